What follows belongs to an exercise in optimizing a design on an open flow for small area, a short achievable clock period and few clock cycles; a production flow would make more cautious choices.
In this exercise RTL edits were held to simulation tests only and were not proved equivalent to the original.
Order is by start time. A run may have started before the one above it ended, and the first run may already hold edits.
Some runs may be left out. An edit can pass the tests and still lose a function that they never use.

==> flow/design.v <==
module bh83_b83codec (
    input  wire        clk,
    input  wire        rst_n,       
    input  wire        start,
    input  wire        op,          
    input  wire [3:0]  len,         
    input  wire [63:0] value,       
    input  wire [79:0] chars_in,    
    output wire        ready,
    output reg         done,
    output reg  [3:0]  err_code,    
    output reg  [15:0] err_info,
    output reg  [63:0] res,         
    output reg  [79:0] chars_out    
);
    localparam [3:0] E_OK       = 4'd0;
    localparam [3:0] E_INV_LEN  = 4'd2;
    localparam [3:0] E_INV_CHAR = 4'd3;
    localparam [3:0] E_ILLEGAL  = 4'd6;
    function [7:0] alpha;
        input [6:0] d;
        begin
            if (d < 7'd10)      alpha = 8'h30 + {1'b0, d};
            else if (d < 7'd36) alpha = 8'h41 + {1'b0, d} - 8'd10;
            else if (d < 7'd62) alpha = 8'h61 + {1'b0, d} - 8'd36;
            else begin
                case (d)
                    7'd62: alpha = 8'h23;   
                    7'd63: alpha = 8'h24;   
                    7'd64: alpha = 8'h25;   
                    7'd65: alpha = 8'h2A;   
                    7'd66: alpha = 8'h2B;   
                    7'd67: alpha = 8'h2C;   
                    7'd68: alpha = 8'h2D;   
                    7'd69: alpha = 8'h2E;   
                    7'd70: alpha = 8'h3A;   
                    7'd71: alpha = 8'h3B;   
                    7'd72: alpha = 8'h3D;   
                    7'd73: alpha = 8'h3F;   
                    7'd74: alpha = 8'h40;   
                    7'd75: alpha = 8'h5B;   
                    7'd76: alpha = 8'h5D;   
                    7'd77: alpha = 8'h5E;   
                    7'd78: alpha = 8'h5F;   
                    7'd79: alpha = 8'h7B;   
                    7'd80: alpha = 8'h7C;   
                    7'd81: alpha = 8'h7D;   
                    default: alpha = 8'h7E;  
                endcase
            end
        end
    endfunction
    function [7:0] digit_of;
        input [7:0] b;
        begin
            if (b >= 8'h30 && b <= 8'h39)      digit_of = b - 8'h30;
            else if (b >= 8'h41 && b <= 8'h5A) digit_of = b - 8'h41 + 8'd10;
            else if (b >= 8'h61 && b <= 8'h7A) digit_of = b - 8'h61 + 8'd36;
            else begin
                case (b)
                    8'h23: digit_of = 8'd62;
                    8'h24: digit_of = 8'd63;
                    8'h25: digit_of = 8'd64;
                    8'h2A: digit_of = 8'd65;
                    8'h2B: digit_of = 8'd66;
                    8'h2C: digit_of = 8'd67;
                    8'h2D: digit_of = 8'd68;
                    8'h2E: digit_of = 8'd69;
                    8'h3A: digit_of = 8'd70;
                    8'h3B: digit_of = 8'd71;
                    8'h3D: digit_of = 8'd72;
                    8'h3F: digit_of = 8'd73;
                    8'h40: digit_of = 8'd74;
                    8'h5B: digit_of = 8'd75;
                    8'h5D: digit_of = 8'd76;
                    8'h5E: digit_of = 8'd77;
                    8'h5F: digit_of = 8'd78;
                    8'h7B: digit_of = 8'd79;
                    8'h7C: digit_of = 8'd80;
                    8'h7D: digit_of = 8'd81;
                    8'h7E: digit_of = 8'd82;
                    default: digit_of = 8'h80;
                endcase
            end
        end
    endfunction
    reg        busy;
    reg        op_r;
    reg [3:0]  len_r;
    reg [3:0]  cnt;
    reg [63:0] acc;      
    reg [79:0] sreg;     
    assign ready = ~busy;
    reg [63:0] q;
    reg [6:0]  r;
    reg [7:0]  t;
    integer    i;
    always @(*) begin
        r = 7'd0;
        q = 64'd0;
        for (i = 63; i >= 0; i = i - 1) begin
            t = {r, acc[i]};
            if (t >= 8'd83) begin
                r    = t - 8'd83;
                q[i] = 1'b1;
            end else begin
                r    = t[6:0];
            end
        end
    end
    wire [7:0]  cur_char = sreg[7:0];
    wire [7:0]  cur_dig  = digit_of(cur_char);
    wire        cur_bad  = cur_dig[7];
    wire [63:0] acc_mac  = acc * 64'd83 + {57'd0, cur_dig[6:0]};
    always @(posedge clk) begin
        if (!rst_n) begin
            busy      <= 1'b0;
            done      <= 1'b0;
            op_r      <= 1'b0;
            len_r     <= 4'd0;
            cnt       <= 4'd0;
            acc       <= 64'd0;
            sreg      <= 80'd0;
            err_code  <= E_OK;
            err_info  <= 16'd0;
            res       <= 64'd0;
            chars_out <= 80'd0;
        end else begin
            done <= 1'b0;
            if (!busy) begin
                if (start) begin
                    if (len > 4'd10) begin
                        done      <= 1'b1;
                        err_code  <= E_ILLEGAL;
                        err_info  <= {12'd0, len};
                        res       <= 64'd0;
                        chars_out <= 80'd0;
                    end else begin
                        busy  <= 1'b1;
                        op_r  <= op;
                        len_r <= len;
                        cnt   <= 4'd0;
                        if (op) begin
                            acc  <= 64'd0;
                            sreg <= chars_in;
                        end else begin
                            acc  <= value;
                            sreg <= 80'd0;
                        end
                    end
                end
            end else if (cnt == len_r) begin
                busy      <= 1'b0;
                done      <= 1'b1;
                err_info  <= 16'd0;
                if (op_r) begin
                    err_code  <= E_OK;
                    res       <= acc;
                    chars_out <= 80'd0;
                end else begin
                    res       <= 64'd0;
                    chars_out <= sreg;
                    if (acc != 64'd0) begin
                        err_code <= E_INV_LEN;
                        err_info <= {12'd0, len_r};
                    end else begin
                        err_code <= E_OK;
                    end
                end
            end else if (op_r) begin
                if (cur_bad) begin
                    busy      <= 1'b0;
                    done      <= 1'b1;
                    err_code  <= E_INV_CHAR;
                    err_info  <= {4'd0, cnt, cur_char};
                    res       <= 64'd0;
                    chars_out <= 80'd0;
                end else begin
                    acc  <= acc_mac;
                    sreg <= {8'd0, sreg[79:8]};
                    cnt  <= cnt + 4'd1;
                end
            end else begin
                acc  <= q;
                sreg <= {sreg[71:0], alpha(r)};
                cnt  <= cnt + 4'd1;
            end
        end
    end
endmodule
==> flow/run.sh <==
#!/bin/bash
# synth_recipe.tcl (not shown) runs the flow's synth.tcl, then flattens the netlist and writes it again
# the make line also repeats each setting of config.mk as NAME=value (left out here)
make -C /OpenROAD-flow-scripts/flow DESIGN_CONFIG=/design/flow/config.mk WORK_HOME=/design/flow/orfs CLKGATE_MAP_FILE= SYNTH_SCRIPT=/design/flow/synth_recipe.tcl finish
==> flow/config.mk <==
export PLATFORM = sky130hd
export DESIGN_NAME = bh83_b83codec
export DESIGN_NICKNAME = bh83_b83codec
export VERILOG_FILES = /design/flow/design.v
export SDC_FILE = /design/flow/constraint.sdc
export NUM_CORES = 4
export LEC_CHECK = 0
export CAP_MARGIN = 20
export CORE_MARGIN = 2
export CORE_UTILIZATION = 40
export SLEW_MARGIN = 20
==> flow/constraint.sdc <==
create_clock -name core_clock -period 80.0 [get_ports {clk}]
set_input_delay 16.0000 -clock core_clock [delete_from_list [all_inputs] [get_ports {clk}]]
set_output_delay 16.0000 -clock core_clock [all_outputs]
set_load 0.01 [all_outputs]
==> impl_metrics.csv, run 1 <==
group,metric,value,unit
synth,synth-adder-area-share,12.1,%
synth,synthArstFlopShare,0,%
sta,clock.fmax,13.2,MHz
drt,ant_nets,0,
drt,drc,0,
sta,worst_hold_slack,0.465,ns
clocking,clkSlewWorstSetupHoldPaths,0.06,ns
synth,synth_compound_area_share,36.9,%
synth,synth_cell_types,217,
synth,synth_edf_count,0,
finish,syn_to_final_growth,14.4,%
sta,relSlewSlack,28.2,%
global_routing,grt_pass1_vias,43100,
global_routing,grt_usage,25.4,%
worst_setup_path,path_max_fanout,13,
sta,finalCriticalPeriod,75.60,ns
floorplanning,dieArea,121000,µm²
floorplanning,core,118000,µm²
clocking,clock_sinks,314,
drt,firstDrtPassIters,6,
finish,nNetsFinal,6287,
global_routing,grt_max_degree,109,
synth,synth_ff_type,"dfxtp_1",
synth,synth_area,47300,µm²
drt,avgViaCountPerCell,6.27,
status,outcome,"no timing/DRC/antenna violations",
place,io_buffer_count,312,
run,max-cap-violations,0,
worst_setup_path,crit_type,"flip-flop to flip-flop",
worst_setup_path,reg2reg_from,"acc[57]",
sta,final_hold_viol_count,0,
synth,synthMuxAreaShare,5.64,%
finish,final_common_cell,"inv_1",
synth,yosysSeqAreaShare,13.3,%
worst_setup_path,end_kind,"flip-flop",
floorplanning,io_pins,318,
synth,avgSynthCellArea,8.68,µm²
clocking,cts_tree,"done",
finish,final_cell_mix,"387 x inv_1, 366 x nor2_1, 311 x clkdlybuf4s50_1",
clocking,numCtsBuffers,43,
floorplanning,start_util,40.2,%
drt,wl_per_cell,22.1,µm
worst_setup_path,critPathArrivalTime,76.13,ns
drt,drtIter0Drc,4152,
place,dp_hpwl,121000,µm
drt,wl,162000,µm
finish,drive_gt1_share,23.0,%
worst_setup_path,r2r_end,"sreg[5]",
clocking,cts_root_buf,"clkbuf_16",
synth,ys_ff_latch,314,
clocking,clock_path_buffers,3,
worst_setup_path,crit_slowest_cell,"or4_1",
synth,synth_warnings,1,
sta,skew,0.0586,ns
global_routing,antenna_found_initial,7,
floorplanning,dieHeight,348,µm
place,gp_congestion,0.955,
floorplanning,num_rows,126,
clocking,h-tree-depth,2,
global_routing,globalRoute.totalOverflow,0,
clocking,insertion_delay,0.67,ns
worst_setup_path,required,80.53,ns
hold_path,hp-class,"flip-flop to flip-flop",
sta,setup_viol,0,
synth,synth_comb_area_leader,"compound AO/OA/AOI/OAI gates",
sta,final_max_slew_viol_count,0,
global_routing,grt_pass1_wl,251000,µm
worst_setup_path,critPathLaunchType,"flip-flop",
hold_path,worstHoldStart,"err_info[1]",
synth,yosys.area_share.simple,19.1,%
synth,synth_cells,5457,
sta,tightest_slew,1.08,ns
synth,synth-xor-area-share,5.40,%
finish,fillers,11400,
worst_setup_path,crit_top_cell,"ha_1",
sta,fin_crit_sh,94.5,%
worst_setup_path,rr_worst_depth,365,
hold_path,hold-path-cell-count,2,
floorplanning,die_w,348,µm
finish,n_antenna_cell,0,
worst_setup_path,rrSetupSlack,4.40,ns
drt,vias,45900,
worst_setup_path,crit_path_max_incr_delay,0.59,ns
hold_path,holdPathEnd,"err_info[1]",
==> stage by stage <==
stage	setup slack, ns	TNS [ns]	cells	cell area, µm²	util (%)
final	4.40	0	7322	54200	46.0
after global routing	-0.367	-1.71	7322	54200	46.0
after CTS	0.0302	0	7276	53200	45.2
after detailed placement	-2.09	-13.78	7189	51500	43.8
after global placement	1.03	0	7189	51500	43.8
after floorplan	1.92	0	5461	47400	-
==> cell families after synthesis <==
logic type	count (synthesis)
AO/OA/AOI/OAI	2021
AND/OR/NAND/NOR	1593
flip-flops	314
XOR/XNOR	251
adder cells (fa/ha/maj)	384
buffers and inverters	669
multiplexers	224
other	1
==> layout make-up <==
class	count	area [µm²]	area share (%)
inverter	400	1530	2.82
timing repair buffer	514	4650	8.58
sequential	314	6300	11.6
clock inverter	24	307	0.566
multi-input combinational	4478	38300	70.6
tap	1536	1920	3.55
clock buffer	56	1210	2.24
==> critical path, delay by kind of cell (launching register included) <==
family	cells	cell delay, ns
mux	16	3.61
simple gates	103	20.74
xor+xnor	44	7.54
flops	1	0.42
fa+ha+maj	59	14.37
buf+inv	16	2.09
compound gates	127	26.62
==> cells in the mapped netlist, types with 36 or more instances <==
library cell / number / area share, %
inv_1: 387 / 3.1
nor2_1: 371 / 2.9
dfxtp_1: 314 / 13
nand2_1: 279 / 2.2
ha_1: 263 / 6.9
a21oi_1: 247 / 2.6
nor3_1: 210 / 2.2
o21ai_0: 167 / 1.8
a221oi_1: 154 / 2.8
a22o_1: 154 / 2.8
xnor2_1: 152 / 2.8
nand3_1: 122 / 1.3
clkbuf_1: 121 / 0.96
fa_1: 121 / 5.1
a211oi_1: 88 / 1.4
mux2i_1: 82 / 1.7
mux2_2: 76 / 1.8
o211ai_1: 76 / 1.2
nor4_1: 70 / 0.92
buf_6: 58 / 1.4
xor2_1: 55 / 1.0
a31oi_1: 54 / 0.71
a21o_1: 52 / 0.82
o21ai_1: 46 / 0.49
nand4_1: 45 / 0.59
o21a_1: 43 / 0.68
o22ai_1: 40 / 0.53
o21bai_1: 39 / 0.62
a211oi_2: 38 / 1.0
o31ai_1: 37 / 0.59
a21o_2: 36 / 0.67
o211a_1: 36 / 0.76
==> timing repair <==
| item | 4_1_cts | 5_1_grt |
|---|---|---|
| gates resized for setup | 26 | 100 |
| setup buffers | 7 | 46 |
| endpoints found under the setup margin | 8 | 11 |
| hold buffers | 0 | 0 |
| pin swaps | 4 | 27 |
==> how the worst max path moves through the flow <==
stage            start  endpoint  slack, ns  depth (start not counted)
6_report       acc[57]   sreg[5]       4.40                        365
5_1_grt        acc[57]   sreg[5]      -0.37                        365
4_1_cts        acc[57]   sreg[6]       0.03                        364
3_5_place_dp   acc[57]   sreg[3]      -2.09                        359
3_3_place_gp   acc[57]   sreg[3]       1.03                        361
2_1_floorplan  acc[57]   sreg[3]       1.92                        371
==> flip-flops by register name, summed over array words and instances, names as in the netlist <==
name and flops:
res 64, err_info 12, cnt 4, busy 1
op_r 1, err_code 3, len_r 4, done 1
acc 64, chars_out 80, sreg 80
==> per-layer routing <==
metal | up-vias | global-route usage (%) | routed length (µm)
met3 | 249 | 3.62 | 10400
met1 | 22300 | 36.1 | 75000
met2 | 1659 | 39.9 | 72400
met4 | 8 | 6.77 | 4180
met5 | - | 0 | 54
li1 | 21700 | - | -
Testbench counts, summed over its fixed seeds: cycles 14,621.
Power of run 1 is left out: the tool's default activity adds up to more than one toggle a clock period on the data nets, which glitch-free logic cannot reach.
==> run 2: changes to the inputs <==
==> flow/design.v (replaced) <==
module bh83_b83codec (
    input  wire        clk,
    input  wire        rst_n,       
    input  wire        start,
    input  wire        op,          
    input  wire [3:0]  len,         
    input  wire [63:0] value,       
    input  wire [79:0] chars_in,    
    output wire        ready,
    output reg         done,
    output reg  [3:0]  err_code,    
    output wire [15:0] err_info,
    output wire [63:0] res,         
    output wire [79:0] chars_out    
);
    localparam [3:0] E_OK       = 4'd0;
    localparam [3:0] E_INV_LEN  = 4'd2;
    localparam [3:0] E_INV_CHAR = 4'd3;
    localparam [3:0] E_ILLEGAL  = 4'd6;
    function [7:0] alpha;
        input [6:0] d;
        begin
            if (d < 7'd10)      alpha = 8'h30 + {1'b0, d};
            else if (d < 7'd36) alpha = 8'h41 + {1'b0, d} - 8'd10;
            else if (d < 7'd62) alpha = 8'h61 + {1'b0, d} - 8'd36;
            else begin
                case (d)
                    7'd62: alpha = 8'h23;   
                    7'd63: alpha = 8'h24;   
                    7'd64: alpha = 8'h25;   
                    7'd65: alpha = 8'h2A;   
                    7'd66: alpha = 8'h2B;   
                    7'd67: alpha = 8'h2C;   
                    7'd68: alpha = 8'h2D;   
                    7'd69: alpha = 8'h2E;   
                    7'd70: alpha = 8'h3A;   
                    7'd71: alpha = 8'h3B;   
                    7'd72: alpha = 8'h3D;   
                    7'd73: alpha = 8'h3F;   
                    7'd74: alpha = 8'h40;   
                    7'd75: alpha = 8'h5B;   
                    7'd76: alpha = 8'h5D;   
                    7'd77: alpha = 8'h5E;   
                    7'd78: alpha = 8'h5F;   
                    7'd79: alpha = 8'h7B;   
                    7'd80: alpha = 8'h7C;   
                    7'd81: alpha = 8'h7D;   
                    default: alpha = 8'h7E;  
                endcase
            end
        end
    endfunction
    function [7:0] digit_of;
        input [7:0] b;
        begin
            if (b >= 8'h30 && b <= 8'h39)      digit_of = b - 8'h30;
            else if (b >= 8'h41 && b <= 8'h5A) digit_of = b - 8'h41 + 8'd10;
            else if (b >= 8'h61 && b <= 8'h7A) digit_of = b - 8'h61 + 8'd36;
            else begin
                case (b)
                    8'h23: digit_of = 8'd62;
                    8'h24: digit_of = 8'd63;
                    8'h25: digit_of = 8'd64;
                    8'h2A: digit_of = 8'd65;
                    8'h2B: digit_of = 8'd66;
                    8'h2C: digit_of = 8'd67;
                    8'h2D: digit_of = 8'd68;
                    8'h2E: digit_of = 8'd69;
                    8'h3A: digit_of = 8'd70;
                    8'h3B: digit_of = 8'd71;
                    8'h3D: digit_of = 8'd72;
                    8'h3F: digit_of = 8'd73;
                    8'h40: digit_of = 8'd74;
                    8'h5B: digit_of = 8'd75;
                    8'h5D: digit_of = 8'd76;
                    8'h5E: digit_of = 8'd77;
                    8'h5F: digit_of = 8'd78;
                    8'h7B: digit_of = 8'd79;
                    8'h7C: digit_of = 8'd80;
                    8'h7D: digit_of = 8'd81;
                    8'h7E: digit_of = 8'd82;
                    default: digit_of = 8'h80;
                endcase
            end
        end
    endfunction
    function [7:0] dstep;
        input [7:0] t;
        reg ge;
        reg [7:0] bw;
        begin
            ge    = t[7] | (t[6] & (t[5] | (t[4] & (t[3] | t[2] | (t[1] & t[0])))));
            bw[1] = ~t[0];
            bw[2] = ~t[1] | bw[1];
            bw[3] = ~t[2] & bw[2];
            bw[4] = ~t[3] & bw[3];
            bw[5] = ~t[4] | bw[4];
            bw[6] = ~t[5] & bw[5];
            dstep = {ge,
                     t[6] ^ (ge & ~bw[6]),
                     t[5] ^ (ge &  bw[5]),
                     t[4] ^ (ge & ~bw[4]),
                     t[3] ^ (ge &  bw[3]),
                     t[2] ^ (ge &  bw[2]),
                     t[1] ^ (ge & ~bw[1]),
                     t[0] ^ ge};
        end
    endfunction
    reg        in_v;      
    reg        in_op;
    reg [3:0]  in_len;
    reg [79:0] dat;       
    reg        first;     
    reg        last_r;    
    reg [1:0]  wp;        
    reg [3:0]  cnt;       
    reg [6:0]  rem;       
    reg        perr;      
    reg [3:0]  ecode;
    reg [79:0] r;         
    assign ready     = ~in_v | last_r;
    assign res       = r[63:0];
    assign chars_out = r;
    assign err_info  = r[15:0];
    wire [15:0] win = (wp == 2'd0) ? dat[15:0]  :
                      (wp == 2'd1) ? dat[31:16] :
                      (wp == 2'd2) ? dat[47:32] : dat[63:48];
    reg  [15:0] qw;
    reg  [6:0]  rq;
    reg  [7:0]  st;
    integer     i;
    always @(*) begin
        rq = rem;
        for (i = 15; i >= 0; i = i - 1) begin
            st    = dstep({rq, win[i]});
            qw[i] = st[7];
            rq    = st[6:0];
        end
    end
    wire nz1 = |dat[31:16];
    wire nz2 = |dat[47:32];
    wire nz3 = |dat[63:48];
    wire [1:0] wtop = nz3 ? 2'd3 : nz2 ? 2'd2 : nz1 ? 2'd1 : 2'd0;
    wire too_wide = (wp == 2'd1) ? (nz2 | nz3) : (wp == 2'd2) ? nz3 : 1'b0;
    wire [7:0] ch_r   = alpha((in_len == 4'd1) ? dat[6:0] : rq);
    wire [6:0] msd    = (in_len == 4'd1) ? dat[6:0] : qw[6:0];
    wire [7:0] ch_msd = alpha(qw[6:0]);
    wire       msd_bad = (msd >= 7'd83) |
                         ((in_len == 4'd1) ? (|dat[15:7]) : (|qw[15:7])) |
                         nz1 | nz2 | nz3;
    wire [79:0] r_base = first ? 80'd0 : r;
    wire [7:0] ga = digit_of(dat[7:0]);
    wire [7:0] cb = first ? ((in_len == 4'd1) ? dat[7:0] : dat[15:8]) :
                    (cnt == 4'd2) ? dat[23:16] :
                    (cnt == 4'd3) ? dat[31:24] :
                    (cnt == 4'd4) ? dat[39:32] :
                    (cnt == 4'd5) ? dat[47:40] :
                    (cnt == 4'd6) ? dat[55:48] :
                    (cnt == 4'd7) ? dat[63:56] :
                    (cnt == 4'd8) ? dat[71:64] : dat[79:72];
    wire [7:0] gb = digit_of(cb);
    wire [63:0] ma = first ? {57'd0, (in_len > 4'd1) ? ga[6:0] : 7'd0} : r[63:0];
    wire [63:0] mac;
    mac83 u_mac (.a(ma), .d(gb[6:0]), .y(mac));
    wire fb0 = ga[7] & (in_len != 4'd0);
    wire fb1 = gb[7] & (in_len > 4'd1);
    wire [15:0] fbad_info = fb0 ? {8'd0, dat[7:0]} : {8'd1, dat[15:8]};
    wire [15:0] kbad_info = {4'd0, cnt, cb};
    reg [79:0] r_n;
    reg [79:0] dat_n;
    reg [1:0]  wp_n;
    reg [3:0]  cnt_n;
    reg [6:0]  rem_n;
    reg        perr_n;
    reg [3:0]  ecode_n;
    reg        last_n;
    reg [3:0]  code_f;    
    always @(*) begin
        r_n     = r;
        dat_n   = dat;
        wp_n    = wp;
        cnt_n   = cnt;
        rem_n   = rem;
        perr_n  = perr;
        ecode_n = ecode;
        last_n  = 1'b0;
        code_f  = E_OK;
        if (last_r) begin
            if (in_len > 4'd10) begin
                code_f     = E_ILLEGAL;
                r_n[15:0]  = {12'd0, in_len};
            end else if (perr) begin
                code_f     = ecode;
            end else if (!in_op) begin
                if (in_len == 4'd0) begin
                    r_n = 80'd0;
                    if (|dat[63:0]) begin
                        code_f = E_INV_LEN;
                    end
                end else if (in_len == 4'd1) begin
                    r_n = {72'd0, ch_r};
                    if (msd_bad) begin
                        code_f    = E_INV_LEN;
                        r_n[15:0] = {12'd0, in_len};
                    end
                end else begin
                    r_n = {r_base[63:0], ch_r, ch_msd};
                    if (msd_bad) begin
                        code_f    = E_INV_LEN;
                        r_n[15:0] = {12'd0, in_len};
                    end
                end
            end else begin
                r_n = (first & (in_len == 4'd0)) ? 80'd0 : {16'd0, mac};
                if (first) begin
                    if (fb0 | fb1) begin
                        code_f    = E_INV_CHAR;
                        r_n[15:0] = fbad_info;
                    end
                end else if (gb[7]) begin
                    code_f    = E_INV_CHAR;
                    r_n[15:0] = kbad_info;
                end
            end
        end else if (!in_op) begin
            case (wp)
                2'd0: dat_n[15:0]  = qw;
                2'd1: dat_n[31:16] = qw;
                2'd2: dat_n[47:32] = qw;
                default: dat_n[63:48] = qw;
            endcase
            if (wp == 2'd0) begin
                r_n   = {r_base[71:0], ch_r};
                cnt_n = cnt - 4'd1;
                rem_n = 7'd0;
                wp_n  = wtop;
            end else begin
                r_n   = r_base;
                rem_n = rq;
                wp_n  = wp - 2'd1;
            end
            last_n = (cnt_n == 4'd1) & (wp_n == 2'd0);
            if (first & too_wide) begin
                perr_n    = 1'b1;
                ecode_n   = E_INV_LEN;
                r_n[15:0] = {12'd0, in_len};
                last_n    = 1'b1;
            end
        end else begin
            r_n = {16'd0, mac};
            if (first) begin
                cnt_n = 4'd2;
                if (fb0 | fb1) begin
                    perr_n    = 1'b1;
                    ecode_n   = E_INV_CHAR;
                    r_n[15:0] = fbad_info;
                end
            end else begin
                cnt_n = cnt + 4'd1;
                if (gb[7]) begin
                    perr_n    = 1'b1;
                    ecode_n   = E_INV_CHAR;
                    r_n[15:0] = kbad_info;
                end
            end
            last_n = perr_n | (cnt_n == in_len - 4'd1);
        end
    end
    always @(posedge clk) begin
        if (!rst_n) begin
            in_v <= 1'b0;
            done <= 1'b0;
        end else begin
            done <= in_v & last_r;
            if (ready) in_v <= start;
        end
        if (in_v) begin
            r <= r_n;
            if (last_r) err_code <= code_f;
        end
        if (ready) begin
            in_op  <= op;
            in_len <= len;
            dat    <= op ? chars_in : {16'd0, value};
            first  <= 1'b1;
            last_r <= (len > 4'd10) | (len <= 4'd2);
            wp     <= (len <= 4'd2) ? 2'd0 : (len <= 4'd5) ? 2'd1 :
                      (len <= 4'd7) ? 2'd2 : 2'd3;
            cnt    <= len - 4'd1;
            rem    <= 7'd0;
            perr   <= 1'b0;
        end else if (in_v) begin
            dat    <= dat_n;
            first  <= 1'b0;
            last_r <= last_n;
            wp     <= wp_n;
            cnt    <= cnt_n;
            rem    <= rem_n;
            perr   <= perr_n;
            ecode  <= ecode_n;
        end
    end
endmodule
module mac83 (
    input  wire [63:0] a,
    input  wire [6:0]  d,
    output wire [63:0] y
);
    wire [63:0] p0 = a;
    wire [63:0] p1 = {a[62:0], 1'b0};
    wire [63:0] p2 = {a[59:0], 4'd0};
    wire [63:0] p3 = {a[57:0], 6'd0} | {58'd0, d[5:0]};
    wire [63:0] s1 = p0 ^ p1 ^ p2;
    wire [63:0] c1 = {(p0 & p1) | (p0 & p2) | (p1 & p2), 1'b0};
    wire [63:0] s2 = s1 ^ c1 ^ p3;
    wire [63:0] c2 = {(s1 & c1) | (s1 & p3) | (c1 & p3), 1'b0};
    wire [63:0] w  = {57'd0, d[6], 6'd0};
    wire [63:0] s3 = s2 ^ c2 ^ w;
    wire [63:0] c3 = {(s2 & c2) | (s2 & w) | (c2 & w), 1'b0};
    reg [63:0] sum;
    reg [63:0] s0;
    reg [64:0] c;
    reg        cin;
    reg        all1;
    integer    i, b;
    always @(*) begin
        cin = 1'b0;
        for (b = 0; b < 4; b = b + 1) begin
            c[16*b] = 1'b0;
            for (i = 16*b; i < 16*b + 16; i = i + 1) begin
                s0[i]  = s3[i] ^ c3[i] ^ c[i];
                c[i+1] = (s3[i] & c3[i]) | (c[i] & (s3[i] ^ c3[i]));
            end
            all1 = 1'b1;
            for (i = 16*b; i < 16*b + 16; i = i + 1) begin
                sum[i] = s0[i] ^ (cin & all1);
                all1   = all1 & s0[i];
            end
            cin = c[16*b+16] | (cin & all1);
        end
    end
    assign y = sum;
endmodule
--- a/flow/config.mk
+++ b/flow/config.mk
@@ -7,2 +7,3 @@
 export LEC_CHECK = 0
+export ABC_AREA = 1
 export CAP_MARGIN = 20
==> impl_metrics.csv, run 2 <==
group,metric,value,unit
synth,avgSynthCellArea,7.37,µm²
drt,drc,0,
drt,avgViaCountPerCell,5.56,
hold_path,hold-path-cell-count,2,
finish,top_regs,"dat x80, r x80, rem x7",
drt,vias,23600,
finish,n_antenna_cell,0,
floorplanning,dieHeight,250,µm
worst_setup_path,critPathLaunchType,"flip-flop",
worst_setup_path,crit_path_max_incr_delay,0.69,ns
sta,worst_hold_slack,0.521,ns
finish,final_core_util,46.9,%
floorplanning,die_w,250,µm
worst_setup_path,path_max_fanout,17,
finish,drive_gt1_share,5.25,%
sta,fin_crit_sh,25.6,%
global_routing,grt_pass1_vias,22400,
worst_setup_path,rrSetupSlack,59.54,ns
drt,wl_per_cell,20.1,µm
synth,synth_cells,3276,
synth,synth-xor-area-share,3.22,%
clocking,h-tree-depth,4,
worst_setup_path,critPathArrivalTime,20.82,ns
synth,synthArstFlopShare,0,%
drt,drtIter0Drc,2436,
synth,synth_ff_type,"edfxtp_1",
place,pre_cts_slack,59.90,ns
synth,yosysSeqAreaShare,22.8,%
synth,synth-adder-area-share,21.4,%
global_routing,globalRoute.totalOverflow,0,
hold_path,worstHoldStart,"in_v",
worst_setup_path,crit_slowest_cell,"o21ai_0",
synth,ys_ff_latch,187,
synth,synth_warnings,2,
clocking,cts.hold.buffers_added,0,
floorplanning,start_util,40.3,%
synth,synth_edf_count,176,
finish,regArea,5510,µm²
place,io_buffer_count,316,
sta,final_max_slew_viol_count,0,
sta,setup_viol,0,
global_routing,grt_pass1_wl,132000,µm
synth,yosys.cell_count.top_type,"nand2_1",
floorplanning,io_pins,318,
run,max-cap-violations,0,
clocking,clock_path_buffers,2,
floorplanning,core,60000,µm²
finish,final_common_cell,"nand2_1",
drt,firstDrtPassIters,6,
drt,ant_nets,0,
clocking,clock_sinks,187,
worst_setup_path,rr_worst_depth,162,
synth,synth_commonest_cells,"652 x nand2_1, 410 x inv_1, 350 x nor2_1, 319 x o21ai_0, 187 x nand3_1",
worst_setup_path,r2r_end,"r[11]",
clocking,ctsResizeCount,0,
sta,final_hold_viol_count,0,
finish,fillers,6109,
hold_path,holdPathEnd,"done",
sta,relSlewSlack,29.0,%
sta,clock.fmax,48.9,MHz
floorplanning,dieArea,62400,µm²
worst_setup_path,end_kind,"flip-flop",
clocking,cts_setup_buffers,0,
place,gp_congestion,0.995,
global_routing,grt_max_degree,93,
global_routing,grt_usage,27.3,%
worst_setup_path,critPathBufInv,22,
drt,wl,85600,µm
worst_setup_path,crit_type,"flip-flop to flip-flop",
status,outcome,"no timing/DRC/antenna violations",
clocking,clkSlewWorstSetupHoldPaths,0.08,ns
worst_setup_path,crit_top_cell,"nand2_1",
clocking,numCtsBuffers,17,
synth,synth_compound_area_share,16.5,%
synth,yosys.area_share.simple,24.8,%
synth,synth_cell_types,63,
synth,synth_top_area_share,21.9,%
floorplanning,num_rows,90,
worst_setup_path,cp_top_family,"simple AND/OR/NAND/NOR gates",
finish,multi_input_area,16000,µm²
sta,rsz0062_at_grt,"no",
place,dp_hpwl,67900,µm
sta,fin_tns_setup,0,ns
synth,synth_area,24200,µm²
worst_setup_path,reg2reg_from,"wp[1]",
sta,fin_ws,59.54,ns
worst_setup_path,required,80.36,ns
finish,syn_to_final_growth,16.4,%
synth,synth_comb_area_leader,"simple AND/OR/NAND/NOR gates",
synth,synthTopCellsByArea,"edfxtp_1 22%, fa_1 15%, nand2_1 10%",
synth,synth_area_leader_cell,"edfxtp_1",
sta,skew,0.0191,ns
sta,tightest_slew,1.07,ns
clocking,cts_tree,"done",
synth,synthMuxAreaShare,0,%
global_routing,antenna_found_initial,1,
clocking,cts_root_buf,"clkbuf_16",
hold_path,hp-class,"flip-flop to flip-flop",
sta,finalCriticalPeriod,20.46,ns
clocking,insertion_delay,0.51,ns
finish,final_cell_mix,"652 x nand2_1, 407 x inv_1, 347 x nor2_1",
finish,nNetsFinal,3912,
run 2: worst max path at each step:
stage / from / endpoint / slack, ns / depth (start not counted)
3_3_place_gp: wp[1] / r[11] / 60.67 / 157
4_1_cts: wp[1] / r[11] / 59.79 / 162
5_1_grt: wp[1] / r[4] / 56.97 / 160
2_1_floorplan: in_v / ready / 62.35 / 5
6_report: wp[1] / r[11] / 59.54 / 162
3_5_place_dp: wp[1] / r[11] / 59.90 / 158
run 2: kinds of logic after synthesis:
logic type,after synthesis
compound gates,687
xor+xnor,82
fa+ha+maj,307
buf+inv,629
flops,187
other cells,2
simple gates,1382
run 2: cell type report:
type,count,share of cell area [%]
multi-input combinational,2464,56.9
sequential,187,19.6
timing repair buffer,352,12.2
inverter,431,5.75
tap,782,3.48
clock buffer,19,1.57
clock inverter,13,0.578
run 2: per-layer routing:
layer  routed length (µm)  vias to the layer above  GRT usage, %  share of wire (%)
li1                     -                    11200             -                  -
met1                36900                    11100          38.0                 43
met2                38800                     1152          43.3                 45
met3                 7110                      148          4.68                8.3
met4                 2700                        2          8.61                3.2
met5                   11                        -             0              0.013
run 2: through the flow:
step | instances | area [µm²]
floorplan | 3280 | 24200
detailed placement | 4216 | 27500
finish | 4248 | 28100
CTS | 4248 | 28100
global placement | 4216 | 27500
global route | 4248 | 28100
run 2: worst reg2reg max path: cells and delay by family, from the launching register on:
| kind | cells | cell delay, ns |
|---|---|---|
| compound gates | 6 | 1.52 |
| xor+xnor | 9 | 1.66 |
| fa+ha+maj | 12 | 3.06 |
| buf+inv | 22 | 2.14 |
| flops | 1 | 0.57 |
| simple gates | 113 | 11.35 |
Testbench counts for the RTL of run 2, summed over its fixed seeds: cycles 7,840.
Power of run 2 is left out for the same reason.
==> run 3: changes to the inputs <==
--- a/flow/design.v
+++ b/flow/design.v
@@ -117,2 +117,3 @@
     reg [6:0]  rem;       
+    reg        ph;        
     reg        perr;      
@@ -150,3 +151,2 @@
                          nz1 | nz2 | nz3;
-    wire [79:0] r_base = first ? 80'd0 : r;
     wire [7:0] ga = digit_of(dat[7:0]);
@@ -161,12 +161,18 @@
     wire [7:0] gb = digit_of(cb);
-    wire [63:0] ma = first ? {57'd0, (in_len > 4'd1) ? ga[6:0] : 7'd0} : r[63:0];
-    wire [63:0] mac;
-    mac83 u_mac (.a(ma), .d(gb[6:0]), .y(mac));
+    wire [31:0] ma = first ? {25'd0, (in_len > 4'd1) ? ga[6:0] : 7'd0} :
+                     ph    ? r[63:32] : r[31:0];
+    wire [6:0]  md = (first & (in_len == 4'd0)) ? 7'd0 :
+                     ph    ? rem : gb[6:0];
+    wire [38:0] mac;
+    mac83 u_mac (.a(ma), .d(md), .y(mac));
     wire fb0 = ga[7] & (in_len != 4'd0);
     wire fb1 = gb[7] & (in_len > 4'd1);
-    wire [15:0] fbad_info = fb0 ? {8'd0, dat[7:0]} : {8'd1, dat[15:8]};
-    wire [15:0] kbad_info = {4'd0, cnt, cb};
-    reg [79:0] r_n;
-    reg [79:0] dat_n;
+    wire dbad = first ? (fb0 | fb1) : gb[7];
+    wire [15:0] dbad_info = !first ? {4'd0, cnt, cb} :
+                            fb0    ? {8'd0, dat[7:0]} : {8'd1, dat[15:8]};
+    wire illegal = in_len > 4'd10;
+    wire enc_bad = (in_len == 4'd0) ? (|dat[63:0]) : msd_bad;
+    wire divdone = (wp == 2'd0);    
     reg [1:0]  wp_n;
+    reg        ph_n;
     reg [3:0]  cnt_n;
@@ -177,6 +183,7 @@
     reg [3:0]  code_f;    
+    reg        err_wr;    
+    reg [15:0] err_val;
     always @(*) begin
-        r_n     = r;
-        dat_n   = dat;
         wp_n    = wp;
+        ph_n    = ph;
         cnt_n   = cnt;
@@ -187,48 +194,22 @@
         code_f  = E_OK;
+        err_wr  = 1'b0;
+        err_val = {12'd0, in_len};
         if (last_r) begin
-            if (in_len > 4'd10) begin
-                code_f     = E_ILLEGAL;
-                r_n[15:0]  = {12'd0, in_len};
+            if (illegal) begin
+                code_f = E_ILLEGAL;
+                err_wr = 1'b1;
             end else if (perr) begin
-                code_f     = ecode;
+                code_f = ecode;
             end else if (!in_op) begin
-                if (in_len == 4'd0) begin
-                    r_n = 80'd0;
-                    if (|dat[63:0]) begin
-                        code_f = E_INV_LEN;
-                    end
-                end else if (in_len == 4'd1) begin
-                    r_n = {72'd0, ch_r};
-                    if (msd_bad) begin
-                        code_f    = E_INV_LEN;
-                        r_n[15:0] = {12'd0, in_len};
-                    end
-                end else begin
-                    r_n = {r_base[63:0], ch_r, ch_msd};
-                    if (msd_bad) begin
-                        code_f    = E_INV_LEN;
-                        r_n[15:0] = {12'd0, in_len};
-                    end
-                end
-            end else begin
-                r_n = (first & (in_len == 4'd0)) ? 80'd0 : {16'd0, mac};
-                if (first) begin
-                    if (fb0 | fb1) begin
-                        code_f    = E_INV_CHAR;
-                        r_n[15:0] = fbad_info;
-                    end
-                end else if (gb[7]) begin
-                    code_f    = E_INV_CHAR;
-                    r_n[15:0] = kbad_info;
+                if (enc_bad) begin
+                    code_f = E_INV_LEN;
+                    err_wr = 1'b1;
                 end
+            end else if (!ph & dbad) begin
+                code_f  = E_INV_CHAR;
+                err_wr  = 1'b1;
+                err_val = dbad_info;
             end
         end else if (!in_op) begin
-            case (wp)
-                2'd0: dat_n[15:0]  = qw;
-                2'd1: dat_n[31:16] = qw;
-                2'd2: dat_n[47:32] = qw;
-                default: dat_n[63:48] = qw;
-            endcase
-            if (wp == 2'd0) begin
-                r_n   = {r_base[71:0], ch_r};
+            if (divdone) begin
                 cnt_n = cnt - 4'd1;
@@ -237,3 +218,2 @@
             end else begin
-                r_n   = r_base;
                 rem_n = rq;
@@ -243,27 +223,44 @@
             if (first & too_wide) begin
-                perr_n    = 1'b1;
-                ecode_n   = E_INV_LEN;
-                r_n[15:0] = {12'd0, in_len};
-                last_n    = 1'b1;
+                perr_n  = 1'b1;
+                ecode_n = E_INV_LEN;
+                err_wr  = 1'b1;
+                last_n  = 1'b1;
             end
         end else begin
-            r_n = {16'd0, mac};
-            if (first) begin
-                cnt_n = 4'd2;
-                if (fb0 | fb1) begin
-                    perr_n    = 1'b1;
-                    ecode_n   = E_INV_CHAR;
-                    r_n[15:0] = fbad_info;
-                end
-            end else begin
+            if (ph) begin
                 cnt_n = cnt + 4'd1;
-                if (gb[7]) begin
-                    perr_n    = 1'b1;
-                    ecode_n   = E_INV_CHAR;
-                    r_n[15:0] = kbad_info;
-                end
+                ph_n  = 1'b0;
+            end else if (!first & (cnt > 4'd4)) begin
+                rem_n = mac[38:32];
+                ph_n  = 1'b1;
+            end else begin
+                cnt_n = first ? 4'd2 : cnt + 4'd1;
+            end
+            if (!ph & dbad) begin
+                perr_n  = 1'b1;
+                ecode_n = E_INV_CHAR;
+                err_wr  = 1'b1;
+                err_val = dbad_info;
             end
-            last_n = perr_n | (cnt_n == in_len - 4'd1);
+            last_n = perr_n | ((cnt_n == in_len - 4'd1) & (ph_n | (cnt_n < 4'd5)));
         end
     end
+    reg [79:0] r_n;
+    integer c;
+    always @(*) begin
+        r_n = r;
+        if (last_r & perr) begin
+        end else if (in_op) begin
+            if (ph) r_n[63:32] = mac[31:0];
+            else    r_n[31:0]  = mac[31:0];
+            if (first) r_n[63:32] = 32'd0;
+        end else begin
+            for (c = 0; c < 10; c = c + 1) begin
+                if (first) r_n[8*c +: 8] = 8'd0;
+                if (divdone & (cnt == c)) r_n[8*c +: 8] = ch_r;
+            end
+            if (last_r & (in_len > 4'd1)) r_n[7:0] = ch_msd;
+        end
+        if (err_wr) r_n[15:0] = err_val;
+    end
     always @(posedge clk) begin
@@ -285,3 +282,3 @@
             first  <= 1'b1;
-            last_r <= (len > 4'd10) | (len <= 4'd2);
+            last_r <= (len <= 4'd2) | (len > 4'd10);
             wp     <= (len <= 4'd2) ? 2'd0 : (len <= 4'd5) ? 2'd1 :
@@ -290,5 +287,13 @@
             rem    <= 7'd0;
+            ph     <= 1'b0;
             perr   <= 1'b0;
         end else if (in_v) begin
-            dat    <= dat_n;
+            if (!in_op) begin
+                case (wp)
+                    2'd0: dat[15:0]  <= qw;
+                    2'd1: dat[31:16] <= qw;
+                    2'd2: dat[47:32] <= qw;
+                    default: dat[63:48] <= qw;
+                endcase
+            end
             first  <= 1'b0;
@@ -296,2 +301,3 @@
             wp     <= wp_n;
+            ph     <= ph_n;
             cnt    <= cnt_n;
@@ -304,20 +310,20 @@
 module mac83 (
-    input  wire [63:0] a,
+    input  wire [31:0] a,
     input  wire [6:0]  d,
-    output wire [63:0] y
+    output wire [38:0] y
 );
-    wire [63:0] p0 = a;
-    wire [63:0] p1 = {a[62:0], 1'b0};
-    wire [63:0] p2 = {a[59:0], 4'd0};
-    wire [63:0] p3 = {a[57:0], 6'd0} | {58'd0, d[5:0]};
-    wire [63:0] s1 = p0 ^ p1 ^ p2;
-    wire [63:0] c1 = {(p0 & p1) | (p0 & p2) | (p1 & p2), 1'b0};
-    wire [63:0] s2 = s1 ^ c1 ^ p3;
-    wire [63:0] c2 = {(s1 & c1) | (s1 & p3) | (c1 & p3), 1'b0};
-    wire [63:0] w  = {57'd0, d[6], 6'd0};
-    wire [63:0] s3 = s2 ^ c2 ^ w;
-    wire [63:0] c3 = {(s2 & c2) | (s2 & w) | (c2 & w), 1'b0};
-    reg [63:0] sum;
-    reg [63:0] s0;
-    reg [64:0] c;
+    wire [38:0] p0 = {7'd0, a};
+    wire [38:0] p1 = {6'd0, a, 1'b0};
+    wire [38:0] p2 = {3'd0, a, 4'd0};
+    wire [38:0] p3 = {1'd0, a, 6'd0} | {32'd0, 1'b0, d[5:0]};
+    wire [38:0] s1 = p0 ^ p1 ^ p2;
+    wire [38:0] c1 = {(p0[37:0] & p1[37:0]) | (p0[37:0] & p2[37:0]) | (p1[37:0] & p2[37:0]), 1'b0};
+    wire [38:0] s2 = s1 ^ c1 ^ p3;
+    wire [38:0] c2 = {(s1[37:0] & c1[37:0]) | (s1[37:0] & p3[37:0]) | (c1[37:0] & p3[37:0]), 1'b0};
+    wire [38:0] w  = {32'd0, d[6], 6'd0};
+    wire [38:0] s3 = s2 ^ c2 ^ w;
+    wire [38:0] c3 = {(s2[37:0] & c2[37:0]) | (s2[37:0] & w[37:0]) | (c2[37:0] & w[37:0]), 1'b0};
+    reg [38:0] sum;
+    reg [38:0] s0;
+    reg [39:0] c;
     reg        cin;
@@ -327,5 +333,5 @@
         cin = 1'b0;
-        for (b = 0; b < 4; b = b + 1) begin
-            c[16*b] = 1'b0;
-            for (i = 16*b; i < 16*b + 16; i = i + 1) begin
+        for (b = 0; b < 3; b = b + 1) begin
+            c[13*b] = 1'b0;
+            for (i = 13*b; i < 13*b + 13; i = i + 1) begin
                 s0[i]  = s3[i] ^ c3[i] ^ c[i];
@@ -334,3 +340,3 @@
             all1 = 1'b1;
-            for (i = 16*b; i < 16*b + 16; i = i + 1) begin
+            for (i = 13*b; i < 13*b + 13; i = i + 1) begin
                 sum[i] = s0[i] ^ (cin & all1);
@@ -338,3 +344,3 @@
             end
-            cin = c[16*b+16] | (cin & all1);
+            cin = c[13*b+13] | (cin & all1);
         end
==> impl_metrics.csv, run 3 <==
group,metric,value,unit
drt,drtIter0Drc,1910,
drt,avgViaCountPerCell,5.47,
sta,finalCriticalPeriod,20.89,ns
synth,synth_ff_type,"edfxtp_1",
worst_setup_path,crit_path_max_incr_delay,0.47,ns
synth,synth_warnings,2,
worst_setup_path,crit_type,"flip-flop to flip-flop",
sta,setup_viol,0,
worst_setup_path,required,80.19,ns
floorplanning,core,51300,µm²
worst_setup_path,critPathLaunchType,"flip-flop",
synth,avgSynthCellArea,7.18,µm²
clocking,cts.hold.buffers_added,0,
global_routing,grt_pass1_vias,20000,
synth,synth_area,20800,µm²
worst_setup_path,critPathArrivalTime,21.09,ns
sta,tightest_slew,1.01,ns
global_routing,grt_usage,28.6,%
floorplanning,dieArea,53800,µm²
run,max-cap-violations,0,
global_routing,grt_pass1_wl,117000,µm
floorplanning,num_rows,83,
global_routing,globalRoute.totalOverflow,0,
synth,synth_area_leader_cell,"edfxtp_1",
sta,rsz0062_at_grt,"no",
drt,vias,20700,
finish,regArea,5530,µm²
global_routing,grt_max_degree,94,
finish,top_regs,"dat x80, r x80, rem x7",
finish,syn_to_final_growth,18.3,%
finish,nNetsFinal,3449,
synth,synth_top_area_share,25.4,%
finish,drive_gt1_share,6.36,%
clocking,cts_tree,"done",
worst_setup_path,crit_top_cell,"nand2_1",
drt,drc,0,
synth,synthTopCellsByArea,"edfxtp_1 25%, nand2_1 11%, fa_1 9.1%",
synth,synth_commonest_cells,"582 x nand2_1, 404 x inv_1, 345 x nor2_1, 299 x o21ai_0, 176 x edfxtp_1",
sta,skew,0.00954,ns
finish,n_antenna_cell,0,
sta,fin_tns_setup,0,ns
hold_path,hp-class,"flip-flop to flip-flop",
floorplanning,die_w,232,µm
drt,ant_nets,0,
worst_setup_path,path_max_fanout,19,
drt,wl,77600,µm
synth,synthArstFlopShare,0,%
global_routing,antenna_found_initial,0,
clocking,insertion_delay,0.47,ns
floorplanning,io_pins,318,
clocking,clock_sinks,188,
drt,firstDrtPassIters,5,
clocking,cts_setup_buffers,0,
finish,final_cell_mix,"582 x nand2_1, 404 x inv_1, 344 x nor2_1",
place,io_buffer_count,316,
sta,fin_crit_sh,26.1,%
sta,final_max_slew_viol_count,0,
clocking,cts_root_buf,"clkbuf_16",
place,dp_hpwl,63500,µm
synth,synth_cell_types,63,
clocking,clkSlewWorstSetupHoldPaths,0.08,ns
finish,multi_input_area,12600,µm²
synth,yosysSeqAreaShare,26.6,%
clocking,h-tree-depth,4,
clocking,ctsResizeCount,0,
synth,ys_ff_latch,188,
sta,clock.fmax,47.9,MHz
place,gp_congestion,0.968,
synth,synth_cells,2894,
clocking,clock_path_buffers,2,
worst_setup_path,end_kind,"flip-flop",
floorplanning,dieHeight,232,µm
finish,final_common_cell,"nand2_1",
synth,yosys.cell_count.top_type,"nand2_1",
sta,relSlewSlack,31.6,%
floorplanning,start_util,40.5,%
clocking,numCtsBuffers,17,
synth,synth_edf_count,176,
sta,final_hold_viol_count,0,
worst_setup_path,crit_slowest_cell,"a21oi_1",
status,outcome,"no timing/DRC/antenna violations",
finish,fillers,5211,
drt,wl_per_cell,20.4,µm
[run 3: worst max-delay path, delay by kind of cell (launching register included)]
kind / cells / cell delay [ns]
fa+ha+maj: 14 / 3.81
simple gates: 109 / 11.51
flops: 1 / 0.46
buf+inv: 23 / 2.07
compound gates: 5 / 1.17
xor+xnor: 9 / 1.55
[run 3: through the flow]
stage | instances | instance area, µm² | hold slack, ns | worst slack (ns) | utilization, %
2_1_floorplan | 2900 | 20800 | 0.428 | 62.12 | -
3_3_place_gp | 3762 | 24000 | 0.499 | 59.93 | 46.8
3_5_place_dp | 3762 | 24000 | 0.511 | 59.25 | 46.8
4_1_cts | 3794 | 24600 | 0.523 | 59.19 | 47.9
5_1_grt | 3794 | 24600 | 0.555 | 56.68 | 47.9
6_report | 3794 | 24600 | 0.522 | 59.11 | 47.9
[run 3: area by class of cell]
cell class,count,area share (%)
multi-input combinational,2117,51.4
sequential,188,22.5
timing repair buffer,344,13.7
inverter,433,6.63
tap,680,3.46
clock buffer,22,2.02
clock inverter,10,0.295
[run 3: worst paths after layout]
path | cells after the start | start | slack [ns] | endpoint
worst max-delay path | 160 | wp[0] | 59.11 | r[46]
worst min-delay path | 2 | rem[6] | 0.52 | rem[6]
worst max register to register | 160 | wp[0] | 59.11 | r[46]
worst min register to register | 2 | rem[6] | 0.52 | rem[6]
[run 3: cell families after synthesis]
logic type,share of synthesized area (%)
buffers and inverters,12.7
DFF,26.6
and+or+nand+nor,26.3
AOI/OAI and AO/OA,15.9
other,0.0362
adders and majority gates,15.2
xor gates and xnor gates,3.23
[run 3: layer usage]
layer / vias up / track usage, % / part of all wire [%]
li1: 9861 / - / -
met1: 9750 / 36.1 / 41
met2: 982 / 49.8 / 48
met3: 143 / 3.34 / 6.6
met4: 0 / 11.1 / 4.1
met5: - / 0 / 0
Testbench counts for the RTL of run 3, summed over its fixed seeds: cycles 8,235.
Power of run 3 is left out for the same reason.
==> run 4: changes to the inputs <==
--- a/flow/design.v
+++ b/flow/design.v
@@ -114,3 +114,3 @@
     reg        last_r;    
-    reg [1:0]  wp;        
+    reg [4:0]  wsel;      
     reg [3:0]  cnt;       
@@ -121,3 +121,5 @@
     reg [79:0] r;         
-    assign ready     = ~in_v | last_r;
+    reg        ready_r;   
+    wire rdy = ~in_v | last_r;
+    assign ready     = ready_r;
     assign res       = r[63:0];
@@ -125,6 +127,8 @@
     assign err_info  = r[15:0];
-    wire [15:0] win = (wp == 2'd0) ? dat[15:0]  :
-                      (wp == 2'd1) ? dat[31:16] :
-                      (wp == 2'd2) ? dat[47:32] : dat[63:48];
-    reg  [15:0] qw;
+    wire [12:0] win = ({13{wsel[0]}} & dat[12:0])  |
+                      ({13{wsel[1]}} & dat[25:13]) |
+                      ({13{wsel[2]}} & dat[38:26]) |
+                      ({13{wsel[3]}} & dat[51:39]) |
+                      ({13{wsel[4]}} & {1'b0, dat[63:52]});
+    reg  [12:0] qw;
     reg  [6:0]  rq;
@@ -134,3 +138,3 @@
         rq = rem;
-        for (i = 15; i >= 0; i = i - 1) begin
+        for (i = 12; i >= 0; i = i - 1) begin
             st    = dstep({rq, win[i]});
@@ -140,7 +144,10 @@
     end
-    wire nz1 = |dat[31:16];
-    wire nz2 = |dat[47:32];
-    wire nz3 = |dat[63:48];
-    wire [1:0] wtop = nz3 ? 2'd3 : nz2 ? 2'd2 : nz1 ? 2'd1 : 2'd0;
-    wire too_wide = (wp == 2'd1) ? (nz2 | nz3) : (wp == 2'd2) ? nz3 : 1'b0;
+    wire nz1 = |dat[25:13];
+    wire nz2 = |dat[38:26];
+    wire nz3 = |dat[51:39];
+    wire nz4 = |dat[63:52];
+    wire [4:0] wtop = nz4 ? 5'b10000 : nz3 ? 5'b01000 : nz2 ? 5'b00100 :
+                      nz1 ? 5'b00010 : 5'b00001;
+    wire too_wide = (wsel[1] & (nz2 | nz3 | nz4)) | (wsel[2] & (nz3 | nz4)) |
+                    (wsel[3] & nz4);
     wire [7:0] ch_r   = alpha((in_len == 4'd1) ? dat[6:0] : rq);
@@ -149,4 +156,4 @@
     wire       msd_bad = (msd >= 7'd83) |
-                         ((in_len == 4'd1) ? (|dat[15:7]) : (|qw[15:7])) |
-                         nz1 | nz2 | nz3;
+                         ((in_len == 4'd1) ? (|dat[12:7]) : (|qw[12:7])) |
+                         nz1 | nz2 | nz3 | nz4;
     wire [7:0] ga = digit_of(dat[7:0]);
@@ -174,4 +181,4 @@
     wire enc_bad = (in_len == 4'd0) ? (|dat[63:0]) : msd_bad;
-    wire divdone = (wp == 2'd0);    
-    reg [1:0]  wp_n;
+    wire divdone = wsel[0];    
+    reg [4:0]  wsel_n;
     reg        ph_n;
@@ -186,3 +193,3 @@
     always @(*) begin
-        wp_n    = wp;
+        wsel_n  = wsel;
         ph_n    = ph;
@@ -214,10 +221,10 @@
             if (divdone) begin
-                cnt_n = cnt - 4'd1;
-                rem_n = 7'd0;
-                wp_n  = wtop;
+                cnt_n  = cnt - 4'd1;
+                rem_n  = 7'd0;
+                wsel_n = wtop;
             end else begin
-                rem_n = rq;
-                wp_n  = wp - 2'd1;
+                rem_n  = rq;
+                wsel_n = {1'b0, wsel[4:1]};
             end
-            last_n = (cnt_n == 4'd1) & (wp_n == 2'd0);
+            last_n = (cnt_n == 4'd1) & wsel_n[0];
             if (first & too_wide) begin
@@ -267,7 +274,13 @@
         if (!rst_n) begin
-            in_v <= 1'b0;
-            done <= 1'b0;
+            in_v    <= 1'b0;
+            done    <= 1'b0;
+            ready_r <= 1'b1;
         end else begin
             done <= in_v & last_r;
-            if (ready) in_v <= start;
+            if (rdy) begin
+                in_v    <= start;
+                ready_r <= ~start | (len <= 4'd2) | (len > 4'd10);
+            end else begin
+                ready_r <= last_n;
+            end
         end
@@ -277,3 +290,3 @@
         end
-        if (ready) begin
+        if (rdy) begin
             in_op  <= op;
@@ -283,4 +296,5 @@
             last_r <= (len <= 4'd2) | (len > 4'd10);
-            wp     <= (len <= 4'd2) ? 2'd0 : (len <= 4'd5) ? 2'd1 :
-                      (len <= 4'd7) ? 2'd2 : 2'd3;
+            wsel   <= (len <= 4'd2) ? 5'b00001 : (len <= 4'd4) ? 5'b00010 :
+                      (len <= 4'd6) ? 5'b00100 : (len == 4'd7) ? 5'b01000 :
+                      5'b10000;
             cnt    <= len - 4'd1;
@@ -291,8 +305,7 @@
             if (!in_op) begin
-                case (wp)
-                    2'd0: dat[15:0]  <= qw;
-                    2'd1: dat[31:16] <= qw;
-                    2'd2: dat[47:32] <= qw;
-                    default: dat[63:48] <= qw;
-                endcase
+                if (wsel[0]) dat[12:0]  <= qw;
+                if (wsel[1]) dat[25:13] <= qw;
+                if (wsel[2]) dat[38:26] <= qw;
+                if (wsel[3]) dat[51:39] <= qw;
+                if (wsel[4]) dat[63:52] <= qw[11:0];
             end
@@ -300,3 +313,3 @@
             last_r <= last_n;
-            wp     <= wp_n;
+            wsel   <= wsel_n;
             ph     <= ph_n;
==> impl_metrics.csv, run 4 <==
group,metric,value,unit
global_routing,grt_pass1_vias,19600,
worst_setup_path,reg2reg_from,"wsel[0]",
worst_setup_path,crit_top_cell,"nand2_1",
sta,fin_tns_setup,0,ns
synth,synth_edf_count,179,
drt,drtIter0Drc,2183,
drt,firstDrtPassIters,6,
hold_path,holdPathEnd,"done",
synth,synthArstFlopShare,0,%
worst_setup_path,critPathArrivalTime,18.98,ns
synth,ys_ff_latch,192,
sta,skew,0.0245,ns
sta,clock.fmax,53.3,MHz
worst_setup_path,rrSetupSlack,61.25,ns
worst_setup_path,cp_top_family,"simple AND/OR/NAND/NOR gates",
hold_path,hp-class,"flip-flop to flip-flop",
place,dp_hpwl,61900,µm
finish,top_regs,"dat x80, r x80, rem x7",
worst_setup_path,crit_start,"wsel[0]",
clocking,clock_path_buffers,2,
worst_setup_path,crit_path_max_incr_delay,0.63,ns
floorplanning,dieHeight,230,µm
worst_setup_path,path_max_fanout,18,
synth,synth_warnings,2,
drt,avgViaCountPerCell,5.50,
finish,final_cell_mix,"543 x nand2_1, 390 x inv_1, 356 x nor2_1",
synth,synthTopCellsByArea,"edfxtp_1 26%, nand2_1 10%, fa_1 9.2%",
synth,synth_cell_types,63,
hold_path,hold-path-cell-count,2,
clocking,clkSlewWorstSetupHoldPaths,0.08,ns
sta,setup_viol,0,
floorplanning,num_rows,82,
worst_setup_path,required,80.23,ns
place,io_buffer_count,316,
finish,syn_to_final_growth,18.7,%
floorplanning,dieArea,52800,µm²
finish,nNetsFinal,3352,
sta,finalCriticalPeriod,18.75,ns
global_routing,grt_usage,28.8,%
worst_setup_path,critPathLaunchType,"flip-flop",
place,gp_congestion,0.988,
synth,synth_area_leader_cell,"edfxtp_1",
sta,fin_crit_sh,23.4,%
synth,yosysSeqAreaShare,27.7,%
drt,ant_nets,0,
finish,final_core_util,48.2,%
drt,wl_per_cell,20.6,µm
finish,final_common_cell,"nand2_1",
drt,vias,20300,
worst_setup_path,critPathBufInv,4,
drt,wl,76100,µm
floorplanning,core,50200,µm²
sta,relSlewSlack,25.7,%
global_routing,antenna_found_initial,3,
sta,fin_ws,61.25,ns
worst_setup_path,crit_type,"flip-flop to flip-flop",
worst_setup_path,end_kind,"flip-flop",
clocking,cts.hold.buffers_added,0,
hold_path,worstHoldStart,"in_v",
synth,synth_top_area_share,26.4,%
sta,final_max_slew_viol_count,0,
sta,rsz0062_at_grt,"no",
sta,final_hold_viol_count,0,
clocking,numCtsBuffers,17,
clocking,insertion_delay,0.50,ns
clocking,h-tree-depth,4,
synth,synth_ff_type,"edfxtp_1",
floorplanning,io_pins,318,
global_routing,grt_pass1_wl,116000,µm
drt,drc,0,
global_routing,grt_max_degree,97,
worst_setup_path,crit_slowest_cell,"edfxtp_1",
synth,synth_area,20400,µm²
clocking,cts_root_buf,"clkbuf_16",
place,pre_cts_slack,61.66,ns
clocking,ctsResizeCount,0,
global_routing,globalRoute.totalOverflow,0,
sta,tightest_slew,1.10,ns
clocking,clock_sinks,192,
synth,synth_cells,2801,
synth,avgSynthCellArea,7.27,µm²
worst_setup_path,r2r_end,"r[8]",
worst_setup_path,rr_worst_depth,120,
finish,drive_gt1_share,4.75,%
run,max-cap-violations,0,
synth,yosys.cell_count.top_type,"nand2_1",
synth,synth_commonest_cells,"543 x nand2_1, 391 x inv_1, 357 x nor2_1, 285 x o21ai_0, 179 x edfxtp_1",
floorplanning,start_util,40.6,%
clocking,cts_setup_buffers,0,
floorplanning,die_w,230,µm
clocking,cts_tree,"done",
status,outcome,"no timing/DRC/antenna violations",
run 4: cell types whose count changed after synthesis, sizes merged, moves of 5 or more:
cell	change
nand2	-66
o21ai	-18
or2	-7
a32oi	-5
nor2	+10
nand3	-26
ha	+6
clkbuf	+6
a21oi	+19
o211ai	+25
inv	-22
o22ai	-6
run 4: worst max-delay path by stage:
stage          slack, ns      end  cells past startpoint
2_1_floorplan      63.03  dat[10]                      5
3_3_place_gp       61.85  dat[12]                      5
3_5_place_dp       61.66     r[8]                    118
4_1_cts            61.59     r[8]                    119
5_1_grt            59.59     r[8]                    121
6_report           61.25     r[8]                    120
run 4: through the flow:
step                hold slack (ns)  cell area, µm²  cells
global placement              0.490           23600   3650
floorplan                     0.424           20400   2807
global route                  0.539           24200   3683
CTS                           0.517           24200   3682
finish                        0.510           24200   3684
detailed placement            0.497           23600   3650
run 4: worst register-to-register path: cells and delay by family, from the launching register on:
kind	cells	cell delay, ns
compound gates	14	2.54
fa+ha+maj	14	3.89
xor+xnor	10	1.72
simple gates	78	9.28
flops	1	0.63
buf+inv	4	0.43
run 4: cells by family after synthesis:
kind of cell | count (synthesis) | share of synthesized area, %
and+or+nand+nor | 1159 | 24.3
DFF | 192 | 27.7
buffers and inverters | 575 | 12.3
muxes | 2 | 0.0983
adders and majority gates | 202 | 15.9
xor gates and xnor gates | 68 | 3.00
AOI/OAI and AO/OA | 601 | 16.7
other | 2 | 0.0369
run 4: area by class of cell:
type	count	area, µm²
Inverter	409	1540
Clock inverter	13	146
Antenna cell	1	2.50
Fill cell	4975	26000
Timing Repair Buffer	338	3320
Tap cell	672	841
Clock buffer	19	443
Sequential cell	192	5640
Multi-Input combinational cell	2040	12300
run 4: layer usage:
metal	vias up	wire length, µm	GRT usage [%]
li1	9591	-	-
met1	9584	31800	37.6
met2	956	36400	48.7
met3	136	5470	4.40
met4	2	2350	9.92
met5	-	13	0
Testbench counts for the RTL of run 4, summed over its fixed seeds: cycles 8,677.
Power of run 4 is left out for the same reason.
==> run 5: changes to the inputs <==
==> flow/flow/run.sh (new file) <==
#!/bin/bash
set -euo pipefail
export BUFFER_PORTS_ARGS="-buffer_cell sky130_fd_sc_hd__buf_1"
bash standard.sh > standard_flow.log 2>&1
==> flow/standard.sh (new file) <==
#!/bin/bash
# synth_recipe.tcl (not shown) runs the flow's synth.tcl, then flattens the netlist and writes it again
# the make line also repeats each setting of config.mk as NAME=value (left out here)
make -C /OpenROAD-flow-scripts/flow DESIGN_CONFIG=/design/flow/config.mk WORK_HOME=/design/flow/orfs CLKGATE_MAP_FILE= SYNTH_SCRIPT=/design/flow/synth_recipe.tcl "${@:-finish}"
removed: flow/run.sh
==> impl_metrics.csv, run 5 <==
group,metric,value,unit
status,outcome,"no timing/DRC/antenna violations",
drt,firstDrtPassIters,6,
synth,synth_area_leader_cell,"edfxtp_1",
synth,synth_cell_types,63,
worst_setup_path,end_kind,"flip-flop",
drt,ant_nets,0,
run,max-cap-violations,0,
clocking,insertion_delay,0.49,ns
drt,avgViaCountPerCell,5.54,
global_routing,globalRoute.totalOverflow,0,
global_routing,top_usage_layer,"met2",
global_routing,grt_use_met1,36.4,%
floorplanning,die_w,230,µm
worst_setup_path,crit_slowest_cell,"a21oi_1",
place,placedInstanceArea,21600,µm²
synth,synthTopCellsByArea,"edfxtp_1 26%, nand2_1 10%, fa_1 9.2%",
clocking,clkSlewWorstSetupHoldPaths,0.09,ns
synth,synth_compound_area_share,16.7,%
finish,final_common_cell,"nand2_1",
global_routing,grt_pass1_vias,19500,
floorplanning,core,50200,µm²
synth,synth-adder-area-share,15.9,%
clocking,h-tree-depth,4,
synth,synth_commonest_cells,"543 x nand2_1, 391 x inv_1, 357 x nor2_1, 285 x o21ai_0, 179 x edfxtp_1",
synth,yosys.cell_count.top_type,"nand2_1",
synth,synth_comb_area_leader,"simple AND/OR/NAND/NOR gates",
finish,syn_to_final_growth,9.11,%
synth,synthArstFlopShare,0,%
synth,synth_cells,2801,
floorplanning,dieHeight,230,µm
hold_path,hp-class,"flip-flop to flip-flop",
sta,final_max_slew_viol_count,0,
synth,synthMuxAreaShare,0.0983,%
sta,clock.fmax,52.5,MHz
finish,postLayoutCellArea,22200,µm²
drt,wl_per_cell,20.2,µm
synth,synth_edf_count,179,
sta,final_hold_viol_count,0,
place,dp_hpwl,60300,µm
floorplanning,start_util,40.6,%
sta,skew,0.0199,ns
global_routing,grt_usage,28.0,%
sta,tightest_slew,1.00,ns
worst_setup_path,crit_top_cell,"nand2_1",
worst_setup_path,crit_type,"flip-flop to flip-flop",
finish,top_regs,"dat x80, r x80, rem x7",
finish,nNetsFinal,3353,
place,gp_congestion,1.01,
drt,vias,20400,
global_routing,antenna_found_initial,3,
worst_setup_path,required,80.23,ns
sta,setup_viol,0,
synth,avgSynthCellArea,7.27,µm²
synth,ys_ff_latch,192,
sta,fin_crit_sh,23.8,%
place,io_buffer_count,316,
global_routing,met2_usage,46.3,%
sta,fin_tns_setup,0,ns
global_routing,grt_max_degree,96,
clocking,cts_tree,"done",
synth,synth_area,20400,µm²
clocking,ctsResizeCount,0,
worst_setup_path,critPathLaunchType,"flip-flop",
sta,rsz0062_at_grt,"no",
worst_setup_path,path_max_fanout,18,
clocking,cts_setup_buffers,0,
sta,finalCriticalPeriod,19.05,ns
finish,final_cell_mix,"543 x nand2_1, 390 x inv_1, 356 x nor2_1",
floorplanning,num_rows,82,
global_routing,grtUsageMet3,4.85,%
drt,drc,0,
clocking,clock_sinks,192,
worst_setup_path,crit_path_max_incr_delay,0.63,ns
synth,synth_top_area_share,26.4,%
finish,fillers,5223,
synth,synth_ff_type,"edfxtp_1",
sta,worst_hold_slack,0.494,ns
clocking,numCtsBuffers,17,
drt,drtIter0Drc,1965,
finish,drive_gt1_share,4.78,%
synth,synth_warnings,2,
synth,yosysSeqAreaShare,27.7,%
global_routing,grt_pass1_wl,113000,µm
clocking,cts_root_buf,"clkbuf_16",
finish,final_core_util,44.3,%
drt,wl,74600,µm
synth,yosys.area_share.simple,24.3,%
clocking,clock_path_buffers,2,
synth,synth-xor-area-share,3.00,%
floorplanning,io_pins,318,
clocking,cts.hold.buffers_added,0,
sta,relSlewSlack,33.2,%
floorplanning,dieArea,52800,µm²
worst_setup_path,critPathArrivalTime,19.28,ns
run 5: cell counts after synthesis:
Identical to the previous run, type by type.
run 5: kinds of logic after synthesis:
| group | after synthesis |
|---|---|
| flops | 192 |
| compound gates | 601 |
| buf+inv | 575 |
| xor+xnor | 68 |
| fa+ha+maj | 202 |
| other cells | 2 |
| simple gates | 1159 |
| mux | 2 |
run 5: through the flow:
step                      std cells  setup WS (ns)
after floorplan                2807          63.03
after global placement         3652          61.82
after detailed placement       3652          61.32
after CTS                      3684          61.26
after global routing           3684          59.29
final                          3686          60.95
run 5: worst paths after layout:
check | slack, ns | from | cells after the start | end
max | 60.95 | wsel[3] | 117 | r[8]
min | 0.49 | in_v | 2 | done
max reg2reg | 60.95 | wsel[3] | 117 | r[8]
min reg2reg | 0.49 | in_v | 2 | done
run 5: per-layer routing:
layer  up-vias  part of all wire (%)  wire length, µm
met5         -                 0.017               13
met4         2                   3.6             2650
met3       142                   7.7             5780
met2       994                    47            35000
met1      9711                    42            31200
li1       9585                     -                -
run 5: critical path: cells and delay by family (launching register included):
family | cells | cell delay, ns
adders and majority gates | 14 | 4.06
DFF | 1 | 0.61
AOI/OAI and AO/OA | 15 | 3.21
and+or+nand+nor | 76 | 8.92
xor gates and xnor gates | 8 | 1.44
buffers and inverters | 4 | 0.48
run 5: area by class of cell:
| cell class | count | area, µm² | share of cell area [%] |
|---|---|---|---|
| Sequential cell | 192 | 5640 | 25.4 |
| Clock buffer | 18 | 429 | 1.93 |
| Timing Repair Buffer | 339 | 1360 | 6.12 |
| Tap cell | 672 | 841 | 3.78 |
| Antenna cell | 2 | 5.00 | 0.0225 |
| Clock inverter | 14 | 160 | 0.720 |
| Multi-Input combinational cell | 2040 | 12300 | 55.1 |
| Inverter | 409 | 1540 | 6.93 |
Power of run 5 is left out for the same reason.
==> run 6: changes to the inputs <==
--- a/flow/design.v
+++ b/flow/design.v
@@ -108,2 +108,266 @@
     endfunction
+    function [7:0] alpha_step;
+        input [7:0] t;
+        begin
+            case (t)
+                8'd0: alpha_step = 8'h30;
+                8'd1: alpha_step = 8'h31;
+                8'd2: alpha_step = 8'h32;
+                8'd3: alpha_step = 8'h33;
+                8'd4: alpha_step = 8'h34;
+                8'd5: alpha_step = 8'h35;
+                8'd6: alpha_step = 8'h36;
+                8'd7: alpha_step = 8'h37;
+                8'd8: alpha_step = 8'h38;
+                8'd9: alpha_step = 8'h39;
+                8'd10: alpha_step = 8'h41;
+                8'd11: alpha_step = 8'h42;
+                8'd12: alpha_step = 8'h43;
+                8'd13: alpha_step = 8'h44;
+                8'd14: alpha_step = 8'h45;
+                8'd15: alpha_step = 8'h46;
+                8'd16: alpha_step = 8'h47;
+                8'd17: alpha_step = 8'h48;
+                8'd18: alpha_step = 8'h49;
+                8'd19: alpha_step = 8'h4a;
+                8'd20: alpha_step = 8'h4b;
+                8'd21: alpha_step = 8'h4c;
+                8'd22: alpha_step = 8'h4d;
+                8'd23: alpha_step = 8'h4e;
+                8'd24: alpha_step = 8'h4f;
+                8'd25: alpha_step = 8'h50;
+                8'd26: alpha_step = 8'h51;
+                8'd27: alpha_step = 8'h52;
+                8'd28: alpha_step = 8'h53;
+                8'd29: alpha_step = 8'h54;
+                8'd30: alpha_step = 8'h55;
+                8'd31: alpha_step = 8'h56;
+                8'd32: alpha_step = 8'h57;
+                8'd33: alpha_step = 8'h58;
+                8'd34: alpha_step = 8'h59;
+                8'd35: alpha_step = 8'h5a;
+                8'd36: alpha_step = 8'h61;
+                8'd37: alpha_step = 8'h62;
+                8'd38: alpha_step = 8'h63;
+                8'd39: alpha_step = 8'h64;
+                8'd40: alpha_step = 8'h65;
+                8'd41: alpha_step = 8'h66;
+                8'd42: alpha_step = 8'h67;
+                8'd43: alpha_step = 8'h68;
+                8'd44: alpha_step = 8'h69;
+                8'd45: alpha_step = 8'h6a;
+                8'd46: alpha_step = 8'h6b;
+                8'd47: alpha_step = 8'h6c;
+                8'd48: alpha_step = 8'h6d;
+                8'd49: alpha_step = 8'h6e;
+                8'd50: alpha_step = 8'h6f;
+                8'd51: alpha_step = 8'h70;
+                8'd52: alpha_step = 8'h71;
+                8'd53: alpha_step = 8'h72;
+                8'd54: alpha_step = 8'h73;
+                8'd55: alpha_step = 8'h74;
+                8'd56: alpha_step = 8'h75;
+                8'd57: alpha_step = 8'h76;
+                8'd58: alpha_step = 8'h77;
+                8'd59: alpha_step = 8'h78;
+                8'd60: alpha_step = 8'h79;
+                8'd61: alpha_step = 8'h7a;
+                8'd62: alpha_step = 8'h23;
+                8'd63: alpha_step = 8'h24;
+                8'd64: alpha_step = 8'h25;
+                8'd65: alpha_step = 8'h2a;
+                8'd66: alpha_step = 8'h2b;
+                8'd67: alpha_step = 8'h2c;
+                8'd68: alpha_step = 8'h2d;
+                8'd69: alpha_step = 8'h2e;
+                8'd70: alpha_step = 8'h3a;
+                8'd71: alpha_step = 8'h3b;
+                8'd72: alpha_step = 8'h3d;
+                8'd73: alpha_step = 8'h3f;
+                8'd74: alpha_step = 8'h40;
+                8'd75: alpha_step = 8'h5b;
+                8'd76: alpha_step = 8'h5d;
+                8'd77: alpha_step = 8'h5e;
+                8'd78: alpha_step = 8'h5f;
+                8'd79: alpha_step = 8'h7b;
+                8'd80: alpha_step = 8'h7c;
+                8'd81: alpha_step = 8'h7d;
+                8'd82: alpha_step = 8'h7e;
+                8'd83: alpha_step = 8'h30;
+                8'd84: alpha_step = 8'h31;
+                8'd85: alpha_step = 8'h32;
+                8'd86: alpha_step = 8'h33;
+                8'd87: alpha_step = 8'h34;
+                8'd88: alpha_step = 8'h35;
+                8'd89: alpha_step = 8'h36;
+                8'd90: alpha_step = 8'h37;
+                8'd91: alpha_step = 8'h38;
+                8'd92: alpha_step = 8'h39;
+                8'd93: alpha_step = 8'h41;
+                8'd94: alpha_step = 8'h42;
+                8'd95: alpha_step = 8'h43;
+                8'd96: alpha_step = 8'h44;
+                8'd97: alpha_step = 8'h45;
+                8'd98: alpha_step = 8'h46;
+                8'd99: alpha_step = 8'h47;
+                8'd100: alpha_step = 8'h48;
+                8'd101: alpha_step = 8'h49;
+                8'd102: alpha_step = 8'h4a;
+                8'd103: alpha_step = 8'h4b;
+                8'd104: alpha_step = 8'h4c;
+                8'd105: alpha_step = 8'h4d;
+                8'd106: alpha_step = 8'h4e;
+                8'd107: alpha_step = 8'h4f;
+                8'd108: alpha_step = 8'h50;
+                8'd109: alpha_step = 8'h51;
+                8'd110: alpha_step = 8'h52;
+                8'd111: alpha_step = 8'h53;
+                8'd112: alpha_step = 8'h54;
+                8'd113: alpha_step = 8'h55;
+                8'd114: alpha_step = 8'h56;
+                8'd115: alpha_step = 8'h57;
+                8'd116: alpha_step = 8'h58;
+                8'd117: alpha_step = 8'h59;
+                8'd118: alpha_step = 8'h5a;
+                8'd119: alpha_step = 8'h61;
+                8'd120: alpha_step = 8'h62;
+                8'd121: alpha_step = 8'h63;
+                8'd122: alpha_step = 8'h64;
+                8'd123: alpha_step = 8'h65;
+                8'd124: alpha_step = 8'h66;
+                8'd125: alpha_step = 8'h67;
+                8'd126: alpha_step = 8'h68;
+                8'd127: alpha_step = 8'h69;
+                8'd128: alpha_step = 8'h6a;
+                8'd129: alpha_step = 8'h6b;
+                8'd130: alpha_step = 8'h6c;
+                8'd131: alpha_step = 8'h6d;
+                8'd132: alpha_step = 8'h6e;
+                8'd133: alpha_step = 8'h6f;
+                8'd134: alpha_step = 8'h70;
+                8'd135: alpha_step = 8'h71;
+                8'd136: alpha_step = 8'h72;
+                8'd137: alpha_step = 8'h73;
+                8'd138: alpha_step = 8'h74;
+                8'd139: alpha_step = 8'h75;
+                8'd140: alpha_step = 8'h76;
+                8'd141: alpha_step = 8'h77;
+                8'd142: alpha_step = 8'h78;
+                8'd143: alpha_step = 8'h79;
+                8'd144: alpha_step = 8'h7a;
+                8'd145: alpha_step = 8'h23;
+                8'd146: alpha_step = 8'h24;
+                8'd147: alpha_step = 8'h25;
+                8'd148: alpha_step = 8'h2a;
+                8'd149: alpha_step = 8'h2b;
+                8'd150: alpha_step = 8'h2c;
+                8'd151: alpha_step = 8'h2d;
+                8'd152: alpha_step = 8'h2e;
+                8'd153: alpha_step = 8'h3a;
+                8'd154: alpha_step = 8'h3b;
+                8'd155: alpha_step = 8'h3d;
+                8'd156: alpha_step = 8'h3f;
+                8'd157: alpha_step = 8'h40;
+                8'd158: alpha_step = 8'h5b;
+                8'd159: alpha_step = 8'h5d;
+                8'd160: alpha_step = 8'h5e;
+                8'd161: alpha_step = 8'h5f;
+                8'd162: alpha_step = 8'h7b;
+                8'd163: alpha_step = 8'h7c;
+                8'd164: alpha_step = 8'h7d;
+                8'd165: alpha_step = 8'h7e;
+                8'd166: alpha_step = 8'h30;
+                8'd167: alpha_step = 8'h31;
+                8'd168: alpha_step = 8'h32;
+                8'd169: alpha_step = 8'h33;
+                8'd170: alpha_step = 8'h34;
+                8'd171: alpha_step = 8'h35;
+                8'd172: alpha_step = 8'h36;
+                8'd173: alpha_step = 8'h37;
+                8'd174: alpha_step = 8'h38;
+                8'd175: alpha_step = 8'h39;
+                8'd176: alpha_step = 8'h41;
+                8'd177: alpha_step = 8'h42;
+                8'd178: alpha_step = 8'h43;
+                8'd179: alpha_step = 8'h44;
+                8'd180: alpha_step = 8'h45;
+                8'd181: alpha_step = 8'h46;
+                8'd182: alpha_step = 8'h47;
+                8'd183: alpha_step = 8'h48;
+                8'd184: alpha_step = 8'h49;
+                8'd185: alpha_step = 8'h4a;
+                8'd186: alpha_step = 8'h4b;
+                8'd187: alpha_step = 8'h4c;
+                8'd188: alpha_step = 8'h4d;
+                8'd189: alpha_step = 8'h4e;
+                8'd190: alpha_step = 8'h4f;
+                8'd191: alpha_step = 8'h50;
+                8'd192: alpha_step = 8'h51;
+                8'd193: alpha_step = 8'h52;
+                8'd194: alpha_step = 8'h53;
+                8'd195: alpha_step = 8'h54;
+                8'd196: alpha_step = 8'h55;
+                8'd197: alpha_step = 8'h56;
+                8'd198: alpha_step = 8'h57;
+                8'd199: alpha_step = 8'h58;
+                8'd200: alpha_step = 8'h59;
+                8'd201: alpha_step = 8'h5a;
+                8'd202: alpha_step = 8'h61;
+                8'd203: alpha_step = 8'h62;
+                8'd204: alpha_step = 8'h63;
+                8'd205: alpha_step = 8'h64;
+                8'd206: alpha_step = 8'h65;
+                8'd207: alpha_step = 8'h66;
+                8'd208: alpha_step = 8'h67;
+                8'd209: alpha_step = 8'h68;
+                8'd210: alpha_step = 8'h69;
+                8'd211: alpha_step = 8'h6a;
+                8'd212: alpha_step = 8'h6b;
+                8'd213: alpha_step = 8'h6c;
+                8'd214: alpha_step = 8'h6d;
+                8'd215: alpha_step = 8'h6e;
+                8'd216: alpha_step = 8'h6f;
+                8'd217: alpha_step = 8'h70;
+                8'd218: alpha_step = 8'h71;
+                8'd219: alpha_step = 8'h72;
+                8'd220: alpha_step = 8'h73;
+                8'd221: alpha_step = 8'h74;
+                8'd222: alpha_step = 8'h75;
+                8'd223: alpha_step = 8'h76;
+                8'd224: alpha_step = 8'h77;
+                8'd225: alpha_step = 8'h78;
+                8'd226: alpha_step = 8'h79;
+                8'd227: alpha_step = 8'h7a;
+                8'd228: alpha_step = 8'h23;
+                8'd229: alpha_step = 8'h24;
+                8'd230: alpha_step = 8'h25;
+                8'd231: alpha_step = 8'h2a;
+                8'd232: alpha_step = 8'h2b;
+                8'd233: alpha_step = 8'h2c;
+                8'd234: alpha_step = 8'h2d;
+                8'd235: alpha_step = 8'h2e;
+                8'd236: alpha_step = 8'h3a;
+                8'd237: alpha_step = 8'h3b;
+                8'd238: alpha_step = 8'h3d;
+                8'd239: alpha_step = 8'h3f;
+                8'd240: alpha_step = 8'h40;
+                8'd241: alpha_step = 8'h5b;
+                8'd242: alpha_step = 8'h5d;
+                8'd243: alpha_step = 8'h5e;
+                8'd244: alpha_step = 8'h5f;
+                8'd245: alpha_step = 8'h7b;
+                8'd246: alpha_step = 8'h7c;
+                8'd247: alpha_step = 8'h7d;
+                8'd248: alpha_step = 8'h7e;
+                8'd249: alpha_step = 8'h30;
+                8'd250: alpha_step = 8'h31;
+                8'd251: alpha_step = 8'h32;
+                8'd252: alpha_step = 8'h33;
+                8'd253: alpha_step = 8'h34;
+                8'd254: alpha_step = 8'h35;
+                8'd255: alpha_step = 8'h36;
+                default: alpha_step = 8'h30;
+            endcase
+        end
+    endfunction
     reg        in_v;      
@@ -134,2 +398,3 @@
     reg  [6:0]  rq;
+    reg  [6:0]  rq1;      
     reg  [7:0]  st;
@@ -137,4 +402,6 @@
     always @(*) begin
-        rq = rem;
+        rq  = rem;
+        rq1 = rem;
         for (i = 12; i >= 0; i = i - 1) begin
+            if (i == 0) rq1 = rq;
             st    = dstep({rq, win[i]});
@@ -152,5 +419,5 @@
                     (wsel[3] & nz4);
-    wire [7:0] ch_r   = alpha((in_len == 4'd1) ? dat[6:0] : rq);
+    wire [7:0] ch_r   = alpha_step({rq1, win[0]});
     wire [6:0] msd    = (in_len == 4'd1) ? dat[6:0] : qw[6:0];
-    wire [7:0] ch_msd = alpha(qw[6:0]);
+    wire [7:0] ch_msd = alpha(msd);
     wire       msd_bad = (msd >= 7'd83) |
@@ -268,3 +535,3 @@
             end
-            if (last_r & (in_len > 4'd1)) r_n[7:0] = ch_msd;
+            if (last_r & (in_len != 4'd0)) r_n[7:0] = ch_msd;
         end
--- a/flow/config.mk
+++ b/flow/config.mk
@@ -10,3 +10,3 @@
 export CORE_MARGIN = 2
-export CORE_UTILIZATION = 40
+export CORE_UTILIZATION = 55
 export SLEW_MARGIN = 20
==> impl_metrics.csv, run 6 <==
group,metric,value,unit
sta,fin_crit_sh,23.1,%
synth,avgSynthCellArea,7.14,µm²
finish,regMostFlops,"dat",
floorplanning,start_util,55.5,%
clocking,ctsResizeCount,0,
global_routing,grt_pass1_wl,110000,µm
synth,yosys.area_share.simple,24.4,%
drt,firstDrtPassIters,7,
worst_setup_path,path_max_fanout,21,
floorplanning,dieHeight,199,µm
synth,synth_edf_count,177,
place,gp_congestion,1.07,
worst_setup_path,required,80.22,ns
clocking,clkSlewWorstSetupHoldPaths,0.09,ns
global_routing,antenna_found_initial,1,
worst_setup_path,rrSetupSlack,61.55,ns
sta,rsz0062_at_grt,"no",
global_routing,grt_pass1_vias,20000,
worst_setup_path,end_kind,"flip-flop",
synth,synth_top_area_share,25.5,%
synth,synth-xor-area-share,3.13,%
synth,synth_ff_type,"edfxtp_1",
drt,drc,0,
worst_setup_path,reg2reg_from,"wsel[0]",
finish,top_regs,"dat x80, r x78, rem x7",
synth,synth_compound_area_share,17.6,%
finish,fillers,3612,
sta,skew,0.0255,ns
sta,tightest_slew,1.13,ns
finish,n_antenna_cell,0,
drt,wl_per_cell,20.1,µm
finish,final_common_cell,"nand2_1",
floorplanning,num_rows,71,
synth,synth_cell_types,55,
worst_setup_path,crit_start,"wsel[0]",
sta,relSlewSlack,24.9,%
floorplanning,core,37500,µm²
drt,avgViaCountPerCell,5.92,
clocking,numCtsBuffers,17,
floorplanning,dieArea,39400,µm²
clocking,clock_path_buffers,2,
worst_setup_path,critPathLaunchType,"flip-flop",
clocking,cts_setup_buffers,0,
finish,nNetsFinal,3449,
finish,syn_to_final_growth,7.48,%
drt,ant_nets,0,
sta,setup_viol,0,
hold_path,hp-class,"flip-flop to flip-flop",
synth,synthArstFlopShare,0,%
sta,clock.fmax,54.2,MHz
place,io_buffer_count,314,
run,max-cap-violations,0,
synth,synth_commonest_cells,"593 x nand2_1, 375 x inv_1, 354 x nor2_1, 276 x o21ai_0, 177 x edfxtp_1",
sta,final_hold_viol_count,0,
sta,fin_tns_setup,0,ns
synth,synth_cells,2917,
drt,drtIter0Drc,2508,
global_routing,globalRoute.totalOverflow,0,
clocking,cts.hold.buffers_added,0,
drt,vias,21400,
worst_setup_path,crit_path_end,"r[5]",
worst_setup_path,cp.depth,119,
worst_setup_path,cp_top_family,"simple AND/OR/NAND/NOR gates",
clocking,cts_root_buf,"clkbuf_16",
clocking,cts_tree,"done",
worst_setup_path,critPathArrivalTime,18.66,ns
global_routing,grt_max_degree,96,
finish,largest_reg_flops,80,
synth,ys_ff_latch,190,
worst_setup_path,crit_path_max_incr_delay,0.63,ns
sta,finalCriticalPeriod,18.45,ns
clocking,clock_sinks,190,
clocking,insertion_delay,0.46,ns
worst_setup_path,r2r_end,"r[5]",
floorplanning,die_w,199,µm
worst_setup_path,crit_slowest_cell,"edfxtp_1",
synth,synth-adder-area-share,15.8,%
worst_setup_path,rr_worst_depth,119,
synth,synthMuxAreaShare,0,%
global_routing,grt_usage,36.5,%
drt,wl,72500,µm
status,outcome,"no timing/DRC/antenna violations",
synth,synthTopCellsByArea,"edfxtp_1 26%, nand2_1 11%, fa_1 9.0%",
synth,synth_warnings,2,
floorplanning,io_pins,318,
clocking,h-tree-depth,4,
worst_setup_path,crit_type,"flip-flop to flip-flop",
synth,synth_area_leader_cell,"edfxtp_1",
synth,yosys.cell_count.top_type,"nand2_1",
synth,synth_area,20800,µm²
sta,final_max_slew_viol_count,0,
finish,final_cell_mix,"593 x nand2_1, 374 x inv_1, 353 x nor2_1",
synth,synth_comb_area_leader,"simple AND/OR/NAND/NOR gates",
worst_setup_path,crit_top_cell,"nand2_1",
synth,yosysSeqAreaShare,26.8,%
worst_setup_path,critPathBufInv,2,
finish,drive_gt1_share,4.35,%
place,dp_hpwl,57200,µm
## run 6: cell count changes after synthesis, moves of 10 or more
cell	delta
a21oi_1	+26
buf_2	+10
inv_1	-16
inv_2	+13
nand2_1	+50
nand3_1	+24
o21ai_1	+16
o22ai_1	+12
## run 6: final cells by class
| class | count | area, µm² | share of cell area (%) |
|---|---|---|---|
| clock buffers | 17 | 425 | 1.90 |
| multi-input cells | 2145 | 12700 | 56.9 |
| flip-flops and latches | 190 | 5580 | 24.9 |
| clock inverters | 15 | 186 | 0.833 |
| repair buffers | 327 | 1280 | 5.71 |
| inverters | 409 | 1540 | 6.86 |
| well taps | 511 | 639 | 2.86 |
## run 6: layer usage
metal  global-route usage (%)  part of all wire, %  vias up  routed length [µm]
li1                         -                    -     9936                   -
met1                     48.2                   40     9899               29000
met2                     59.3                   46     1340               33100
met3                     5.44                  9.5      235                6920
met4                     16.7                  4.9        2                3560
met5                        0                0.018        -                  13
## run 6: cell families (layout without fill, tap and decap cells)
| family | count (synthesis) | in the layout |
|---|---|---|
| DFF | 190 | 190 |
| xor gates and xnor gates | 70 | 70 |
| adders and majority gates | 207 | 207 |
| and+or+nand+nor | 1210 | 1210 |
| buffers and inverters | 588 | 768 |
| AOI/OAI and AO/OA | 650 | 650 |
| other | 2 | 8 |
## run 6: through the flow
step	utilization, %	hold slack [ns]	area (µm²)	instances	worst slack, ns
global placement	58.0	0.489	21700	3582	62.60
floorplan	-	0.446	20800	2923	63.03
global route	59.7	0.556	22400	3614	59.81
CTS	59.7	0.513	22400	3614	61.95
detailed placement	58.0	0.490	21800	3582	62.05
finish	59.7	0.515	22400	3614	61.55
## run 6: tightest hold or removal path: stages (launching register included)
cell,delay (ns)
dfxtp_1,0.35
o21ai_0,0.09
inv_1,0.05
## run 6: worst min-delay path by stage
| stage | from | endpoint | cells after the start |
|---|---|---|---|
| after floorplan | in_v | done | 2 |
| after global routing | in_v | done | 2 |
| final | perr | perr | 2 |
| after CTS | perr | perr | 2 |
| after detailed placement | perr | perr | 2 |
| after global placement | perr | perr | 2 |
Testbench counts for the RTL of run 6, summed over its fixed seeds: cycles 8,677.
Power of run 6 is left out for the same reason.
==> run 7: changes to the inputs <==
==> flow/flow/run.sh (replaced) <==
#!/bin/bash
set -euo pipefail
export BUFFER_PORTS_ARGS="-buffer_cell sky130_fd_sc_hd__buf_1"
export SETUP_SLACK_MARGIN=62
bash standard.sh > standard_flow.log 2>&1
==> impl_metrics.csv, run 7 <==
group,metric,value,unit
floorplanning,io_pins,318,
finish,final_common_cell,"nand2_1",
worst_setup_path,r2r_end,"r[1]",
sta,clock.fmax,58.0,MHz
synth,synth_cells,2917,
clocking,cts_root_buf,"clkbuf_16",
synth,synth_warnings,2,
clocking,cts_tree,"done",
clocking,clock_sinks,190,
place,dp_hpwl,57200,µm
synth,synth_area_leader_cell,"edfxtp_1",
floorplanning,dieHeight,199,µm
synth,synth_edf_count,177,
floorplanning,num_rows,71,
clocking,h-tree-depth,4,
place,gp_congestion,1.07,
status,outcome,"no timing/DRC/antenna violations",
synth,synthArstFlopShare,0,%
finish,largest_reg_flops,80,
finish,top_regs,"dat x80, r x78, rem x7",
clocking,clock_path_buffers,2,
finish,multi_input_area,12900,µm²
sta,worst_hold_slack,0.519,ns
sta,tightest_slew,1.08,ns
synth,synth_ff_type,"edfxtp_1",
global_routing,grt_usage,36.5,%
worst_setup_path,crit_path_max_incr_delay,0.59,ns
global_routing,grt_max_degree,96,
worst_setup_path,cp_top_family,"flip-flops",
floorplanning,core,37500,µm²
sta,relSlewSlack,28.0,%
worst_setup_path,critPathLaunchType,"flip-flop",
clocking,numCtsBuffers,17,
floorplanning,start_util,55.5,%
sta,skew,0.0227,ns
worst_setup_path,critPathArrivalTime,1.25,ns
sta,final_max_slew_viol_count,0,
sta,finalCriticalPeriod,17.25,ns
synth,synth_commonest_cells,"593 x nand2_1, 375 x inv_1, 354 x nor2_1, 276 x o21ai_0, 177 x edfxtp_1",
worst_setup_path,rrSetupSlack,63.34,ns
drt,drc,0,
sta,fin_crit_sh,21.6,%
finish,n_antenna_cell,0,
worst_setup_path,path_max_fanout,3,
clocking,clkSlewWorstSetupHoldPaths,0.09,ns
finish,regMostFlops,"dat",
finish,final_cell_mix,"587 x nand2_1, 374 x inv_1, 352 x nor2_1",
drt,wl_per_cell,20.2,µm
clocking,cts.hold.buffers_added,0,
global_routing,antenna_found_initial,1,
drt,firstDrtPassIters,6,
worst_setup_path,reg2reg_from,"wsel[0]",
synth,synth_top_area_share,25.5,%
sta,rsz0062_at_grt,"no",
worst_setup_path,end_kind,"output port",
finish,fillers,3586,
finish,syn_to_final_growth,9.44,%
synth,avgSynthCellArea,7.14,µm²
global_routing,globalRoute.totalOverflow,0,
sta,fin_tns_setup,0,ns
drt,drtIter0Drc,2460,
synth,yosys.cell_count.top_type,"nand2_1",
finish,drive_gt1_share,6.13,%
drt,ant_nets,0,
worst_setup_path,path_cells,"buf_1",
worst_setup_path,crit_type,"flip-flop to output port",
synth,synthTopCellsByArea,"edfxtp_1 26%, nand2_1 11%, fa_1 9.0%",
finish,final_core_util,60.8,%
place,io_buffer_count,314,
hold_path,worstHoldStart,"perr",
worst_setup_path,required,64.00,ns
hold_path,holdPathEnd,"perr",
synth,yosysSeqAreaShare,26.8,%
drt,avgViaCountPerCell,5.91,
sta,setup_viol,0,
floorplanning,dieArea,39400,µm²
synth,ys_ff_latch,190,
drt,wl,73400,µm
finish,nNetsFinal,3478,
synth,synth_area,20800,µm²
worst_setup_path,rr_worst_depth,125,
floorplanning,die_w,199,µm
finish,regArea,5580,µm²
hold_path,hp-class,"flip-flop to flip-flop",
synth,synth_cell_types,55,
clocking,insertion_delay,0.46,ns
worst_setup_path,critPathBufInv,1,
global_routing,grt_pass1_wl,110000,µm
hold_path,hold-path-cell-count,2,
worst_setup_path,crit_slowest_cell,"edfxtp_1",
run,max-cap-violations,0,
drt,vias,21500,
global_routing,grt_pass1_vias,20000,
sta,final_hold_viol_count,0,
==> run 7: worst max path at each step <==
stage / startpoint / to / cells past startpoint
after floorplan: op / dat[0] / 5
after global placement: op / dat[60] / 4
after detailed placement: wsel[0] / r[5] / 119
after CTS: wsel[0] / r[5] / 122
after global routing: wsel[0] / r[4] / 130
final: r[38] / res[38] / 1
==> run 7: final cells by class <==
| class | instances | area share (%) |
|---|---|---|
| inverter | 409 | 6.77 |
| clock inverter | 15 | 0.818 |
| multi-input combinational | 2146 | 56.6 |
| sequential | 190 | 24.5 |
| timing repair buffer | 355 | 6.66 |
| tap | 511 | 2.81 |
| clock buffer | 17 | 1.87 |
==> run 7: per-layer routing <==
layer | global-route usage, % | vias to the layer above | wire length (µm)
met5 | 0 | - | 13
met3 | 5.44 | 227 | 7020
met1 | 48.2 | 9981 | 29200
met4 | 16.7 | 2 | 3580
li1 | - | 9993 | -
met2 | 59.3 | 1336 | 33600
==> run 7: cells by family (layout without fill, tap and decap cells) <==
group,count (synthesis),in the layout,synth area share [%]
XOR/XNOR,70,70,3.13
adder cells (fa/ha/maj),207,207,15.8
AND/OR/NAND/NOR,1210,1211,24.4
other,2,8,0.0361
buffers and inverters,588,796,12.3
AO/OA/AOI/OAI,650,650,17.6
flip-flops,190,190,26.8
==> run 7: repair_timing <==
item / CTS / global route
resized for setup: 1 / 43
setup buffers: 0 / 27
hold endpoints to repair: 0 / 0
cloned: 0 / 2
pin swaps: 0 / 4
setup endpoints to repair: 1 / 94
==> run 7: stage by stage <==
step | setup slack (ns) | instances | instance area, µm²
3_5_place_dp | 62.05 | 3582 | 21800
5_1_grt | 61.87 | 3643 | 22800
4_1_cts | 62.15 | 3614 | 22400
6_report | 62.75 | 3643 | 22800
2_1_floorplan | 63.03 | 2923 | 20800
3_3_place_gp | 62.60 | 3582 | 21700
Power of run 7 is left out for the same reason.
==> run 8: changes to the inputs <==
--- a/flow/design.v
+++ b/flow/design.v
@@ -21,63 +21,65 @@
         input [6:0] d;
+        reg [7:0] k;
+        reg [7:0] sp;
+        reg [4:0] si;
         begin
-            if (d < 7'd10)      alpha = 8'h30 + {1'b0, d};
-            else if (d < 7'd36) alpha = 8'h41 + {1'b0, d} - 8'd10;
-            else if (d < 7'd62) alpha = 8'h61 + {1'b0, d} - 8'd36;
-            else begin
-                case (d)
-                    7'd62: alpha = 8'h23;   
-                    7'd63: alpha = 8'h24;   
-                    7'd64: alpha = 8'h25;   
-                    7'd65: alpha = 8'h2A;   
-                    7'd66: alpha = 8'h2B;   
-                    7'd67: alpha = 8'h2C;   
-                    7'd68: alpha = 8'h2D;   
-                    7'd69: alpha = 8'h2E;   
-                    7'd70: alpha = 8'h3A;   
-                    7'd71: alpha = 8'h3B;   
-                    7'd72: alpha = 8'h3D;   
-                    7'd73: alpha = 8'h3F;   
-                    7'd74: alpha = 8'h40;   
-                    7'd75: alpha = 8'h5B;   
-                    7'd76: alpha = 8'h5D;   
-                    7'd77: alpha = 8'h5E;   
-                    7'd78: alpha = 8'h5F;   
-                    7'd79: alpha = 8'h7B;   
-                    7'd80: alpha = 8'h7C;   
-                    7'd81: alpha = 8'h7D;   
-                    default: alpha = 8'h7E;  
-                endcase
-            end
+            k  = (d < 7'd10) ? 8'd48 : (d < 7'd36) ? 8'd55 : 8'd61;
+            si = d - 7'd62;
+            case (si)
+                5'd0: sp = 8'h23;   
+                5'd1: sp = 8'h24;   
+                5'd2: sp = 8'h25;   
+                5'd3: sp = 8'h2a;   
+                5'd4: sp = 8'h2b;   
+                5'd5: sp = 8'h2c;   
+                5'd6: sp = 8'h2d;   
+                5'd7: sp = 8'h2e;   
+                5'd8: sp = 8'h3a;   
+                5'd9: sp = 8'h3b;   
+                5'd10: sp = 8'h3d;   
+                5'd11: sp = 8'h3f;   
+                5'd12: sp = 8'h40;   
+                5'd13: sp = 8'h5b;   
+                5'd14: sp = 8'h5d;   
+                5'd15: sp = 8'h5e;   
+                5'd16: sp = 8'h5f;   
+                5'd17: sp = 8'h7b;   
+                5'd18: sp = 8'h7c;   
+                5'd19: sp = 8'h7d;   
+                5'd20: sp = 8'h7e;   
+                default: sp = 8'h7E;
+            endcase
+            alpha = (d >= 7'd62) ? sp : ({1'b0, d} + k);
         end
     endfunction
-    function [7:0] digit_of;
+    function [7:0] digit_of_r;
         input [7:0] b;
         begin
-            if (b >= 8'h30 && b <= 8'h39)      digit_of = b - 8'h30;
-            else if (b >= 8'h41 && b <= 8'h5A) digit_of = b - 8'h41 + 8'd10;
-            else if (b >= 8'h61 && b <= 8'h7A) digit_of = b - 8'h61 + 8'd36;
+            if (b >= 8'h30 && b <= 8'h39)      digit_of_r = b - 8'h30;
+            else if (b >= 8'h41 && b <= 8'h5A) digit_of_r = b - 8'h41 + 8'd10;
+            else if (b >= 8'h61 && b <= 8'h7A) digit_of_r = b - 8'h61 + 8'd36;
             else begin
                 case (b)
-                    8'h23: digit_of = 8'd62;
-                    8'h24: digit_of = 8'd63;
-                    8'h25: digit_of = 8'd64;
-                    8'h2A: digit_of = 8'd65;
-                    8'h2B: digit_of = 8'd66;
-                    8'h2C: digit_of = 8'd67;
-                    8'h2D: digit_of = 8'd68;
-                    8'h2E: digit_of = 8'd69;
-                    8'h3A: digit_of = 8'd70;
-                    8'h3B: digit_of = 8'd71;
-                    8'h3D: digit_of = 8'd72;
-                    8'h3F: digit_of = 8'd73;
-                    8'h40: digit_of = 8'd74;
-                    8'h5B: digit_of = 8'd75;
-                    8'h5D: digit_of = 8'd76;
-                    8'h5E: digit_of = 8'd77;
-                    8'h5F: digit_of = 8'd78;
-                    8'h7B: digit_of = 8'd79;
-                    8'h7C: digit_of = 8'd80;
-                    8'h7D: digit_of = 8'd81;
-                    8'h7E: digit_of = 8'd82;
-                    default: digit_of = 8'h80;
+                    8'h23: digit_of_r = 8'd62;
+                    8'h24: digit_of_r = 8'd63;
+                    8'h25: digit_of_r = 8'd64;
+                    8'h2A: digit_of_r = 8'd65;
+                    8'h2B: digit_of_r = 8'd66;
+                    8'h2C: digit_of_r = 8'd67;
+                    8'h2D: digit_of_r = 8'd68;
+                    8'h2E: digit_of_r = 8'd69;
+                    8'h3A: digit_of_r = 8'd70;
+                    8'h3B: digit_of_r = 8'd71;
+                    8'h3D: digit_of_r = 8'd72;
+                    8'h3F: digit_of_r = 8'd73;
+                    8'h40: digit_of_r = 8'd74;
+                    8'h5B: digit_of_r = 8'd75;
+                    8'h5D: digit_of_r = 8'd76;
+                    8'h5E: digit_of_r = 8'd77;
+                    8'h5F: digit_of_r = 8'd78;
+                    8'h7B: digit_of_r = 8'd79;
+                    8'h7C: digit_of_r = 8'd80;
+                    8'h7D: digit_of_r = 8'd81;
+                    8'h7E: digit_of_r = 8'd82;
+                    default: digit_of_r = 8'h80;
                 endcase
@@ -86,2 +88,93 @@
     endfunction
+    function [7:0] digit_of;
+        input [7:0] b;
+        begin
+            case (b)
+                8'h23: digit_of = 8'd62;
+                8'h24: digit_of = 8'd63;
+                8'h25: digit_of = 8'd64;
+                8'h2a: digit_of = 8'd65;
+                8'h2b: digit_of = 8'd66;
+                8'h2c: digit_of = 8'd67;
+                8'h2d: digit_of = 8'd68;
+                8'h2e: digit_of = 8'd69;
+                8'h30: digit_of = 8'd0;
+                8'h31: digit_of = 8'd1;
+                8'h32: digit_of = 8'd2;
+                8'h33: digit_of = 8'd3;
+                8'h34: digit_of = 8'd4;
+                8'h35: digit_of = 8'd5;
+                8'h36: digit_of = 8'd6;
+                8'h37: digit_of = 8'd7;
+                8'h38: digit_of = 8'd8;
+                8'h39: digit_of = 8'd9;
+                8'h3a: digit_of = 8'd70;
+                8'h3b: digit_of = 8'd71;
+                8'h3d: digit_of = 8'd72;
+                8'h3f: digit_of = 8'd73;
+                8'h40: digit_of = 8'd74;
+                8'h41: digit_of = 8'd10;
+                8'h42: digit_of = 8'd11;
+                8'h43: digit_of = 8'd12;
+                8'h44: digit_of = 8'd13;
+                8'h45: digit_of = 8'd14;
+                8'h46: digit_of = 8'd15;
+                8'h47: digit_of = 8'd16;
+                8'h48: digit_of = 8'd17;
+                8'h49: digit_of = 8'd18;
+                8'h4a: digit_of = 8'd19;
+                8'h4b: digit_of = 8'd20;
+                8'h4c: digit_of = 8'd21;
+                8'h4d: digit_of = 8'd22;
+                8'h4e: digit_of = 8'd23;
+                8'h4f: digit_of = 8'd24;
+                8'h50: digit_of = 8'd25;
+                8'h51: digit_of = 8'd26;
+                8'h52: digit_of = 8'd27;
+                8'h53: digit_of = 8'd28;
+                8'h54: digit_of = 8'd29;
+                8'h55: digit_of = 8'd30;
+                8'h56: digit_of = 8'd31;
+                8'h57: digit_of = 8'd32;
+                8'h58: digit_of = 8'd33;
+                8'h59: digit_of = 8'd34;
+                8'h5a: digit_of = 8'd35;
+                8'h5b: digit_of = 8'd75;
+                8'h5d: digit_of = 8'd76;
+                8'h5e: digit_of = 8'd77;
+                8'h5f: digit_of = 8'd78;
+                8'h61: digit_of = 8'd36;
+                8'h62: digit_of = 8'd37;
+                8'h63: digit_of = 8'd38;
+                8'h64: digit_of = 8'd39;
+                8'h65: digit_of = 8'd40;
+                8'h66: digit_of = 8'd41;
+                8'h67: digit_of = 8'd42;
+                8'h68: digit_of = 8'd43;
+                8'h69: digit_of = 8'd44;
+                8'h6a: digit_of = 8'd45;
+                8'h6b: digit_of = 8'd46;
+                8'h6c: digit_of = 8'd47;
+                8'h6d: digit_of = 8'd48;
+                8'h6e: digit_of = 8'd49;
+                8'h6f: digit_of = 8'd50;
+                8'h70: digit_of = 8'd51;
+                8'h71: digit_of = 8'd52;
+                8'h72: digit_of = 8'd53;
+                8'h73: digit_of = 8'd54;
+                8'h74: digit_of = 8'd55;
+                8'h75: digit_of = 8'd56;
+                8'h76: digit_of = 8'd57;
+                8'h77: digit_of = 8'd58;
+                8'h78: digit_of = 8'd59;
+                8'h79: digit_of = 8'd60;
+                8'h7a: digit_of = 8'd61;
+                8'h7b: digit_of = 8'd79;
+                8'h7c: digit_of = 8'd80;
+                8'h7d: digit_of = 8'd81;
+                8'h7e: digit_of = 8'd82;
+                default: digit_of = 8'h80;
+            endcase
+        end
+    endfunction
     function [7:0] dstep;
@@ -425,3 +518,3 @@
                          nz1 | nz2 | nz3 | nz4;
-    wire [7:0] ga = digit_of(dat[7:0]);
+    wire [7:0] ga = digit_of_r(dat[7:0]);
     wire [7:0] cb = first ? ((in_len == 4'd1) ? dat[7:0] : dat[15:8]) :
==> impl_metrics.csv, run 8 <==
group,metric,value,unit
global_routing,grt_pass1_vias,19300,
clocking,clkSlewWorstSetupHoldPaths,0.08,ns
clocking,clock_sinks,190,
sta,clock.fmax,57.8,MHz
sta,relSlewSlack,26.6,%
finish,nNetsFinal,3357,
sta,final_hold_viol_count,0,
hold_path,hp-class,"flip-flop to flip-flop",
sta,final_max_slew_viol_count,0,
synth,yosysSeqAreaShare,27.3,%
worst_setup_path,end_kind,"flip-flop",
worst_setup_path,crit_type,"input pin to flip-flop",
worst_setup_path,path_max_fanout,64,
clocking,h-tree-depth,4,
clocking,clock_path_buffers,2,
drt,vias,20600,
synth,synth_top_area_share,26.0,%
worst_setup_path,critPathArrivalTime,17.55,ns
synth,synth_cells,2804,
floorplanning,start_util,55.8,%
floorplanning,dieHeight,197,µm
synth,synth_edf_count,177,
drt,wl_per_cell,20.3,µm
clocking,insertion_delay,0.46,ns
global_routing,grt_max_degree,82,
worst_setup_path,path_cells,"clkbuf_2 > inv_2 > nor2_1 > o21ai_0",
floorplanning,io_pins,318,
global_routing,grt_usage,35.8,%
finish,syn_to_final_growth,8.39,%
sta,skew,0.0201,ns
place,dp_hpwl,55200,µm
finish,multi_input_area,12600,µm²
worst_setup_path,crit_slowest_cell,"inv_2",
synth,yosys.cell_count.top_type,"nand2_1",
floorplanning,die_w,197,µm
synth,synth_cell_types,60,
finish,regMostFlops,"dat",
worst_setup_path,crit_path_max_incr_delay,0.82,ns
floorplanning,dieArea,38700,µm²
synth,avgSynthCellArea,7.28,µm²
finish,top_regs,"dat x80, r x78, rem x7",
clocking,cts_root_buf,"clkbuf_16",
drt,drc,0,
place,gp_congestion,1.01,
worst_setup_path,required,80.25,ns
global_routing,globalRoute.totalOverflow,0,
finish,fillers,3462,
worst_setup_path,critPathLaunchType,"input pin",
sta,finalCriticalPeriod,17.30,ns
synth,synth_area,20400,µm²
synth,synth_commonest_cells,"564 x nand2_1, 332 x inv_1, 308 x nor2_1, 296 x o21ai_0, 177 x edfxtp_1",
synth,synth_warnings,2,
floorplanning,num_rows,70,
synth,ys_ff_latch,190,
sta,tightest_slew,1.10,ns
synth,synth_area_leader_cell,"edfxtp_1",
finish,largest_reg_flops,80,
sta,fin_tns_setup,0,ns
floorplanning,core,36600,µm²
drt,drtIter0Drc,2226,
status,outcome,"no timing/DRC/antenna violations",
run,max-cap-violations,0,
sta,rsz0062_at_grt,"no",
synth,synthTopCellsByArea,"edfxtp_1 26%, nand2_1 10%, fa_1 9.3%",
drt,avgViaCountPerCell,5.93,
finish,regArea,5580,µm²
place,io_buffer_count,314,
global_routing,antenna_found_initial,1,
clocking,cts_tree,"done",
finish,final_common_cell,"nand2_1",
sta,setup_viol,0,
drt,wl,70300,µm
global_routing,grt_pass1_wl,107000,µm
synth,synth_ff_type,"edfxtp_1",
drt,firstDrtPassIters,6,
drt,ant_nets,0,
synth,synthArstFlopShare,0,%
clocking,numCtsBuffers,17,
sta,fin_crit_sh,21.6,%
finish,final_cell_mix,"560 x nand2_1, 332 x inv_1, 313 x buf_1",
finish,drive_gt1_share,5.46,%
[run 8: changes by cell type in the layout (fill, tap and decap cells not counted), moves of 16 or more]
cell / change
inv_1: -42
nand2_1: -27
nand3_1: +25
nor2_1: -45
nor3_1: -16
o21ai_0: +23
[run 8: worst max-delay path, delay by kind of cell]
| kind | cells | cell delay, ns |
|---|---|---|
| compound gates | 1 | 0.31 |
| buf+inv | 2 | 1.15 |
| simple gates | 1 | 0.07 |
[run 8: routing by layer]
| layer | GRT usage [%] | up-vias | routed length [µm] |
|---|---|---|---|
| met5 | 0 | - | 0 |
| met4 | 13.0 | 0 | 3050 |
| met3 | 6.86 | 202 | 6810 |
| met2 | 59.1 | 1245 | 32200 |
| met1 | 47.1 | 9495 | 28300 |
| li1 | - | 9651 | - |
[run 8: path summary, 6_finish.rpt]
kind / from / endpoint / slack [ns] / cells past startpoint
hold reg to reg: perr / perr / 0.53 / 2
setup / recovery: op / dat[58] / 62.70 / 4
setup reg to reg: dat[12] / r[4] / 63.45 / 118
hold / removal: perr / perr / 0.53 / 2
[run 8: stage by stage]
stage / hold slack (ns) / utilization [%] / area (µm²) / std cells / worst slack (ns)
after floorplan: 0.446 / - / 20400 / 2810 / 63.03
after global placement: 0.502 / 57.9 / 21200 / 3418 / 62.26
after detailed placement: 0.499 / 57.9 / 21200 / 3418 / 62.26
after CTS: 0.518 / 59.6 / 21800 / 3450 / 62.40
after global routing: 0.565 / 60.5 / 22100 / 3472 / 61.93
final: 0.530 / 60.5 / 22100 / 3473 / 62.70
[run 8: final cells by class]
| type | instances | share of cell area, % |
|---|---|---|
| antenna | 1 | 0.0113 |
| clock buffer | 17 | 1.92 |
| clock inverter | 15 | 0.887 |
| inverter | 353 | 6.01 |
| multi-input combinational | 2080 | 56.8 |
| sequential | 190 | 25.2 |
| tap | 468 | 2.65 |
| timing repair buffer | 349 | 6.52 |
[run 8: cells by family (layout without fill, tap and decap cells)]
kind of cell,Yosys count,count (layout),synth area share (%)
buffers and inverters,540,734,11.9
flip-flops,190,190,27.3
AO/OA/AOI/OAI,664,664,18.0
other,2,9,0.0368
AND/OR/NAND/NOR,1136,1136,23.5
XOR/XNOR,58,58,2.63
adder cells (fa/ha/maj),214,214,16.6
[run 8: repair_timing]
item | in CTS | in global routing
gates resized for setup | 0 | 25
endpoints found under the setup margin | 0 | 101
setup buffers | 0 | 21
hold buffers | 0 | 0
Testbench counts for the RTL of run 8, summed over its fixed seeds: cycles 8,677.
Power of run 8 is left out for the same reason.
==> run 9: changes to the inputs <==
==> flow/flow/run.sh (replaced) <==
#!/bin/bash
set -euo pipefail
export BUFFER_PORTS_ARGS="-buffer_cell sky130_fd_sc_hd__buf_1"
export SETUP_SLACK_MARGIN=63
bash standard.sh > standard_flow.log 2>&1
==> impl_metrics.csv, run 9 <==
group,metric,value,unit
floorplanning,start_util,55.8,%
worst_setup_path,crit_type,"flip-flop to output port",
drt,drc,0,
synth,synthMuxAreaShare,0,%
global_routing,grt_pass1_wl,107000,µm
synth,synth_comb_area_leader,"simple AND/OR/NAND/NOR gates",
synth,synthArstFlopShare,0,%
place,gp_congestion,1.01,
finish,drive_gt1_share,10.2,%
finish,final_cell_mix,"552 x nand2_1, 332 x inv_1, 306 x nor2_1",
hold_path,hp-class,"flip-flop to flip-flop",
synth,synth-xor-area-share,2.63,%
worst_setup_path,end_kind,"output port",
synth,synth_commonest_cells,"564 x nand2_1, 332 x inv_1, 308 x nor2_1, 296 x o21ai_0, 177 x edfxtp_1",
clocking,insertion_delay,0.46,ns
synth,synth_area,20400,µm²
worst_setup_path,critPathLaunchType,"flip-flop",
clocking,cts_tree,"done",
global_routing,antenna_found_initial,1,
synth,synth_cells,2804,
synth,ys_ff_latch,190,
floorplanning,dieArea,38700,µm²
floorplanning,num_rows,70,
drt,wl,71400,µm
synth,synth_edf_count,177,
finish,largest_reg_flops,80,
finish,postLayoutCellArea,22700,µm²
drt,avgViaCountPerCell,5.95,
synth,synth-adder-area-share,16.6,%
sta,skew,0.0212,ns
sta,fin_tns_setup,0,ns
clocking,clock_path_buffers,2,
finish,syn_to_final_growth,11.1,%
finish,regMostFlops,"dat",
place,dp_hpwl,55200,µm
sta,clock.fmax,58.3,MHz
global_routing,grt_pass1_vias,19500,
drt,ant_nets,0,
floorplanning,dieHeight,197,µm
synth,synth_warnings,2,
finish,top_regs,"dat x80, r x78, rem x7",
sta,tightest_slew,1.07,ns
place,pre_cts_slack,62.26,ns
finish,final_common_cell,"nand2_1",
clocking,clock_sinks,190,
synth,synth_compound_area_share,18.0,%
finish,n_antenna_cell,0,
clocking,h-tree-depth,4,
floorplanning,core,36600,µm²
worst_setup_path,path_max_fanout,2,
synth,synthTopCellsByArea,"edfxtp_1 26%, nand2_1 10%, fa_1 9.3%",
worst_setup_path,required,64.00,ns
clocking,cts_root_buf,"clkbuf_16",
global_routing,globalRoute.totalOverflow,0,
synth,synth_area_leader_cell,"edfxtp_1",
synth,synth_top_area_share,26.0,%
worst_setup_path,critPathArrivalTime,1.15,ns
drt,wl_per_cell,20.4,µm
sta,rsz0062_at_grt,"yes",
floorplanning,io_pins,318,
synth,yosysSeqAreaShare,27.3,%
drt,drtIter0Drc,2200,
sta,relSlewSlack,28.6,%
sta,fin_ws,62.85,ns
clocking,clkSlewWorstSetupHoldPaths,0.08,ns
floorplanning,die_w,197,µm
place,placedInstanceArea,21200,µm²
synth,avgSynthCellArea,7.28,µm²
run,max-cap-violations,0,
sta,final_hold_viol_count,0,
finish,nNetsFinal,3386,
global_routing,grt_max_degree,82,
clocking,numCtsBuffers,17,
sta,finalCriticalPeriod,17.15,ns
global_routing,grt_usage,36.0,%
synth,yosys.area_share.simple,23.5,%
synth,synth_cell_types,60,
synth,yosys.cell_count.top_type,"nand2_1",
status,outcome,"no timing/DRC/antenna violations",
sta,fin_crit_sh,21.4,%
place,io_buffer_count,314,
drt,firstDrtPassIters,6,
sta,setup_viol,0,
synth,synth_ff_type,"edfxtp_1",
sta,final_max_slew_viol_count,0,
drt,vias,20800,
run 9: area by class of cell:
class	count	area, µm²
inverters	353	1340
flip-flops and latches	190	5580
clock buffers	17	425
multi-input cells	2081	12700
clock inverters	15	196
fillers	3400	13900
well taps	468	586
repair buffers	377	1830
run 9: stage by stage:
stage	hold slack, ns	std cells	utilization (%)
2_1_floorplan	0.446	2810	-
3_3_place_gp	0.502	3418	57.9
3_5_place_dp	0.499	3418	57.9
4_1_cts	0.518	3471	60.3
5_1_grt	0.565	3501	62.0
6_report	0.530	3501	62.0
run 9: kinds of logic (layout without fill, tap and decap cells):
logic type | count (synthesis) | after routing
AND/OR/NAND/NOR | 1136 | 1137
XOR/XNOR | 58 | 58
buffers and inverters | 540 | 762
other | 2 | 8
AO/OA/AOI/OAI | 664 | 664
flip-flops | 190 | 190
adder cells (fa/ha/maj) | 214 | 214
run 9: timing repair:
action | CTS | global route
setup endpoints to repair | 298 | 252
hold buffers | 0 | 0
cloned | 0 | 1
setup buffers | 21 | 28
gates resized for setup | 30 | 137
pin swaps | 0 | 9
run 9: worst paths after layout:
path	from	endpoint	slack, ns	depth (start not counted)
setup / recovery	r[4]	chars_out[4]	62.85	2
hold / removal	perr	perr	0.53	2
hold reg to reg	perr	perr	0.53	2
setup reg to reg	dat[12]	r[4]	63.99	120
run 9: per-layer routing:
layer | track usage (%) | vias up | part of all wire [%]
met3 | 6.93 | 195 | 10
met4 | 14.2 | 2 | 4.4
met5 | 0 | - | 0.021
met1 | 47.0 | 9622 | 39
li1 | - | 9713 | -
met2 | 59.2 | 1306 | 46
run 9: worst max-delay path: stages (launching register included):
cell	delay (ns)
edfxtp_1	0.40
buf_4	0.17
buf_1	0.12
Power of run 9 is left out for the same reason.
==> run 10: changes to the inputs <==
--- a/flow/design.v
+++ b/flow/design.v
@@ -471,3 +471,3 @@
     reg        last_r;    
-    reg [4:0]  wsel;      
+    reg [3:0]  wsel;      
     reg [3:0]  cnt;       
@@ -484,8 +484,7 @@
     assign err_info  = r[15:0];
-    wire [12:0] win = ({13{wsel[0]}} & dat[12:0])  |
-                      ({13{wsel[1]}} & dat[25:13]) |
-                      ({13{wsel[2]}} & dat[38:26]) |
-                      ({13{wsel[3]}} & dat[51:39]) |
-                      ({13{wsel[4]}} & {1'b0, dat[63:52]});
-    reg  [12:0] qw;
+    wire [15:0] win = ({16{wsel[0]}} & dat[15:0])  |
+                      ({16{wsel[1]}} & dat[31:16]) |
+                      ({16{wsel[2]}} & dat[47:32]) |
+                      ({16{wsel[3]}} & dat[63:48]);
+    reg  [15:0] qw;
     reg  [6:0]  rq;
@@ -497,3 +496,3 @@
         rq1 = rem;
-        for (i = 12; i >= 0; i = i - 1) begin
+        for (i = 15; i >= 0; i = i - 1) begin
             if (i == 0) rq1 = rq;
@@ -504,10 +503,8 @@
     end
-    wire nz1 = |dat[25:13];
-    wire nz2 = |dat[38:26];
-    wire nz3 = |dat[51:39];
-    wire nz4 = |dat[63:52];
-    wire [4:0] wtop = nz4 ? 5'b10000 : nz3 ? 5'b01000 : nz2 ? 5'b00100 :
-                      nz1 ? 5'b00010 : 5'b00001;
-    wire too_wide = (wsel[1] & (nz2 | nz3 | nz4)) | (wsel[2] & (nz3 | nz4)) |
-                    (wsel[3] & nz4);
+    wire nz1 = |dat[31:16];
+    wire nz2 = |dat[47:32];
+    wire nz3 = |dat[63:48];
+    wire [3:0] wtop = nz3 ? 4'b1000 : nz2 ? 4'b0100 :
+                      nz1 ? 4'b0010 : 4'b0001;
+    wire too_wide = (wsel[1] & (nz2 | nz3)) | (wsel[2] & nz3);
     wire [7:0] ch_r   = alpha_step({rq1, win[0]});
@@ -516,4 +513,4 @@
     wire       msd_bad = (msd >= 7'd83) |
-                         ((in_len == 4'd1) ? (|dat[12:7]) : (|qw[12:7])) |
-                         nz1 | nz2 | nz3 | nz4;
+                         ((in_len == 4'd1) ? (|dat[15:7]) : (|qw[15:7])) |
+                         nz1 | nz2 | nz3;
     wire [7:0] ga = digit_of_r(dat[7:0]);
@@ -542,3 +539,3 @@
     wire divdone = wsel[0];    
-    reg [4:0]  wsel_n;
+    reg [3:0]  wsel_n;
     reg        ph_n;
@@ -586,3 +583,3 @@
                 rem_n  = rq;
-                wsel_n = {1'b0, wsel[4:1]};
+                wsel_n = {1'b0, wsel[3:1]};
             end
@@ -656,5 +653,4 @@
             last_r <= (len <= 4'd2) | (len > 4'd10);
-            wsel   <= (len <= 4'd2) ? 5'b00001 : (len <= 4'd4) ? 5'b00010 :
-                      (len <= 4'd6) ? 5'b00100 : (len == 4'd7) ? 5'b01000 :
-                      5'b10000;
+            wsel   <= (len <= 4'd2) ? 4'b0001 : (len <= 4'd5) ? 4'b0010 :
+                      (len <= 4'd7) ? 4'b0100 : 4'b1000;
             cnt    <= len - 4'd1;
@@ -665,7 +661,6 @@
             if (!in_op) begin
-                if (wsel[0]) dat[12:0]  <= qw;
-                if (wsel[1]) dat[25:13] <= qw;
-                if (wsel[2]) dat[38:26] <= qw;
-                if (wsel[3]) dat[51:39] <= qw;
-                if (wsel[4]) dat[63:52] <= qw[11:0];
+                if (wsel[0]) dat[15:0]  <= qw;
+                if (wsel[1]) dat[31:16] <= qw;
+                if (wsel[2]) dat[47:32] <= qw;
+                if (wsel[3]) dat[63:48] <= qw;
             end
==> flow/flow/run.sh (replaced) <==
#!/bin/bash
set -euo pipefail
export BUFFER_PORTS_ARGS="-buffer_cell sky130_fd_sc_hd__buf_1"
export SETUP_SLACK_MARGIN=62
bash standard.sh > standard_flow.log 2>&1
==> impl_metrics.csv, run 10 <==
group,metric,value,unit
synth,synth_area_leader_cell,"edfxtp_1",
sta,clock.fmax,55.6,MHz
finish,final_common_cell,"nand2_1",
finish,regMostFlops,"dat",
clocking,h-tree-depth,4,
worst_setup_path,critPathBufInv,12,
sta,fin_tns_setup,0,ns
clocking,clock_sinks,189,
synth,synthTopCellsByArea,"edfxtp_1 25%, nand2_1 9.8%, fa_1 9.2%",
clocking,cts_tree,"done",
floorplanning,die_w,198,µm
sta,final_hold_viol_count,0,
finish,n_antenna_cell,0,
drt,drtIter0Drc,2651,
sta,finalCriticalPeriod,17.97,ns
synth,ys_ff_latch,189,
global_routing,grt_usage,38.6,%
clocking,clkSlewWorstSetupHoldPaths,0.08,ns
finish,top_regs,"dat x80, r x78, rem x7",
finish,final_core_util,64.4,%
hold_path,hp-class,"flip-flop to flip-flop",
global_routing,grt_pass1_vias,20200,
worst_setup_path,crit_top_cell,"nand2_2",
synth,synth_warnings,2,
synth,synth_area,20800,µm²
drt,wl,79600,µm
worst_setup_path,reg2reg_from,"wsel[0]",
worst_setup_path,critPathLaunchType,"flip-flop",
synth,synth_top_area_share,25.4,%
synth,synthArstFlopShare,0,%
floorplanning,core,37400,µm²
sta,rsz0062_at_grt,"no",
finish,nNetsFinal,3527,
synth,avgSynthCellArea,7.34,µm²
worst_setup_path,critPathArrivalTime,18.20,ns
synth,synth_cells,2830,
synth,synth_cell_types,65,
global_routing,antenna_found_initial,1,
worst_setup_path,rr_worst_depth,147,
finish,largest_reg_flops,80,
drt,vias,22200,
clocking,clock_path_buffers,2,
hold_path,holdPathEnd,"rem[5]",
sta,fin_crit_sh,22.5,%
worst_setup_path,crit_type,"flip-flop to flip-flop",
status,outcome,"no timing/DRC/antenna violations",
run,max-cap-violations,0,
clocking,numCtsBuffers,17,
worst_setup_path,rrSetupSlack,62.03,ns
sta,relSlewSlack,19.6,%
drt,ant_nets,0,
finish,final_cell_mix,"505 x nand2_1, 337 x inv_1, 313 x buf_1",
synth,yosys.cell_count.top_type,"nand2_1",
clocking,insertion_delay,0.48,ns
place,io_buffer_count,314,
sta,tightest_slew,1.19,ns
synth,synth_edf_count,176,
global_routing,globalRoute.totalOverflow,0,
floorplanning,dieArea,39300,µm²
worst_setup_path,end_kind,"flip-flop",
sta,final_max_slew_viol_count,0,
worst_setup_path,crit_path_max_incr_delay,0.45,ns
drt,drc,0,
worst_setup_path,path_max_fanout,6,
sta,skew,0.0139,ns
finish,drive_gt1_share,13.3,%
worst_setup_path,crit_slowest_cell,"edfxtp_1",
drt,wl_per_cell,21.6,µm
drt,firstDrtPassIters,9,
synth,yosysSeqAreaShare,26.7,%
worst_setup_path,required,80.23,ns
synth,synth_ff_type,"edfxtp_1",
global_routing,grt_max_degree,81,
synth,synth_commonest_cells,"541 x nand2_1, 346 x inv_1, 310 x nor2_1, 310 x o21ai_0, 176 x edfxtp_1",
place,dp_hpwl,58700,µm
worst_setup_path,cp_top_family,"simple AND/OR/NAND/NOR gates",
floorplanning,start_util,55.5,%
drt,avgViaCountPerCell,6.04,
floorplanning,num_rows,71,
finish,syn_to_final_growth,15.9,%
place,gp_congestion,1.02,
sta,setup_viol,0,
hold_path,hold-path-cell-count,2,
floorplanning,dieHeight,198,µm
hold_path,worstHoldStart,"rem[5]",
clocking,cts_root_buf,"clkbuf_16",
floorplanning,io_pins,318,
global_routing,grt_pass1_wl,115000,µm
worst_setup_path,r2r_end,"r[4]",
==> run 10: cell count changes after synthesis, moves of 8 or more <==
| cell | change |
|---|---|
| nand3_1 | -39 |
| xor2_1 | +8 |
| o21ai_0 | +14 |
| inv_1 | +14 |
| nand2_2 | +22 |
| buf_2 | -11 |
| nand2_1 | -23 |
==> run 10: cell type report <==
cell class	instances	area, µm²
multi-input combinational	2096	13400
fill	3349	13300
sequential	189	5550
timing repair buffer	480	2430
inverter	372	1450
tap	511	639
clock buffer	17	425
clock inverter	15	155
timing repair inverter	2	16.3
==> run 10: cells by family (layout without fill, tap and decap cells) <==
| logic type | after synthesis | in the layout | synth area share [%] |
|---|---|---|---|
| and+or+nand+nor | 1117 | 1119 | 23.1 |
| AOI/OAI and AO/OA | 684 | 684 | 18.4 |
| buffers and inverters | 553 | 886 | 12.3 |
| adders and majority gates | 217 | 217 | 16.5 |
| DFF | 189 | 189 | 26.7 |
| xor gates and xnor gates | 68 | 68 | 3.01 |
| other | 2 | 8 | 0.0362 |
==> run 10: repair_timing <==
item,4_1_cts,5_1_grt
hold buffers,0,0
gates cloned,3,1
pin swaps,30,63
endpoints found under the setup margin,100,100
setup buffers,75,72
gates resized for setup,54,90
==> run 10: metrics by stage <==
step / cell area, µm² / cells / hold WS [ns] / worst slack [ns]
floorplan: 20900 / 2836 / 0.446 / 62.01
global placement: 21700 / 3499 / 0.569 / 60.21
detailed placement: 21700 / 3499 / 0.589 / 59.40
CTS: 23100 / 3609 / 0.603 / 62.01
global route: 24100 / 3682 / 0.631 / 61.21
finish: 24100 / 3682 / 0.629 / 62.03
==> run 10: worst max-delay path by stage <==
stage | startpoint | to | cells after the start
floorplan | wsel[1] | r[4] | 149
global placement | wsel[2] | r[4] | 145
detailed placement | wsel[2] | r[4] | 144
CTS | dat[63] | r[4] | 148
global route | wsel[0] | r[4] | 147
finish | wsel[0] | r[4] | 147
==> run 10: metal layers <==
metal	global-route usage (%)	wire, µm	share of wire (%)
met3	7.48	8480	11
met2	63.3	36700	46
met4	19.3	4850	6.1
met5	0	13	0.016
met1	48.6	29500	37
==> run 10: worst min-delay path, delay by kind of cell (launching register included) <==
family | cells | cell delay (ns)
AND/OR/NAND/NOR | 1 | 0.05
AO/OA/AOI/OAI | 1 | 0.15
flip-flops | 1 | 0.38
Testbench counts for the RTL of run 10, summed over its fixed seeds: cycles 8,235.
Power of run 10 is left out for the same reason.
==> run 11: changes to the inputs <==
==> flow/design.v: back to that of run 8 <==
==> flow/flow/run.sh (replaced) <==
#!/bin/bash
set -euo pipefail
export BUFFER_PORTS_ARGS="-buffer_cell sky130_fd_sc_hd__buf_1"
export SETUP_SLACK_MARGIN=61
bash standard.sh > standard_flow.log 2>&1
==> impl_metrics.csv, run 11 <==
group,metric,value,unit
synth,yosysSeqAreaShare,27.3,%
clocking,numCtsBuffers,17,
sta,relSlewSlack,28.5,%
clocking,clkSlewWorstSetupHoldPaths,0.08,ns
finish,drive_gt1_share,4.64,%
worst_setup_path,crit_type,"input pin to flip-flop",
floorplanning,num_rows,70,
sta,final_max_slew_viol_count,0,
floorplanning,dieArea,38700,µm²
floorplanning,die_w,197,µm
synth,synth_cell_types,60,
drt,drtIter0Drc,2105,
worst_setup_path,required,80.25,ns
sta,fin_crit_sh,21.6,%
worst_setup_path,end_kind,"flip-flop",
hold_path,holdPathEnd,"perr",
sta,clock.fmax,57.8,MHz
floorplanning,dieHeight,197,µm
worst_setup_path,crit_start,"op",
clocking,clock_sinks,190,
worst_setup_path,crit_slowest_cell,"inv_2",
global_routing,top_usage_layer,"met2",
synth,synthArstFlopShare,0,%
clocking,h-tree-depth,4,
global_routing,grt_pass1_wl,107000,µm
global_routing,met2_usage,59.1,%
sta,finalCriticalPeriod,17.31,ns
hold_path,worstHoldStart,"perr",
clocking,cts_tree,"done",
finish,top_regs,"dat x80, r x78, rem x7",
global_routing,antenna_found_initial,1,
finish,regMostFlops,"dat",
finish,syn_to_final_growth,7.57,%
global_routing,grt_usage,35.8,%
synth,synth_area_leader_cell,"edfxtp_1",
synth,synth_warnings,2,
synth,synth_cells,2804,
finish,final_common_cell,"nand2_1",
drt,vias,20500,
drt,drc,0,
clocking,cts_root_buf,"clkbuf_16",
clocking,clock_path_buffers,2,
hold_path,hp-class,"flip-flop to flip-flop",
floorplanning,start_util,55.8,%
worst_setup_path,critPathArrivalTime,17.56,ns
status,outcome,"no timing/DRC/antenna violations",
synth,synth_top_area_share,26.0,%
worst_setup_path,rrSetupSlack,62.77,ns
synth,avgSynthCellArea,7.28,µm²
sta,setup_viol,0,
worst_setup_path,path_max_fanout,64,
global_routing,grt_pass1_vias,19300,
sta,skew,0.0201,ns
global_routing,globalRoute.totalOverflow,0,
global_routing,grt_use_met1,47.1,%
drt,firstDrtPassIters,6,
floorplanning,io_pins,318,
worst_setup_path,path_cells,"clkbuf_2 > inv_2 > nor2_1 > o21ai_0",
place,gp_congestion,1.01,
worst_setup_path,r2r_end,"r[4]",
hold_path,hold-path-cell-count,2,
clocking,insertion_delay,0.46,ns
worst_setup_path,rr_worst_depth,117,
sta,fin_tns_setup,0,ns
drt,wl,70100,µm
worst_setup_path,reg2reg_from,"dat[12]",
drt,avgViaCountPerCell,5.92,
finish,largest_reg_flops,80,
synth,synth_ff_type,"edfxtp_1",
sta,final_hold_viol_count,0,
synth,ys_ff_latch,190,
synth,synthTopCellsByArea,"edfxtp_1 26%, nand2_1 10%, fa_1 9.3%",
place,io_buffer_count,314,
synth,synth_area,20400,µm²
run,max-cap-violations,0,
sta,tightest_slew,1.07,ns
finish,final_cell_mix,"563 x nand2_1, 332 x inv_1, 313 x buf_1",
global_routing,grt_max_degree,82,
worst_setup_path,critPathLaunchType,"input pin",
global_routing,grtUsageMet3,6.86,%
finish,nNetsFinal,3348,
drt,ant_nets,0,
synth,synth_edf_count,177,
worst_setup_path,crit_path_max_incr_delay,0.82,ns
synth,synth_commonest_cells,"564 x nand2_1, 332 x inv_1, 308 x nor2_1, 296 x o21ai_0, 177 x edfxtp_1",
drt,wl_per_cell,20.2,µm
floorplanning,core,36600,µm²
sta,rsz0062_at_grt,"no",
synth,yosys.cell_count.top_type,"nand2_1",
place,dp_hpwl,55200,µm
-- run 11: cell type report --
| class | count | area [µm²] |
|---|---|---|
| diodes | 1 | 2.50 |
| repair buffers | 340 | 1380 |
| fillers | 3483 | 14600 |
| clock inverters | 15 | 196 |
| multi-input cells | 2080 | 12500 |
| flip-flops and latches | 190 | 5580 |
| well taps | 468 | 586 |
| clock buffers | 17 | 425 |
| inverters | 353 | 1330 |
-- run 11: how the worst max path moves through the flow --
stage / end / slack [ns] / cells past startpoint
floorplan: dat[10] / 63.03 / 5
global placement: dat[15] / 62.26 / 4
detailed placement: dat[53] / 62.26 / 4
CTS: r[4] / 62.40 / 117
global route: r[4] / 61.07 / 117
finish: dat[53] / 62.69 / 4
-- run 11: per-stage QoR --
stage          hold WS (ns)  cells  instance area (µm²)  util (%)  worst slack, ns
2_1_floorplan         0.446   2810                20400         -            63.03
4_1_cts               0.518   3450                21800      59.6            62.40
6_report              0.531   3464                22000      60.0            62.69
3_3_place_gp          0.502   3418                21200      57.9            62.26
3_5_place_dp          0.499   3418                21200      57.9            62.26
5_1_grt               0.565   3463                22000      60.0            61.07
-- run 11: metal layers --
layer	routed length [µm]	part of all wire (%)
met3	6730	9.6
met4	2710	3.9
met5	0	0
met1	28300	40
met2	32400	46
-- run 11: repair_timing --
item                                    in CTS  in global routing
setup buffers                                0                 12
hold buffers                                 0                  0
gates resized for setup                      0                  6
endpoints found under the setup margin       0                 89
-- run 11: cells by family (layout without fill, tap and decap cells) --
group	after synthesis	in the layout	share of synthesized area (%)
AOI/OAI and AO/OA	664	664	18.0
xor gates and xnor gates	58	58	2.63
adders and majority gates	214	214	16.6
buffers and inverters	540	725	11.9
DFF	190	190	27.3
other	2	9	0.0368
and+or+nand+nor	1136	1136	23.5
-- run 11: worst max-delay path, delay by kind of cell --
family,cells,cell delay (ns)
buf+inv,2,1.15
compound gates,1,0.30
simple gates,1,0.09
Testbench counts for the RTL of run 11, summed over its fixed seeds: cycles 8,677.
Power of run 11 is left out for the same reason.
==> run 12: changes to the inputs <==
--- a/flow/design.v
+++ b/flow/design.v
@@ -56,32 +56,31 @@
         input [7:0] b;
+        reg [7:0] k;
+        reg       inr;
         begin
-            if (b >= 8'h30 && b <= 8'h39)      digit_of_r = b - 8'h30;
-            else if (b >= 8'h41 && b <= 8'h5A) digit_of_r = b - 8'h41 + 8'd10;
-            else if (b >= 8'h61 && b <= 8'h7A) digit_of_r = b - 8'h61 + 8'd36;
-            else begin
-                case (b)
-                    8'h23: digit_of_r = 8'd62;
-                    8'h24: digit_of_r = 8'd63;
-                    8'h25: digit_of_r = 8'd64;
-                    8'h2A: digit_of_r = 8'd65;
-                    8'h2B: digit_of_r = 8'd66;
-                    8'h2C: digit_of_r = 8'd67;
-                    8'h2D: digit_of_r = 8'd68;
-                    8'h2E: digit_of_r = 8'd69;
-                    8'h3A: digit_of_r = 8'd70;
-                    8'h3B: digit_of_r = 8'd71;
-                    8'h3D: digit_of_r = 8'd72;
-                    8'h3F: digit_of_r = 8'd73;
-                    8'h40: digit_of_r = 8'd74;
-                    8'h5B: digit_of_r = 8'd75;
-                    8'h5D: digit_of_r = 8'd76;
-                    8'h5E: digit_of_r = 8'd77;
-                    8'h5F: digit_of_r = 8'd78;
-                    8'h7B: digit_of_r = 8'd79;
-                    8'h7C: digit_of_r = 8'd80;
-                    8'h7D: digit_of_r = 8'd81;
-                    8'h7E: digit_of_r = 8'd82;
-                    default: digit_of_r = 8'h80;
-                endcase
-            end
+            if (b >= 8'h30 && b <= 8'h39)      begin k = 8'd48; inr = 1'b1; end
+            else if (b >= 8'h41 && b <= 8'h5A) begin k = 8'd55; inr = 1'b1; end
+            else if (b >= 8'h61 && b <= 8'h7A) begin k = 8'd61; inr = 1'b1; end
+            else                               begin k = 8'd0;  inr = 1'b0; end
+            digit_of_r = inr ? (b - k) :
+                (b == 8'h23) ? 8'd62 :
+                (b == 8'h24) ? 8'd63 :
+                (b == 8'h25) ? 8'd64 :
+                (b == 8'h2a) ? 8'd65 :
+                (b == 8'h2b) ? 8'd66 :
+                (b == 8'h2c) ? 8'd67 :
+                (b == 8'h2d) ? 8'd68 :
+                (b == 8'h2e) ? 8'd69 :
+                (b == 8'h3a) ? 8'd70 :
+                (b == 8'h3b) ? 8'd71 :
+                (b == 8'h3d) ? 8'd72 :
+                (b == 8'h3f) ? 8'd73 :
+                (b == 8'h40) ? 8'd74 :
+                (b == 8'h5b) ? 8'd75 :
+                (b == 8'h5d) ? 8'd76 :
+                (b == 8'h5e) ? 8'd77 :
+                (b == 8'h5f) ? 8'd78 :
+                (b == 8'h7b) ? 8'd79 :
+                (b == 8'h7c) ? 8'd80 :
+                (b == 8'h7d) ? 8'd81 :
+                (b == 8'h7e) ? 8'd82 : 8'h80;
         end
==> flow/flow/run.sh (replaced) <==
#!/bin/bash
set -euo pipefail
export BUFFER_PORTS_ARGS="-buffer_cell sky130_fd_sc_hd__buf_1"
export SETUP_SLACK_MARGIN=62
bash standard.sh > standard_flow.log 2>&1
==> impl_metrics.csv, run 12 <==
group,metric,value,unit
status,outcome,"no timing/DRC/antenna violations",
worst_setup_path,crit_type,"flip-flop to output port",
global_routing,antenna_found_initial,0,
global_routing,grt_max_degree,96,
hold_path,hp-class,"flip-flop to flip-flop",
worst_setup_path,crit_path_max_incr_delay,0.52,ns
global_routing,globalRoute.totalOverflow,0,
synth,synth_cell_types,66,
finish,drive_gt1_share,6.80,%
worst_setup_path,crit_start,"r[38]",
finish,final_cell_mix,"537 x nand2_1, 317 x inv_1, 313 x buf_1",
finish,regMostFlops,"dat",
floorplanning,start_util,55.6,%
sta,worst_hold_slack,0.537,ns
synth,synth_cells,2737,
finish,syn_to_final_growth,8.29,%
floorplanning,die_w,196,µm
clocking,cts_tree,"done",
drt,drc,0,
worst_setup_path,required,64.00,ns
place,dp_hpwl,55400,µm
floorplanning,num_rows,70,
drt,wl_per_cell,20.7,µm
synth,synthTopCellsByArea,"edfxtp_1 26%, nand2_1 10%, fa_1 9.5%",
worst_setup_path,r2r_end,"r[4]",
finish,largest_reg_flops,80,
synth,synth_area_leader_cell,"edfxtp_1",
worst_setup_path,end_kind,"output port",
clocking,h-tree-depth,4,
finish,final_common_cell,"nand2_1",
hold_path,holdPathEnd,"perr",
sta,fin_crit_sh,21.5,%
sta,clock.fmax,58.3,MHz
synth,synth_top_area_share,26.2,%
synth,synthArstFlopShare,0,%
hold_path,hold-path-cell-count,2,
sta,fin_tns_setup,0,ns
synth,yosys.cell_count.top_type,"nand2_1",
drt,ant_nets,0,
drt,firstDrtPassIters,6,
drt,avgViaCountPerCell,6.00,
place,placedInstanceArea,21000,µm²
synth,yosysSeqAreaShare,27.5,%
clocking,cts.hold.buffers_added,0,
synth,synth_commonest_cells,"544 x nand2_1, 318 x inv_1, 311 x nor2_1, 310 x o21ai_0, 177 x edfxtp_1",
global_routing,grt_pass1_vias,18800,
finish,postLayoutCellArea,21900,µm²
clocking,clock_sinks,190,
clocking,insertion_delay,0.45,ns
worst_setup_path,critPathBufInv,1,
floorplanning,dieArea,38400,µm²
floorplanning,io_pins,318,
synth,avgSynthCellArea,7.40,µm²
global_routing,grt_pass1_wl,106000,µm
worst_setup_path,rrSetupSlack,63.29,ns
sta,finalCriticalPeriod,17.16,ns
drt,vias,20500,
sta,final_hold_viol_count,0,
synth,synth_area,20300,µm²
finish,final_core_util,60.2,%
sta,final_max_slew_viol_count,0,
drt,drtIter0Drc,2069,
worst_setup_path,path_cells,"buf_1",
synth,synth_edf_count,177,
worst_setup_path,path_max_fanout,3,
sta,setup_viol,0,
worst_setup_path,critPathArrivalTime,1.16,ns
sta,tightest_slew,1.05,ns
floorplanning,core,36400,µm²
clocking,clkSlewWorstSetupHoldPaths,0.07,ns
worst_setup_path,critPathLaunchType,"flip-flop",
place,gp_congestion,1.02,
sta,rsz0062_at_grt,"no",
hold_path,worstHoldStart,"perr",
synth,synth_warnings,2,
run,max-cap-violations,0,
worst_setup_path,cp_top_family,"flip-flops",
global_routing,grt_usage,35.9,%
finish,top_regs,"dat x80, r x78, rem x7",
worst_setup_path,reg2reg_from,"wsel[0]",
clocking,clock_path_buffers,2,
sta,relSlewSlack,29.6,%
finish,nNetsFinal,3304,
synth,synth_ff_type,"edfxtp_1",
clocking,cts_root_buf,"clkbuf_16",
worst_setup_path,crit_slowest_cell,"edfxtp_1",
drt,wl,71000,µm
clocking,numCtsBuffers,17,
place,io_buffer_count,314,
sta,skew,0.0153,ns
floorplanning,dieHeight,196,µm
finish,n_antenna_cell,0,
synth,ys_ff_latch,190,
worst_setup_path,rr_worst_depth,121,
run 12: cell types whose count changed after synthesis, sizes merged, moves of 6 or more:
cell    change
a21oi      -16
a22oi       -6
clkbuf     -13
clkinv      -6
inv         -7
nand2       -6
nand3      -27
nor2        +8
o211ai      +6
o21ai       +6
o22ai      -10
xor2        -8
run 12: routing by layer:
layer | GRT usage (%) | share of wire (%) | vias up
met3 | 5.05 | 9.5 | 175
met5 | 0 | 0 | -
met1 | 47.2 | 39 | 9623
met2 | 59.9 | 47 | 1258
met4 | 14.7 | 4.5 | 0
li1 | - | - | 9479
run 12: timing repair:
action                     4_1_cts  5_1_grt
setup buffers                    0       23
resized for setup                0       30
setup endpoints to repair        0      101
run 12: area by class of cell:
type,count,area [µm²]
clock buffer,19,433
clock inverter,13,115
fill,3433,14500
inverter,340,1280
multi-input combinational,2040,12500
sequential,190,5580
tap,468,586
timing repair buffer,352,1470
run 12: logic make-up (layout without fill, tap and decap cells):
kind of cell | after synthesis | count (layout) | synth area share (%)
flip-flops | 190 | 190 | 27.5
AO/OA/AOI/OAI | 653 | 653 | 18.0
multiplexers | 2 | 2 | 0.0988
buffers and inverters | 516 | 724 | 12.0
other | 2 | 8 | 0.0371
adder cells (fa/ha/maj) | 211 | 211 | 16.6
AND/OR/NAND/NOR | 1110 | 1113 | 23.3
XOR/XNOR | 53 | 53 | 2.48
run 12: worst max-delay path by stage:
stage | endpoint | slack [ns] | cells after the start
finish | chars_out[38] | 62.84 | 1
global route | r[4] | 61.93 | 122
floorplan | dat[0] | 63.03 | 5
detailed placement | r[4] | 62.20 | 121
global placement | dat[12] | 62.56 | 4
CTS | r[4] | 62.14 | 120
run 12: per-stage QoR:
step,instances,setup slack [ns]
after CTS,3396,62.14
final,3422,62.84
after detailed placement,3364,62.20
after global routing,3422,61.93
after global placement,3364,62.56
after floorplan,2743,63.03
Testbench counts for the RTL of run 12, summed over its fixed seeds: cycles 8,677.
Power of run 12 is left out for the same reason.
==> run 13: changes to the inputs <==
--- a/flow/config.mk
+++ b/flow/config.mk
@@ -10,3 +10,3 @@
 export CORE_MARGIN = 2
-export CORE_UTILIZATION = 55
+export CORE_UTILIZATION = 65
 export SLEW_MARGIN = 20
==> impl_metrics.csv, run 13 <==
group,metric,value,unit
hold_path,hold-path-cell-count,2,
finish,n_antenna_cell,0,
worst_setup_path,cp.depth,5,
finish,drive_gt1_share,6.98,%
sta,clock.fmax,56.7,MHz
synth,synth_commonest_cells,"544 x nand2_1, 318 x inv_1, 311 x nor2_1, 310 x o21ai_0, 177 x edfxtp_1",
synth,synth_top_area_share,26.2,%
synth,synth_area,20300,µm²
status,outcome,"no timing/DRC/antenna violations",
finish,syn_to_final_growth,7.98,%
sta,tightest_slew,1.12,ns
drt,wl_per_cell,21.8,µm
sta,skew,0.0262,ns
drt,ant_nets,0,
place,placedInstanceArea,20900,µm²
sta,rsz0062_at_grt,"no",
hold_path,hp-class,"flip-flop to flip-flop",
synth,synth_edf_count,177,
sta,fin_crit_sh,22.0,%
finish,largest_reg_flops,80,
synth,ys_ff_latch,190,
drt,wl,73100,µm
sta,fin_tns_setup,0,ns
finish,nNetsFinal,3303,
floorplanning,dieHeight,181,µm
sta,relSlewSlack,24.6,%
synth,synthTopCellsByArea,"edfxtp_1 26%, nand2_1 10%, fa_1 9.5%",
clocking,clkSlewWorstSetupHoldPaths,0.08,ns
synth,avgSynthCellArea,7.40,µm²
floorplanning,core,30700,µm²
global_routing,globalRoute.totalOverflow,0,
finish,fillers,2420,
worst_setup_path,path_cells,"clkbuf_2 > buf_4 > inv_2 > nor2_1 > o21ai_0",
synth,yosys.cell_count.top_type,"nand2_1",
drt,drtIter0Drc,2936,
clocking,insertion_delay,0.46,ns
drt,vias,21500,
finish,regMostFlops,"dat",
finish,top_regs,"dat x80, r x78, rem x7",
clocking,cts.hold.buffers_added,0,
worst_setup_path,required,80.17,ns
global_routing,grt_pass1_vias,20200,
floorplanning,die_w,181,µm
finish,postLayoutCellArea,21900,µm²
synth,yosysSeqAreaShare,27.5,%
clocking,numCtsBuffers,17,
sta,setup_viol,0,
sta,final_hold_viol_count,0,
worst_setup_path,crit_slowest_cell,"inv_2",
place,dp_hpwl,55400,µm
drt,drc,0,
global_routing,grt_pass1_wl,110000,µm
synth,synthArstFlopShare,0,%
worst_setup_path,crit_path_max_incr_delay,0.50,ns
place,pre_cts_slack,61.97,ns
worst_setup_path,crit_type,"input pin to flip-flop",
run,max-cap-violations,0,
drt,avgViaCountPerCell,6.41,
clocking,clock_sinks,190,
worst_setup_path,cp_top_family,"buffers and inverters",
synth,synth_cell_types,66,
finish,final_common_cell,"nand2_1",
global_routing,grt_max_degree,65,
worst_setup_path,critPathLaunchType,"input pin",
synth,synth_ff_type,"edfxtp_1",
global_routing,antenna_found_initial,1,
finish,final_cell_mix,"535 x nand2_1, 316 x inv_1, 313 x buf_1",
sta,fin_ws,62.36,ns
drt,firstDrtPassIters,6,
floorplanning,num_rows,64,
clocking,h-tree-depth,4,
synth,synth_warnings,2,
floorplanning,io_pins,318,
clocking,cts_tree,"done",
sta,final_max_slew_viol_count,0,
floorplanning,start_util,66.0,%
worst_setup_path,rr_worst_depth,123,
worst_setup_path,critPathBufInv,3,
place,gp_congestion,1.01,
worst_setup_path,end_kind,"flip-flop",
synth,synth_area_leader_cell,"edfxtp_1",
clocking,clock_path_buffers,2,
clocking,cts_root_buf,"clkbuf_16",
sta,finalCriticalPeriod,17.64,ns
worst_setup_path,path_max_fanout,64,
worst_setup_path,critPathArrivalTime,17.81,ns
floorplanning,dieArea,32600,µm²
place,io_buffer_count,314,
synth,synth_cells,2737,
global_routing,grt_usage,43.1,%
==> run 13: cell counts after synthesis <==
No cell type changed its count.
==> run 13: stage by stage <==
step	std cells	hold WS, ns	utilization (%)
2_1_floorplan	2743	0.446	-
3_3_place_gp	3294	0.488	68.3
3_5_place_dp	3294	0.496	68.3
4_1_cts	3326	0.521	70.2
5_1_grt	3349	0.599	71.3
6_report	3349	0.554	71.3
==> run 13: final cells by class <==
cell class                      instances  area [µm²]  area share [%]
Multi-Input combinational cell       2039       12500            57.0
Sequential cell                       190        5580            25.5
Timing Repair Buffer                  352        1480            6.76
Inverter                              340        1280            5.87
Tap cell                              396         495            2.27
Clock buffer                           18         429            1.96
Clock inverter                         14         153           0.698
==> run 13: what timing repair did <==
action,CTS,global route
setup buffers,0,21
endpoints found under the hold margin,0,0
setup endpoints to repair,0,101
gates resized for setup,0,34
==> run 13: cells by family after synthesis <==
kind of cell	share of synthesized area [%]
compound gates	18.0
fa+ha+maj	16.6
other cells	0.0371
xor+xnor	2.48
flops	27.5
simple gates	23.3
mux	0.0988
buf+inv	12.0
==> run 13: final timing paths <==
check                             start       to  slack (ns)
worst max-delay path                 op  dat[13]       62.36
worst min-delay path               perr     perr        0.55
worst max register to register  wsel[3]     r[4]       63.16
worst min register to register     perr     perr        0.55
==> run 13: per-layer routing <==
metal / global-route usage (%) / part of all wire [%] / vias up
li1: - / - / 9484
met1: 55.0 / 36 / 9841
met2: 69.0 / 46 / 1789
met3: 8.97 / 13 / 348
met4: 23.2 / 6.1 / 0
met5: 0 / 0 / -
==> run 13: tightest hold or removal path: cells and delay by family (launching register included) <==
family | cells | cell delay [ns]
AO/OA/AOI/OAI | 1 | 0.10
flip-flops | 1 | 0.38
buffers and inverters | 1 | 0.05
Power of run 13 is left out for the same reason.

[static timing again, ports no longer ideal]
How much do the figures lean on ideal ports? The routed layouts below were timed once more, with nothing changed but the port constraints.
Step 1 (the two cells are an assumption about what drives the block):
set clk [get_ports {clk}]
set_driving_cell -lib_cell sky130_fd_sc_hd__clkbuf_16 $clk
set_driving_cell -lib_cell sky130_fd_sc_hd__buf_2 [delete_from_list [all_inputs] $clk]
Step 2 moves the port delays by t, midway between the first and last clock arrival at a register: inputs arrive t later, outputs are due t later. That takes back most of the time a late clock gives input paths.
Three values: ideal, step 1, step 2; two values: the first two.
run	t, ns	slack for setup (ns)	hold slack, ns	clock arrival spread, ns
run 1	0.711	4.404 / 4.404 / 4.404	0.465 / 0.465 / 0.465	0.058 / 0.059
run 2	0.560	59.537 / 59.537 / 59.537	0.521 / 0.521 / 0.521	0.019 / 0.019
run 3	0.516	59.106 / 59.106 / 59.106	0.522 / 0.522 / 0.522	0.010 / 0.009
run 4	0.546	61.249 / 61.249 / 61.249	0.510 / 0.510 / 0.510	0.025 / 0.025
run 5	0.539	60.948 / 60.948 / 60.948	0.494 / 0.494 / 0.494	0.020 / 0.020
run 6	0.500	61.554 / 61.554 / 61.554	0.515 / 0.515 / 0.515	0.026 / 0.026
run 7	0.502	62.753 / 62.701 / 62.517	0.519 / 0.519 / 0.519	0.023 / 0.023
run 8	0.503	62.700 / 62.730 / 62.227	0.530 / 0.530 / 0.530	0.020 / 0.020
run 9	0.504	62.848 / 62.794 / 62.666	0.530 / 0.530 / 0.530	0.021 / 0.021
run 10	0.526	62.029 / 62.029 / 61.912	0.629 / 0.629 / 0.629	0.014 / 0.014
run 11	0.504	62.692 / 62.723 / 62.219	0.531 / 0.531 / 0.531	0.020 / 0.020
run 12	0.497	62.839 / 62.786 / 62.413	0.537 / 0.537 / 0.537	0.015 / 0.015
run 13	0.501	62.360 / 62.388 / 61.887	0.554 / 0.554 / 0.554	0.027 / 0.026
After both steps every run listed still meets setup and hold.
